This design comes from an exercise in tuning for small area, a short achievable clock period and few clock cycles on the open sky130 flow, not from production work.
RTL that was checked went through simulation tests only; none was proved equivalent to the original.
The runs stand in the order in which they began. Some may have run side by side, so a run need not build on the results above it, and the first need not be the original design.
Not every run is shown, and edits may drop behaviour that the tests do not exercise.
Function not checked in runs 2, 6 to 9, 11, 14 and 15: the RTL went through the layout flow alone.
Power and IR drop assume default switching activity.

### run.sh
#!/bin/bash
# synth_recipe.tcl (not shown) runs the flow's synth.tcl, then flattens the netlist and writes it again
# the make line also repeats each setting of config.mk as NAME=value (left out here)
make -C /OpenROAD-flow-scripts/flow DESIGN_CONFIG=/design/flow/config.mk WORK_HOME=/design/flow/orfs CLKGATE_MAP_FILE= SYNTH_SCRIPT=/design/flow/synth_recipe.tcl finish
### config.mk
export PLATFORM = sky130hd
export DESIGN_NAME = interp_pair
export DESIGN_NICKNAME = interp_pair
export VERILOG_FILES = /design/flow/design.v
export SDC_FILE = /design/flow/constraint.sdc
export NUM_CORES = 4
export LEC_CHECK = 0
export CAP_MARGIN = 20
export CELL_PAD_IN_SITES_DETAIL_PLACEMENT = 1
export CELL_PAD_IN_SITES_GLOBAL_PLACEMENT = 2
export CORE_MARGIN = 2
export CORE_UTILIZATION = 30
export PLACE_DENSITY = 0.45
export SLEW_MARGIN = 20
### constraint.sdc
create_clock -name core_clock -period 16.0 [get_ports {clk}]
set_input_delay 3.2000 -clock core_clock [delete_from_list [all_inputs] [get_ports {clk}]]
set_output_delay 3.2000 -clock core_clock [all_outputs]
set_load 0.01 [all_outputs]
### design.v
module interp_lane (
    input  wire [31:0] in,
    input  wire [4:0]  shift,
    input  wire [4:0]  mask_lsb,
    input  wire [4:0]  mask_msb,
    input  wire        is_signed,
    output wire [31:0] result,      
    output wire        overf        
);
    wire [31:0] shifted = in >> shift;
    wire [31:0] upto    = 32'hFFFFFFFF >> (5'd31 - mask_msb);   
    wire [31:0] above   = ~upto;                                
    wire [31:0] window  = upto & (32'hFFFFFFFF << mask_lsb);
    wire [31:0] masked  = shifted & window;
    wire        sign    = masked[mask_msb];
    assign overf  = |(shifted & above);
    assign result = (is_signed && sign) ? (masked | above) : masked;
endmodule
module interp_unit #(
    parameter BLEND_CAPABLE = 1,
    parameter CLAMP_CAPABLE = 0
) (
    input  wire        clk,
    input  wire        rst,
    input  wire        op_valid,
    input  wire [4:0]  sel,
    input  wire [31:0] wdata,
    output reg  [31:0] rdata
);
    localparam RD_ACCUM0   = 5'h00, RD_ACCUM1   = 5'h01,
               RD_BASE0    = 5'h02, RD_BASE1    = 5'h03, RD_BASE2 = 5'h04,
               RD_POP0     = 5'h05, RD_POP1     = 5'h06, RD_POP2  = 5'h07,
               RD_PEEK0    = 5'h08, RD_PEEK1    = 5'h09, RD_PEEK2 = 5'h0A,
               RD_CTRL0    = 5'h0B, RD_CTRL1    = 5'h0C,
               RD_PEEKRAW0 = 5'h0D, RD_PEEKRAW1 = 5'h0E;
    localparam WR_ACCUM0   = 5'h10, WR_ACCUM1   = 5'h11,
               WR_BASE0    = 5'h12, WR_BASE1    = 5'h13, WR_BASE2 = 5'h14,
               WR_CTRL0    = 5'h1B, WR_CTRL1    = 5'h1C,
               WR_ADD0     = 5'h1D, WR_ADD1     = 5'h1E, WR_BASE01 = 5'h1F;
    reg [31:0] accum0, accum1;
    reg [31:0] base0, base1, base2;
    reg [22:0] ctrl0, ctrl1;
    wire do_clamp = (CLAMP_CAPABLE != 0) && ctrl0[22];
    wire do_blend = (BLEND_CAPABLE != 0) && ctrl1[21];
    wire [31:0] input0 = ctrl0[16] ? accum1 : accum0;
    wire [31:0] input1 = ctrl1[16] ? accum0 : accum1;
    wire [31:0] sres0, sres1;
    wire        overf0, overf1;
    interp_lane u_lane0 (
        .in(input0), .shift(ctrl0[4:0]), .mask_lsb(ctrl0[9:5]),
        .mask_msb(ctrl0[14:10]), .is_signed(ctrl0[15]),
        .result(sres0), .overf(overf0)
    );
    interp_lane u_lane1 (
        .in(input1), .shift(ctrl1[4:0]), .mask_lsb(ctrl1[9:5]),
        .mask_msb(ctrl1[14:10]), .is_signed(ctrl1[15]),
        .result(sres1), .overf(overf1)
    );
    wire overf = overf0 | overf1;
    wire [31:0] add0 = base0 + (ctrl0[18] ? input0 : sres0);
    wire [31:0] add1 = base1 + (ctrl1[18] ? input1 : sres1);
    wire [31:0] full = base2 + sres0 + (do_blend ? 32'd0 : sres1);
    wire below = ctrl0[15] ? ($signed(sres0) < $signed(base0)) : (sres0 < base0);
    wire over  = ctrl0[15] ? ($signed(sres0) > $signed(base1)) : (sres0 > base1);
    wire [31:0] clamp0 = below ? base0 : (over ? base1 : sres0);
    wire [7:0]  alpha = sres1[7:0];
    wire        bsgn  = ctrl1[15];
    wire signed [32:0] b0x  = {bsgn & base0[31], base0};
    wire signed [32:0] b1x  = {bsgn & base1[31], base1};
    wire signed [32:0] diff = b1x - b0x;
    wire signed [41:0] prod = $signed({1'b0, alpha}) * diff;
    wire signed [41:0] prod_adj = (bsgn && prod[41]) ? prod + 42'sd255 : prod;
    wire signed [41:0] quot = prod_adj >>> 8;
    wire [31:0] blend1 = base0 + quot[31:0];
    wire [31:0] force0 = {2'b00, ctrl0[20:19], 28'd0};
    wire [31:0] force1 = {2'b00, ctrl1[20:19], 28'd0};
    wire [31:0] lane0 = do_blend ? {24'd0, alpha}
                                 : ((do_clamp ? clamp0 : add0) | force0);
    wire [31:0] lane1 = (do_blend ? blend1 : add1) | force1;
    always @(*) begin
        case (sel)
            RD_ACCUM0:   rdata = accum0;
            RD_ACCUM1:   rdata = accum1;
            RD_BASE0:    rdata = base0;
            RD_BASE1:    rdata = base1;
            RD_BASE2:    rdata = base2;
            RD_POP0,
            RD_PEEK0:    rdata = lane0;
            RD_POP1,
            RD_PEEK1:    rdata = lane1;
            RD_POP2,
            RD_PEEK2:    rdata = full;
            RD_CTRL0:    rdata = {6'd0, overf, overf1, overf0, ctrl0};
            RD_CTRL1:    rdata = {9'd0, ctrl1};
            RD_PEEKRAW0: rdata = sres0;
            RD_PEEKRAW1: rdata = sres1;
            default:     rdata = 32'd0;
        endcase
    end
    wire sg0 = do_blend ? ctrl1[15] : ctrl0[15];
    wire sg1 = ctrl1[15];
    always @(posedge clk) begin
        if (rst) begin
            accum0 <= 32'd0;
            accum1 <= 32'd0;
            base0  <= 32'd0;
            base1  <= 32'd0;
            base2  <= 32'd0;
            ctrl0  <= 23'd0;
            ctrl1  <= 23'd0;
        end else if (op_valid) begin
            case (sel)
                WR_ACCUM0: accum0 <= wdata;
                WR_ACCUM1: accum1 <= wdata;
                WR_BASE0:  base0  <= wdata;
                WR_BASE1:  base1  <= wdata;
                WR_BASE2:  base2  <= wdata;
                WR_CTRL0:  ctrl0  <= wdata[22:0];
                WR_CTRL1:  ctrl1  <= wdata[22:0];
                WR_ADD0:   accum0 <= accum0 + wdata;
                WR_ADD1:   accum1 <= accum1 + wdata;
                WR_BASE01: begin
                    base0 <= {{16{sg0 & wdata[15]}}, wdata[15:0]};
                    base1 <= {{16{sg1 & wdata[31]}}, wdata[31:16]};
                end
                RD_POP0, RD_POP1, RD_POP2: begin
                    accum0 <= ctrl0[17] ? lane1 : lane0;
                    accum1 <= ctrl1[17] ? lane0 : lane1;
                end
                default: ;
            endcase
        end
    end
endmodule
module interp_pair (
    input  wire        clk,
    input  wire        rst,
    input  wire        req_valid,
    output wire        req_ready,
    input  wire        req_unit,
    input  wire [4:0]  req_sel,
    input  wire [31:0] req_wdata,
    output reg         resp_valid,
    output reg  [31:0] resp_rdata
);
    wire [31:0] rdata0, rdata1;
    assign req_ready = 1'b1;
    interp_unit #(.BLEND_CAPABLE(1), .CLAMP_CAPABLE(0)) u_interp0 (
        .clk(clk), .rst(rst),
        .op_valid(req_valid && !req_unit),
        .sel(req_sel), .wdata(req_wdata), .rdata(rdata0)
    );
    interp_unit #(.BLEND_CAPABLE(0), .CLAMP_CAPABLE(1)) u_interp1 (
        .clk(clk), .rst(rst),
        .op_valid(req_valid && req_unit),
        .sel(req_sel), .wdata(req_wdata), .rdata(rdata1)
    );
    always @(posedge clk) begin
        if (rst) begin
            resp_valid <= 1'b0;
            resp_rdata <= 32'd0;
        end else begin
            resp_valid <= req_valid && !req_sel[4];
            resp_rdata <= req_unit ? rdata1 : rdata0;
        end
    end
endmodule
==> results.cfg, run 1 <==
[worst_setup_path]
cpPeakStageDelay_ns = 0.75
cp-end-kind = flip-flop
crit_path_max_fanout = 38
path_class = reg2reg
cp.arrival_ns = 16.01
reg2reg_slack_ns = 0.57
crit_slowest_cell = a221oi_1
cp_data_required_time_ns = 16.58
worstSetupStartpointType = flip-flop

[floorplanning]
start_util = 0.301
ios = 75
die_height_microns = 498
die_w_microns = 498
num_rows = 181
die_area_sq_mm = 0.248
design.core.area_sq_mm = 0.243

[clocking]
cts_repair_resize_count = 0
cts_max_level = 3
numCtsBuffers = 73
cts_tree = built
clock-sinks = 445
clk_latency_ns = 0.78
post_cts.repair.setup_buffers = 0
cts_hold_buf = 0
path_clk_slew_ns = 0.06
cts.path.max_buffers = 3
cts_root_buffer = clkbuf_16

[routing]
wl_per_cell_microns = 40.3
dr.pass1.iters = 8
detail-route-antenna-nets = 0
dr_total_vias = 84762
dr.first_iter.drc_count = 8312
remaining_drc_errors = 0
via_per_inst = 6.52
totalWireLength_microns = 524000

[power_and_ir_drop]
p_sw_frac = 0.388
comb_power_share = 0.251
p_int_mw = 2.42
switching_power_mw = 1.54
p_leak_nw = 32.7
p_total_mw = 3.96
p_clk_frac = 0.453
ir_worst_vdd_mv = 0.0827
power_density_mw_per_mm2 = 48.6
seq_power_share = 0.297

[place]
gp_congestion = 1.02
numPlacedInstances = 12817
dp_slack_ns = 0.705
io_buffers = 73
placed_area_sq_mm = 0.0789
dp_hpwl_microns = 419000

[logic_synthesis]
synth-simple-area-share = 0.201
syn_area_sq_mm = 0.0732
synth_top_area_cell = dfxtp_1
yosys.area_share.adder = 0.165
avgSynthCellArea_sq_um = 7.48
synth_top_area_share = 0.122
synth_top_cells_by_count = 1180 x nand2_1, 868 x a21oi_1, 839 x nor2_1
ys_seq_area_frac = 0.122
yosysUniqueCellTypes = 111
synth_edf_count = 0
synth_mux_area_frac = 0.116
ys_async_sr_fraction = 0
synth_xor_xnor_area_share = 0.0450
syn_inst = 9781
synth_area_leaders = dfxtp_1 12%, ha_1 8.9%, fa_1 7.6%
synth-seq-cells = 445
synth.most_common_cell = nand2_1
synth-compound-area-share = 0.281
synth_comb_area_leader = compound AO/OA/AOI/OAI gates
ys_warn_count = 3
synthFlopType = dfxtp_1

[grt]
grt_pass1_vias = 84962
grt_first_pass_wirelength_microns = 715000
grtUsageTotal = 0.409
grt_max_degree = 156
antenna_found_initial = 40
overflow = 0

[min_path]
hp-class = reg2reg

[sta]
grt_setup_unrepaired = false
slew_headroom = 0.0898
hold_viol = 0
slew_viol_final = 0
clock_skew_ns = 0.0530
setup_viol = 0
finalWorstSetupSlack_ns = 0.570
hold_ws_ns = 0.454
fmaxAchievable_mhz = 64.8
period_needed_ns = 15.43
worstMarginPinSlew_ns = 1.36
setup-tns-final_ns = 0
fin_crit_sh = 0.964

[run]
cap_violations = 0

[cells_and_area]
fin_util = 0.336
drive_above_1_share = 0.111
layout.cells.non_filler = 13007
nets = 10531
fillers = 29262
fin_area_sq_mm = 0.0815
area_delta_synth_final_pct = 11.4

[status]
outcome = complete, no violations
-- cell families after synthesis --
| kind of cell | count (synthesis) |
|---|---|
| mux | 582 |
| buf+inv | 1305 |
| xor+xnor | 376 |
| other cells | 1 |
| compound gates | 3053 |
| fa+ha+maj | 799 |
| simple gates | 3220 |
| flops | 445 |
-- power groups by stage --
stage | combinational [mW] | sequential, mW | clock (mW)
2_1_floorplan | 0.507 | 1.17 | 0
3_3_place_gp | 0.958 | 1.19 | 0
3_5_place_dp | 0.961 | 1.19 | 0
4_1_cts | 0.966 | 1.17 | 1.81
5_1_grt | 1.02 | 1.17 | 1.84
6_report | 0.993 | 1.17 | 1.79
-- worst paths after layout --
kind                                    startpoint                                 to  cells past startpoint
hold reg to reg   u_interp1.ctrl0[18]$_SDFFE_PP0P_   u_interp1.ctrl0[18]$_SDFFE_PP0P_                      2
setup / recovery  u_interp0.ctrl1[16]$_SDFFE_PP0P_  u_interp0.accum0[28]$_SDFFE_PP0P_                     46
setup reg to reg  u_interp0.ctrl1[16]$_SDFFE_PP0P_  u_interp0.accum0[28]$_SDFFE_PP0P_                     46
hold / removal    u_interp1.ctrl0[18]$_SDFFE_PP0P_   u_interp1.ctrl0[18]$_SDFFE_PP0P_                      2
-- worst max-delay path: cells and delay by family (launching register included) --
family	cells	cell delay [ns]
and+or+nand+nor	11	2.04
muxes	1	0.69
xor gates and xnor gates	1	0.15
AOI/OAI and AO/OA	22	7.81
buffers and inverters	5	1.15
adders and majority gates	6	2.66
DFF	1	0.66
-- cells in the final DEF (no fill, tap or decap), types with 68 or more instances in the layout --
cell type,Yosys,layout
a211oi_1,214,211
a21o_1,169,169
a21oi_1,868,863
a221oi_1,201,200
a22oi_1,121,121
a31oi_1,114,110
and2_1,78,77
and3_1,101,101
buf_4,17,417
clkbuf_16,0,76
dfxtp_1,445,422
fa_1,278,278
ha_1,521,521
inv_1,628,628
mux2_2,86,86
mux2i_1,292,289
mux4_2,204,204
nand2_1,1180,1177
nand2b_1,100,100
nand3_1,210,208
nand4_1,97,97
nor2_1,839,818
nor2b_1,102,102
nor3_1,236,220
o211ai_1,89,89
o21a_1,96,96
o21ai_0,450,441
or2_2,69,69
or3_1,71,68
xnor2_1,227,227
xor2_1,149,149
-- final cells by class --
class | count | area (sq um) | share of cell area
multi-input combinational | 8031 | 59600 | 0.732
sequential | 445 | 8950 | 0.110
tap | 3202 | 4010 | 0.0492
timing repair buffer | 494 | 3870 | 0.0475
inverter | 646 | 2420 | 0.0297
clock buffer | 104 | 2150 | 0.0263
clock inverter | 26 | 324 | 0.00398
antenna | 59 | 148 | 0.00181
-- metal layers --
metal	vias to the layer above	global-route usage	wire length (microns)
li1	35844	-	-
met1	43509	0.470	196000
met2	4107	0.667	240000
met3	1288	0.0687	36900
met4	14	0.337	50700
met5	-	0	99
Testbench counts, summed over its fixed seeds: cycles 24,016.
==> run 2, diff against run 1 <==
==> design.v (replaced) <==
module interp_lane (
    input  wire [31:0] in,
    input  wire [4:0]  shift,
    input  wire [4:0]  mask_lsb,
    input  wire [4:0]  mask_msb,
    input  wire        is_signed,
    output wire [31:0] result,      
    output wire        overf        
);
    wire [31:0] shifted = in >> shift;
    wire [31:0] upto    = ~(32'hFFFFFFFE << mask_msb);         
    wire [31:0] above   = ~upto;                                
    wire [31:0] window  = upto & (32'hFFFFFFFF << mask_lsb);
    wire [5:0]  sidx    = {1'b0, mask_msb} + {1'b0, shift};
    wire        sign    = ~sidx[5] & in[sidx[4:0]];
    wire        sext    = is_signed & sign;
    assign overf  = |(shifted & above);
    assign result = (shifted & window) | (above & {32{sext}});
endmodule
module interp_unit (
    input  wire        clk,
    input  wire        rst,
    input  wire        op_valid,    
    input  wire [4:0]  sel,
    input  wire [31:0] wdata,
    input  wire        sg0,         
    input  wire [31:0] pop0,        
    input  wire [31:0] pop1,        
    input  wire [31:0] addv,        
    output reg  [31:0] accum0,
    output reg  [31:0] accum1,
    output reg  [31:0] base0,
    output reg  [31:0] base1,
    output reg  [31:0] base2,
    output reg  [22:0] ctrl0,
    output reg  [22:0] ctrl1
);
    wire sg1 = ctrl1[15];
    wire is_pop = (sel == 5'h05) || (sel == 5'h06) || (sel == 5'h07);
    always @(posedge clk) begin
        if (rst) begin
            accum0 <= 32'd0;
            accum1 <= 32'd0;
            base0  <= 32'd0;
            base1  <= 32'd0;
            base2  <= 32'd0;
            ctrl0  <= 23'd0;
            ctrl1  <= 23'd0;
        end else if (op_valid) begin
            if (is_pop) begin
                accum0 <= pop0;
                accum1 <= pop1;
            end
            case (sel)
                5'h10: accum0 <= wdata;
                5'h11: accum1 <= wdata;
                5'h12: base0  <= wdata;
                5'h13: base1  <= wdata;
                5'h14: base2  <= wdata;
                5'h1B: ctrl0  <= wdata[22:0];
                5'h1C: ctrl1  <= wdata[22:0];
                5'h1D: accum0 <= addv;
                5'h1E: accum1 <= addv;
                5'h1F: begin
                    base0 <= {{16{sg0 & wdata[15]}}, wdata[15:0]};
                    base1 <= {{16{sg1 & wdata[31]}}, wdata[31:16]};
                end
                default: ;
            endcase
        end
    end
endmodule
module interp_pair (
    input  wire        clk,
    input  wire        rst,
    input  wire        req_valid,
    output wire        req_ready,
    input  wire        req_unit,
    input  wire [4:0]  req_sel,
    input  wire [31:0] req_wdata,
    output reg         resp_valid,
    output reg  [31:0] resp_rdata
);
    assign req_ready = 1'b1;
    reg        r_v;
    reg        r_u;
    reg [4:0]  r_sel;
    reg [31:0] r_wd;
    always @(posedge clk) begin
        if (rst) r_v <= 1'b0;
        else     r_v <= req_valid;
        r_u   <= req_unit;
        r_sel <= req_sel;
        r_wd  <= req_wdata;
    end
    wire [31:0] a00, a01, b00, b01, b02;    
    wire [31:0] a10, a11, b10, b11, b12;    
    wire [22:0] c00, c01, c10, c11;
    wire [31:0] pop0, pop1, addv;
    wire sg0_u0 = c01[21] ? c01[15] : c00[15];
    wire sg0_u1 = c10[15];
    interp_unit u_interp0 (
        .clk(clk), .rst(rst), .op_valid(r_v && !r_u),
        .sel(r_sel), .wdata(r_wd), .sg0(sg0_u0),
        .pop0(pop0), .pop1(pop1), .addv(addv),
        .accum0(a00), .accum1(a01), .base0(b00), .base1(b01), .base2(b02),
        .ctrl0(c00), .ctrl1(c01)
    );
    interp_unit u_interp1 (
        .clk(clk), .rst(rst), .op_valid(r_v && r_u),
        .sel(r_sel), .wdata(r_wd), .sg0(sg0_u1),
        .pop0(pop0), .pop1(pop1), .addv(addv),
        .accum0(a10), .accum1(a11), .base0(b10), .base1(b11), .base2(b12),
        .ctrl0(c10), .ctrl1(c11)
    );
    wire [22:0] c0 = r_u ? c10 : c00;
    wire [22:0] c1 = r_u ? c11 : c01;
    wire [31:0] b0 = r_u ? b10 : b00;
    wire [31:0] b1 = r_u ? b11 : b01;
    wire [31:0] b2 = r_u ? b12 : b02;
    wire [31:0] acc_a = r_u ? a10 : a00;
    wire [31:0] acc_b = r_u ? a11 : a01;
    wire do_blend = !r_u && c01[21];
    wire do_clamp =  r_u && c10[22];
    wire is_add   = (r_sel == 5'h1D) || (r_sel == 5'h1E);
    wire xs0 = is_add ? r_sel[1] : c0[16];
    wire [31:0] input0 = xs0    ? acc_b : acc_a;
    wire [31:0] input1 = c1[16] ? acc_a : acc_b;
    wire [31:0] sres0, sres1;
    wire        overf0, overf1;
    interp_lane u_lane0 (
        .in(input0), .shift(c0[4:0]), .mask_lsb(c0[9:5]),
        .mask_msb(c0[14:10]), .is_signed(c0[15]),
        .result(sres0), .overf(overf0)
    );
    interp_lane u_lane1 (
        .in(input1), .shift(c1[4:0]), .mask_lsb(c1[9:5]),
        .mask_msb(c1[14:10]), .is_signed(c1[15]),
        .result(sres1), .overf(overf1)
    );
    wire overf = overf0 | overf1;
    wire        sub0 = do_clamp && !is_add;
    wire        raw0 = is_add || (c0[18] && !do_clamp);
    wire [31:0] opa0 = is_add ? r_wd : (sub0 ? ~b10 : b0);
    wire [31:0] x0   = raw0 ? input0 : sres0;
    wire [32:0] sum0 = {1'b0, opa0} + {1'b0, x0} + {32'd0, sub0};
    wire [31:0] add0 = sum0[31:0];
    assign addv = add0;
    wire [31:0] x1   = c1[18] ? input1 : sres1;
    wire [31:0] add1 = b1 + x1;
    wire [31:0] full = b2 + sres0 + (do_blend ? 32'd0 : sres1);
    wire        csg   = c10[15];
    wire        below = (csg && (sres0[31] != b10[31])) ? sres0[31] : !sum0[32];
    wire [31:0] xcmp  = {sres0[31] ^ csg, sres0[30:0]};
    wire [31:0] b1cmp = {b11[31] ^ csg, b11[30:0]};
    wire        over  = xcmp > b1cmp;
    wire [31:0] clamp0 = below ? b10 : (over ? b11 : sres0);
    wire [7:0]  alpha = sres1[7:0];
    wire        bsgn  = c01[15];
    wire [32:0] diff  = {bsgn & b01[31], b01} - {bsgn & b00[31], b00};
    wire        dneg  = diff[32];
    wire [39:0] pp0, pp1, pp2, pp3, pp4, pp5, pp6, pp7, ppb;
    assign pp0 = {6'd0, ~(alpha[0] & dneg), (alpha[0] & dneg), {32{alpha[0]}} & diff[31:0]};
    assign pp1 = {6'd0, ~(alpha[1] & dneg), {32{alpha[1]}} & diff[31:0], 1'd0};
    assign pp2 = {5'd0, ~(alpha[2] & dneg), {32{alpha[2]}} & diff[31:0], 2'd0};
    assign pp3 = {4'd0, ~(alpha[3] & dneg), {32{alpha[3]}} & diff[31:0], 3'd0};
    assign pp4 = {3'd0, ~(alpha[4] & dneg), {32{alpha[4]}} & diff[31:0], 4'd0};
    assign pp5 = {2'd0, ~(alpha[5] & dneg), {32{alpha[5]}} & diff[31:0], 5'd0};
    assign pp6 = {1'd0, ~(alpha[6] & dneg), {32{alpha[6]}} & diff[31:0], 6'd0};
    assign pp7 = {      ~(alpha[7] & dneg), {32{alpha[7]}} & diff[31:0], 7'd0};
    assign ppb = {b00, {8{bsgn & dneg}}};
    wire [39:0] s1 = pp0 ^ pp1 ^ pp2, k1 = {(pp0 & pp1) | (pp0 & pp2) | (pp1 & pp2), 1'b0};
    wire [39:0] s2 = pp3 ^ pp4 ^ pp5, k2 = {(pp3 & pp4) | (pp3 & pp5) | (pp4 & pp5), 1'b0};
    wire [39:0] s3 = pp6 ^ pp7 ^ ppb, k3 = {(pp6 & pp7) | (pp6 & ppb) | (pp7 & ppb), 1'b0};
    wire [39:0] s4 = s1 ^ k1 ^ s2,    k4 = {(s1 & k1) | (s1 & s2) | (k1 & s2), 1'b0};
    wire [39:0] s5 = k2 ^ s3 ^ k3,    k5 = {(k2 & s3) | (k2 & k3) | (s3 & k3), 1'b0};
    wire [39:0] s6 = s4 ^ k4 ^ s5,    k6 = {(s4 & k4) | (s4 & s5) | (k4 & s5), 1'b0};
    wire [39:0] s7 = s6 ^ k6 ^ k5,    k7 = {(s6 & k6) | (s6 & k5) | (k6 & k5), 1'b0};
    wire [39:0] bsum = s7 + k7;
    wire [31:0] blend1 = bsum[39:8];
    wire [31:0] force0 = {2'b00, c0[20:19], 28'd0};
    wire [31:0] force1 = {2'b00, c1[20:19], 28'd0};
    wire [31:0] lane0 = do_blend ? {24'd0, alpha}
                                 : ((do_clamp ? clamp0 : add0) | force0);
    wire [31:0] lane1 = (do_blend ? blend1 : add1) | force1;
    assign pop0 = c0[17] ? lane1 : lane0;
    assign pop1 = c1[17] ? lane0 : lane1;
    reg [31:0] rdata;
    always @(*) begin
        case (r_sel)
            5'h00:   rdata = acc_a;
            5'h01:   rdata = acc_b;
            5'h02:   rdata = b0;
            5'h03:   rdata = b1;
            5'h04:   rdata = b2;
            5'h05,
            5'h08:   rdata = lane0;
            5'h06,
            5'h09:   rdata = lane1;
            5'h07,
            5'h0A:   rdata = full;
            5'h0B:   rdata = {6'd0, overf, overf1, overf0, c0};
            5'h0C:   rdata = {9'd0, c1};
            5'h0D:   rdata = sres0;
            5'h0E:   rdata = sres1;
            default: rdata = 32'd0;
        endcase
    end
    always @(posedge clk) begin
        if (rst) begin
            resp_valid <= 1'b0;
            resp_rdata <= 32'd0;
        end else begin
            resp_valid <= r_v && !r_sel[4];
            resp_rdata <= rdata;
        end
    end
endmodule
==> run 2 against run 1 <==
Against the previous run: worst hold slack worse by 0.0019 ns; sequential share of layout area increased by 6.0 points; clock power decreased by 4%; synthesized cell count decreased by 32%; count of clock-buffer cells in the layout is 8 lower; non-clock buffer count shrank 145; design area down 30%; combinational power shrank 44%.
==> results.cfg, run 2 <==
[clocking]
clock-sinks = 484
numCtsBuffers = 69
cts_repair_resize_count = 0
cts_tree = built
cts_hold_buf = 0
clk_latency_ns = 0.72
post_cts.repair.setup_buffers = 0
cts.path.max_buffers = 3
cts_root_buffer = clkbuf_16
path_clk_slew_ns = 0.06
cts_max_level = 3

[cells_and_area]
fin_area_sq_mm = 0.0572
final_common_cell = nand2_1
multi_input_area_sq_mm = 0.0379
fin_util = 0.342
seqCellArea_sq_mm = 0.00970
nets = 7138
fillers = 20103
drive_above_1_share = 0.104
area_delta_synth_final_pct = 13.1
most-common-layout-cells = 904 x nand2_1, 698 x nor2_1, 577 x a21oi_1, 481 x dfxtp_1, 401 x inv_1

[sta]
period_needed_ns = 13.25
clock_skew_ns = 0.0429
slew_viol_final = 0
fmaxAchievable_mhz = 75.5
setup_viol = 0
setup-tns-final_ns = 0
hold_viol = 0
slew_headroom = 0.0857
grt_setup_unrepaired = false
fin_crit_sh = 0.828
finalWorstSetupSlack_ns = 2.75
worstMarginPinSlew_ns = 1.34

[grt]
grt_pass1_vias = 53480
antenna_found_initial = 41
grt_first_pass_wirelength_microns = 458000
grtUsageTotal = 0.381
met1_usage = 0.518
met2_usage = 0.541
overflow = 0
grt_max_degree = 85
grt_most_used_layer = met2
grt.met3_usage = 0.0744

[logic_synthesis]
synth-seq-cells = 484
synth.most_common_cell = nand2_1
ys_seq_area_frac = 0.192
syn_area_sq_mm = 0.0506
ys_warn_count = 2
synth_top_area_cell = dfxtp_1
syn_inst = 6651
ys_async_sr_fraction = 0
synth_edf_count = 0
synth_top_area_share = 0.192
yosysUniqueCellTypes = 102
synth_area_leaders = dfxtp_1 19%, fa_1 10%, mux2i_1 7.0%
avgSynthCellArea_sq_um = 7.60
synth_top_cells_by_count = 907 x nand2_1, 715 x nor2_1, 579 x a21oi_1
synthFlopType = dfxtp_1

[worst_setup_path]
cp_data_required_time_ns = 16.63
crit_path_max_fanout = 47
reg2regPathDepth = 35
worstSetupStartpointType = flip-flop
r2r_end = u_interp1.accum1[12]$_SDFFE_PP0P_
cp.arrival_ns = 13.88
cpPeakStageDelay_ns = 0.85
reg2reg_slack_ns = 2.75
path_class = reg2reg
crit_slowest_cell = o21ai_0
cp-end-kind = flip-flop
path_common_cell = fa_1
reg2reg_from = r_u$_DFF_P_

[routing]
dr.pass1.iters = 6
dr.first_iter.drc_count = 6607
totalWireLength_microns = 336000
via_per_inst = 6.19
wl_per_cell_microns = 37.9
detail-route-antenna-nets = 0
dr_total_vias = 54993
remaining_drc_errors = 0

[floorplanning]
ios = 75
die_height_microns = 415
num_rows = 150
start_util = 0.302
design.core.area_sq_mm = 0.167
die_area_sq_mm = 0.172
die_w_microns = 415

[power_and_ir_drop]
power_density_mw_per_mm2 = 61.4
p_leak_nw = 22.0
p_total_mw = 3.51
ir_worst_vdd_mv = 0.0822

[place]
dp_hpwl_microns = 265000
gp_congestion = 1.06
io_buffers = 73
dp_slack_ns = 3.04
placed_area_sq_mm = 0.0547

[status]
outcome = complete, no violations

[min_path]
holdPathStages = 2
hp-class = reg2reg
min_delay_worst_endpoint = u_interp0.base2[4]$_SDFFE_PP0P_
min_from = u_interp0.base2[4]$_SDFFE_PP0P_

[run]
cap_violations = 0
## run 2: cell types whose count changed after synthesis, sizes merged, moves of 112 or more
cell,delta
inv,-234
ha,-303
a221oi,-125
nor2,-121
mux4,-172
o21ai,-127
clkbuf,-159
nor3,-125
nand2,-271
a21oi,-290
nand3,-112
## run 2: report_power, final
group	switching, mW	internal [mW]	total [mW]
registers	0.0231	1.22	1.24
clock network	0.695	1.01	1.71
logic	0.413	0.149	0.561
## run 2: worst max-delay path, delay by kind of cell, from the launching register on
family                     cells  cell delay, ns
AOI/OAI and AO/OA             12            3.80
adders and majority gates      7            3.28
buffers and inverters          7            2.49
muxes                          5            1.79
DFF                            1            0.77
xor gates and xnor gates       2            0.48
and+or+nand+nor                2            0.30
## run 2: cells by family (layout without fill, tap and decap cells)
group / count (synthesis) / count (layout) / share of synthesized area
AO/OA/AOI/OAI: 1929 / 1929 / 0.250
XOR/XNOR: 191 / 191 / 0.0332
adder cells (fa/ha/maj): 480 / 480 / 0.158
buffers and inverters: 864 / 882 / 0.0681
flip-flops: 484 / 484 / 0.192
multiplexers: 506 / 506 / 0.112
other: 1 / 17 / 0.0000742
AND/OR/NAND/NOR: 2196 / 2196 / 0.188
## run 2: layout make-up
cell class,instances,share of cell area
clock buffers,96,0.0346
inverters,410,0.0269
flip-flops and latches,484,0.170
clock inverters,27,0.00746
diodes,16,0.000700
multi-input cells,5303,0.663
repair buffers,349,0.0495
well taps,2204,0.0482
## run 2: through the flow
stage | hold slack (ns) | instances
6_report | 0.452 | 8889
4_1_cts | 0.452 | 8872
3_5_place_dp | 0.445 | 8749
5_1_grt | 0.459 | 8875
2_1_floorplan | 0.428 | 6651
3_3_place_gp | 0.437 | 8746
## run 2: worst max-delay path by stage
| stage | startpoint | end | slack, ns | depth (start not counted) |
|---|---|---|---|---|
| detailed placement | r_u$_DFF_P_ | u_interp1.accum1[12]$_SDFFE_PP0P_ | 3.04 | 35 |
| global route | r_u$_DFF_P_ | u_interp1.accum1[12]$_SDFFE_PP0P_ | 2.34 | 35 |
| floorplan | r_u$_DFF_P_ | u_interp0.accum0[30]$_SDFFE_PP0P_ | 5.35 | 44 |
| CTS | r_u$_DFF_P_ | u_interp1.accum1[12]$_SDFFE_PP0P_ | 3.03 | 35 |
| finish | r_u$_DFF_P_ | u_interp1.accum1[12]$_SDFFE_PP0P_ | 2.75 | 35 |
| global placement | r_u$_DFF_P_ | u_interp1.accum1[12]$_SDFFE_PP0P_ | 3.28 | 33 |
## run 2: per-layer routing
metal	up-vias	wire, microns
li1	23533	-
met2	2675	136000
met3	732	27200
met1	28041	147000
met4	12	26400
met5	-	104
==> run 3, diff against run 2 <==
--- a/design.v
+++ b/design.v
@@ -4,6 +4,7 @@
     input  wire [4:0]  mask_lsb,
     input  wire [4:0]  mask_msb,
     input  wire        is_signed,
+    input  wire [5:0]  sidx,        
     output wire [31:0] result,      
     output wire        overf        
 );
@@ -11,7 +12,6 @@
     wire [31:0] upto    = ~(32'hFFFFFFFE << mask_msb);         
     wire [31:0] above   = ~upto;                                
     wire [31:0] window  = upto & (32'hFFFFFFFF << mask_lsb);
-    wire [5:0]  sidx    = {1'b0, mask_msb} + {1'b0, shift};
     wire        sign    = ~sidx[5] & in[sidx[4:0]];
     wire        sext    = is_signed & sign;
     assign overf  = |(shifted & above);
@@ -24,9 +24,8 @@
     input  wire [4:0]  sel,
     input  wire [31:0] wdata,
     input  wire        sg0,         
-    input  wire [31:0] pop0,        
-    input  wire [31:0] pop1,        
-    input  wire [31:0] addv,        
+    input  wire [31:0] nacc0,       
+    input  wire [31:0] nacc1,       
     output reg  [31:0] accum0,
     output reg  [31:0] accum1,
     output reg  [31:0] base0,
@@ -35,8 +34,10 @@
     output reg  [22:0] ctrl0,
     output reg  [22:0] ctrl1
 );
-    wire sg1 = ctrl1[15];
+    wire sg1    = ctrl1[15];
     wire is_pop = (sel == 5'h05) || (sel == 5'h06) || (sel == 5'h07);
+    wire en0    = is_pop || (sel == 5'h10) || (sel == 5'h1D);
+    wire en1    = is_pop || (sel == 5'h11) || (sel == 5'h1E);
     always @(posedge clk) begin
         if (rst) begin
             accum0 <= 32'd0;
@@ -47,20 +48,14 @@
             ctrl0  <= 23'd0;
             ctrl1  <= 23'd0;
         end else if (op_valid) begin
-            if (is_pop) begin
-                accum0 <= pop0;
-                accum1 <= pop1;
-            end
+            if (en0) accum0 <= nacc0;
+            if (en1) accum1 <= nacc1;
             case (sel)
-                5'h10: accum0 <= wdata;
-                5'h11: accum1 <= wdata;
                 5'h12: base0  <= wdata;
                 5'h13: base1  <= wdata;
                 5'h14: base2  <= wdata;
                 5'h1B: ctrl0  <= wdata[22:0];
                 5'h1C: ctrl1  <= wdata[22:0];
-                5'h1D: accum0 <= addv;
-                5'h1E: accum1 <= addv;
                 5'h1F: begin
                     base0 <= {{16{sg0 & wdata[15]}}, wdata[15:0]};
                     base1 <= {{16{sg1 & wdata[31]}}, wdata[31:16]};
@@ -96,68 +91,103 @@
     wire [31:0] a00, a01, b00, b01, b02;    
     wire [31:0] a10, a11, b10, b11, b12;    
     wire [22:0] c00, c01, c10, c11;
-    wire [31:0] pop0, pop1, addv;
+    wire [31:0] nacc0, nacc1;
     wire sg0_u0 = c01[21] ? c01[15] : c00[15];
     wire sg0_u1 = c10[15];
     interp_unit u_interp0 (
         .clk(clk), .rst(rst), .op_valid(r_v && !r_u),
         .sel(r_sel), .wdata(r_wd), .sg0(sg0_u0),
-        .pop0(pop0), .pop1(pop1), .addv(addv),
+        .nacc0(nacc0), .nacc1(nacc1),
         .accum0(a00), .accum1(a01), .base0(b00), .base1(b01), .base2(b02),
         .ctrl0(c00), .ctrl1(c01)
     );
     interp_unit u_interp1 (
         .clk(clk), .rst(rst), .op_valid(r_v && r_u),
         .sel(r_sel), .wdata(r_wd), .sg0(sg0_u1),
-        .pop0(pop0), .pop1(pop1), .addv(addv),
+        .nacc0(nacc0), .nacc1(nacc1),
         .accum0(a10), .accum1(a11), .base0(b10), .base1(b11), .base2(b12),
         .ctrl0(c10), .ctrl1(c11)
     );
-    wire [22:0] c0 = r_u ? c10 : c00;
-    wire [22:0] c1 = r_u ? c11 : c01;
+    wire fw_c0 = r_v && (r_u == req_unit) && (r_sel == 5'h1B);
+    wire fw_c1 = r_v && (r_u == req_unit) && (r_sel == 5'h1C);
+    wire [22:0] c0_n = fw_c0 ? r_wd[22:0] : (req_unit ? c10 : c00);
+    wire [22:0] c1_n = fw_c1 ? r_wd[22:0] : (req_unit ? c11 : c01);
+    wire wr_n   = (req_sel == 5'h10) || (req_sel == 5'h11);    
+    wire add_n  = (req_sel == 5'h1D) || (req_sel == 5'h1E);    
+    wire racc_n = (req_sel == 5'h00) || (req_sel == 5'h01);    
+    wire wacc_n = wr_n || add_n;
+    wire xs0_n  = add_n ? req_sel[1] : racc_n ? req_sel[0] : c0_n[16];
+    wire clp_n  = req_unit && c0_n[22];
+    wire u      = req_unit;
+    reg [22:0] c0, c1;            
+    reg [5:0]  sidx0, sidx1;      
+    reg [3:0]  isel0, isel1;      
+    reg        do_blend, do_clamp, raw0, opw, cr0, cr1;
+    reg [1:0]  f0, f1;
+    always @(posedge clk) begin
+        c0       <= c0_n;
+        c1       <= c1_n;
+        sidx0    <= {1'b0, c0_n[14:10]} + {1'b0, c0_n[4:0]};
+        sidx1    <= {1'b0, c1_n[14:10]} + {1'b0, c1_n[4:0]};
+        isel0    <= wr_n ? 4'd0 :
+                    {u & xs0_n, u & ~xs0_n, ~u & xs0_n, ~u & ~xs0_n};
+        isel1    <= {u & ~c1_n[16], u & c1_n[16], ~u & ~c1_n[16], ~u & c1_n[16]};
+        do_blend <= ~u & c1_n[21] & ~wacc_n;
+        do_clamp <= clp_n & ~wacc_n;
+        raw0     <= wacc_n | (c0_n[18] & ~clp_n);
+        opw      <= wacc_n;
+        cr0      <= ~wacc_n & c0_n[17];
+        cr1      <= wacc_n | c1_n[17];
+        f0       <= wacc_n ? 2'b00 : c0_n[20:19];
+        f1       <= c1_n[20:19];
+    end
     wire [31:0] b0 = r_u ? b10 : b00;
     wire [31:0] b1 = r_u ? b11 : b01;
     wire [31:0] b2 = r_u ? b12 : b02;
-    wire [31:0] acc_a = r_u ? a10 : a00;
-    wire [31:0] acc_b = r_u ? a11 : a01;
-    wire do_blend = !r_u && c01[21];
-    wire do_clamp =  r_u && c10[22];
-    wire is_add   = (r_sel == 5'h1D) || (r_sel == 5'h1E);
-    wire xs0 = is_add ? r_sel[1] : c0[16];
-    wire [31:0] input0 = xs0    ? acc_b : acc_a;
-    wire [31:0] input1 = c1[16] ? acc_a : acc_b;
+    wire [31:0] input0 = ({32{isel0[0]}} & a00) | ({32{isel0[1]}} & a01) |
+                         ({32{isel0[2]}} & a10) | ({32{isel0[3]}} & a11);
+    wire [31:0] input1 = ({32{isel1[0]}} & a00) | ({32{isel1[1]}} & a01) |
+                         ({32{isel1[2]}} & a10) | ({32{isel1[3]}} & a11);
     wire [31:0] sres0, sres1;
     wire        overf0, overf1;
     interp_lane u_lane0 (
         .in(input0), .shift(c0[4:0]), .mask_lsb(c0[9:5]),
-        .mask_msb(c0[14:10]), .is_signed(c0[15]),
+        .mask_msb(c0[14:10]), .is_signed(c0[15]), .sidx(sidx0),
         .result(sres0), .overf(overf0)
     );
     interp_lane u_lane1 (
         .in(input1), .shift(c1[4:0]), .mask_lsb(c1[9:5]),
-        .mask_msb(c1[14:10]), .is_signed(c1[15]),
+        .mask_msb(c1[14:10]), .is_signed(c1[15]), .sidx(sidx1),
         .result(sres1), .overf(overf1)
     );
     wire overf = overf0 | overf1;
-    wire        sub0 = do_clamp && !is_add;
-    wire        raw0 = is_add || (c0[18] && !do_clamp);
-    wire [31:0] opa0 = is_add ? r_wd : (sub0 ? ~b10 : b0);
+    wire [31:0] opa0 = opw ? r_wd : (do_clamp ? ~b10 : b0);
     wire [31:0] x0   = raw0 ? input0 : sres0;
-    wire [32:0] sum0 = {1'b0, opa0} + {1'b0, x0} + {32'd0, sub0};
+    wire [32:0] sum0 = {1'b0, opa0} + {1'b0, x0} + {32'd0, do_clamp};
     wire [31:0] add0 = sum0[31:0];
-    assign addv = add0;
     wire [31:0] x1   = c1[18] ? input1 : sres1;
     wire [31:0] add1 = b1 + x1;
     wire [31:0] full = b2 + sres0 + (do_blend ? 32'd0 : sres1);
-    wire        csg   = c10[15];
+    wire        csg   = c0[15];
     wire        below = (csg && (sres0[31] != b10[31])) ? sres0[31] : !sum0[32];
     wire [31:0] xcmp  = {sres0[31] ^ csg, sres0[30:0]};
     wire [31:0] b1cmp = {b11[31] ^ csg, b11[30:0]};
     wire        over  = xcmp > b1cmp;
     wire [31:0] clamp0 = below ? b10 : (over ? b11 : sres0);
     wire [7:0]  alpha = sres1[7:0];
-    wire        bsgn  = c01[15];
-    wire [32:0] diff  = {bsgn & b01[31], b01} - {bsgn & b00[31], b00};
+    wire        bsgn  = c1[15];
+    wire        we0   = r_v && !r_u;
+    wire        wb01  = we0 && (r_sel == 5'h1F);
+    wire [31:0] nb0   = (we0 && r_sel == 5'h12) ? r_wd :
+                        wb01 ? {{16{sg0_u0 & r_wd[15]}}, r_wd[15:0]} : b00;
+    wire [31:0] nb1   = (we0 && r_sel == 5'h13) ? r_wd :
+                        wb01 ? {{16{c01[15] & r_wd[31]}}, r_wd[31:16]} : b01;
+    wire        nsg   = (we0 && r_sel == 5'h1C) ? r_wd[15] : c01[15];
+    reg  [32:0] diff;
+    always @(posedge clk) begin
+        if (rst) diff <= 33'd0;
+        else     diff <= {nsg & nb1[31], nb1} - {nsg & nb0[31], nb0};
+    end
     wire        dneg  = diff[32];
     wire [39:0] pp0, pp1, pp2, pp3, pp4, pp5, pp6, pp7, ppb;
     assign pp0 = {6'd0, ~(alpha[0] & dneg), (alpha[0] & dneg), {32{alpha[0]}} & diff[31:0]};
@@ -178,18 +208,18 @@
     wire [39:0] s7 = s6 ^ k6 ^ k5,    k7 = {(s6 & k6) | (s6 & k5) | (k6 & k5), 1'b0};
     wire [39:0] bsum = s7 + k7;
     wire [31:0] blend1 = bsum[39:8];
-    wire [31:0] force0 = {2'b00, c0[20:19], 28'd0};
-    wire [31:0] force1 = {2'b00, c1[20:19], 28'd0};
+    wire [31:0] force0 = {2'b00, f0, 28'd0};
+    wire [31:0] force1 = {2'b00, f1, 28'd0};
     wire [31:0] lane0 = do_blend ? {24'd0, alpha}
                                  : ((do_clamp ? clamp0 : add0) | force0);
     wire [31:0] lane1 = (do_blend ? blend1 : add1) | force1;
-    assign pop0 = c0[17] ? lane1 : lane0;
-    assign pop1 = c1[17] ? lane0 : lane1;
+    assign nacc0 = cr0 ? lane1 : lane0;
+    assign nacc1 = cr1 ? lane0 : lane1;
     reg [31:0] rdata;
     always @(*) begin
         case (r_sel)
-            5'h00:   rdata = acc_a;
-            5'h01:   rdata = acc_b;
+            5'h00,
+            5'h01:   rdata = input0;
             5'h02:   rdata = b0;
             5'h03:   rdata = b1;
             5'h04:   rdata = b2;
@@ -207,12 +237,8 @@
         endcase
     end
     always @(posedge clk) begin
-        if (rst) begin
-            resp_valid <= 1'b0;
-            resp_rdata <= 32'd0;
-        end else begin
-            resp_valid <= r_v && !r_sel[4];
-            resp_rdata <= rdata;
-        end
+        if (rst) resp_valid <= 1'b0;
+        else     resp_valid <= r_v && !r_sel[4];
+        resp_rdata <= rdata;
     end
 endmodule
==> flow/run.sh (new file) <==
#!/bin/bash
set -euo pipefail
MARGIN=${MARGIN:-9.5}
bash standard.sh SETUP_SLACK_MARGIN=$MARGIN finish > standard_make.log 2>&1
==> standard.sh (new file) <==
#!/bin/bash
# synth_recipe.tcl (not shown) runs the flow's synth.tcl, then flattens the netlist and writes it again
# the make line also repeats each setting of config.mk as NAME=value (left out here)
make -C /OpenROAD-flow-scripts/flow DESIGN_CONFIG=/design/flow/config.mk WORK_HOME=/design/flow/orfs CLKGATE_MAP_FILE= SYNTH_SCRIPT=/design/flow/synth_recipe.tcl "${@:-finish}"
removed: run.sh
==> run 3 against run 2 <==
Against the previous run: fmax increased by 63%; largest power group unchanged; largest cell class unchanged; critical path depth decreased by 12; cell count increased by 4.1%; synthesized cell count decreased by 0.71%; worst setup slack improved by 5.1 ns; count of clock-buffer cells in the layout increased by 24; register-to-register slack improved by 5.1 ns; clock power increased by 12%; routed wire length increased by 5.5%.
==> results.cfg, run 3 <==
[routing]
dr_total_vias = 56373
remaining_drc_errors = 0
detail-route-antenna-nets = 0
totalWireLength_microns = 355000
dr.first_iter.drc_count = 6271
via_per_inst = 6.09
dr.pass1.iters = 6
wl_per_cell_microns = 38.4

[status]
outcome = complete, no violations

[sta]
setup-tns-final_ns = 0
clock_skew_ns = 0.0854
grt_setup_unrepaired = true
slew_viol_final = 0
period_needed_ns = 8.12
slew_headroom = 0.156
setup_viol = 0
fmaxAchievable_mhz = 123
fin_crit_sh = 0.508
hold_viol = 0
worstMarginPinSlew_ns = 1.27

[clocking]
cts.path.max_buffers = 3
cts_max_level = 3
cts_root_buffer = clkbuf_16
path_clk_slew_ns = 0.06
clk_latency_ns = 0.78
cts_tree = built
numCtsBuffers = 79
clock-sinks = 591

[logic_synthesis]
synth.most_common_cell = nand2_1
synth_area_leaders = dfxtp_1 23%, fa_1 10%, nand2_1 6.5%
synth_top_area_cell = dfxtp_1
synthFlopType = dfxtp_1
synth_edf_count = 0
yosysUniqueCellTypes = 103
ys_seq_area_frac = 0.228
ys_warn_count = 2
synth_top_area_share = 0.228
synth-seq-cells = 591
avgSynthCellArea_sq_um = 7.87
syn_area_sq_mm = 0.0520
synth_top_cells_by_count = 903 x nand2_1, 640 x nor2_1, 591 x dfxtp_1
syn_inst = 6604
ys_async_sr_fraction = 0

[cells_and_area]
regMostFlops = diff
nets = 7385
fin_area_sq_mm = 0.0668
fillers = 20056
layout.cells.non_filler = 9253
largest_reg_flops = 33
drive_above_1_share = 0.223
most-common-layout-cells = 853 x nand2_1, 617 x nor2_1, 578 x dfxtp_1, 510 x a21oi_1, 415 x buf_4
fin_util = 0.388
area_delta_synth_final_pct = 28.4
final_common_cell = nand2_1

[worst_setup_path]
crit_slowest_cell = o21bai_1
crit_chain = buf_8 -> a22oi_1 -> and2_1 -> mux4_2 -> nand4_1 -> nand4_2 -> or3_4 -> o22ai_1 -> nor2_1 -> a31oi_2 -> ha_1 -> o21a_1 -> o221ai_1 -> a2111o_1 -> a21oi_1 -> nand4bb_1 -> nand2b_1 -> a31oi_1 -> xor2_1 -> o22ai_1 -> o21bai_1 -> a22oi_2 -> a211oi_1
path_class = reg2reg
cp_data_required_time_ns = 16.63
cp.arrival_ns = 8.75
worstSetupStartpointType = flip-flop
cpPeakStageDelay_ns = 0.96
crit_path_max_fanout = 32
cp-end-kind = flip-flop
path_common_cell = o22ai_1

[min_path]
hp-class = reg2reg

[grt]
grtUsageTotal = 0.393
overflow = 0
antenna_found_initial = 45
grt_first_pass_wirelength_microns = 478000
grt_pass1_vias = 55143
grt_max_degree = 95

[power_and_ir_drop]
ir_worst_vdd_mv = 0.114
p_leak_nw = 26.0
p_total_mw = 4.07
power_density_mw_per_mm2 = 60.9

[floorplanning]
design.core.area_sq_mm = 0.172
die_w_microns = 420
die_height_microns = 420
ios = 75
num_rows = 152
start_util = 0.302
die_area_sq_mm = 0.177

[place]
dp_hpwl_microns = 268000
gp_congestion = 1.03
placed_area_sq_mm = 0.0561
io_buffers = 73
numPlacedInstances = 8757

[run]
cap_violations = 0
==> run 3: cell types whose count changed in the layout (fill, tap and decap cells not counted), sizes merged, moves of 54 or more <==
cell and delta:
a22oi +97, o21ai -60, nor2b +127, buf +295, o22ai -57, dfxtp +107
and2 +74, nor2 -78, xnor2 -54, mux2i -158
==> run 3: area by class of cell <==
type                            count  area, sq um  area share
Antenna cell                       14         35.0    0.000525
Clock buffer                      120         2320      0.0348
Clock inverter                     26          444     0.00665
Inverter                          372         1410      0.0211
Multi-Input combinational cell   5173        41100       0.616
Sequential cell                   591        11900       0.178
Tap cell                         2310         2890      0.0433
Timing Repair Buffer              647         6690       0.100
==> run 3: metrics by stage <==
step | setup slack (ns) | hold WS, ns
final | 7.88 | 0.451
after global routing | 7.71 | 0.472
after CTS | 7.97 | 0.455
after detailed placement | 6.05 | 0.447
after global placement | 6.04 | 0.439
after floorplan | 8.55 | 0.433
==> run 3: final timing paths <==
path / startpoint / endpoint / slack [ns] / cells after the start
setup reg to reg: isel0[2]$_SDFF_PP0_ / u_interp0.accum0[29]$_SDFFE_PP0P_ / 7.88 / 23
setup / recovery: isel0[2]$_SDFF_PP0_ / u_interp0.accum0[29]$_SDFFE_PP0P_ / 7.88 / 23
hold / removal: u_interp0.ctrl0[22]$_SDFFE_PP0P_ / u_interp0.ctrl0[22]$_SDFFE_PP0P_ / 0.45 / 2
hold reg to reg: u_interp0.ctrl0[22]$_SDFFE_PP0P_ / u_interp0.ctrl0[22]$_SDFFE_PP0P_ / 0.45 / 2
==> run 3: cell families (layout without fill, tap and decap cells) <==
kind of cell             count (synthesis)  after routing  synth area share
AO/OA/AOI/OAI                         1884           1884             0.244
XOR/XNOR                               125            125            0.0213
adder cells (fa/ha/maj)                480            480             0.153
buffers and inverters                  840           1165            0.0629
flip-flops                             591            591             0.228
multiplexers                           360            360            0.0887
other                                    1             15         0.0000721
AND/OR/NAND/NOR                       2323           2323             0.203
==> run 3: routing by layer <==
metal / vias to the layer above / GRT usage / wire length (microns)
met4: 16 / 0.210 / 23400
met3: 652 / 0.0873 / 30100
li1: 24001 / - / -
met1: 29112 / 0.520 / 149000
met5: - / 0 / 110
met2: 2592 / 0.594 / 152000
==> run 3: power by group <==
part	internal, mW	switching, mW	total (mW)
logic	0.196	0.399	0.595
clock network	1.10	0.813	1.91
registers	1.50	0.0623	1.56
total	2.79	1.27	4.07
==> run 3: worst max-delay path, delay by kind of cell (launching register included) <==
family,cells,cell delay (ns)
adder cells (fa/ha/maj),1,0.33
multiplexers,1,0.55
XOR/XNOR,1,0.19
buffers and inverters,1,0.32
AO/OA/AOI/OAI,12,4.14
AND/OR/NAND/NOR,7,1.96
flip-flops,1,0.36
==> run 3: what timing repair did <==
| item | CTS | global route |
|---|---|---|
| endpoints found under the setup margin | 177 | 164 |
| setup buffers | 244 | 74 |
| gates cloned | 18 | 0 |
| pin swaps | 151 | 186 |
| hold buffers | 0 | 0 |
| gates resized for setup | 553 | 317 |
Testbench counts for the RTL of run 3, summed over its fixed seeds: cycles 24,023.
==> run 4, diff against run 3 <==
==> flow/run.sh (replaced) <==
#!/bin/bash
set -euo pipefail
MARGIN=${MARGIN:-8}
bash standard.sh SETUP_SLACK_MARGIN=$MARGIN finish > standard_make.log 2>&1
==> run 4 against run 3 <==
Against the previous run: core utilization down 1.6 points; routed wire length down 2.4%; die area unchanged; total power up 0.14%.
==> results.cfg, run 4 <==
[status]
outcome = complete, no violations

[floorplanning]
design.core.area_sq_mm = 0.172
die_height_microns = 420
ios = 75
die_area_sq_mm = 0.177
start_util = 0.302
die_w_microns = 420
num_rows = 152

[place]
placed_area_sq_mm = 0.0558
dp_hpwl_microns = 263000
gp_congestion = 1.04
io_buffers = 73

[clocking]
cts_max_level = 3
clk_latency_ns = 0.75
cts.path.max_buffers = 3
clock-sinks = 591
path_clk_slew_ns = 0.07
cts_root_buffer = clkbuf_16
cts_tree = built
cts_hold_buf = 0
numCtsBuffers = 79

[worst_setup_path]
cp-end-kind = flip-flop
crit_slowest_cell = fa_1
reg2reg_from = isel1[3]$_DFF_P_
path_class = reg2reg
crit_path_max_fanout = 8
worstSetupStartpointType = flip-flop
cp_data_required_time_ns = 16.60
r2r_end = resp_rdata[29]$_DFF_P_
critical-path-top-delay-family = compound AO/OA/AOI/OAI gates
cpPeakStageDelay_ns = 0.55
cp_num_buf_inv = 9
cp.arrival_ns = 8.77
reg2reg_slack_ns = 7.83
reg2regPathDepth = 30

[power_and_ir_drop]
p_total_mw = 4.07
p_leak_nw = 24.8
switching_power_mw = 1.26
seq_power_share = 0.384
ir_worst_vdd_mv = 0.0789
p_clk_frac = 0.478
comb_power_share = 0.139
power_density_mw_per_mm2 = 63.7
p_sw_frac = 0.310
p_int_mw = 2.81

[min_path]
holdPathStages = 2
min_delay_worst_endpoint = u_interp1.ctrl0[14]$_SDFFE_PP0P_
min_from = u_interp1.ctrl0[14]$_SDFFE_PP0P_
hp-class = reg2reg

[routing]
via_per_inst = 6.08
detail-route-antenna-nets = 0
dr.pass1.iters = 5
dr.first_iter.drc_count = 5668
totalWireLength_microns = 346000
dr_total_vias = 55339
wl_per_cell_microns = 38.1
remaining_drc_errors = 0

[cells_and_area]
final_common_cell = nand2_1
largest_reg_flops = 33
area_delta_synth_final_pct = 23.0
regMostFlops = diff
drive_above_1_share = 0.185
most-common-layout-cells = 878 x nand2_1, 624 x nor2_1, 577 x dfxtp_1, 516 x a21oi_1, 353 x inv_1
nets = 7234
fin_area_sq_mm = 0.0639

[logic_synthesis]
synth_top_cells_by_count = 903 x nand2_1, 640 x nor2_1, 591 x dfxtp_1
synth_area_leaders = dfxtp_1 23%, fa_1 10%, nand2_1 6.5%
ys_async_sr_fraction = 0
syn_inst = 6604
synth-seq-cells = 591
ys_warn_count = 2
synth.most_common_cell = nand2_1
synth_top_area_share = 0.228
ys_seq_area_frac = 0.228
synthFlopType = dfxtp_1
syn_area_sq_mm = 0.0520
avgSynthCellArea_sq_um = 7.87
synth_top_area_cell = dfxtp_1
synth_edf_count = 0
yosysUniqueCellTypes = 103

[sta]
setup-tns-final_ns = 0
grt_setup_unrepaired = true
setup_viol = 0
fin_crit_sh = 0.511
hold_ws_ns = 0.453
slew_headroom = 0.137
clock_skew_ns = 0.0605
hold_viol = 0
slew_viol_final = 0
fmaxAchievable_mhz = 122
worstMarginPinSlew_ns = 1.26
period_needed_ns = 8.17

[grt]
grt_pass1_vias = 54158
antenna_found_initial = 48
grt_max_degree = 158
grt_first_pass_wirelength_microns = 467000
grtUsageTotal = 0.383
overflow = 0

[run]
cap_violations = 0
==> run 4: cells by family (layout without fill, tap and decap cells) <==
| family | count (synthesis) | in the layout | synth area share |
|---|---|---|---|
| flip-flops | 591 | 591 | 0.228 |
| buffers and inverters | 840 | 1012 | 0.0629 |
| AND/OR/NAND/NOR | 2323 | 2323 | 0.203 |
| multiplexers | 360 | 360 | 0.0887 |
| XOR/XNOR | 125 | 125 | 0.0213 |
| other | 1 | 13 | 0.0000721 |
| AO/OA/AOI/OAI | 1884 | 1884 | 0.244 |
| adder cells (fa/ha/maj) | 480 | 480 | 0.153 |
==> run 4: layout make-up <==
type                            instances  area (sq um)
Timing Repair Buffer                  495          5020
Multi-Input combinational cell       5173         39900
Tap cell                             2310          2890
Antenna cell                           12          30.0
Fill cell                           20162        108000
Clock buffer                          113          2320
Timing Repair inverter                  1          5.00
Sequential cell                       591         11900
Clock inverter                         31           455
Inverter                              372          1410
==> run 4: worst max path at each step <==
stage                      from                           endpoint  depth (start not counted)
3_3_place_gp   isel1[3]$_DFF_P_  u_interp0.accum0[21]$_SDFFE_PP0P_                         28
6_report       isel1[3]$_DFF_P_             resp_rdata[29]$_DFF_P_                         30
5_1_grt        isel1[3]$_DFF_P_             resp_rdata[29]$_DFF_P_                         35
3_5_place_dp   isel1[2]$_DFF_P_  u_interp1.accum0[21]$_SDFFE_PP0P_                         28
2_1_floorplan     c1[1]$_DFF_P_  u_interp0.accum0[31]$_SDFFE_PP0P_                         30
4_1_cts        isel1[3]$_DFF_P_             resp_rdata[19]$_DFF_P_                         34
==> run 4: worst register-to-register path, delay by kind of cell (launching register included) <==
| family | cells | cell delay [ns] |
|---|---|---|
| and+or+nand+nor | 2 | 0.19 |
| AOI/OAI and AO/OA | 9 | 2.71 |
| adders and majority gates | 5 | 2.35 |
| xor gates and xnor gates | 1 | 0.06 |
| buffers and inverters | 9 | 1.18 |
| muxes | 4 | 1.11 |
| DFF | 1 | 0.41 |
==> run 4: what timing repair did <==
item / CTS / global route
hold endpoints to repair: 0 / 0
endpoints found under the setup margin: 160 / 157
gates cloned: 18 / 3
setup buffers: 118 / 57
gates resized for setup: 409 / 274
pin swaps: 76 / 150
==> run 4: metrics by stage <==
step	util	instances	worst slack, ns
after global placement	0.324	8744	6.02
after detailed placement	0.325	8745	5.82
after global routing	0.372	9088	7.62
final	0.372	9098	7.83
after CTS	0.361	9025	7.94
after floorplan	-	6604	8.01
==> run 4: power by group through the flow <==
stage / clock, mW / sequential, mW / combinational [mW]
2_1_floorplan: 0 / 1.56 / 0.274
3_3_place_gp: 0 / 1.59 / 0.502
3_5_place_dp: 0 / 1.59 / 0.503
4_1_cts: 1.99 / 1.56 / 0.530
5_1_grt: 2.04 / 1.57 / 0.579
6_report: 1.95 / 1.56 / 0.565
==> run 4: layer usage <==
| layer | wire length [microns] | GRT usage |
|---|---|---|
| met5 | 116 | 0 |
| met4 | 23500 | 0.220 |
| met3 | 27500 | 0.0776 |
| met2 | 148000 | 0.575 |
| met1 | 147000 | 0.509 |
==> run 5, diff against run 4 <==
--- a/config.mk
+++ b/config.mk
@@ -9,6 +9,6 @@
 export CELL_PAD_IN_SITES_DETAIL_PLACEMENT = 1
 export CELL_PAD_IN_SITES_GLOBAL_PLACEMENT = 2
 export CORE_MARGIN = 2
-export CORE_UTILIZATION = 30
-export PLACE_DENSITY = 0.45
+export CORE_UTILIZATION = 55
+export PLACE_DENSITY = 0.65
 export SLEW_MARGIN = 20
==> run 5 against run 4 <==
Against the previous run: synthesized cell count is the same; area after synthesis is the same; the run now fails in 3_1_place_gp_skip_io.
==> results.cfg, run 5 <==
[status]
outcome = did not finish
stop_stage = 3_1_place_gp_skip_io
error = [ERROR GPL-0301] Utilization 103.059 % exceeds 100%.

[floorplanning]
start_util = 0.556
die_height_microns = 311
num_rows = 112
die_w_microns = 311

[logic_synthesis]
synth-seq-cells = 591
syn_inst = 6604
synth.most_common_cell = nand2_1
syn_area_sq_mm = 0.0520
ys_warn_count = 2
ys_seq_area_frac = 0.228
ys_async_sr_fraction = 0
synth_edf_count = 0
synth_top_area_cell = dfxtp_1
synth_top_cells_by_count = 903 x nand2_1, 640 x nor2_1, 591 x dfxtp_1
synth_area_leaders = dfxtp_1 23%, fa_1 10%, nand2_1 6.5%
synthFlopType = dfxtp_1
avgSynthCellArea_sq_um = 7.87
synth_top_area_share = 0.228
yosysUniqueCellTypes = 103
==> run 5: cell counts after synthesis <==
No cell type changed its count.
==> run 5: cell families after synthesis <==
logic type / after synthesis / share of synthesized area
flops: 591 / 0.228
other cells: 1 / 0.0000721
fa+ha+maj: 480 / 0.153
buf+inv: 840 / 0.0629
compound gates: 1884 / 0.244
mux: 360 / 0.0887
simple gates: 2323 / 0.203
xor+xnor: 125 / 0.0213
==> run 6, diff against run 5 <==
==> design.v (replaced) <==
module interp_lane (
    input  wire [31:0] in,
    input  wire [4:0]  shift,
    input  wire [4:0]  mask_lsb,
    input  wire [4:0]  mask_msb,
    input  wire        is_signed,
    input  wire [5:0]  sidx,        
    output wire [31:0] result,      
    output wire        overf        
);
    wire [31:0] shifted = in >> shift;
    wire [31:0] upto    = ~(32'hFFFFFFFE << mask_msb);         
    wire [31:0] above   = ~upto;                                
    wire [31:0] window  = upto & (32'hFFFFFFFF << mask_lsb);
    wire        sign    = ~sidx[5] & in[sidx[4:0]];
    wire        sext    = is_signed & sign;
    assign overf  = |(shifted & above);
    assign result = (shifted & window) | (above & {32{sext}});
endmodule
module interp_ksadd #(parameter W = 32) (
    input  wire [W-1:0] a,
    input  wire [W-1:0] b,
    input  wire         cin,
    output wire [W-1:0] s
);
    localparam L = $clog2(W);
    wire [W-1:0] g [0:L];
    wire [W-1:0] p [0:L];
    assign g[0] = (a & b) | ({{(W-1){1'b0}}, cin} & (a ^ b));
    assign p[0] = a ^ b;
    genvar i, k;
    generate
        for (k = 0; k < L; k = k + 1) begin : lvl
            for (i = 0; i < W; i = i + 1) begin : bit_
                if (i >= (1 << k)) begin : comb
                    assign g[k+1][i] = g[k][i] | (p[k][i] & g[k][i-(1<<k)]);
                    assign p[k+1][i] = p[k][i] & p[k][i-(1<<k)];
                end else begin : pass
                    assign g[k+1][i] = g[k][i];
                    assign p[k+1][i] = p[k][i];
                end
            end
        end
    endgenerate
    assign s = p[0] ^ {g[L][W-2:0], cin};
endmodule
module interp_unit (
    input  wire        clk,
    input  wire        rst,
    input  wire        op_valid,    
    input  wire [4:0]  sel,
    input  wire [31:0] wdata,
    input  wire        sg0,         
    input  wire        sg1,         
    input  wire [31:0] nacc0,       
    input  wire [31:0] nacc1,       
    output reg  [31:0] accum0,
    output reg  [31:0] accum1,
    output reg  [31:0] base0,
    output reg  [31:0] base1,
    output reg  [31:0] base2,
    output reg  [22:0] ctrl0,
    output reg  [22:0] ctrl1,
    output wire [6:0]  zf,          
    output wire [6:0]  zf_next      
);
    wire is_pop = (sel == 5'h05) || (sel == 5'h06) || (sel == 5'h07);
    wire [6:0] we;
    assign we[0] = op_valid && (is_pop || (sel == 5'h10) || (sel == 5'h1D));
    assign we[1] = op_valid && (is_pop || (sel == 5'h11) || (sel == 5'h1E));
    assign we[2] = op_valid && ((sel == 5'h12) || (sel == 5'h1F));
    assign we[3] = op_valid && ((sel == 5'h13) || (sel == 5'h1F));
    assign we[4] = op_valid && (sel == 5'h14);
    assign we[5] = op_valid && (sel == 5'h1B);
    assign we[6] = op_valid && (sel == 5'h1C);
    reg [6:0] z;
    assign zf      = z;
    assign zf_next = rst ? 7'h7F : (z & ~we);
    always @(posedge clk) begin
        z <= zf_next;
        if (we[0]) accum0 <= nacc0;
        if (we[1]) accum1 <= nacc1;
        if (we[2]) base0  <= (sel == 5'h1F) ? {{16{sg0 & wdata[15]}}, wdata[15:0]} : wdata;
        if (we[3]) base1  <= (sel == 5'h1F) ? {{16{sg1 & wdata[31]}}, wdata[31:16]} : wdata;
        if (we[4]) base2  <= wdata;
        if (we[5]) ctrl0  <= wdata[22:0];
        if (we[6]) ctrl1  <= wdata[22:0];
    end
endmodule
module interp_pair (
    input  wire        clk,
    input  wire        rst,
    input  wire        req_valid,
    output wire        req_ready,
    input  wire        req_unit,
    input  wire [4:0]  req_sel,
    input  wire [31:0] req_wdata,
    output reg         resp_valid,
    output reg  [31:0] resp_rdata
);
    assign req_ready = 1'b1;
    reg        r_v;
    reg        r_u;
    reg [4:0]  r_sel;
    reg [31:0] r_wd;
    always @(posedge clk) begin
        if (rst) r_v <= 1'b0;
        else     r_v <= req_valid;
        r_u   <= req_unit;
        r_sel <= req_sel;
        r_wd  <= req_wdata;
    end
    wire [31:0] a00, a01, b00, b01, b02;    
    wire [31:0] a10, a11, b10, b11, b12;    
    wire [22:0] c00, c01, c10, c11;
    wire [31:0] nacc0, nacc1;
    wire [6:0]  z0, z1, z0n, z1n;       
    wire c00s = c00[15] & ~z0[5];
    wire c01s = c01[15] & ~z0[6];
    wire c01b = c01[21] & ~z0[6];
    wire c10s = c10[15] & ~z1[5];
    wire c11s = c11[15] & ~z1[6];
    wire sg0_u0 = c01b ? c01s : c00s;
    wire sg0_u1 = c10s;
    interp_unit u_interp0 (
        .clk(clk), .rst(rst), .op_valid(r_v && !r_u),
        .sel(r_sel), .wdata(r_wd), .sg0(sg0_u0), .sg1(c01s),
        .nacc0(nacc0), .nacc1(nacc1),
        .accum0(a00), .accum1(a01), .base0(b00), .base1(b01), .base2(b02),
        .ctrl0(c00), .ctrl1(c01), .zf(z0), .zf_next(z0n)
    );
    interp_unit u_interp1 (
        .clk(clk), .rst(rst), .op_valid(r_v && r_u),
        .sel(r_sel), .wdata(r_wd), .sg0(sg0_u1), .sg1(c11s),
        .nacc0(nacc0), .nacc1(nacc1),
        .accum0(a10), .accum1(a11), .base0(b10), .base1(b11), .base2(b12),
        .ctrl0(c10), .ctrl1(c11), .zf(z1), .zf_next(z1n)
    );
    wire fw_c0 = r_v && (r_u == req_unit) && (r_sel == 5'h1B);
    wire fw_c1 = r_v && (r_u == req_unit) && (r_sel == 5'h1C);
    wire [22:0] c0_n = fw_c0 ? r_wd[22:0] :
                       req_unit ? (c10 & {23{~z1[5]}}) : (c00 & {23{~z0[5]}});
    wire [22:0] c1_n = fw_c1 ? r_wd[22:0] :
                       req_unit ? (c11 & {23{~z1[6]}}) : (c01 & {23{~z0[6]}});
    wire        u    = req_unit;
    wire [4:0]  s    = req_sel;
    wire wr_n   = (s == 5'h10) || (s == 5'h11);            
    wire add_n  = (s == 5'h1D) || (s == 5'h1E);            
    wire racc_n = (s == 5'h00) || (s == 5'h01);            
    wire rb0_n  = (s == 5'h02);
    wire rb1_n  = (s == 5'h03);
    wire rb2_n  = (s == 5'h04);
    wire rr0_n  = (s == 5'h0D);
    wire rr1_n  = (s == 5'h0E);
    wire rc1_n  = (s == 5'h0C);
    wire eng_n  = (s >= 5'h05) && (s <= 5'h0B);            
    wire wacc_n = wr_n || add_n;
    wire pl0_n  = !eng_n;
    wire pl1_n  = !eng_n;
    wire xs0_n  = add_n ? s[1] : racc_n ? s[0] : c0_n[16];
    wire z0_n   = wr_n || rb0_n || rb2_n;                  
    wire z1_n   = rb1_n || rb2_n || rc1_n;                 
    wire clp_n  = u && c0_n[22];
    reg [22:0] c0, c1;            
    reg [5:0]  sidx0, sidx1;      
    reg [3:0]  isel0, isel1;      
    reg        do_blend, do_clamp, raw0, raw1, opw, opz0, opz1, opc1, cr0, cr1;
    reg [1:0]  f0, f1;
    reg [3:0]  rsel;              
    reg [1:0]  bs0, bs1, bs2;     
    always @(posedge clk) begin
        c0       <= c0_n;
        c1       <= c1_n;
        sidx0    <= {1'b0, c0_n[14:10]} + {1'b0, c0_n[4:0]};
        sidx1    <= {1'b0, c1_n[14:10]} + {1'b0, c1_n[4:0]};
        isel0    <= z0_n ? 4'd0 :
                    {u & xs0_n & ~z1n[1], u & ~xs0_n & ~z1n[0],
                     ~u & xs0_n & ~z0n[1], ~u & ~xs0_n & ~z0n[0]};
        isel1    <= z1_n ? 4'd0 :
                    {u & ~c1_n[16] & ~z1n[1], u & c1_n[16] & ~z1n[0],
                     ~u & ~c1_n[16] & ~z0n[1], ~u & c1_n[16] & ~z0n[0]};
        bs0      <= {u & ~z1n[2], ~u & ~z0n[2]};
        bs1      <= {u & ~z1n[3], ~u & ~z0n[3]};
        bs2      <= {u & ~z1n[4], ~u & ~z0n[4]};
        do_blend <= ~u & c1_n[21] & ~pl1_n;
        do_clamp <= clp_n & ~pl0_n;
        raw0     <= wacc_n | racc_n | rb0_n | (c0_n[18] & ~clp_n & ~rr0_n);
        raw1     <= (c1_n[18] & ~rr1_n) | rb1_n | rc1_n;
        opw      <= wacc_n;
        opz0     <= racc_n | rr0_n;
        opz1     <= rr1_n;
        opc1     <= rc1_n;
        cr0      <= ~pl0_n & c0_n[17];
        cr1      <= wacc_n | (~pl1_n & c1_n[17]);
        f0       <= pl0_n ? 2'b00 : c0_n[20:19];
        f1       <= pl1_n ? 2'b00 : c1_n[20:19];
        rsel     <= {s == 5'h0B,
                     rb2_n || s == 5'h07 || s == 5'h0A,
                     rb1_n || rc1_n || rr1_n || s == 5'h06 || s == 5'h09,
                     racc_n || rb0_n || rr0_n || s == 5'h05 || s == 5'h08};
    end
    wire [31:0] b0 = ({32{bs0[1]}} & b10) | ({32{bs0[0]}} & b00);
    wire [31:0] b1 = ({32{bs1[1]}} & b11) | ({32{bs1[0]}} & b01);
    wire [31:0] b2 = ({32{bs2[1]}} & b12) | ({32{bs2[0]}} & b02);
    wire [31:0] input0 = ({32{isel0[0]}} & a00) | ({32{isel0[1]}} & a01) |
                         ({32{isel0[2]}} & a10) | ({32{isel0[3]}} & a11);
    wire [31:0] input1 = ({32{isel1[0]}} & a00) | ({32{isel1[1]}} & a01) |
                         ({32{isel1[2]}} & a10) | ({32{isel1[3]}} & a11);
    wire [31:0] sres0, sres1;
    wire        overf0, overf1;
    interp_lane u_lane0 (
        .in(input0), .shift(c0[4:0]), .mask_lsb(c0[9:5]),
        .mask_msb(c0[14:10]), .is_signed(c0[15]), .sidx(sidx0),
        .result(sres0), .overf(overf0)
    );
    interp_lane u_lane1 (
        .in(input1), .shift(c1[4:0]), .mask_lsb(c1[9:5]),
        .mask_msb(c1[14:10]), .is_signed(c1[15]), .sidx(sidx1),
        .result(sres1), .overf(overf1)
    );
    wire overf = overf0 | overf1;
    wire [31:0] opa0 = opw ? r_wd : opz0 ? 32'd0 : (do_clamp ? ~b0 : b0);
    wire [31:0] x0   = raw0 ? input0 : sres0;
    wire [32:0] sum0 = {1'b0, opa0} + {1'b0, x0} + {32'd0, do_clamp};
    wire [31:0] add0 = sum0[31:0];
    wire [31:0] opa1 = opz1 ? 32'd0 : opc1 ? {9'd0, c1} : b1;
    wire [31:0] x1   = raw1 ? input1 : sres1;
    wire [31:0] add1 = opa1 + x1;
    wire [31:0] full = b2 + sres0 + (do_blend ? 32'd0 : sres1);
    wire        csg   = c0[15];
    wire        below = (csg && (sres0[31] != b0[31])) ? sres0[31] : !sum0[32];
    wire [31:0] xcmp  = {sres0[31] ^ csg, sres0[30:0]};
    wire [31:0] b1cmp = {b1[31] ^ csg, b1[30:0]};
    wire        over  = xcmp > b1cmp;
    wire [31:0] clamp0 = below ? b0 : (over ? b1 : sres0);
    wire [7:0]  alpha = sres1[7:0];
    wire        bsgn  = c1[15];
    wire [32:0] diff;
    interp_ksadd #(.W(33)) u_diff (
        .a({bsgn & b1[31], b1}), .b(~{bsgn & b0[31], b0}), .cin(1'b1), .s(diff)
    );
    wire        dneg  = diff[32];
    wire [39:0] pp0, pp1, pp2, pp3, pp4, pp5, pp6, pp7, ppb;
    assign pp0 = {6'd0, ~(alpha[0] & dneg), (alpha[0] & dneg), {32{alpha[0]}} & diff[31:0]};
    assign pp1 = {6'd0, ~(alpha[1] & dneg), {32{alpha[1]}} & diff[31:0], 1'd0};
    assign pp2 = {5'd0, ~(alpha[2] & dneg), {32{alpha[2]}} & diff[31:0], 2'd0};
    assign pp3 = {4'd0, ~(alpha[3] & dneg), {32{alpha[3]}} & diff[31:0], 3'd0};
    assign pp4 = {3'd0, ~(alpha[4] & dneg), {32{alpha[4]}} & diff[31:0], 4'd0};
    assign pp5 = {2'd0, ~(alpha[5] & dneg), {32{alpha[5]}} & diff[31:0], 5'd0};
    assign pp6 = {1'd0, ~(alpha[6] & dneg), {32{alpha[6]}} & diff[31:0], 6'd0};
    assign pp7 = {      ~(alpha[7] & dneg), {32{alpha[7]}} & diff[31:0], 7'd0};
    assign ppb = {b0, {8{bsgn & dneg}}};
    wire [39:0] s1 = pp0 ^ pp1 ^ pp2, k1 = {(pp0 & pp1) | (pp0 & pp2) | (pp1 & pp2), 1'b0};
    wire [39:0] s2 = pp3 ^ pp4 ^ pp5, k2 = {(pp3 & pp4) | (pp3 & pp5) | (pp4 & pp5), 1'b0};
    wire [39:0] s3 = pp6 ^ pp7 ^ ppb, k3 = {(pp6 & pp7) | (pp6 & ppb) | (pp7 & ppb), 1'b0};
    wire [39:0] s4 = s1 ^ k1 ^ s2,    k4 = {(s1 & k1) | (s1 & s2) | (k1 & s2), 1'b0};
    wire [39:0] s5 = k2 ^ s3 ^ k3,    k5 = {(k2 & s3) | (k2 & k3) | (s3 & k3), 1'b0};
    wire [39:0] s6 = s4 ^ k4 ^ s5,    k6 = {(s4 & k4) | (s4 & s5) | (k4 & s5), 1'b0};
    wire [39:0] s7 = s6 ^ k6 ^ k5,    k7 = {(s6 & k6) | (s6 & k5) | (k6 & k5), 1'b0};
    wire [39:0] bsum;
    interp_ksadd #(.W(40)) u_bsum (.a(s7), .b(k7), .cin(1'b0), .s(bsum));
    wire [31:0] blend1 = bsum[39:8];
    wire [31:0] force0 = {2'b00, f0, 28'd0};
    wire [31:0] force1 = {2'b00, f1, 28'd0};
    wire [31:0] lane0 = do_blend ? {24'd0, alpha}
                                 : ((do_clamp ? clamp0 : add0) | force0);
    wire [31:0] lane1 = (do_blend ? blend1 : add1) | force1;
    assign nacc0 = cr0 ? lane1 : lane0;
    assign nacc1 = cr1 ? lane0 : lane1;
    wire [31:0] rdata = ({32{rsel[0]}} & lane0) | ({32{rsel[1]}} & lane1) |
                        ({32{rsel[2]}} & full)  |
                        ({32{rsel[3]}} & {6'd0, overf, overf1, overf0, c0});
    always @(posedge clk) begin
        if (rst) resp_valid <= 1'b0;
        else     resp_valid <= r_v && !r_sel[4];
        resp_rdata <= rdata;
    end
endmodule
--- a/config.mk
+++ b/config.mk
@@ -9,6 +9,6 @@
 export CELL_PAD_IN_SITES_DETAIL_PLACEMENT = 1
 export CELL_PAD_IN_SITES_GLOBAL_PLACEMENT = 2
 export CORE_MARGIN = 2
-export CORE_UTILIZATION = 55
-export PLACE_DENSITY = 0.65
+export CORE_UTILIZATION = 30
+export PLACE_DENSITY = 0.45
 export SLEW_MARGIN = 20
==> run 6 against run 5 <==
Against the previous run: now clean on timing, DRC and antenna; synthesized cell count fell by 18%; area after synthesis fell by 4.3%.
==> results.cfg, run 6 <==
[status]
outcome = complete, no violations

[cells_and_area]
seqCellArea_sq_mm = 0.0159
drive_above_1_share = 0.200
nets = 6168
multi_input_area_sq_mm = 0.0343
layout.cells.non_filler = 7902
area_delta_synth_final_pct = 24.0
fillers = 18574
final_common_cell = nand2_1
most-common-layout-cells = 595 x nand2_1, 472 x nor2_1, 412 x edfxtp_1, 318 x inv_1, 314 x buf_4

[power_and_ir_drop]
p_leak_nw = 24.1
comb_power_share = 0.125
p_int_mw = 2.79
p_total_mw = 3.87
p_sw_frac = 0.281
ir_worst_vdd_mv = 0.0871
power_density_mw_per_mm2 = 62.7
switching_power_mw = 1.09
seq_power_share = 0.430
p_clk_frac = 0.444

[logic_synthesis]
synth.most_common_cell = nand2_1
synth_top_cells_by_count = 607 x nand2_1, 500 x nor2_1, 412 x edfxtp_1
synthFlopType = edfxtp_1
synth_area_leaders = edfxtp_1 25%, fa_1 10%, dfxtp_1 7.1%
syn_inst = 5396
avgSynthCellArea_sq_um = 9.23
synth-seq-cells = 588
synth_top_area_share = 0.249
synth_top_area_cell = edfxtp_1
yosysUniqueCellTypes = 100
syn_area_sq_mm = 0.0498
ys_warn_count = 4
synth_edf_count = 412
ys_async_sr_fraction = 0
ys_seq_area_frac = 0.319

[clocking]
cts_max_level = 3
clk_latency_ns = 0.72
cts_tree = built
clock-sinks = 588
numCtsBuffers = 73
path_clk_slew_ns = 0.06
cts.path.max_buffers = 3
cts_root_buffer = clkbuf_16

[floorplanning]
ios = 75
start_util = 0.302
die_height_microns = 411
design.core.area_sq_mm = 0.165
die_area_sq_mm = 0.169
num_rows = 149
die_w_microns = 411

[worst_setup_path]
crit_path_max_fanout = 8
path_common_cell = fa_2
cp.arrival_ns = 9.02
cpPeakStageDelay_ns = 0.60
cp-end-kind = flip-flop
cp_data_required_time_ns = 16.44
path_class = reg2reg
crit_slowest_cell = fa_2
worstSetupStartpointType = flip-flop

[grt]
grt_pass1_vias = 47428
grt_max_degree = 55
grtUsageTotal = 0.351
antenna_found_initial = 26
overflow = 0
grt_first_pass_wirelength_microns = 410000

[routing]
detail-route-antenna-nets = 0
via_per_inst = 6.07
totalWireLength_microns = 302000
dr_total_vias = 47969
dr.pass1.iters = 6
dr.first_iter.drc_count = 5116
wl_per_cell_microns = 38.3
remaining_drc_errors = 0

[place]
dp_hpwl_microns = 238000
io_buffers = 73
numPlacedInstances = 7560
gp_congestion = 0.994

[sta]
hold_ws_ns = 0.450
fin_crit_sh = 0.536
worstMarginPinSlew_ns = 1.31
grt_setup_unrepaired = true
fmaxAchievable_mhz = 117
period_needed_ns = 8.58
slew_viol_final = 0
setup_viol = 0
hold_viol = 0
slew_headroom = 0.129
setup-tns-final_ns = 0
clock_skew_ns = 0.0389

[min_path]
hp-class = reg2reg

[run]
cap_violations = 0
run 6: changes by cell type after synthesis, sizes merged, moves of 54 or more:
cell,previous run,this run
a211oi,192,47
a21oi,551,327
a22o,26,116
a22oi,142,232
clkbuf,398,249
dfxtp,591,176
edfxtp,0,412
mux2,87,33
mux2i,201,113
nand2,904,607
nor2,640,500
nor2b,178,53
xnor2,76,131
run 6: final cells by class:
class                      count  share of cell area
multi-input combinational   4148               0.556
sequential                   588               0.258
timing repair buffer         493              0.0798
tap                         2189              0.0444
clock buffer                 108              0.0342
inverter                     343              0.0210
clock inverter                28             0.00608
antenna                        5            0.000203
run 6: path summary, 6_finish.rpt:
path	slack, ns	start	endpoint	depth (start not counted)
max	7.42	bs1[1]$_DFF_P_	u_interp0.accum1[29]$_DFFE_PP_	33
min	0.45	u_interp1.z[3]$_DFF_P_	u_interp1.z[3]$_DFF_P_	1
max reg2reg	7.42	bs1[1]$_DFF_P_	u_interp0.accum1[29]$_DFFE_PP_	33
min reg2reg	0.45	u_interp1.z[3]$_DFF_P_	u_interp1.z[3]$_DFF_P_	1
run 6: repair_timing:
item	CTS	global route
setup buffers	154	30
endpoints found under the setup margin	160	159
gates resized for setup	564	127
gates cloned	15	2
hold buffers	0	0
hold endpoints to repair	0	0
pin swaps	115	57
run 6: kinds of logic (layout without fill, tap and decap cells):
group | after synthesis | count (layout) | share of synthesized area
adders and majority gates | 481 | 481 | 0.160
muxes | 224 | 224 | 0.0655
and+or+nand+nor | 1662 | 1662 | 0.150
buffers and inverters | 660 | 972 | 0.0515
xor gates and xnor gates | 195 | 195 | 0.0343
AOI/OAI and AO/OA | 1585 | 1585 | 0.219
DFF | 588 | 588 | 0.319
other | 1 | 6 | 0.0000753
run 6: layer usage:
layer	routed length, microns	vias to the layer above	track usage
met5	42	-	0
met4	15400	8	0.145
met3	20100	439	0.0459
met2	133000	2130	0.539
met1	134000	25094	0.494
li1	-	20298	-
run 6: metrics by stage:
| step | worst slack [ns] | cell area (sq um) | utilization |
|---|---|---|---|
| 2_1_floorplan | 8.00 | 49900 | - |
| 3_3_place_gp | 4.63 | 53900 | 0.327 |
| 3_5_place_dp | 4.91 | 54000 | 0.327 |
| 4_1_cts | 7.43 | 60800 | 0.369 |
| 5_1_grt | 7.19 | 61700 | 0.375 |
| 6_report | 7.42 | 61700 | 0.375 |
run 6: power by group through the flow:
stage	sequential, mW	combinational [mW]	clock (mW)
after CTS	1.67	0.465	1.76
final	1.67	0.486	1.72
after detailed placement	1.70	0.420	0
after global routing	1.67	0.503	1.81
after global placement	1.70	0.420	0
after floorplan	1.69	0.206	0
run 6: worst max-delay path: cells and delay by family (launching register included):
| kind | cells | cell delay [ns] |
|---|---|---|
| AO/OA/AOI/OAI | 18 | 3.94 |
| XOR/XNOR | 2 | 0.44 |
| adder cells (fa/ha/maj) | 7 | 2.85 |
| AND/OR/NAND/NOR | 2 | 0.29 |
| flip-flops | 1 | 0.38 |
| buffers and inverters | 4 | 0.39 |
==> run 7, diff against run 6 <==
--- a/design.v
+++ b/design.v
@@ -235,10 +235,18 @@
     wire [31:0] clamp0 = below ? b0 : (over ? b1 : sres0);
     wire [7:0]  alpha = sres1[7:0];
     wire        bsgn  = c1[15];
-    wire [32:0] diff;
-    interp_ksadd #(.W(33)) u_diff (
-        .a({bsgn & b1[31], b1}), .b(~{bsgn & b0[31], b0}), .cin(1'b1), .s(diff)
-    );
+    wire        we0   = r_v && !r_u;
+    wire        wb01  = we0 && (r_sel == 5'h1F);
+    wire [31:0] nb0   = (we0 && r_sel == 5'h12) ? r_wd :
+                        wb01 ? {{16{sg0_u0 & r_wd[15]}}, r_wd[15:0]} :
+                        (b00 & {32{~z0n[2]}});
+    wire [31:0] nb1   = (we0 && r_sel == 5'h13) ? r_wd :
+                        wb01 ? {{16{c01s & r_wd[31]}}, r_wd[31:16]} :
+                        (b01 & {32{~z0n[3]}});
+    wire        nsg   = (we0 && r_sel == 5'h1C) ? r_wd[15] : (c01[15] & ~z0n[6]);
+    reg  [32:0] diff;
+    always @(posedge clk)
+        diff <= {nsg & nb1[31], nb1} - {nsg & nb0[31], nb0};
     wire        dneg  = diff[32];
     wire [39:0] pp0, pp1, pp2, pp3, pp4, pp5, pp6, pp7, ppb;
     assign pp0 = {6'd0, ~(alpha[0] & dneg), (alpha[0] & dneg), {32{alpha[0]}} & diff[31:0]};
==> run 7 against run 6 <==
Against the previous run: register-to-register slack better by 0.39 ns; sequential power is 9% higher; critical path depth fell by 1; first-iteration DRC count is 8.7% lower; core utilization is 0.32 points lower; flip-flop and latch count grew 33; fmax increased by 4.8%; routed wire length fell by 0.68%; critical path type unchanged.
==> results.cfg, run 7 <==
[status]
outcome = complete, no violations

[logic_synthesis]
synth-seq-cells = 621
synth.most_common_cell = nand2_1
synth_top_cells_by_count = 557 x nand2_1, 420 x nor2_1, 412 x a21oi_1, 412 x edfxtp_1, 320 x inv_1
yosys.area_share.adder = 0.157
synth_comb_area_leader = compound AO/OA/AOI/OAI gates
synth_mux_area_frac = 0.0720
synth-simple-area-share = 0.158
synth-compound-area-share = 0.207
avgSynthCellArea_sq_um = 9.32
synth_area_leaders = edfxtp_1 24%, fa_1 10%, dfxtp_1 8.2%
synth_top_area_cell = edfxtp_1
synthFlopType = edfxtp_1
synth_xor_xnor_area_share = 0.0293
synth_edf_count = 412
yosysUniqueCellTypes = 105
ys_warn_count = 3
syn_area_sq_mm = 0.0508
ys_async_sr_fraction = 0
syn_inst = 5445
synth_top_area_share = 0.244
ys_seq_area_frac = 0.326

[cells_and_area]
regMostFlops = diff
most-common-layout-cells = 540 x nand2_1, 412 x edfxtp_1, 400 x nor2_1, 376 x a21oi_1, 309 x inv_1
fin_util = 0.371
largest_reg_flops = 33
drive_above_1_share = 0.184
multi_input_area_sq_mm = 0.0337
final_common_cell = nand2_1
seqCellArea_sq_mm = 0.0166
fillers = 18779
nets = 6209
area_delta_synth_final_pct = 22.6

[routing]
dr_total_vias = 47274
detail-route-antenna-nets = 0
via_per_inst = 5.92
dr.pass1.iters = 7
remaining_drc_errors = 0
dr.first_iter.drc_count = 4672
totalWireLength_microns = 300000
wl_per_cell_microns = 37.6

[floorplanning]
ios = 75
die_area_sq_mm = 0.173
design.core.area_sq_mm = 0.168
num_rows = 150
die_w_microns = 415
die_height_microns = 415
start_util = 0.303

[worst_setup_path]
path_common_cell = fa_1
worstSetupStartpointType = flip-flop
cp_data_required_time_ns = 16.44
cp.arrival_ns = 8.63
cp-end-kind = flip-flop
reg2reg_from = isel1[0]$_SDFF_PP0_
reg2regPathDepth = 32
path_class = reg2reg
cpPeakStageDelay_ns = 0.60
reg2reg_slack_ns = 7.81
r2r_end = u_interp1.accum0[29]$_DFFE_PP_
crit_path_max_fanout = 9
crit_start = isel1[0]$_SDFF_PP0_
crit_slowest_cell = fa_1

[sta]
setup-tns-final_ns = 0
fin_crit_sh = 0.512
grt_setup_unrepaired = true
finalWorstSetupSlack_ns = 7.81
worstMarginPinSlew_ns = 1.29
fmaxAchievable_mhz = 122
setup_viol = 0
clock_skew_ns = 0.0381
period_needed_ns = 8.19
slew_viol_final = 0
hold_viol = 0
slew_headroom = 0.137

[grt]
met1_usage = 0.482
grt_pass1_vias = 46869
grt_max_degree = 62
grt.met3_usage = 0.0359
grt_most_used_layer = met2
antenna_found_initial = 30
grtUsageTotal = 0.336
met2_usage = 0.517
overflow = 0
grt_first_pass_wirelength_microns = 403000

[clocking]
cts_tree = built
path_clk_slew_ns = 0.06
cts_max_level = 3
cts_hold_buf = 0
clk_latency_ns = 0.75
numCtsBuffers = 83
cts.path.max_buffers = 3
clock-sinks = 621
cts_root_buffer = clkbuf_16

[min_path]
min_from = u_interp1.z[3]$_DFF_P_
min_delay_worst_endpoint = u_interp1.z[3]$_DFF_P_
holdPathStages = 1
hp-class = reg2reg

[power_and_ir_drop]
power_density_mw_per_mm2 = 70.0
p_leak_nw = 24.3
p_total_mw = 4.36
ir_worst_vdd_mv = 0.0792

[run]
cap_violations = 0

[place]
dp_hpwl_microns = 225000
io_buffers = 73
dp_slack_ns = 5.79
gp_congestion = 0.937
## run 7: logic make-up (layout without fill, tap and decap cells)
kind of cell / count (synthesis) / in the layout
other: 1 / 22
adders and majority gates: 480 / 480
AOI/OAI and AO/OA: 1561 / 1561
DFF: 621 / 621
buffers and inverters: 650 / 964
and+or+nand+nor: 1701 / 1701
xor gates and xnor gates: 170 / 170
muxes: 261 / 261
## run 7: worst max-delay path by stage
stage | endpoint | cells after the start
finish | u_interp1.accum0[29]$_DFFE_PP_ | 32
global route | u_interp1.accum0[29]$_DFFE_PP_ | 36
CTS | u_interp1.accum0[29]$_DFFE_PP_ | 33
detailed placement | u_interp1.accum1[28]$_DFFE_PP_ | 26
global placement | u_interp0.accum1[28]$_DFFE_PP_ | 29
floorplan | u_interp0.accum1[20]$_DFFE_PP_ | 28
## run 7: routing by layer
metal	routed length (microns)	part of all wire
met3	17600	0.059
met4	13400	0.045
met5	60	0.00020
met2	132000	0.44
met1	137000	0.46
## run 7: cell type report
cell class	instances	share of cell area
well taps	2204	0.0443
diodes	21	0.000844
repair inverters	1	0.0000804
inverters	332	0.0202
multi-input cells	4174	0.541
flip-flops and latches	621	0.266
clock buffers	105	0.0362
repair buffers	475	0.0798
clock inverters	51	0.0109
## run 7: per-stage QoR
step                      cells  instance area, sq um  hold slack [ns]
after detailed placement   7629                 54800            0.440
final                      7984                 62200            0.450
after CTS                  7893                 60600            0.454
after global placement     7628                 54800            0.432
after global routing       7970                 62200            0.479
after floorplan            5445                 50800            0.424
## run 7: critical path: cells and delay by family (launching register included)
kind | cells | cell delay, ns
simple gates | 4 | 0.72
mux | 2 | 0.72
fa+ha+maj | 5 | 2.42
buf+inv | 11 | 1.53
flops | 1 | 0.38
compound gates | 10 | 2.05
## run 7: power by group
| part | switching (mW) | internal, mW | total (mW) |
|---|---|---|---|
| combinational | 0.324 | 0.157 | 0.482 |
| sequential | 0.0677 | 1.75 | 1.82 |
| clock | 0.840 | 1.22 | 2.06 |
## run 7: what timing repair did
item / CTS / global route
setup endpoints to repair: 163 / 142
cloned: 18 / 5
setup buffers: 90 / 65
pin swaps: 80 / 92
resized for setup: 299 / 189
==> run 8, diff against run 7 <==
--- a/design.v
+++ b/design.v
@@ -239,32 +239,32 @@
     wire        wb01  = we0 && (r_sel == 5'h1F);
     wire [31:0] nb0   = (we0 && r_sel == 5'h12) ? r_wd :
                         wb01 ? {{16{sg0_u0 & r_wd[15]}}, r_wd[15:0]} :
-                        (b00 & {32{~z0n[2]}});
+                        (b00 & {32{~z0[2]}});
     wire [31:0] nb1   = (we0 && r_sel == 5'h13) ? r_wd :
                         wb01 ? {{16{c01s & r_wd[31]}}, r_wd[31:16]} :
-                        (b01 & {32{~z0n[3]}});
-    wire        nsg   = (we0 && r_sel == 5'h1C) ? r_wd[15] : (c01[15] & ~z0n[6]);
+                        (b01 & {32{~z0[3]}});
+    wire        nsg   = (we0 && r_sel == 5'h1C) ? r_wd[15] : (c01[15] & ~z0[6]);
+    wire [32:0] diff_n = {nsg & nb1[31], nb1} - {nsg & nb0[31], nb0};
     reg  [32:0] diff;
-    always @(posedge clk)
-        diff <= {nsg & nb1[31], nb1} - {nsg & nb0[31], nb0};
-    wire        dneg  = diff[32];
-    wire [39:0] pp0, pp1, pp2, pp3, pp4, pp5, pp6, pp7, ppb;
-    assign pp0 = {6'd0, ~(alpha[0] & dneg), (alpha[0] & dneg), {32{alpha[0]}} & diff[31:0]};
-    assign pp1 = {6'd0, ~(alpha[1] & dneg), {32{alpha[1]}} & diff[31:0], 1'd0};
-    assign pp2 = {5'd0, ~(alpha[2] & dneg), {32{alpha[2]}} & diff[31:0], 2'd0};
-    assign pp3 = {4'd0, ~(alpha[3] & dneg), {32{alpha[3]}} & diff[31:0], 3'd0};
-    assign pp4 = {3'd0, ~(alpha[4] & dneg), {32{alpha[4]}} & diff[31:0], 4'd0};
-    assign pp5 = {2'd0, ~(alpha[5] & dneg), {32{alpha[5]}} & diff[31:0], 5'd0};
-    assign pp6 = {1'd0, ~(alpha[6] & dneg), {32{alpha[6]}} & diff[31:0], 6'd0};
-    assign pp7 = {      ~(alpha[7] & dneg), {32{alpha[7]}} & diff[31:0], 7'd0};
-    assign ppb = {b0, {8{bsgn & dneg}}};
+    reg  [34:0] diff3;            
+    always @(posedge clk) begin
+        diff  <= diff_n;
+        diff3 <= {{2{diff_n[32]}}, diff_n} + {diff_n[32], diff_n, 1'b0};
+    end
+    wire [34:0] d1 = {{2{diff[32]}}, diff};
+    wire [34:0] d2 = {diff[32], diff, 1'b0};
+    wire [34:0] m0 = alpha[1] ? (alpha[0] ? diff3 : d2) : (alpha[0] ? d1 : 35'd0);
+    wire [34:0] m1 = alpha[3] ? (alpha[2] ? diff3 : d2) : (alpha[2] ? d1 : 35'd0);
+    wire [34:0] m2 = alpha[5] ? (alpha[4] ? diff3 : d2) : (alpha[4] ? d1 : 35'd0);
+    wire [34:0] m3 = alpha[7] ? (alpha[6] ? diff3 : d2) : (alpha[6] ? d1 : 35'd0);
+    wire [39:0] pp0 = {4'd0, ~m0[34], m0[33:0]} + 40'hAC_0000_0000;
+    wire [39:0] pp1 = {2'd0, ~m1[34], m1[33:0], 2'd0};
+    wire [39:0] pp2 = {~m2[34], m2[33:0], 4'd0};
+    wire [39:0] pp3 = {m3[33:0], 6'd0};
+    wire [39:0] ppb = {b0, {8{bsgn & diff[32]}}};
     wire [39:0] s1 = pp0 ^ pp1 ^ pp2, k1 = {(pp0 & pp1) | (pp0 & pp2) | (pp1 & pp2), 1'b0};
-    wire [39:0] s2 = pp3 ^ pp4 ^ pp5, k2 = {(pp3 & pp4) | (pp3 & pp5) | (pp4 & pp5), 1'b0};
-    wire [39:0] s3 = pp6 ^ pp7 ^ ppb, k3 = {(pp6 & pp7) | (pp6 & ppb) | (pp7 & ppb), 1'b0};
-    wire [39:0] s4 = s1 ^ k1 ^ s2,    k4 = {(s1 & k1) | (s1 & s2) | (k1 & s2), 1'b0};
-    wire [39:0] s5 = k2 ^ s3 ^ k3,    k5 = {(k2 & s3) | (k2 & k3) | (s3 & k3), 1'b0};
-    wire [39:0] s6 = s4 ^ k4 ^ s5,    k6 = {(s4 & k4) | (s4 & s5) | (k4 & s5), 1'b0};
-    wire [39:0] s7 = s6 ^ k6 ^ k5,    k7 = {(s6 & k6) | (s6 & k5) | (k6 & k5), 1'b0};
+    wire [39:0] s2 = pp3 ^ ppb ^ s1,  k2 = {(pp3 & ppb) | (pp3 & s1) | (ppb & s1), 1'b0};
+    wire [39:0] s7 = s2 ^ k2 ^ k1,    k7 = {(s2 & k2) | (s2 & k1) | (k2 & k1), 1'b0};
     wire [39:0] bsum;
     interp_ksadd #(.W(40)) u_bsum (.a(s7), .b(k7), .cin(1'b0), .s(bsum));
     wire [31:0] blend1 = bsum[39:8];
==> run 8 against run 7 <==
Against the previous run: still clean; area after synthesis increased by 0.18%; cell count increased by 0.54%; clock power decreased by 3%; critical endpoint is now u_interp1.accum0[30]$_DFFE_PP_; largest power group is now registers.
==> results.cfg, run 8 <==
[status]
outcome = complete, no violations

[floorplanning]
design.core.area_sq_mm = 0.169
die_area_sq_mm = 0.173
ios = 75
die_w_microns = 416
start_util = 0.301
num_rows = 151
die_height_microns = 416

[worst_setup_path]
reg2regPathDepth = 34
crit_slowest_cell = mux4_2
cp.arrival_ns = 8.59
path_common_cell = fa_1
reg2reg_from = isel1[2]$_SDFF_PP0_
r2r_end = u_interp1.accum0[30]$_DFFE_PP_
worstSetupStartpointType = flip-flop
cp_data_required_time_ns = 16.47
path_class = reg2reg
cp-end-kind = flip-flop
reg2reg_slack_ns = 7.88
crit_path_max_fanout = 16
cpPeakStageDelay_ns = 0.55

[min_path]
holdPathStages = 1
min_delay_worst_endpoint = u_interp1.z[3]$_DFF_P_
min_from = u_interp1.z[3]$_DFF_P_
hp-class = reg2reg

[cells_and_area]
final_common_cell = nor2_1
fillers = 19087
area_delta_synth_final_pct = 21.0
largest_reg_flops = 34
most-common-layout-cells = 538 x nor2_1, 526 x nand2_1, 482 x a21oi_1, 412 x edfxtp_1, 290 x buf_4
layout.cells.non_filler = 8027
nets = 6159
drive_above_1_share = 0.176
regMostFlops = diff3

[clocking]
cts.path.max_buffers = 3
clock-sinks = 654
cts_tree = built
cts_max_level = 3
clk_latency_ns = 0.75
cts_hold_buf = 0
numCtsBuffers = 84
path_clk_slew_ns = 0.06
cts_root_buffer = clkbuf_16

[sta]
worstMarginPinSlew_ns = 1.24
period_needed_ns = 8.12
slew_viol_final = 0
setup_viol = 0
hold_viol = 0
clock_skew_ns = 0.0432
grt_setup_unrepaired = true
slew_headroom = 0.170
fin_crit_sh = 0.507
setup-tns-final_ns = 0
fmaxAchievable_mhz = 123

[run]
cap_violations = 0

[power_and_ir_drop]
ir_worst_vdd_mv = 0.0813
p_leak_nw = 24.5
power_density_mw_per_mm2 = 75.6

[logic_synthesis]
ys_async_sr_fraction = 0
synth_top_area_cell = edfxtp_1
ys_seq_area_frac = 0.339
synthFlopType = edfxtp_1
yosysUniqueCellTypes = 89
synth-seq-cells = 654
synth_top_cells_by_count = 555 x nor2_1, 552 x nand2_1, 523 x a21oi_1
synth_edf_count = 412
synth.most_common_cell = nor2_1
avgSynthCellArea_sq_um = 9.08
syn_area_sq_mm = 0.0509
synth_top_area_share = 0.243
synth_area_leaders = edfxtp_1 24%, dfxtp_1 9.5%, ha_1 6.0%
syn_inst = 5598
ys_warn_count = 3

[grt]
grt_first_pass_wirelength_microns = 405000
overflow = 0
grt_pass1_vias = 47142
grt_max_degree = 60
antenna_found_initial = 28
grtUsageTotal = 0.336

[place]
dp_hpwl_microns = 233000
io_buffers = 73
numPlacedInstances = 7727
gp_congestion = 0.949

[routing]
totalWireLength_microns = 299000
dr_total_vias = 47924
dr.first_iter.drc_count = 4930
remaining_drc_errors = 0
wl_per_cell_microns = 37.3
detail-route-antenna-nets = 0
via_per_inst = 5.97
dr.pass1.iters = 6
## run 8: cells by family after synthesis
kind of cell / Yosys count / share of synthesized area
AO/OA/AOI/OAI: 1697 / 0.217
XOR/XNOR: 212 / 0.0365
adder cells (fa/ha/maj): 384 / 0.115
buffers and inverters: 613 / 0.0463
flip-flops: 654 / 0.339
multiplexers: 382 / 0.0991
other: 1 / 0.0000737
AND/OR/NAND/NOR: 1655 / 0.148
## run 8: worst max-delay path, delay by kind of cell (launching register included)
kind	cells	cell delay (ns)
adders and majority gates	4	1.94
muxes	5	1.61
and+or+nand+nor	10	1.36
buffers and inverters	9	1.25
AOI/OAI and AO/OA	6	1.23
DFF	1	0.39
## run 8: worst max-delay path by stage
stage,startpoint,to,slack [ns],cells after the start
6_report,isel1[2]$_SDFF_PP0_,u_interp1.accum0[30]$_DFFE_PP_,7.88,34
5_1_grt,isel1[1]$_SDFF_PP0_,u_interp1.accum0[30]$_DFFE_PP_,7.70,35
4_1_cts,isel1[0]$_SDFF_PP0_,u_interp0.accum1[30]$_DFFE_PP_,7.76,35
3_5_place_dp,isel1[2]$_SDFF_PP0_,u_interp0.accum0[29]$_DFFE_PP_,5.79,30
3_3_place_gp,isel1[0]$_SDFF_PP0_,u_interp0.accum0[29]$_DFFE_PP_,5.92,30
2_1_floorplan,c1[0]$_DFF_P_,u_interp0.accum0[29]$_DFFE_PP_,8.15,30
## run 8: report_power, final
part           internal [mW]  switching [mW]  leakage [nW]
combinational          0.225           0.408          17.4
clock                   1.17           0.835          1.37
sequential              1.86           0.156          5.71
total                   3.25            1.40          24.5
## run 8: final cells by class
cell class	count	area (sq um)	area share
sequential	654	17200	0.280
clock inverter	43	548	0.00891
clock buffer	112	2300	0.0374
multi-input combinational	4332	33400	0.543
timing repair buffer	435	4370	0.0710
antenna	5	12.5	0.000203
tap	2218	2780	0.0451
inverter	228	881	0.0143
## run 8: metal layers
metal | share of wire | track usage | up-vias
met3 | 0.063 | 0.0466 | 353
met5 | 0.00011 | 0 | -
li1 | - | - | 20859
met2 | 0.44 | 0.514 | 1845
met4 | 0.048 | 0.142 | 6
met1 | 0.45 | 0.472 | 24861
## run 8: repair_timing
item | CTS | global route
gates resized for setup | 339 | 173
setup buffers | 70 | 49
cloned | 15 | 6
pin swaps | 60 | 85
setup endpoints to repair | 175 | 172
hold endpoints to repair | 0 | 0
## run 8: through the flow
stage / worst slack, ns / cell area, sq um / utilization / hold WS (ns) / power [mW]
2_1_floorplan: 8.15 / 50900 / - / 0.424 / 2.33
3_3_place_gp: 5.92 / 54700 / 0.324 / 0.431 / 2.64
3_5_place_dp: 5.79 / 54800 / 0.324 / 0.441 / 2.65
4_1_cts: 7.76 / 60300 / 0.357 / 0.455 / 4.66
5_1_grt: 7.70 / 61500 / 0.364 / 0.462 / 4.79
6_report: 7.88 / 61500 / 0.364 / 0.451 / 4.65
==> run 9, diff against run 8 <==
--- a/config.mk
+++ b/config.mk
@@ -10,5 +10,7 @@
 export CELL_PAD_IN_SITES_GLOBAL_PLACEMENT = 2
 export CORE_MARGIN = 2
 export CORE_UTILIZATION = 30
+export CTS_BUF_LIST = sky130_fd_sc_hd__clkbuf_8
 export PLACE_DENSITY = 0.45
 export SLEW_MARGIN = 20
+export TNS_END_PERCENT = 30
==> run 9 against run 8 <==
Against the previous run: synthesized cell count did not move; critical endpoint is now u_interp0.accum0[19]$_DFFE_PP_; worst setup slack gained 0.019 ns; clock power fell by 6%; routed wire length up 0.27%; worst hold slack worse by 0.00071 ns; clock skew grew 0.031 ns; sequential power is essentially flat; via count grew 0.47%; still clean; combinational power hardly changed.
==> results.cfg, run 9 <==
[cells_and_area]
most-common-layout-cells = 537 x nor2_1, 526 x nand2_1, 480 x a21oi_1, 412 x edfxtp_1, 289 x buf_4
fillers = 19157
largest_reg_flops = 34
fin_area_sq_mm = 0.0614
multi_input_area_sq_mm = 0.0333
final_common_cell = nor2_1
area_delta_synth_final_pct = 20.8
regMostFlops = diff3
seqCellArea_sq_mm = 0.0172
nets = 6212
drive_above_1_share = 0.181

[grt]
grt_pass1_vias = 47640
overflow = 0
grt_max_degree = 60
antenna_found_initial = 27
grtUsageTotal = 0.339
grt_first_pass_wirelength_microns = 408000

[floorplanning]
design.core.area_sq_mm = 0.169
die_w_microns = 416
die_area_sq_mm = 0.173
num_rows = 151
die_height_microns = 416
ios = 75
start_util = 0.301

[logic_synthesis]
synth_xor_xnor_area_share = 0.0365
avgSynthCellArea_sq_um = 9.08
synth_edf_count = 412
synthFlopType = edfxtp_1
synth-seq-cells = 654
synth_top_cells_by_count = 555 x nor2_1, 552 x nand2_1, 523 x a21oi_1
syn_inst = 5598
ys_warn_count = 3
synth_top_area_cell = edfxtp_1
synth_comb_area_leader = compound AO/OA/AOI/OAI gates
synth_area_leaders = edfxtp_1 24%, dfxtp_1 9.5%, ha_1 6.0%
yosys.area_share.adder = 0.115
yosysUniqueCellTypes = 89
synth-compound-area-share = 0.217
syn_area_sq_mm = 0.0509
synth-simple-area-share = 0.148
synth_mux_area_frac = 0.0991
ys_async_sr_fraction = 0
ys_seq_area_frac = 0.339
synth_top_area_share = 0.243
synth.most_common_cell = nor2_1

[worst_setup_path]
worstSetupStartpointType = flip-flop
cp-end-kind = flip-flop
crit_path_end = u_interp0.accum0[19]$_DFFE_PP_
reg2regPathDepth = 33
path_class = reg2reg
crit_slowest_cell = fa_1
crit_start = isel1[1]$_SDFF_PP0_
cp_data_required_time_ns = 16.67
cpPeakStageDelay_ns = 0.53
reg2reg_from = isel1[1]$_SDFF_PP0_
r2r_end = u_interp0.accum0[19]$_DFFE_PP_
cp.arrival_ns = 8.77
reg2reg_slack_ns = 7.90
crit_path_max_fanout = 24

[clocking]
cts_hold_buf = 0
clock-sinks = 654
clk_latency_ns = 0.97
cts_max_level = 4
cts_root_buffer = clkbuf_8
numCtsBuffers = 134
cts.path.max_buffers = 3
path_clk_slew_ns = 0.07
cts_tree = built

[min_path]
hp-class = reg2reg

[sta]
fmaxAchievable_mhz = 123
slew_viol_final = 0
grt_setup_unrepaired = true
setup_viol = 0
slew_headroom = 0.211
worstMarginPinSlew_ns = 1.17
period_needed_ns = 8.10
fin_crit_sh = 0.506
clock_skew_ns = 0.0746
hold_viol = 0
setup-tns-final_ns = 0
hold_ws_ns = 0.450

[status]
outcome = complete, no violations

[routing]
dr.first_iter.drc_count = 5047
totalWireLength_microns = 300000
dr.pass1.iters = 9
via_per_inst = 5.92
dr_total_vias = 48149
dr_wl_met2_microns = 130000
remaining_drc_errors = 0
top_layer = met4
wl_met3_microns = 18500
detail-route-antenna-nets = 0
wl_per_cell_microns = 36.9
route.layer.met1.wl_microns = 136000

[power_and_ir_drop]
ir_worst_vdd_mv = 0.0914
p_total_mw = 4.53
p_leak_nw = 24.6
power_density_mw_per_mm2 = 73.7

[place]
placed_area_sq_mm = 0.0548
dp_hpwl_microns = 233000
io_buffers = 73
gp_congestion = 0.949

[run]
cap_violations = 0
-- run 9: cell counts after synthesis --
Identical to the previous run, type by type.
-- run 9: area by class of cell --
class | instances | share of cell area
diodes | 11 | 0.000448
clock buffers | 151 | 0.0338
clock inverters | 95 | 0.0118
inverters | 228 | 0.0143
multi-input cells | 4332 | 0.542
flip-flops and latches | 654 | 0.281
well taps | 2218 | 0.0452
repair buffers | 438 | 0.0718
-- run 9: logic make-up (layout without fill, tap and decap cells) --
kind of cell / Yosys count / after routing
AND/OR/NAND/NOR: 1655 / 1656
XOR/XNOR: 212 / 212
other: 1 / 12
buffers and inverters: 613 / 912
flip-flops: 654 / 654
AO/OA/AOI/OAI: 1697 / 1697
multiplexers: 382 / 382
adder cells (fa/ha/maj): 384 / 384
-- run 9: worst min-delay path by stage --
| stage | slack [ns] | to | depth (start not counted) | startpoint |
|---|---|---|---|---|
| after floorplan | 0.42 | u_interp0.base2[31]$_DFFE_PP_ | 0 | r_wd[31]$_DFF_P_ |
| after global placement | 0.43 | u_interp1.z[2]$_DFF_P_ | 1 | u_interp1.z[2]$_DFF_P_ |
| after detailed placement | 0.44 | u_interp1.z[4]$_DFF_P_ | 1 | u_interp1.z[4]$_DFF_P_ |
| after CTS | 0.45 | u_interp1.z[4]$_DFF_P_ | 1 | u_interp1.z[4]$_DFF_P_ |
| after global routing | 0.46 | u_interp1.z[3]$_DFF_P_ | 1 | u_interp1.z[3]$_DFF_P_ |
| final | 0.45 | u_interp1.z[3]$_DFF_P_ | 1 | u_interp1.z[3]$_DFF_P_ |
-- run 9: stage by stage --
step	util	instances	worst slack (ns)
6_report	0.364	8127	7.90
5_1_grt	0.364	8120	7.73
3_3_place_gp	0.324	7721	5.92
2_1_floorplan	-	5598	8.15
4_1_cts	0.358	8073	7.84
3_5_place_dp	0.324	7727	5.79
-- run 9: power by group --
group          switching (mW)  internal (mW)  total (mW)
sequential              0.157           1.86        2.02
combinational           0.405          0.223       0.629
clock                   0.879           1.00        1.88
total                    1.44           3.09        4.53
-- run 9: critical path: cells and delay by family, from the launching register on --
family          cells  cell delay (ns)
buf+inv             7             0.87
compound gates     13             1.94
fa+ha+maj           4             1.87
xor+xnor            1             0.38
flops               1             0.42
simple gates        4             0.82
mux                 4             1.45
-- run 9: what timing repair did --
| action | CTS | global route |
|---|---|---|
| gates cloned | 18 | 2 |
| setup buffers | 82 | 41 |
| gates resized for setup | 352 | 157 |
| setup endpoints to repair | 175 | 171 |
| pin swaps | 65 | 71 |
-- run 9: metal layers --
metal  GRT usage  vias up
li1            -    20964
met1       0.477    25007
met2       0.515     1808
met3      0.0506      370
met4       0.144        0
met5           0        -
==> run 10, diff against run 9 <==
--- a/design.v
+++ b/design.v
@@ -23,7 +23,7 @@
     input  wire         cin,
     output wire [W-1:0] s
 );
-    localparam L = $clog2(W);
+    localparam L = (W > 32) ? 6 : (W > 16) ? 5 : (W > 8) ? 4 : (W > 4) ? 3 : 2;
     wire [W-1:0] g [0:L];
     wire [W-1:0] p [0:L];
     assign g[0] = (a & b) | ({{(W-1){1'b0}}, cin} & (a ^ b));
--- a/config.mk
+++ b/config.mk
@@ -10,7 +10,5 @@
 export CELL_PAD_IN_SITES_GLOBAL_PLACEMENT = 2
 export CORE_MARGIN = 2
 export CORE_UTILIZATION = 30
-export CTS_BUF_LIST = sky130_fd_sc_hd__clkbuf_8
 export PLACE_DENSITY = 0.45
 export SLEW_MARGIN = 20
-export TNS_END_PERCENT = 30
==> run 10 against run 9 <==
Against the previous run: still clean on timing, DRC and antenna; via count shrank 0.47%; routed wire length shrank 0.27%; core utilization grew 0.070 points; design area grew 0.19%; sequential power is essentially flat; count of clock-buffer cells in the layout shrank 39; worst hold slack gained 0.00071 ns; combinational power is essentially flat; total power grew 2.7%; clock skew shrank 0.031 ns; cell count shrank 1.2%; largest cell class unchanged.
==> results.cfg, run 10 <==
[routing]
dr_total_vias = 47924
remaining_drc_errors = 0
detail-route-antenna-nets = 0
via_per_inst = 5.97
dr.first_iter.drc_count = 4930
dr.pass1.iters = 6
totalWireLength_microns = 299000
wl_per_cell_microns = 37.3

[floorplanning]
design.core.area_sq_mm = 0.169
die_area_sq_mm = 0.173
num_rows = 151
die_w_microns = 416
ios = 75
die_height_microns = 416
start_util = 0.301

[clocking]
cts.path.max_buffers = 3
clk_latency_ns = 0.75
cts_root_buffer = clkbuf_16
clock-sinks = 654
numCtsBuffers = 84
cts_tree = built
path_clk_slew_ns = 0.06
cts_max_level = 3
cts_hold_buf = 0

[sta]
period_needed_ns = 8.12
hold_viol = 0
fmaxAchievable_mhz = 123
slew_headroom = 0.170
fin_crit_sh = 0.507
worstMarginPinSlew_ns = 1.24
setup_viol = 0
grt_setup_unrepaired = true
setup-tns-final_ns = 0
slew_viol_final = 0
clock_skew_ns = 0.0432

[grt]
antenna_found_initial = 28
grt_pass1_vias = 47142
grt_first_pass_wirelength_microns = 405000
overflow = 0
grtUsageTotal = 0.336
grt_max_degree = 60

[cells_and_area]
drive_above_1_share = 0.176
final_common_cell = nor2_1
fillers = 19087
fin_area_sq_mm = 0.0615
regMostFlops = diff3
area_delta_synth_final_pct = 21.0
largest_reg_flops = 34
seqCellArea_sq_mm = 0.0172
most-common-layout-cells = 538 x nor2_1, 526 x nand2_1, 482 x a21oi_1, 412 x edfxtp_1, 290 x buf_4
nets = 6159
multi_input_area_sq_mm = 0.0334
layout.cells.non_filler = 8027

[logic_synthesis]
synth_top_area_share = 0.243
ys_seq_area_frac = 0.339
synthFlopType = edfxtp_1
synth_edf_count = 412
synth-seq-cells = 654
synth_area_leaders = edfxtp_1 24%, dfxtp_1 9.5%, ha_1 6.0%
syn_inst = 5598
synth.most_common_cell = nor2_1
avgSynthCellArea_sq_um = 9.08
ys_warn_count = 3
ys_async_sr_fraction = 0
synth_top_cells_by_count = 555 x nor2_1, 552 x nand2_1, 523 x a21oi_1
yosysUniqueCellTypes = 89
synth_top_area_cell = edfxtp_1
syn_area_sq_mm = 0.0509

[worst_setup_path]
crit_path_max_fanout = 16
cp_data_required_time_ns = 16.47
reg2reg_slack_ns = 7.88
cp-end-kind = flip-flop
cpPeakStageDelay_ns = 0.55
path_common_cell = fa_1
crit_slowest_cell = mux4_2
path_class = reg2reg
cp.arrival_ns = 8.59
worstSetupStartpointType = flip-flop

[run]
cap_violations = 0

[place]
io_buffers = 73
numPlacedInstances = 7727
placed_area_sq_mm = 0.0548
dp_hpwl_microns = 233000
gp_congestion = 0.949

[power_and_ir_drop]
ir_worst_vdd_mv = 0.0813
p_leak_nw = 24.5
power_density_mw_per_mm2 = 75.6

[status]
outcome = complete, no violations

[min_path]
hp-class = reg2reg
run 10: changes by cell type in the layout (fill, tap and decap cells not counted), moves of 6 or more:
cell       previous run  this run
clkbuf_1              0        20
mux2i_2               6        12
diode_2              11         5
clkbuf_16             1        90
xnor2_1             137       131
inv_1               232       203
clkbuf_8            152         8
clkinv_2             16         9
clkinv_1             26        10
run 10: per-stage QoR:
step / power, mW / hold slack [ns] / utilization / worst slack, ns
2_1_floorplan: 2.33 / 0.424 / - / 8.15
3_5_place_dp: 2.65 / 0.441 / 0.324 / 5.79
3_3_place_gp: 2.64 / 0.431 / 0.324 / 5.92
4_1_cts: 4.66 / 0.455 / 0.357 / 7.76
5_1_grt: 4.79 / 0.462 / 0.364 / 7.70
6_report: 4.65 / 0.451 / 0.364 / 7.88
run 10: power by group:
part	switching (mW)	internal [mW]
registers	0.156	1.86
clock network	0.835	1.17
logic	0.408	0.225
run 10: layout make-up:
type	instances	area share
Antenna cell	5	0.000203
Sequential cell	654	0.280
Clock buffer	112	0.0374
Tap cell	2218	0.0451
Clock inverter	43	0.00891
Multi-Input combinational cell	4332	0.543
Timing Repair Buffer	435	0.0710
Inverter	228	0.0143
run 10: kinds of logic after synthesis:
logic type | synth area share
AOI/OAI and AO/OA | 0.217
xor gates and xnor gates | 0.0365
adders and majority gates | 0.115
buffers and inverters | 0.0463
DFF | 0.339
muxes | 0.0991
other | 0.0000737
and+or+nand+nor | 0.148
run 10: final timing paths:
check | from | to | depth (start not counted)
setup / recovery | isel1[2]$_SDFF_PP0_ | u_interp1.accum0[30]$_DFFE_PP_ | 34
hold / removal | u_interp1.z[3]$_DFF_P_ | u_interp1.z[3]$_DFF_P_ | 1
setup reg to reg | isel1[2]$_SDFF_PP0_ | u_interp1.accum0[30]$_DFFE_PP_ | 34
hold reg to reg | u_interp1.z[3]$_DFF_P_ | u_interp1.z[3]$_DFF_P_ | 1
run 10: critical path: cells and delay by family (launching register included):
kind / cells / cell delay (ns)
adders and majority gates: 4 / 1.94
AOI/OAI and AO/OA: 6 / 1.23
DFF: 1 / 0.39
muxes: 5 / 1.61
and+or+nand+nor: 10 / 1.36
buffers and inverters: 9 / 1.25
run 10: repair_timing:
action | 4_1_cts | 5_1_grt
endpoints found under the setup margin | 175 | 172
gates cloned | 15 | 6
pin swaps | 60 | 85
resized for setup | 339 | 173
setup buffers | 70 | 49
run 10: metal layers:
layer / GRT usage / wire length [microns] / up-vias
met1: 0.472 / 135000 / 24861
li1: - / - / 20859
met2: 0.514 / 131000 / 1845
met3: 0.0466 / 18900 / 353
met5: 0 / 33 / -
met4: 0.142 / 14400 / 6
Testbench counts for the RTL of run 10, summed over its fixed seeds: cycles 24,023.
==> run 11, diff against run 10 <==
--- a/design.v
+++ b/design.v
@@ -268,14 +268,24 @@
     wire [39:0] bsum;
     interp_ksadd #(.W(40)) u_bsum (.a(s7), .b(k7), .cin(1'b0), .s(bsum));
     wire [31:0] blend1 = bsum[39:8];
-    wire [31:0] force0 = {2'b00, f0, 28'd0};
-    wire [31:0] force1 = {2'b00, f1, 28'd0};
-    wire [31:0] lane0 = do_blend ? {24'd0, alpha}
-                                 : ((do_clamp ? clamp0 : add0) | force0);
-    wire [31:0] lane1 = (do_blend ? blend1 : add1) | force1;
-    assign nacc0 = cr0 ? lane1 : lane0;
-    assign nacc1 = cr1 ? lane0 : lane1;
-    wire [31:0] rdata = ({32{rsel[0]}} & lane0) | ({32{rsel[1]}} & lane1) |
+    wire        l0a = do_blend;                   
+    wire        l0c = !do_blend && do_clamp;      
+    wire        l0s = !do_blend && !do_clamp;     
+    wire [1:0]  l0f = do_blend ? 2'b00 : f0;      
+    wire [4:0]  n0 = cr0 ? {!do_blend, do_blend, 3'b000} : {2'b00, l0s, l0c, l0a};
+    wire [4:0]  n1 = cr1 ? {2'b00, l0s, l0c, l0a} : {!do_blend, do_blend, 3'b000};
+    wire [1:0]  nf0 = cr0 ? f1 : l0f;
+    wire [1:0]  nf1 = cr1 ? l0f : f1;
+    wire [4:0]  rs = ({5{rsel[0]}} & {2'b00, l0s, l0c, l0a}) |
+                     ({5{rsel[1]}} & {!do_blend, do_blend, 3'b000});
+    wire [1:0]  rf = ({2{rsel[0]}} & l0f) | ({2{rsel[1]}} & f1);
+    wire [31:0] a32 = {24'd0, alpha};
+    assign nacc0 = ({32{n0[0]}} & a32) | ({32{n0[1]}} & clamp0) | ({32{n0[2]}} & add0) |
+                   ({32{n0[3]}} & blend1) | ({32{n0[4]}} & add1) | {2'b00, nf0, 28'd0};
+    assign nacc1 = ({32{n1[0]}} & a32) | ({32{n1[1]}} & clamp0) | ({32{n1[2]}} & add0) |
+                   ({32{n1[3]}} & blend1) | ({32{n1[4]}} & add1) | {2'b00, nf1, 28'd0};
+    wire [31:0] rdata = ({32{rs[0]}} & a32) | ({32{rs[1]}} & clamp0) | ({32{rs[2]}} & add0) |
+                        ({32{rs[3]}} & blend1) | ({32{rs[4]}} & add1) | {2'b00, rf, 28'd0} |
                         ({32{rsel[2]}} & full)  |
                         ({32{rsel[3]}} & {6'd0, overf, overf1, overf0, c0});
     always @(posedge clk) begin
--- a/config.mk
+++ b/config.mk
@@ -10,5 +10,7 @@
 export CELL_PAD_IN_SITES_GLOBAL_PLACEMENT = 2
 export CORE_MARGIN = 2
 export CORE_UTILIZATION = 30
+export CTS_BUF_LIST = sky130_fd_sc_hd__clkbuf_8
 export PLACE_DENSITY = 0.45
 export SLEW_MARGIN = 20
+export TNS_END_PERCENT = 30
==> run 11 against run 10 <==
Against the previous run: routed wire length grew 9.1%; largest power group unchanged; clock skew grew 0.024 ns; non-clock buffer count grew 67; still clean on timing, DRC and antenna; critical endpoint is now u_interp0.accum1[18]$_DFFE_PP_; sequential power is essentially flat; largest cell class unchanged.
==> results.cfg, run 11 <==
[clocking]
cts.path.max_buffers = 3
cts_hold_buf = 0
cts_root_buffer = clkbuf_8
cts_max_level = 4
clk_latency_ns = 0.96
clock-sinks = 654
cts_tree = built
numCtsBuffers = 134
path_clk_slew_ns = 0.06

[power_and_ir_drop]
switching_power_mw = 1.43
seq_power_share = 0.442
power_density_mw_per_mm2 = 71.3
p_leak_nw = 26.2
p_sw_frac = 0.316
ir_worst_vdd_mv = 0.0861
p_clk_frac = 0.417
p_int_mw = 3.09
comb_power_share = 0.141

[sta]
clock_skew_ns = 0.0675
finalWorstSetupSlack_ns = 7.90
slew_headroom = 0.109
hold_viol = 0
setup-tns-final_ns = 0
fin_crit_sh = 0.506
fmaxAchievable_mhz = 124
slew_viol_final = 0
grt_setup_unrepaired = true
worstMarginPinSlew_ns = 1.34
period_needed_ns = 8.10
setup_viol = 0

[worst_setup_path]
reg2reg_from = isel0[2]$_SDFF_PP0_
cp.arrival_ns = 8.73
path_common_cell = mux2i_1
crit_chain = buf_6 -> a22oi_1 -> and2_1 -> mux4_2 -> mux2i_1 -> mux2i_1 -> nor2_1 -> a21oi_1 -> a21oi_1 -> ha_1 -> nand4_1 -> nor4_1 -> o21a_1 -> o32ai_1 -> nand4_1 -> o21ai_4 -> buf_4 -> mux2i_1 -> o21ai_0 -> o311ai_0 -> a31oi_1 -> o22ai_2
worstSetupStartpointType = flip-flop
cp_data_required_time_ns = 16.64
reg2reg_slack_ns = 7.90
crit_slowest_cell = a21oi_1
crit_path_max_fanout = 32
cpPeakStageDelay_ns = 0.95
cp-end-kind = flip-flop
r2r_end = u_interp0.accum1[18]$_DFFE_PP_
crit_path_end = u_interp0.accum1[18]$_DFFE_PP_
reg2regPathDepth = 22
crit_start = isel0[2]$_SDFF_PP0_
path_class = reg2reg

[routing]
dr_total_vias = 50752
detail-route-antenna-nets = 0
dr.first_iter.drc_count = 5459
dr.pass1.iters = 6
totalWireLength_microns = 327000
remaining_drc_errors = 0
wl_per_cell_microns = 38.8
via_per_inst = 6.03

[floorplanning]
num_rows = 153
design.core.area_sq_mm = 0.173
die_w_microns = 421
ios = 75
die_height_microns = 421
die_area_sq_mm = 0.177
start_util = 0.301

[logic_synthesis]
synth_edf_count = 412
synth.most_common_cell = nor2_1
synth_top_area_cell = edfxtp_1
synthFlopType = edfxtp_1
ys_async_sr_fraction = 0
synth_top_cells_by_count = 528 x nor2_1, 525 x a21oi_1, 517 x nand2_1
syn_inst = 5719
synth_area_leaders = edfxtp_1 24%, dfxtp_1 9.3%, ha_1 5.8%
yosysUniqueCellTypes = 109
ys_seq_area_frac = 0.330
syn_area_sq_mm = 0.0522
avgSynthCellArea_sq_um = 9.12
ys_warn_count = 3
synth-seq-cells = 654
synth_top_area_share = 0.237

[status]
outcome = complete, no violations

[cells_and_area]
final_common_cell = nor2_1
drive_above_1_share = 0.183
area_delta_synth_final_pct = 21.5
most-common-layout-cells = 512 x nor2_1, 502 x nand2_1, 485 x a21oi_1, 412 x edfxtp_1, 338 x buf_4
nets = 6386
largest_reg_flops = 34
fillers = 19620
regMostFlops = diff3
layout.cells.non_filler = 8417

[place]
dp_hpwl_microns = 247000
gp_congestion = 0.972
io_buffers = 73
numPlacedInstances = 7975
dp_slack_ns = 5.61

[min_path]
holdPathStages = 1
hp-class = reg2reg

[grt]
overflow = 0
grtUsageTotal = 0.353
grt_pass1_vias = 49901
grt_max_degree = 53
grt_first_pass_wirelength_microns = 435000
antenna_found_initial = 29

[run]
cap_violations = 0
run 11: cell count changes in the layout (fill, tap and decap cells not counted), sizes merged, moves of 24 or more:
cell and change:
inv +81, buf +62, clkbuf +41, a22oi -39
nand2 -33, a221oi +30, a31oi +29, nand3 +28
nor2 -26, o21ai +24
run 11: cells by family after synthesis:
group | count (synthesis) | synth area share
compound gates | 1841 | 0.237
fa+ha+maj | 383 | 0.112
simple gates | 1581 | 0.137
xor+xnor | 207 | 0.0348
other cells | 1 | 0.0000719
mux | 396 | 0.0984
buf+inv | 656 | 0.0505
flops | 654 | 0.330
run 11: critical path, delay by kind of cell (launching register included):
family          cells  cell delay (ns)
buf+inv             2             0.91
fa+ha+maj           1             0.42
mux                 4             1.84
flops               1             0.35
simple gates        5             1.04
compound gates     10             3.18
run 11: what timing repair did:
item,4_1_cts,5_1_grt
setup endpoints to repair,173,168
gates cloned,11,11
setup buffers,66,87
pin swaps,26,92
gates resized for setup,217,261
run 11: per-layer routing:
layer / wire length, microns / vias up / global-route usage / part of all wire
li1: - / 21711 / - / -
met1: 139000 / 26336 / 0.463 / 0.43
met4: 23300 / 8 / 0.211 / 0.071
met5: 47 / - / 0 / 0.00014
met3: 20200 / 597 / 0.0521 / 0.062
met2: 144000 / 2100 / 0.549 / 0.44
run 11: power groups by stage:
stage / combinational [mW] / sequential [mW] / clock, mW
4_1_cts: 0.618 / 1.99 / 1.93
3_5_place_dp: 0.604 / 2.02 / 0
6_report: 0.635 / 2.00 / 1.89
3_3_place_gp: 0.597 / 2.03 / 0
2_1_floorplan: 0.398 / 1.94 / 0
5_1_grt: 0.679 / 2.00 / 1.99
run 11: area by class of cell:
type / instances / area [sq um] / area share
diodes: 21 / 52.6 / 0.000829
clock buffers: 146 / 2010 / 0.0317
clock inverters: 99 / 778 / 0.0123
inverters: 261 / 1010 / 0.0160
multi-input cells: 4409 / 34200 / 0.540
flip-flops and latches: 654 / 17200 / 0.272
well taps: 2325 / 2910 / 0.0459
repair buffers: 502 / 5100 / 0.0806
run 11: worst min path at each step:
| stage | startpoint | endpoint | slack (ns) |
|---|---|---|---|
| floorplan | u_interp0.z[0]$_DFF_P_ | u_interp0.z[0]$_DFF_P_ | 0.42 |
| global placement | u_interp1.z[3]$_DFF_P_ | u_interp1.z[3]$_DFF_P_ | 0.43 |
| detailed placement | u_interp1.z[3]$_DFF_P_ | u_interp1.z[3]$_DFF_P_ | 0.44 |
| CTS | u_interp1.z[3]$_DFF_P_ | u_interp1.z[3]$_DFF_P_ | 0.45 |
| global route | u_interp1.z[3]$_DFF_P_ | u_interp1.z[3]$_DFF_P_ | 0.47 |
| finish | u_interp1.z[3]$_DFF_P_ | u_interp1.z[3]$_DFF_P_ | 0.44 |
run 11: through the flow:
| step | hold WS [ns] | utilization | total power, mW | instance area, sq um |
|---|---|---|---|---|
| CTS | 0.449 | 0.353 | 4.54 | 61200 |
| finish | 0.444 | 0.366 | 4.52 | 63400 |
| global placement | 0.430 | 0.325 | 2.62 | 56200 |
| floorplan | 0.423 | - | 2.34 | 52200 |
| detailed placement | 0.436 | 0.325 | 2.63 | 56300 |
| global route | 0.468 | 0.366 | 4.68 | 63300 |
==> run 12, diff against run 11 <==
--- a/design.v
+++ b/design.v
@@ -268,24 +268,14 @@
     wire [39:0] bsum;
     interp_ksadd #(.W(40)) u_bsum (.a(s7), .b(k7), .cin(1'b0), .s(bsum));
     wire [31:0] blend1 = bsum[39:8];
-    wire        l0a = do_blend;                   
-    wire        l0c = !do_blend && do_clamp;      
-    wire        l0s = !do_blend && !do_clamp;     
-    wire [1:0]  l0f = do_blend ? 2'b00 : f0;      
-    wire [4:0]  n0 = cr0 ? {!do_blend, do_blend, 3'b000} : {2'b00, l0s, l0c, l0a};
-    wire [4:0]  n1 = cr1 ? {2'b00, l0s, l0c, l0a} : {!do_blend, do_blend, 3'b000};
-    wire [1:0]  nf0 = cr0 ? f1 : l0f;
-    wire [1:0]  nf1 = cr1 ? l0f : f1;
-    wire [4:0]  rs = ({5{rsel[0]}} & {2'b00, l0s, l0c, l0a}) |
-                     ({5{rsel[1]}} & {!do_blend, do_blend, 3'b000});
-    wire [1:0]  rf = ({2{rsel[0]}} & l0f) | ({2{rsel[1]}} & f1);
-    wire [31:0] a32 = {24'd0, alpha};
-    assign nacc0 = ({32{n0[0]}} & a32) | ({32{n0[1]}} & clamp0) | ({32{n0[2]}} & add0) |
-                   ({32{n0[3]}} & blend1) | ({32{n0[4]}} & add1) | {2'b00, nf0, 28'd0};
-    assign nacc1 = ({32{n1[0]}} & a32) | ({32{n1[1]}} & clamp0) | ({32{n1[2]}} & add0) |
-                   ({32{n1[3]}} & blend1) | ({32{n1[4]}} & add1) | {2'b00, nf1, 28'd0};
-    wire [31:0] rdata = ({32{rs[0]}} & a32) | ({32{rs[1]}} & clamp0) | ({32{rs[2]}} & add0) |
-                        ({32{rs[3]}} & blend1) | ({32{rs[4]}} & add1) | {2'b00, rf, 28'd0} |
+    wire [31:0] force0 = {2'b00, f0, 28'd0};
+    wire [31:0] force1 = {2'b00, f1, 28'd0};
+    wire [31:0] lane0 = do_blend ? {24'd0, alpha}
+                                 : ((do_clamp ? clamp0 : add0) | force0);
+    wire [31:0] lane1 = (do_blend ? blend1 : add1) | force1;
+    assign nacc0 = cr0 ? lane1 : lane0;
+    assign nacc1 = cr1 ? lane0 : lane1;
+    wire [31:0] rdata = ({32{rsel[0]}} & lane0) | ({32{rsel[1]}} & lane1) |
                         ({32{rsel[2]}} & full)  |
                         ({32{rsel[3]}} & {6'd0, overf, overf1, overf0, c0});
     always @(posedge clk) begin
==> flow/run.sh (replaced) <==
#!/bin/bash
set -euo pipefail
MARGIN=${MARGIN:-7.5}
bash standard.sh SETUP_SLACK_MARGIN=$MARGIN finish > standard_make.log 2>&1
==> run 12 against run 11 <==
Against the previous run: first-iteration DRC count is 5.7% lower; sequential share of layout area rose by 1.6 points; via count is 6.1% lower; combinational power is 2% lower; cell count fell by 4.2%; area after synthesis shrank 2.5%; largest cell class unchanged; synthesized cell count is 2.1% lower; sequential power barely moved; global-route usage shrank 1.8 points; still clean; design area down 5.4%; total power about the same.
==> results.cfg, run 12 <==
[worst_setup_path]
cp_data_required_time_ns = 16.77
cp.arrival_ns = 9.25
crit_start = c1[2]$_DFF_P_
cpPeakStageDelay_ns = 0.71
crit_slowest_cell = a2111oi_1
reg2reg_from = c1[2]$_DFF_P_
cp_num_buf_inv = 7
critical-path-top-delay-family = compound AO/OA/AOI/OAI gates
path_class = reg2reg
reg2regPathDepth = 29
worstSetupStartpointType = flip-flop
r2r_end = resp_rdata[19]$_DFF_P_
reg2reg_slack_ns = 7.52
crit_path_max_fanout = 29
cp-end-kind = flip-flop

[sta]
period_needed_ns = 8.48
fin_crit_sh = 0.530
clock_skew_ns = 0.0788
hold_ws_ns = 0.450
worstMarginPinSlew_ns = 1.22
grt_setup_unrepaired = true
setup_viol = 0
slew_viol_final = 0
fmaxAchievable_mhz = 118
setup-tns-final_ns = 0
slew_headroom = 0.182
hold_viol = 0

[logic_synthesis]
ys_seq_area_frac = 0.339
ys_async_sr_fraction = 0
syn_inst = 5598
avgSynthCellArea_sq_um = 9.08
synth_edf_count = 412
syn_area_sq_mm = 0.0509
synthFlopType = edfxtp_1
ys_warn_count = 3
synth.most_common_cell = nor2_1
yosysUniqueCellTypes = 89
synth_area_leaders = edfxtp_1 24%, dfxtp_1 9.5%, ha_1 6.0%
synth-seq-cells = 654
synth_top_area_cell = edfxtp_1
synth_top_area_share = 0.243
synth_top_cells_by_count = 555 x nor2_1, 552 x nand2_1, 523 x a21oi_1

[cells_and_area]
area_delta_synth_final_pct = 17.8
drive_above_1_share = 0.155
most-common-layout-cells = 544 x nor2_1, 532 x nand2_1, 498 x a21oi_1, 412 x edfxtp_1, 286 x o21ai_0
largest_reg_flops = 34
nets = 6148
multi_input_area_sq_mm = 0.0326
layout.cells.non_filler = 8063
fillers = 19248
final_common_cell = nor2_1
regMostFlops = diff3
seqCellArea_sq_mm = 0.0172

[clocking]
cts_max_level = 4
clock-sinks = 654
numCtsBuffers = 134
path_clk_slew_ns = 0.06
cts_tree = built
clk_latency_ns = 0.97
cts.path.max_buffers = 3
cts_root_buffer = clkbuf_8

[floorplanning]
die_area_sq_mm = 0.173
num_rows = 151
design.core.area_sq_mm = 0.169
start_util = 0.301
ios = 75
die_w_microns = 416
die_height_microns = 416

[place]
numPlacedInstances = 7727
gp_congestion = 0.949
io_buffers = 73
dp_hpwl_microns = 233000

[power_and_ir_drop]
p_leak_nw = 24.1
p_total_mw = 4.52
ir_worst_vdd_mv = 0.0914
power_density_mw_per_mm2 = 75.5

[grt]
grt_first_pass_wirelength_microns = 403000
grt_pass1_vias = 47098
grtUsageTotal = 0.335
antenna_found_initial = 25
grt_max_degree = 60
overflow = 0

[status]
outcome = complete, no violations

[run]
cap_violations = 0

[routing]
totalWireLength_microns = 298000
dr.first_iter.drc_count = 5147
dr.pass1.iters = 6
remaining_drc_errors = 0
dr_total_vias = 47637
wl_per_cell_microns = 37.0
via_per_inst = 5.91
detail-route-antenna-nets = 0

[min_path]
min_delay_worst_endpoint = u_interp1.z[3]$_DFF_P_
hp-class = reg2reg
min_from = u_interp1.z[3]$_DFF_P_
holdPathStages = 1
==> run 12: cell types whose count changed in the layout (fill, tap and decap cells not counted), sizes merged, moves of 29 or more <==
cell | previous run | this run
buf | 411 | 287
nand2 | 519 | 552
a22oi | 208 | 247
inv | 308 | 265
a221oi | 43 | 14
a31oi | 55 | 26
==> run 12: how the worst max path moves through the flow <==
stage	slack (ns)	end	cells past startpoint
floorplan	8.15	u_interp0.accum0[29]$_DFFE_PP_	30
global placement	5.92	u_interp0.accum0[29]$_DFFE_PP_	30
detailed placement	5.79	u_interp0.accum0[29]$_DFFE_PP_	30
CTS	7.46	u_interp0.accum0[13]$_DFFE_PP_	31
global route	7.33	resp_rdata[19]$_DFF_P_	29
finish	7.52	resp_rdata[19]$_DFF_P_	29
==> run 12: routing by layer <==
layer	vias to the layer above	share of wire	track usage
met5	-	0.000044	0
met4	2	0.047	0.141
met3	345	0.060	0.0496
met2	1775	0.44	0.508
met1	24656	0.46	0.472
li1	20859	-	-
==> run 12: logic make-up (layout without fill, tap and decap cells) <==
family | after synthesis | after routing | share of synthesized area
multiplexers | 382 | 382 | 0.0991
buffers and inverters | 613 | 847 | 0.0463
XOR/XNOR | 212 | 212 | 0.0365
flip-flops | 654 | 654 | 0.339
AND/OR/NAND/NOR | 1655 | 1656 | 0.148
other | 1 | 12 | 0.0000737
AO/OA/AOI/OAI | 1697 | 1698 | 0.217
adder cells (fa/ha/maj) | 384 | 384 | 0.115
==> run 12: final cells by class <==
type,instances,area share
timing repair buffer,373,0.0604
clock buffer,151,0.0347
multi-input combinational,4333,0.544
clock inverter,95,0.0121
sequential,654,0.288
inverter,228,0.0145
antenna,11,0.000459
tap,2218,0.0463
==> run 12: timing repair <==
action | CTS | global route
pin swaps | 7 | 34
resized for setup | 154 | 162
setup buffers | 16 | 45
setup endpoints to repair | 170 | 167
hold buffers | 0 | 0
gates cloned | 10 | 7
==> run 12: per-stage QoR <==
step	setup slack, ns	util	instance area, sq um
floorplan	8.15	-	50900
global placement	5.92	0.324	54700
detailed placement	5.79	0.324	54800
CTS	7.46	0.347	58700
global route	7.33	0.355	59900
finish	7.52	0.355	59900
==> run 12: report_power, final <==
group          total, mW  switching, mW  internal, mW
Combinational      0.622          0.403         0.219
Sequential          2.02          0.158          1.86
Clock               1.88          0.878          1.00
Total               4.52           1.44          3.08
Testbench counts for the RTL of run 12, summed over its fixed seeds: cycles 24,023.
==> run 13, diff against run 12 <==
==> flow/run.sh (replaced) <==
#!/bin/bash
set -euo pipefail
MARGIN=${MARGIN:-8}
bash standard.sh SETUP_SLACK_MARGIN=$MARGIN REMOVE_ABC_BUFFERS=1 finish > standard_make.log 2>&1
==> run 13 against run 12 <==
Against the previous run: critical path depth is 4 higher; critical path type unchanged; flip-flop and latch count stayed put; largest cell class unchanged; largest power group unchanged; global-route usage is 0.11 points higher; clock power is 7% lower.
==> results.cfg, run 13 <==
[status]
outcome = complete, no violations

[grt]
grt_first_pass_wirelength_microns = 405000
overflow = 0
grt_pass1_vias = 47788
grtUsageTotal = 0.336
grt_max_degree = 60
antenna_found_initial = 26

[power_and_ir_drop]
p_leak_nw = 24.2
ir_worst_vdd_mv = 0.0687
power_density_mw_per_mm2 = 72.6

[sta]
period_needed_ns = 8.13
clock_skew_ns = 0.0705
slew_headroom = 0.125
fmaxAchievable_mhz = 123
finalWorstSetupSlack_ns = 7.87
hold_ws_ns = 0.456
hold_viol = 0
setup_viol = 0
worstMarginPinSlew_ns = 1.31
slew_viol_final = 0
fin_crit_sh = 0.508
setup-tns-final_ns = 0
grt_setup_unrepaired = true

[logic_synthesis]
synth_edf_count = 412
synth-seq-cells = 654
syn_inst = 5598
synth_top_area_cell = edfxtp_1
ys_warn_count = 3
syn_area_sq_mm = 0.0509
ys_async_sr_fraction = 0
synth.most_common_cell = nor2_1
avgSynthCellArea_sq_um = 9.08
synth_top_cells_by_count = 555 x nor2_1, 552 x nand2_1, 523 x a21oi_1
ys_seq_area_frac = 0.339
synthFlopType = edfxtp_1
synth_area_leaders = edfxtp_1 24%, dfxtp_1 9.5%, ha_1 6.0%
synth_top_area_share = 0.243
yosysUniqueCellTypes = 89

[clocking]
clock-sinks = 654
numCtsBuffers = 120
clk_latency_ns = 0.95
path_clk_slew_ns = 0.06
cts_tree = built
cts_max_level = 3
cts_root_buffer = clkbuf_8
cts.path.max_buffers = 3

[worst_setup_path]
cp-end-kind = flip-flop
cpPeakStageDelay_ns = 0.54
cp_data_required_time_ns = 16.62
cp.arrival_ns = 8.75
path_class = reg2reg
worstSetupStartpointType = flip-flop
crit_slowest_cell = mux4_2
crit_path_max_fanout = 15

[floorplanning]
ios = 75
start_util = 0.301
design.core.area_sq_mm = 0.169
die_height_microns = 416
die_area_sq_mm = 0.173
num_rows = 151
die_w_microns = 416

[cells_and_area]
final_common_cell = nor2_1
area_delta_synth_final_pct = 18.6
layout.cells.non_filler = 8062
fillers = 19272
drive_above_1_share = 0.165
largest_reg_flops = 34
multi_input_area_sq_mm = 0.0330
seqCellArea_sq_mm = 0.0173
most-common-layout-cells = 540 x nor2_1, 528 x nand2_1, 482 x a21oi_1, 412 x edfxtp_1, 280 x o21ai_0
fin_util = 0.357
nets = 6160
regMostFlops = diff3

[run]
cap_violations = 0

[routing]
totalWireLength_microns = 299000
remaining_drc_errors = 0
dr_total_vias = 47869
dr.pass1.iters = 8
dr.first_iter.drc_count = 4880
wl_per_cell_microns = 37.1
detail-route-antenna-nets = 0
via_per_inst = 5.94

[place]
gp_congestion = 0.939
io_buffers = 73
dp_hpwl_microns = 230000
numPlacedInstances = 7721
dp_slack_ns = 5.64

[min_path]
hp-class = reg2reg
==> run 13: changes by cell type in the layout (fill, tap and decap cells not counted), moves of 7 or more <==
cell	delta
a21oi_2	+14
a21oi_1	-16
ha_4	+8
inv_1	+11
mux2i_2	+8
clkbuf_8	-13
ha_1	-11
buf_4	+17
mux2i_1	-7
==> run 13: cells by family after synthesis <==
group	Yosys count	share of synthesized area
simple gates	1655	0.148
buf+inv	613	0.0463
fa+ha+maj	384	0.115
xor+xnor	212	0.0365
flops	654	0.339
compound gates	1697	0.217
other cells	1	0.0000737
mux	382	0.0991
==> run 13: worst paths after layout <==
check	start	end	slack, ns	depth (start not counted)
worst max-delay path	isel1[2]$_SDFF_PP0_	u_interp0.accum0[30]$_DFFE_PP_	7.87	33
worst min-delay path	u_interp1.z[3]$_DFF_P_	u_interp1.z[3]$_DFF_P_	0.46	1
worst max register to register	isel1[2]$_SDFF_PP0_	u_interp0.accum0[30]$_DFFE_PP_	7.87	33
worst min register to register	u_interp1.z[3]$_DFF_P_	u_interp1.z[3]$_DFF_P_	0.46	1
==> run 13: worst max-delay path, delay by kind of cell (launching register included) <==
kind | cells | cell delay [ns]
flops | 1 | 0.40
buf+inv | 8 | 1.30
simple gates | 8 | 1.28
mux | 6 | 1.85
compound gates | 7 | 1.23
fa+ha+maj | 4 | 1.76
==> run 13: report_power, final <==
part	internal [mW]	total (mW)	switching, mW
combinational	0.222	0.622	0.400
clock	0.920	1.74	0.824
sequential	1.86	2.02	0.154
total	3.01	4.38	1.38
==> run 13: layout make-up <==
class                      count  area share
sequential                   654       0.286
timing repair buffer         399      0.0644
clock inverter                89      0.0116
multi-input combinational   4333       0.546
tap                         2218      0.0460
inverter                     228      0.0144
antenna                        5    0.000207
clock buffer                 136      0.0310
==> run 13: routing by layer <==
metal | up-vias | global-route usage | share of wire
met5 | - | 0 | 0.00012
met4 | 6 | 0.149 | 0.052
met3 | 395 | 0.0387 | 0.059
met2 | 1760 | 0.519 | 0.44
met1 | 24844 | 0.470 | 0.45
li1 | 20864 | - | -
==> run 13: what timing repair did <==
item                       in CTS  in global routing
setup endpoints to repair     169                169
hold buffers                    0                  0
gates cloned                   13                  5
setup buffers                  62                 30
pin swaps                      42                 31
gates resized for setup       285                141
==> run 13: stage by stage <==
stage / power, mW / instance area, sq um
after floorplan: 2.31 / 49400
after global placement: 2.63 / 54700
after detailed placement: 2.63 / 54700
after CTS: 4.40 / 59400
after global routing: 4.52 / 60300
final: 4.38 / 60300
==> run 14, diff against run 13 <==
--- a/design.v
+++ b/design.v
@@ -168,6 +168,7 @@
     reg [1:0]  f0, f1;
     reg [3:0]  rsel;              
     reg [1:0]  bs0, bs1, bs2;     
+    reg [3:0]  dw;                
     always @(posedge clk) begin
         c0       <= c0_n;
         c1       <= c1_n;
@@ -179,6 +180,7 @@
         isel1    <= z1_n ? 4'd0 :
                     {u & ~c1_n[16] & ~z1n[1], u & c1_n[16] & ~z1n[0],
                      ~u & ~c1_n[16] & ~z0n[1], ~u & c1_n[16] & ~z0n[0]};
+        dw       <= {~u && s == 5'h1C, ~u && s == 5'h1F, ~u && s == 5'h13, ~u && s == 5'h12};
         bs0      <= {u & ~z1n[2], ~u & ~z0n[2]};
         bs1      <= {u & ~z1n[3], ~u & ~z0n[3]};
         bs2      <= {u & ~z1n[4], ~u & ~z0n[4]};
@@ -235,21 +237,31 @@
     wire [31:0] clamp0 = below ? b0 : (over ? b1 : sres0);
     wire [7:0]  alpha = sres1[7:0];
     wire        bsgn  = c1[15];
-    wire        we0   = r_v && !r_u;
-    wire        wb01  = we0 && (r_sel == 5'h1F);
-    wire [31:0] nb0   = (we0 && r_sel == 5'h12) ? r_wd :
+    wire        wb0   = r_v && dw[0];
+    wire        wb1   = r_v && dw[1];
+    wire        wb01  = r_v && dw[2];
+    wire        wc1   = r_v && dw[3];
+    wire [31:0] nb0   = wb0 ? r_wd :
                         wb01 ? {{16{sg0_u0 & r_wd[15]}}, r_wd[15:0]} :
                         (b00 & {32{~z0[2]}});
-    wire [31:0] nb1   = (we0 && r_sel == 5'h13) ? r_wd :
+    wire [31:0] nb1   = wb1 ? r_wd :
                         wb01 ? {{16{c01s & r_wd[31]}}, r_wd[31:16]} :
                         (b01 & {32{~z0[3]}});
-    wire        nsg   = (we0 && r_sel == 5'h1C) ? r_wd[15] : (c01[15] & ~z0[6]);
-    wire [32:0] diff_n = {nsg & nb1[31], nb1} - {nsg & nb0[31], nb0};
+    wire        nsg   = wc1 ? r_wd[15] : (c01[15] & ~z0[6]);
+    wire [32:0] nb0x  = {nsg & nb0[31], nb0};
+    wire [32:0] nb1x  = {nsg & nb1[31], nb1};
+    wire [32:0] diff_n = nb1x - nb0x;
+    wire [34:0] q1 = {{2{nb1x[32]}}, nb1x};
+    wire [34:0] q2 = {nb1x[32], nb1x, 1'b0};
+    wire [34:0] q3 = ~{{2{nb0x[32]}}, nb0x};
+    wire [34:0] q4 = ~{nb0x[32], nb0x, 1'b0};
+    wire [34:0] t1 = q1 ^ q2 ^ q3, u1 = {(q1 & q2) | (q1 & q3) | (q2 & q3), 1'b1};
+    wire [34:0] t2 = t1 ^ u1 ^ q4, u2 = {(t1 & u1) | (t1 & q4) | (u1 & q4), 1'b1};
     reg  [32:0] diff;
     reg  [34:0] diff3;            
     always @(posedge clk) begin
         diff  <= diff_n;
-        diff3 <= {{2{diff_n[32]}}, diff_n} + {diff_n[32], diff_n, 1'b0};
+        diff3 <= t2 + u2;
     end
     wire [34:0] d1 = {{2{diff[32]}}, diff};
     wire [34:0] d2 = {diff[32], diff, 1'b0};
==> run 14 against run 13 <==
Against the previous run: non-clock buffer count rose by 2; count of clock-buffer cells in the layout is 17 higher; global-route usage up 0.13 points; synthesized cell count up 0.41%; largest cell class unchanged; highest routed layer unchanged.
==> results.cfg, run 14 <==
[min_path]
min_from = u_interp1.z[3]$_DFF_P_
holdPathStages = 1
hp-class = reg2reg
min_delay_worst_endpoint = u_interp1.z[3]$_DFF_P_

[grt]
grt_first_pass_wirelength_microns = 407000
grt_pass1_vias = 47609
grtUsageTotal = 0.337
antenna_found_initial = 21
grt_max_degree = 81
overflow = 0

[sta]
clock_skew_ns = 0.0549
hold_viol = 0
setup-tns-final_ns = 0
slew_viol_final = 0
fin_crit_sh = 0.524
setup_viol = 0
period_needed_ns = 8.39
grt_setup_unrepaired = true
slew_headroom = 0.141
worstMarginPinSlew_ns = 1.29
fmaxAchievable_mhz = 119

[floorplanning]
die_area_sq_mm = 0.174
die_w_microns = 417
design.core.area_sq_mm = 0.169
ios = 75
die_height_microns = 417
start_util = 0.302
num_rows = 151

[logic_synthesis]
synth_edf_count = 412
syn_area_sq_mm = 0.0512
synth_top_area_share = 0.242
avgSynthCellArea_sq_um = 9.11
ys_async_sr_fraction = 0
synth-seq-cells = 659
ys_seq_area_frac = 0.338
synth_area_leaders = edfxtp_1 24%, dfxtp_1 9.7%, fa_1 7.9%
syn_inst = 5621
synth.most_common_cell = nand2_1
yosysUniqueCellTypes = 93
synth_top_area_cell = edfxtp_1
synthFlopType = edfxtp_1
ys_warn_count = 3
synth_top_cells_by_count = 577 x nand2_1, 538 x nor2_1, 438 x a21oi_1

[power_and_ir_drop]
p_total_mw = 4.53
p_leak_nw = 25.4
ir_worst_vdd_mv = 0.0907
power_density_mw_per_mm2 = 74.9

[place]
dp_hpwl_microns = 227000
io_buffers = 73
gp_congestion = 0.971

[worst_setup_path]
worstSetupStartpointType = flip-flop
crit_path_max_fanout = 19
path_class = reg2reg
reg2reg_slack_ns = 7.61
cp_num_buf_inv = 6
reg2regPathDepth = 30
r2r_end = u_interp0.accum0[29]$_DFFE_PP_
crit_slowest_cell = fa_1
cp-end-kind = flip-flop
cp_data_required_time_ns = 16.66
critical-path-top-delay-family = compound AO/OA/AOI/OAI gates
reg2reg_from = isel1[2]$_SDFF_PP0_
cpPeakStageDelay_ns = 0.51
path_common_cell = fa_1
cp.arrival_ns = 9.05

[routing]
wl_per_cell_microns = 36.6
totalWireLength_microns = 298000
dr_total_vias = 47485
remaining_drc_errors = 0
dr.pass1.iters = 7
detail-route-antenna-nets = 0
dr.first_iter.drc_count = 4648
via_per_inst = 5.84

[cells_and_area]
fillers = 19345
area_delta_synth_final_pct = 18.2
nets = 6277
largest_reg_flops = 35
drive_above_1_share = 0.149
most-common-layout-cells = 561 x nand2_1, 525 x nor2_1, 412 x a21oi_1, 412 x edfxtp_1, 361 x inv_1
final_common_cell = nand2_1
regMostFlops = diff3

[clocking]
cts_max_level = 4
cts.path.max_buffers = 3
clock-sinks = 659
clk_latency_ns = 0.96
numCtsBuffers = 137
cts_hold_buf = 0
cts_tree = built
cts_root_buffer = clkbuf_8
path_clk_slew_ns = 0.06

[status]
outcome = complete, no violations

[run]
cap_violations = 0
[run 14: cell types whose count changed in the layout (fill, tap and decap cells not counted), moves of 33 or more]
cell / change
fa_1: +66
inv_1: +108
mux2_2: +36
nand2_1: +33
mux4_2: -55
a21oi_1: -70
mux2i_1: +33
nor3b_1: -35
[run 14: report_power, final]
part / leakage [nW] / total, mW / internal [mW] / switching, mW
clock: 1.61 / 1.87 / 0.989 / 0.885
combinational: 18.0 / 0.615 / 0.221 / 0.395
sequential: 5.76 / 2.04 / 1.88 / 0.161
[run 14: cells by family (layout without fill, tap and decap cells)]
kind of cell / count (synthesis) / count (layout) / synth area share
flip-flops: 659 / 659 / 0.338
AO/OA/AOI/OAI: 1635 / 1635 / 0.210
multiplexers: 394 / 394 / 0.0883
buffers and inverters: 699 / 981 / 0.0524
AND/OR/NAND/NOR: 1570 / 1570 / 0.135
other: 1 / 14 / 0.0000732
adder cells (fa/ha/maj): 448 / 448 / 0.139
XOR/XNOR: 215 / 215 / 0.0368
[run 14: layer usage]
metal | vias up | wire length [microns] | global-route usage
li1 | 20676 | - | -
met1 | 24702 | 134000 | 0.467
met2 | 1692 | 133000 | 0.528
met3 | 407 | 17400 | 0.0478
met4 | 8 | 13400 | 0.135
met5 | - | 49 | 0
[run 14: how the worst max path moves through the flow]
stage / start / endpoint / slack (ns) / cells after the start
floorplan: c1[0]$_DFF_P_ / u_interp0.accum0[29]$_DFFE_PP_ / 3.39 / 31
global placement: c1[0]$_DFF_P_ / u_interp0.accum0[27]$_DFFE_PP_ / 5.47 / 34
detailed placement: c1[0]$_DFF_P_ / u_interp0.accum0[29]$_DFFE_PP_ / 5.35 / 33
CTS: isel1[2]$_SDFF_PP0_ / u_interp1.accum0[20]$_DFFE_PP_ / 7.72 / 38
global route: isel1[2]$_SDFF_PP0_ / u_interp1.accum0[20]$_DFFE_PP_ / 7.36 / 38
finish: isel1[2]$_SDFF_PP0_ / u_interp0.accum0[29]$_DFFE_PP_ / 7.61 / 30
[run 14: layout make-up]
type	count	area, sq um	share of cell area
multi-input combinational	4263	32500	0.536
sequential	659	17300	0.286
timing repair buffer	401	3880	0.0641
tap	2218	2780	0.0458
clock buffer	153	2110	0.0348
inverter	324	1230	0.0204
clock inverter	100	684	0.0113
antenna	13	32.5	0.000537
timing repair inverter	3	20.0	0.000331
[run 14: repair_timing]
| action | 4_1_cts | 5_1_grt |
|---|---|---|
| pin swaps | 62 | 11 |
| endpoints found under the setup margin | 160 | 162 |
| setup buffers | 91 | 6 |
| cloned | 16 | 0 |
| resized for setup | 285 | 49 |
[run 14: per-stage QoR]
step	worst slack, ns	utilization	hold slack, ns	cell area [sq um]	instances
detailed placement	5.35	0.325	0.444	55000	7755
global placement	5.47	0.325	0.435	55000	7752
floorplan	3.39	-	0.424	49700	5246
global route	7.36	0.357	0.471	60500	8126
CTS	7.72	0.355	0.457	60200	8115
finish	7.61	0.357	0.452	60500	8134
[run 14: worst reg2reg max path, delay by kind of cell (launching register included)]
family          cells  cell delay, ns
mux                 5            1.37
simple gates        3            0.26
flops               1            0.38
xor+xnor            1            0.19
buf+inv             6            1.26
fa+ha+maj           4            1.84
compound gates     11            2.85
==> run 15, diff against run 14 <==
==> config.mk (replaced) <==
export PLATFORM = sky130hd
export DESIGN_NAME = interp_pair
export DESIGN_NICKNAME = interp_pair
export VERILOG_FILES = /design/flow/design.v
export SDC_FILE = /design/flow/constraint.sdc
export NUM_CORES = 4
export LEC_CHECK = 0
export CAP_MARGIN = 20
export CELL_PAD_IN_SITES_DETAIL_PLACEMENT = 0
export CELL_PAD_IN_SITES_GLOBAL_PLACEMENT = 1
export CORE_MARGIN = 2
export CORE_UTILIZATION = 38
export CTS_BUF_LIST = sky130_fd_sc_hd__clkbuf_8
export PLACE_DENSITY = 0.52
export SLEW_MARGIN = 20
export TNS_END_PERCENT = 30
==> run 15 against run 14 <==
Against the previous run: still clean on timing, DRC and antenna; combinational power down 6.8%; cell count fell by 6.3%; via count is 1.5% lower; count of clock-buffer cells in the layout shrank 20; area after synthesis unchanged; clock skew rose by 0.059 ns; critical path type unchanged.
==> results.cfg, run 15 <==
[routing]
dr_total_vias = 46790
top_layer = met5
wl_met3_microns = 21200
remaining_drc_errors = 0
wl_per_cell_microns = 33.8
detail-route-antenna-nets = 0
dr.pass1.iters = 8
via_per_inst = 6.14
totalWireLength_microns = 258000
route.layer.met1.wl_microns = 110000
dr_wl_met2_microns = 111000
dr.first_iter.drc_count = 5231

[cells_and_area]
largest_reg_flops = 35
fillers = 13175
drive_above_1_share = 0.142
regMostFlops = diff3
final_common_cell = nand2_1
nets = 6229
area_delta_synth_final_pct = 16.3
most-common-layout-cells = 562 x nand2_1, 526 x nor2_1, 416 x a21oi_1, 412 x edfxtp_1, 345 x inv_1
layout.cells.non_filler = 7623

[sta]
worstMarginPinSlew_ns = 1.27
grt_setup_unrepaired = true
clock_skew_ns = 0.114
fin_crit_sh = 0.508
setup_viol = 0
slew_headroom = 0.143
finalWorstSetupSlack_ns = 7.88
setup-tns-final_ns = 0
period_needed_ns = 8.12
hold_viol = 0
slew_viol_final = 0
fmaxAchievable_mhz = 123

[logic_synthesis]
synth_top_area_cell = edfxtp_1
yosysUniqueCellTypes = 93
ys_async_sr_fraction = 0
avgSynthCellArea_sq_um = 9.11
ys_warn_count = 3
synth.most_common_cell = nand2_1
synth-seq-cells = 659
syn_area_sq_mm = 0.0512
synth_top_cells_by_count = 577 x nand2_1, 538 x nor2_1, 438 x a21oi_1
synth_area_leaders = edfxtp_1 24%, dfxtp_1 9.7%, fa_1 7.9%
synthFlopType = edfxtp_1
syn_inst = 5621
synth_top_area_share = 0.242
ys_seq_area_frac = 0.338
synth_edf_count = 412

[clocking]
cts_root_buffer = clkbuf_8
cts_hold_buf = 0
cts_max_level = 3
cts.path.max_buffers = 3
path_clk_slew_ns = 0.06
clk_latency_ns = 0.92
clock-sinks = 659
cts_tree = built
numCtsBuffers = 120

[power_and_ir_drop]
power_density_mw_per_mm2 = 73.3
p_total_mw = 4.36
p_leak_nw = 25.1
ir_worst_vdd_mv = 0.0766

[worst_setup_path]
cp_data_required_time_ns = 16.64
cpPeakStageDelay_ns = 0.52
path_class = reg2reg
crit_slowest_cell = fa_1
cp-end-kind = flip-flop
cp.arrival_ns = 8.76
path_common_cell = buf_12
crit_path_max_fanout = 8
worstSetupStartpointType = flip-flop

[min_path]
hp-class = reg2reg

[floorplanning]
die_w_microns = 371
die_height_microns = 371
start_util = 0.383
die_area_sq_mm = 0.138
num_rows = 134
design.core.area_sq_mm = 0.134
ios = 75

[grt]
grtUsageTotal = 0.365
antenna_found_initial = 20
grt_first_pass_wirelength_microns = 353000
grt_pass1_vias = 44618
overflow = 0
grt_max_degree = 77

[place]
gp_congestion = 0.974
dp_hpwl_microns = 191000
dp_slack_ns = 5.72
io_buffers = 73
numPlacedInstances = 7291

[status]
outcome = complete, no violations

[run]
cap_violations = 0
run 15: cell counts after synthesis:
Identical to the previous run, type by type.
run 15: worst paths after layout:
path / start / endpoint / slack [ns] / cells past startpoint
min reg2reg: u_interp1.z[2]$_DFF_P_ / u_interp1.z[2]$_DFF_P_ / 0.46 / 1
max: isel1[0]$_SDFF_PP0_ / u_interp0.accum0[31]$_DFFE_PP_ / 7.88 / 43
max reg2reg: isel1[0]$_SDFF_PP0_ / u_interp0.accum0[31]$_DFFE_PP_ / 7.88 / 43
min: u_interp1.z[2]$_DFF_P_ / u_interp1.z[2]$_DFF_P_ / 0.46 / 1
run 15: through the flow:
| stage | hold WS, ns | instance area, sq um | utilization |
|---|---|---|---|
| after floorplan | 0.424 | 49700 | - |
| after CTS | 0.459 | 58800 | 0.440 |
| final | 0.459 | 59500 | 0.446 |
| after global placement | 0.432 | 54400 | 0.407 |
| after detailed placement | 0.445 | 54400 | 0.407 |
| after global routing | 0.480 | 59500 | 0.446 |
run 15: what timing repair did:
action / 4_1_cts / 5_1_grt
cloned: 14 / 5
resized for setup: 216 / 100
setup buffers: 58 / 19
pin swaps: 40 / 20
endpoints found under the setup margin: 160 / 161
run 15: kinds of logic (layout without fill, tap and decap cells):
kind of cell	count (synthesis)	in the layout	synth area share
adder cells (fa/ha/maj)	448	448	0.139
AO/OA/AOI/OAI	1635	1635	0.210
AND/OR/NAND/NOR	1570	1570	0.135
flip-flops	659	659	0.338
XOR/XNOR	215	215	0.0368
buffers and inverters	699	926	0.0524
other	1	8	0.0000732
multiplexers	394	394	0.0883
run 15: layout make-up:
| cell class | instances | area, sq um | share of cell area |
|---|---|---|---|
| inverter | 324 | 1230 | 0.0207 |
| multi-input combinational | 4263 | 32300 | 0.542 |
| timing repair buffer | 372 | 3810 | 0.0639 |
| clock inverter | 96 | 802 | 0.0135 |
| timing repair inverter | 1 | 7.51 | 0.000126 |
| antenna | 7 | 17.5 | 0.000294 |
| tap | 1768 | 2210 | 0.0372 |
| sequential | 659 | 17300 | 0.291 |
| clock buffer | 133 | 1830 | 0.0307 |
run 15: layer usage:
metal,global-route usage,vias to the layer above
met5,0,-
met4,0.187,10
met3,0.0630,487
met2,0.547,2277
met1,0.505,23429
li1,-,20587
run 15: where the power goes:
| part | leakage, nW | total [mW] | internal [mW] | switching, mW |
|---|---|---|---|---|
| sequential | 5.76 | 2.01 | 1.88 | 0.130 |
| clock | 1.47 | 1.78 | 0.944 | 0.833 |
| combinational | 17.9 | 0.573 | 0.217 | 0.357 |
run 15: worst max-delay path: cells and delay by family, from the launching register on:
family,cells,cell delay [ns]
multiplexers,2,0.59
buffers and inverters,14,1.85
flip-flops,1,0.47
adder cells (fa/ha/maj),4,1.67
AO/OA/AOI/OAI,16,2.33
AND/OR/NAND/NOR,7,0.86
==> run 16, diff against run 15 <==
--- a/design.v
+++ b/design.v
@@ -251,18 +251,13 @@
     wire [32:0] nb0x  = {nsg & nb0[31], nb0};
     wire [32:0] nb1x  = {nsg & nb1[31], nb1};
     wire [32:0] diff_n = nb1x - nb0x;
-    wire [34:0] q1 = {{2{nb1x[32]}}, nb1x};
-    wire [34:0] q2 = {nb1x[32], nb1x, 1'b0};
-    wire [34:0] q3 = ~{{2{nb0x[32]}}, nb0x};
-    wire [34:0] q4 = ~{nb0x[32], nb0x, 1'b0};
-    wire [34:0] t1 = q1 ^ q2 ^ q3, u1 = {(q1 & q2) | (q1 & q3) | (q2 & q3), 1'b1};
-    wire [34:0] t2 = t1 ^ u1 ^ q4, u2 = {(t1 & u1) | (t1 & q4) | (u1 & q4), 1'b1};
     reg  [32:0] diff;
-    reg  [34:0] diff3;            
-    always @(posedge clk) begin
-        diff  <= diff_n;
-        diff3 <= t2 + u2;
-    end
+    always @(posedge clk)
+        diff <= diff_n;
+    wire [34:0] diff3;
+    interp_ksadd #(.W(35)) u_diff3 (
+        .a({{2{diff[32]}}, diff}), .b({diff[32], diff, 1'b0}), .cin(1'b0), .s(diff3)
+    );
     wire [34:0] d1 = {{2{diff[32]}}, diff};
     wire [34:0] d2 = {diff[32], diff, 1'b0};
     wire [34:0] m0 = alpha[1] ? (alpha[0] ? diff3 : d2) : (alpha[0] ? d1 : 35'd0);
==> config.mk (replaced) <==
export PLATFORM = sky130hd
export DESIGN_NAME = interp_pair
export DESIGN_NICKNAME = interp_pair
export VERILOG_FILES = /design/flow/design.v
export SDC_FILE = /design/flow/constraint.sdc
export NUM_CORES = 4
export LEC_CHECK = 0
export CAP_MARGIN = 20
export CELL_PAD_IN_SITES_DETAIL_PLACEMENT = 1
export CELL_PAD_IN_SITES_GLOBAL_PLACEMENT = 2
export CORE_MARGIN = 2
export CORE_UTILIZATION = 30
export CTS_BUF_LIST = sky130_fd_sc_hd__clkbuf_8
export PLACE_DENSITY = 0.45
export SLEW_MARGIN = 20
export TNS_END_PERCENT = 30
==> run 16 against run 15 <==
Against the previous run: worst setup slack got worse by 0.068 ns; non-clock buffer count increased by 103; worst hold slack got worse by 0.0088 ns; clock skew decreased by 0.039 ns; count of clock-buffer cells in the layout increased by 7; first-iteration DRC count decreased by 5.0%; clock power decreased by 3%; design area increased by 0.66%; critical path type unchanged; critical endpoint is now u_interp0.accum1[31]$_DFFE_PP_.
==> results.cfg, run 16 <==
[routing]
detail-route-antenna-nets = 0
via_per_inst = 5.92
wl_per_cell_microns = 37.3
remaining_drc_errors = 0
dr.first_iter.drc_count = 4970
dr_total_vias = 47029
dr.pass1.iters = 6
totalWireLength_microns = 297000

[cells_and_area]
area_delta_synth_final_pct = 21.2
regMostFlops = diff
most-common-layout-cells = 490 x nor2_1, 488 x nand2_1, 433 x a21oi_1, 412 x edfxtp_1, 328 x buf_4
fillers = 18623
fin_area_sq_mm = 0.0599
nets = 6061
largest_reg_flops = 33
drive_above_1_share = 0.179
final_common_cell = nor2_1
seqCellArea_sq_mm = 0.0167
multi_input_area_sq_mm = 0.0322
fin_util = 0.364
layout.cells.non_filler = 7948

[clocking]
numCtsBuffers = 119
path_clk_slew_ns = 0.06
clock-sinks = 625
clk_latency_ns = 0.95
cts_root_buffer = clkbuf_8
cts.path.max_buffers = 3
cts_hold_buf = 0
cts_tree = built
cts_max_level = 3

[sta]
period_needed_ns = 8.19
finalWorstSetupSlack_ns = 7.81
grt_setup_unrepaired = true
fmaxAchievable_mhz = 122
worstMarginPinSlew_ns = 1.28
hold_ws_ns = 0.450
slew_viol_final = 0
fin_crit_sh = 0.512
setup-tns-final_ns = 0
setup_viol = 0
hold_viol = 0
clock_skew_ns = 0.0748
slew_headroom = 0.148

[worst_setup_path]
path_common_cell = a21o_1
cp_num_buf_inv = 6
reg2regPathDepth = 34
crit_path_max_fanout = 7
cpPeakStageDelay_ns = 0.54
reg2reg_from = isel1[2]$_SDFF_PP0_
cp.arrival_ns = 8.83
critical-path-top-delay-family = compound AO/OA/AOI/OAI gates
r2r_end = u_interp0.accum1[31]$_DFFE_PP_
reg2reg_slack_ns = 7.81
path_class = reg2reg
crit_path_end = u_interp0.accum1[31]$_DFFE_PP_
crit_slowest_cell = fa_1
worstSetupStartpointType = flip-flop
crit_start = isel1[2]$_SDFF_PP0_
cp-end-kind = flip-flop
cp.depth = 34
cp_data_required_time_ns = 16.64

[grt]
antenna_found_initial = 33
overflow = 0
grt_first_pass_wirelength_microns = 399000
grtUsageTotal = 0.342
grt_pass1_vias = 46295
grt_max_degree = 58

[logic_synthesis]
synth.most_common_cell = nor2_1
yosysUniqueCellTypes = 98
synthFlopType = edfxtp_1
ys_async_sr_fraction = 0
synth-seq-cells = 625
synth_edf_count = 412
syn_area_sq_mm = 0.0495
avgSynthCellArea_sq_um = 9.14
synth_top_area_share = 0.250
ys_seq_area_frac = 0.336
ys_warn_count = 4
synth_area_leaders = edfxtp_1 25%, dfxtp_1 8.6%, ha_1 6.1%
synth_top_area_cell = edfxtp_1
syn_inst = 5413
synth_top_cells_by_count = 507 x nor2_1, 492 x nand2_1, 477 x a21oi_1

[power_and_ir_drop]
power_density_mw_per_mm2 = 71.5
switching_power_mw = 1.36
p_leak_nw = 24.2
p_sw_frac = 0.318
p_total_mw = 4.28
ir_worst_vdd_mv = 0.0662
p_clk_frac = 0.404
p_int_mw = 2.92
comb_power_share = 0.161
seq_power_share = 0.435

[place]
numPlacedInstances = 7530
placed_area_sq_mm = 0.0534
io_buffers = 73
gp_congestion = 0.991
dp_hpwl_microns = 226000
dp_slack_ns = 5.20

[floorplanning]
start_util = 0.301
ios = 75
design.core.area_sq_mm = 0.164
die_area_sq_mm = 0.168
num_rows = 149
die_w_microns = 410
die_height_microns = 410

[run]
cap_violations = 0

[min_path]
hp-class = reg2reg

[status]
outcome = complete, no violations
## run 16: changes by cell type in the layout (fill, tap and decap cells not counted), sizes merged, moves of 36 or more
| cell | change |
|---|---|
| fa | -61 |
| a21oi | +40 |
| buf | +101 |
| a22o | +43 |
| nand2 | -85 |
| mux2i | -45 |
| nor3b | +36 |
## run 16: area by class of cell
type	count	area share
antenna	18	0.000752
multi-input combinational	4142	0.537
clock buffer	140	0.0321
clock inverter	85	0.0110
timing repair buffer	475	0.0779
sequential	625	0.278
inverter	274	0.0176
tap	2189	0.0457
## run 16: worst reg2reg max path, delay by kind of cell (launching register included)
kind                     cells  cell delay (ns)
flip-flops                   1             0.38
adder cells (fa/ha/maj)      4             1.81
AND/OR/NAND/NOR              6             1.26
multiplexers                 3             1.18
buffers and inverters        6             0.70
AO/OA/AOI/OAI               13             2.28
XOR/XNOR                     2             0.36
## run 16: layer usage
metal  track usage  part of all wire  up-vias
met3        0.0525             0.067      426
met4         0.149             0.051        8
met1         0.468              0.44    24349
met5             0           0.00016        -
li1              -                 -    20454
met2         0.534              0.44     1792
## run 16: timing repair
action	4_1_cts	5_1_grt
resized for setup	286	163
hold endpoints to repair	0	0
setup buffers	84	73
pin swaps	49	71
endpoints found under the setup margin	160	159
cloned	8	9
## run 16: kinds of logic after synthesis
| logic type | Yosys count | share of synthesized area |
|---|---|---|
| flops | 625 | 0.336 |
| fa+ha+maj | 383 | 0.118 |
| buf+inv | 646 | 0.0507 |
| simple gates | 1478 | 0.135 |
| other cells | 1 | 0.0000758 |
| compound gates | 1727 | 0.233 |
| mux | 355 | 0.0913 |
| xor+xnor | 198 | 0.0351 |
## run 16: worst min-delay path by stage
stage / from / end / cells after the start
finish: u_interp1.z[3]$_DFF_P_ / u_interp1.z[3]$_DFF_P_ / 1
CTS: u_interp1.z[3]$_DFF_P_ / u_interp1.z[3]$_DFF_P_ / 1
global placement: u_interp1.z[3]$_DFF_P_ / u_interp1.z[3]$_DFF_P_ / 1
floorplan: u_interp1.z[3]$_DFF_P_ / u_interp1.z[3]$_DFF_P_ / 1
detailed placement: u_interp1.z[3]$_DFF_P_ / u_interp1.z[3]$_DFF_P_ / 1
global route: u_interp1.z[4]$_DFF_P_ / u_interp1.z[4]$_DFF_P_ / 1
## run 16: power by group through the flow
stage          clock network (mW)  logic, mW  registers, mW
2_1_floorplan                   0      0.359           1.85
3_3_place_gp                    0      0.636           1.89
3_5_place_dp                    0      0.635           1.89
4_1_cts                      1.78      0.661           1.86
5_1_grt                      1.84      0.731           1.86
6_report                     1.73      0.690           1.86
Testbench counts for the RTL of run 16, summed over its fixed seeds: cycles 24,023.
==> run 17, diff against run 16 <==
--- a/design.v
+++ b/design.v
@@ -168,7 +168,6 @@
     reg [1:0]  f0, f1;
     reg [3:0]  rsel;              
     reg [1:0]  bs0, bs1, bs2;     
-    reg [3:0]  dw;                
     always @(posedge clk) begin
         c0       <= c0_n;
         c1       <= c1_n;
@@ -180,7 +179,6 @@
         isel1    <= z1_n ? 4'd0 :
                     {u & ~c1_n[16] & ~z1n[1], u & c1_n[16] & ~z1n[0],
                      ~u & ~c1_n[16] & ~z0n[1], ~u & c1_n[16] & ~z0n[0]};
-        dw       <= {~u && s == 5'h1C, ~u && s == 5'h1F, ~u && s == 5'h13, ~u && s == 5'h12};
         bs0      <= {u & ~z1n[2], ~u & ~z0n[2]};
         bs1      <= {u & ~z1n[3], ~u & ~z0n[3]};
         bs2      <= {u & ~z1n[4], ~u & ~z0n[4]};
@@ -237,27 +235,22 @@
     wire [31:0] clamp0 = below ? b0 : (over ? b1 : sres0);
     wire [7:0]  alpha = sres1[7:0];
     wire        bsgn  = c1[15];
-    wire        wb0   = r_v && dw[0];
-    wire        wb1   = r_v && dw[1];
-    wire        wb01  = r_v && dw[2];
-    wire        wc1   = r_v && dw[3];
-    wire [31:0] nb0   = wb0 ? r_wd :
+    wire        we0   = r_v && !r_u;
+    wire        wb01  = we0 && (r_sel == 5'h1F);
+    wire [31:0] nb0   = (we0 && r_sel == 5'h12) ? r_wd :
                         wb01 ? {{16{sg0_u0 & r_wd[15]}}, r_wd[15:0]} :
                         (b00 & {32{~z0[2]}});
-    wire [31:0] nb1   = wb1 ? r_wd :
+    wire [31:0] nb1   = (we0 && r_sel == 5'h13) ? r_wd :
                         wb01 ? {{16{c01s & r_wd[31]}}, r_wd[31:16]} :
                         (b01 & {32{~z0[3]}});
-    wire        nsg   = wc1 ? r_wd[15] : (c01[15] & ~z0[6]);
-    wire [32:0] nb0x  = {nsg & nb0[31], nb0};
-    wire [32:0] nb1x  = {nsg & nb1[31], nb1};
-    wire [32:0] diff_n = nb1x - nb0x;
+    wire        nsg   = (we0 && r_sel == 5'h1C) ? r_wd[15] : (c01[15] & ~z0[6]);
+    wire [32:0] diff_n = {nsg & nb1[31], nb1} - {nsg & nb0[31], nb0};
     reg  [32:0] diff;
-    always @(posedge clk)
-        diff <= diff_n;
-    wire [34:0] diff3;
-    interp_ksadd #(.W(35)) u_diff3 (
-        .a({{2{diff[32]}}, diff}), .b({diff[32], diff, 1'b0}), .cin(1'b0), .s(diff3)
-    );
+    reg  [34:0] diff3;            
+    always @(posedge clk) begin
+        diff  <= diff_n;
+        diff3 <= {{2{diff_n[32]}}, diff_n} + {diff_n[32], diff_n, 1'b0};
+    end
     wire [34:0] d1 = {{2{diff[32]}}, diff};
     wire [34:0] d2 = {diff[32], diff, 1'b0};
     wire [34:0] m0 = alpha[1] ? (alpha[0] ? diff3 : d2) : (alpha[0] ? d1 : 35'd0);
==> config.mk (replaced) <==
export PLATFORM = sky130hd
export DESIGN_NAME = interp_pair
export DESIGN_NICKNAME = interp_pair
export VERILOG_FILES = /design/flow/design.v
export SDC_FILE = /design/flow/constraint.sdc
export NUM_CORES = 4
export LEC_CHECK = 0
export CAP_MARGIN = 20
export CELL_PAD_IN_SITES_DETAIL_PLACEMENT = 0
export CELL_PAD_IN_SITES_GLOBAL_PLACEMENT = 1
export CORE_MARGIN = 2
export CORE_UTILIZATION = 38
export CTS_BUF_LIST = sky130_fd_sc_hd__clkbuf_8
export PLACE_DENSITY = 0.52
export SLEW_MARGIN = 20
export TNS_END_PERCENT = 30
==> run 17 against run 16 <==
Against the previous run: fmax fell by 1.7%; sequential power rose by 8%; combinational power fell by 15%; worst setup slack got worse by 0.14 ns; first-iteration DRC count rose by 30%; die area fell by 19%; design area fell by 0.34%; sequential share of layout area rose by 1.0 points; critical path type unchanged.
==> results.cfg, run 17 <==
[routing]
dr.pass1.iters = 7
totalWireLength_microns = 270000
detail-route-antenna-nets = 0
via_per_inst = 6.37
remaining_drc_errors = 0
dr_total_vias = 48346
wl_per_cell_microns = 35.5
dr.first_iter.drc_count = 6441

[clocking]
cts_root_buffer = clkbuf_8
cts_hold_buf = 0
clock-sinks = 654
path_clk_slew_ns = 0.06
cts_max_level = 3
numCtsBuffers = 120
cts.path.max_buffers = 3
clk_latency_ns = 0.93
cts_tree = built

[cells_and_area]
area_delta_synth_final_pct = 17.5
fin_area_sq_mm = 0.0597
seqCellArea_sq_mm = 0.0172
nets = 6129
final_common_cell = nor2_1
regMostFlops = diff3
most-common-layout-cells = 542 x nor2_1, 530 x nand2_1, 487 x a21oi_1, 412 x edfxtp_1, 277 x o21ai_0
largest_reg_flops = 34
fillers = 13121
multi_input_area_sq_mm = 0.0329
drive_above_1_share = 0.161

[logic_synthesis]
syn_inst = 5598
synth.most_common_cell = nor2_1
synth_top_cells_by_count = 555 x nor2_1, 552 x nand2_1, 523 x a21oi_1
synth_edf_count = 412
synth_area_leaders = edfxtp_1 24%, dfxtp_1 9.5%, ha_1 6.0%
synth-seq-cells = 654
ys_warn_count = 3
synth_top_area_share = 0.243
yosysUniqueCellTypes = 89
ys_async_sr_fraction = 0
syn_area_sq_mm = 0.0509
synthFlopType = edfxtp_1
synth_top_area_cell = edfxtp_1
avgSynthCellArea_sq_um = 9.08
ys_seq_area_frac = 0.339

[status]
outcome = complete, no violations

[sta]
slew_headroom = 0.0796
setup-tns-final_ns = 0
period_needed_ns = 8.33
worstMarginPinSlew_ns = 1.38
slew_viol_final = 0
fin_crit_sh = 0.521
setup_viol = 0
fmaxAchievable_mhz = 120
hold_viol = 0
clock_skew_ns = 0.0644
grt_setup_unrepaired = true

[worst_setup_path]
worstSetupStartpointType = flip-flop
cpPeakStageDelay_ns = 0.60
crit_slowest_cell = a221oi_1
crit_path_max_fanout = 33
cp_data_required_time_ns = 16.62
cp.arrival_ns = 8.95
r2r_end = resp_rdata[20]$_DFF_P_
crit_chain = buf_6 -> a22oi_1 -> nand2_2 -> mux4_2 -> mux4_2 -> and4b_1 -> a21o_1 -> buf_4 -> a21oi_1 -> inv_1 -> fa_1 -> ha_1 -> or3_1 -> o2111ai_1 -> a21oi_1 -> o31a_1 -> a211oi_1 -> o21bai_1 -> a21o_1 -> nand2_1 -> o221ai_1 -> a221oi_1 -> o221ai_1
path_class = reg2reg
reg2reg_from = isel0[0]$_SDFF_PP0_
cp_num_buf_inv = 3
cp-end-kind = flip-flop
reg2regPathDepth = 23
reg2reg_slack_ns = 7.67
critical-path-top-delay-family = compound AO/OA/AOI/OAI gates

[place]
dp_hpwl_microns = 204000
placed_area_sq_mm = 0.0540
gp_congestion = 1.03
io_buffers = 73

[power_and_ir_drop]
p_leak_nw = 24.1
switching_power_mw = 1.36
comb_power_share = 0.131
p_clk_frac = 0.419
ir_worst_vdd_mv = 0.0700
power_density_mw_per_mm2 = 75.0
p_int_mw = 3.12
seq_power_share = 0.450
p_sw_frac = 0.304

[grt]
grt_max_degree = 61
antenna_found_initial = 20
grtUsageTotal = 0.385
overflow = 0
grt_pass1_vias = 45106
grt_first_pass_wirelength_microns = 369000

[floorplanning]
die_w_microns = 370
ios = 75
design.core.area_sq_mm = 0.133
start_util = 0.382
num_rows = 134
die_height_microns = 370
die_area_sq_mm = 0.137

[min_path]
min_delay_worst_endpoint = u_interp1.z[2]$_DFF_P_
holdPathStages = 1
min_from = u_interp1.z[2]$_DFF_P_
hp-class = reg2reg

[run]
cap_violations = 0
-- run 17: worst max-delay path by stage --
stage                             start  slack [ns]                        endpoint  cells past startpoint
detailed placement  isel1[1]$_SDFF_PP0_        6.02  u_interp0.accum0[31]$_DFFE_PP_                     32
CTS                 isel1[0]$_SDFF_PP0_        7.86  u_interp0.accum0[19]$_DFFE_PP_                     33
global placement    isel1[1]$_SDFF_PP0_        6.06  u_interp0.accum0[31]$_DFFE_PP_                     32
floorplan                 c1[0]$_DFF_P_        3.80  u_interp0.accum0[30]$_DFFE_PP_                     26
global route        isel1[1]$_SDFF_PP0_        7.60  u_interp0.accum0[30]$_DFFE_PP_                     33
finish              isel0[0]$_SDFF_PP0_        7.67          resp_rdata[20]$_DFF_P_                     23
-- run 17: cell type report --
class                           count  share of cell area
Multi-Input combinational cell   4335               0.551
Clock buffer                      142              0.0327
Inverter                          228              0.0148
Tap cell                         1768              0.0370
Antenna cell                        8            0.000335
Sequential cell                   654               0.289
Timing Repair Buffer              366              0.0619
Clock inverter                     88              0.0139
-- run 17: what timing repair did --
action | in CTS | in global routing
endpoints found under the hold margin | 0 | 0
pin swaps | 42 | 51
setup buffers | 55 | 30
cloned | 17 | 3
setup endpoints to repair | 178 | 170
gates resized for setup | 273 | 134
-- run 17: layer usage --
metal / up-vias / global-route usage / wire length [microns]
met4: 8 / 0.187 / 16000
met2: 2828 / 0.559 / 112000
li1: 20839 / - / -
met1: 24144 / 0.550 / 115000
met5: - / 0 / 61
met3: 527 / 0.0691 / 26200
-- run 17: power groups by stage --
stage                     Clock (mW)  Sequential, mW  Combinational (mW)
after floorplan                    0            1.97               0.339
after global placement             0            2.04               0.549
after detailed placement           0            2.04               0.552
after CTS                       1.90            2.00               0.566
after global routing            1.97            2.02               0.629
final                           1.88            2.01               0.588
-- run 17: through the flow --
stage	instances	power (mW)	util	hold WS [ns]	setup WS, ns
CTS	7548	4.47	0.442	0.451	7.86
floorplan	5213	2.31	-	0.424	3.80
global placement	7245	2.59	0.405	0.431	6.06
finish	7589	4.48	0.449	0.453	7.67
detailed placement	7246	2.59	0.405	0.437	6.02
global route	7582	4.62	0.449	0.458	7.60
-- run 17: kinds of logic after synthesis --
family	share of synthesized area
compound gates	0.217
simple gates	0.148
flops	0.339
buf+inv	0.0463
fa+ha+maj	0.115
mux	0.0991
xor+xnor	0.0365
other cells	0.0000737
Testbench counts for the RTL of run 17, summed over its fixed seeds: cycles 24,023.
==> run 18, diff against run 17 <==
--- a/design.v
+++ b/design.v
@@ -168,6 +168,7 @@
     reg [1:0]  f0, f1;
     reg [3:0]  rsel;              
     reg [1:0]  bs0, bs1, bs2;     
+    reg [3:0]  dw;                
     always @(posedge clk) begin
         c0       <= c0_n;
         c1       <= c1_n;
@@ -179,6 +180,7 @@
         isel1    <= z1_n ? 4'd0 :
                     {u & ~c1_n[16] & ~z1n[1], u & c1_n[16] & ~z1n[0],
                      ~u & ~c1_n[16] & ~z0n[1], ~u & c1_n[16] & ~z0n[0]};
+        dw       <= {~u && s == 5'h1C, ~u && s == 5'h1F, ~u && s == 5'h13, ~u && s == 5'h12};
         bs0      <= {u & ~z1n[2], ~u & ~z0n[2]};
         bs1      <= {u & ~z1n[3], ~u & ~z0n[3]};
         bs2      <= {u & ~z1n[4], ~u & ~z0n[4]};
@@ -235,22 +237,27 @@
     wire [31:0] clamp0 = below ? b0 : (over ? b1 : sres0);
     wire [7:0]  alpha = sres1[7:0];
     wire        bsgn  = c1[15];
-    wire        we0   = r_v && !r_u;
-    wire        wb01  = we0 && (r_sel == 5'h1F);
-    wire [31:0] nb0   = (we0 && r_sel == 5'h12) ? r_wd :
+    wire        wb0   = r_v && dw[0];
+    wire        wb1   = r_v && dw[1];
+    wire        wb01  = r_v && dw[2];
+    wire        wc1   = r_v && dw[3];
+    wire [31:0] nb0   = wb0 ? r_wd :
                         wb01 ? {{16{sg0_u0 & r_wd[15]}}, r_wd[15:0]} :
                         (b00 & {32{~z0[2]}});
-    wire [31:0] nb1   = (we0 && r_sel == 5'h13) ? r_wd :
+    wire [31:0] nb1   = wb1 ? r_wd :
                         wb01 ? {{16{c01s & r_wd[31]}}, r_wd[31:16]} :
                         (b01 & {32{~z0[3]}});
-    wire        nsg   = (we0 && r_sel == 5'h1C) ? r_wd[15] : (c01[15] & ~z0[6]);
-    wire [32:0] diff_n = {nsg & nb1[31], nb1} - {nsg & nb0[31], nb0};
+    wire        nsg   = wc1 ? r_wd[15] : (c01[15] & ~z0[6]);
+    wire [32:0] nb0x  = {nsg & nb0[31], nb0};
+    wire [32:0] nb1x  = {nsg & nb1[31], nb1};
+    wire [32:0] diff_n = nb1x - nb0x;
     reg  [32:0] diff;
-    reg  [34:0] diff3;            
-    always @(posedge clk) begin
-        diff  <= diff_n;
-        diff3 <= {{2{diff_n[32]}}, diff_n} + {diff_n[32], diff_n, 1'b0};
-    end
+    always @(posedge clk)
+        diff <= diff_n;
+    wire [34:0] diff3;
+    interp_ksadd #(.W(35)) u_diff3 (
+        .a({{2{diff[32]}}, diff}), .b({diff[32], diff, 1'b0}), .cin(1'b0), .s(diff3)
+    );
     wire [34:0] d1 = {{2{diff[32]}}, diff};
     wire [34:0] d2 = {diff[32], diff, 1'b0};
     wire [34:0] m0 = alpha[1] ? (alpha[0] ? diff3 : d2) : (alpha[0] ? d1 : 35'd0);
==> run 18 against run 17 <==
Against the previous run: cell count down 2.1%; still clean; flip-flop and latch count down 29; non-clock buffer count up 58; highest routed layer unchanged; die area down 2.7%; clock skew up 0.014 ns; routed wire length down 2.4%; core utilization up 0.33 points; sequential power down 8%; global-route usage up 0.24 points; critical endpoint unchanged; worst setup slack better by 0.20 ns; synthesized cell count down 3.3%.
==> results.cfg, run 18 <==
[cells_and_area]
fillers = 12774
drive_above_1_share = 0.163
fin_area_sq_mm = 0.0584
regMostFlops = diff
most-common-layout-cells = 491 x nor2_1, 488 x nand2_1, 439 x a21oi_1, 412 x edfxtp_1, 302 x inv_1
multi_input_area_sq_mm = 0.0319
seqCellArea_sq_mm = 0.0167
largest_reg_flops = 33
area_delta_synth_final_pct = 18.2
nets = 6003
fin_util = 0.452
final_common_cell = nor2_1

[worst_setup_path]
cp-end-kind = flip-flop
path_class = reg2reg
worstSetupStartpointType = flip-flop
reg2reg_from = isel0[0]$_SDFF_PP0_
crit_path_max_fanout = 17
crit_start = isel0[0]$_SDFF_PP0_
cp_data_required_time_ns = 16.77
cp.arrival_ns = 8.90

[logic_synthesis]
ys_warn_count = 4
synth_edf_count = 412
ys_async_sr_fraction = 0
synth_top_area_share = 0.250
synth_area_leaders = edfxtp_1 25%, dfxtp_1 8.6%, ha_1 6.1%
synth_top_area_cell = edfxtp_1
avgSynthCellArea_sq_um = 9.14
synthFlopType = edfxtp_1
ys_seq_area_frac = 0.336
synth-seq-cells = 625
yosysUniqueCellTypes = 98
synth_top_cells_by_count = 507 x nor2_1, 492 x nand2_1, 477 x a21oi_1
syn_inst = 5413
syn_area_sq_mm = 0.0495
synth.most_common_cell = nor2_1

[grt]
overflow = 0
grt_first_pass_wirelength_microns = 358000
grtUsageTotal = 0.388
grt_max_degree = 58
grt_pass1_vias = 44125
antenna_found_initial = 24

[status]
outcome = complete, no violations

[sta]
fmaxAchievable_mhz = 123
slew_headroom = 0.0909
hold_ws_ns = 0.454
slew_viol_final = 0
hold_viol = 0
setup_viol = 0
period_needed_ns = 8.13
fin_crit_sh = 0.508
grt_setup_unrepaired = true
clock_skew_ns = 0.0787
setup-tns-final_ns = 0
worstMarginPinSlew_ns = 1.35

[floorplanning]
start_util = 0.382
num_rows = 132
die_height_microns = 365
ios = 75
design.core.area_sq_mm = 0.129
die_w_microns = 365
die_area_sq_mm = 0.133

[routing]
dr.first_iter.drc_count = 6518
via_per_inst = 6.30
dr_total_vias = 46843
dr.pass1.iters = 6
remaining_drc_errors = 0
totalWireLength_microns = 263000
wl_per_cell_microns = 35.4
detail-route-antenna-nets = 0

[clocking]
path_clk_slew_ns = 0.07
cts_tree = built
cts.path.max_buffers = 3
clk_latency_ns = 0.90
cts_hold_buf = 0
cts_max_level = 3
numCtsBuffers = 112
clock-sinks = 625
cts_root_buffer = clkbuf_8

[power_and_ir_drop]
comb_power_share = 0.161
p_int_mw = 2.82
p_clk_frac = 0.389
power_density_mw_per_mm2 = 70.3
p_leak_nw = 23.7
p_sw_frac = 0.314
ir_worst_vdd_mv = 0.0663
seq_power_share = 0.450
switching_power_mw = 1.29

[place]
placed_area_sq_mm = 0.0527
io_buffers = 73
dp_hpwl_microns = 197000
gp_congestion = 1.05

[run]
cap_violations = 0

[min_path]
hp-class = reg2reg
min_from = u_interp1.z[4]$_DFF_P_
-- run 18: cell count changes after synthesis, moves of 24 or more --
cell | previous run | this run
nand2_1 | 552 | 492
a22oi_1 | 247 | 194
a22o_1 | 85 | 137
inv_1 | 220 | 268
nor2_1 | 555 | 507
a21oi_1 | 523 | 477
dfxtp_1 | 242 | 213
and2_1 | 78 | 54
-- run 18: cell type report --
cell class	count	share of cell area
Inverter	274	0.0180
Clock buffer	128	0.0301
Multi-Input combinational cell	4142	0.546
Clock inverter	86	0.0101
Tap cell	1742	0.0373
Timing Repair Buffer	424	0.0726
Antenna cell	12	0.000514
Sequential cell	625	0.286
-- run 18: per-layer routing --
layer	up-vias	part of all wire	track usage
met2	2610	0.42	0.572
met3	564	0.099	0.0900
met4	14	0.068	0.216
met1	23307	0.41	0.521
met5	-	0.00059	0.00436
li1	20348	-	-
-- run 18: timing repair --
item,in CTS,in global routing
setup endpoints to repair,160,158
setup buffers,97,21
cloned,17,3
pin swaps,58,32
gates resized for setup,281,108
-- run 18: worst paths after layout --
kind	end	depth (start not counted)	slack, ns
setup / recovery	resp_rdata[20]$_DFF_P_	23	7.87
hold / removal	u_interp1.z[4]$_DFF_P_	1	0.45
setup reg to reg	resp_rdata[20]$_DFF_P_	23	7.87
hold reg to reg	u_interp1.z[4]$_DFF_P_	1	0.45
-- run 18: kinds of logic after synthesis --
group                    synth area share
flip-flops                          0.336
AND/OR/NAND/NOR                     0.135
other                           0.0000758
adder cells (fa/ha/maj)             0.118
buffers and inverters              0.0507
AO/OA/AOI/OAI                       0.233
XOR/XNOR                           0.0351
multiplexers                       0.0913
-- run 18: critical path, cell delays in order (launching register included) --
cell and delay (ns):
dfxtp_4 0.45, buf_16 0.21, a22oi_1 0.48, nand3b_1 0.15, a21oi_1 0.60, o22ai_1 0.14, a211oi_1 0.40, nor3_2 0.06
buf_4 0.20, a21oi_1 0.72, inv_1 0.20, ha_1 0.36, nand4_1 0.09, or2_2 0.34, nor4_1 0.45, nand2_1 0.24
nor3_1 0.48, a21o_2 0.44, buf_4 0.41, mux2i_1 0.23, a211oi_1 0.09, a211oi_1 0.81, nand2_1 0.11, nand3_1 0.27
-- run 18: through the flow --
| step | total power [mW] | worst slack [ns] | instances |
|---|---|---|---|
| detailed placement | 2.48 | 5.69 | 7069 |
| global placement | 2.49 | 5.92 | 7068 |
| CTS | 4.10 | 7.90 | 7397 |
| global route | 4.24 | 7.70 | 7425 |
| floorplan | 2.21 | 3.13 | 5041 |
| finish | 4.11 | 7.87 | 7433 |
-- run 18: power by group through the flow --
stage / Combinational (mW) / Clock (mW) / Sequential [mW]
final: 0.661 / 1.60 / 1.85
after global routing: 0.702 / 1.69 / 1.85
after CTS: 0.637 / 1.62 / 1.84
after detailed placement: 0.607 / 0 / 1.88
after global placement: 0.610 / 0 / 1.88
after floorplan: 0.359 / 0 / 1.85
Testbench counts for the RTL of run 18, summed over its fixed seeds: cycles 24,023.
==> run 19, diff against run 18 <==
--- a/config.mk
+++ b/config.mk
@@ -9,8 +9,8 @@
 export CELL_PAD_IN_SITES_DETAIL_PLACEMENT = 0
 export CELL_PAD_IN_SITES_GLOBAL_PLACEMENT = 1
 export CORE_MARGIN = 2
-export CORE_UTILIZATION = 38
+export CORE_UTILIZATION = 42
 export CTS_BUF_LIST = sky130_fd_sc_hd__clkbuf_8
-export PLACE_DENSITY = 0.52
+export PLACE_DENSITY = 0.56
 export SLEW_MARGIN = 20
 export TNS_END_PERCENT = 30
==> run 19 against run 18 <==
Against the previous run: first-iteration DRC count down 6.0%; global-route usage rose by 1.4 points; highest routed layer unchanged; fmax fell by 0.74%; die area shrank 9.4%; routed wire length decreased by 5.3%; worst hold slack improved by 0.0031 ns; flip-flop and latch count did not move; total power decreased by 0.15%; sequential share of layout area up 0.28 points; combinational power decreased by 2%; critical path type unchanged.
==> results.cfg, run 19 <==
[routing]
via_per_inst = 6.55
detail-route-antenna-nets = 0
dr_total_vias = 47017
dr.first_iter.drc_count = 6124
wl_per_cell_microns = 34.7
totalWireLength_microns = 249000
dr.pass1.iters = 10
remaining_drc_errors = 0

[power_and_ir_drop]
ir_worst_vdd_mv = 0.0824
p_leak_nw = 23.6
power_density_mw_per_mm2 = 70.9

[place]
gp_congestion = 1.07
dp_slack_ns = 6.16
placed_area_sq_mm = 0.0523
numPlacedInstances = 6839
io_buffers = 73
dp_hpwl_microns = 186000

[floorplanning]
die_area_sq_mm = 0.121
die_w_microns = 347
die_height_microns = 347
start_util = 0.425
design.core.area_sq_mm = 0.117
num_rows = 125
ios = 75

[logic_synthesis]
synth_edf_count = 412
syn_inst = 5413
synth-seq-cells = 625
ys_seq_area_frac = 0.336
avgSynthCellArea_sq_um = 9.14
syn_area_sq_mm = 0.0495
synth_top_area_cell = edfxtp_1
synthFlopType = edfxtp_1
yosysUniqueCellTypes = 98
synth_area_leaders = edfxtp_1 25%, dfxtp_1 8.6%, ha_1 6.1%
synth_top_area_share = 0.250
ys_async_sr_fraction = 0
synth.most_common_cell = nor2_1
synth_top_cells_by_count = 507 x nor2_1, 492 x nand2_1, 477 x a21oi_1
ys_warn_count = 4

[clocking]
numCtsBuffers = 109
cts_hold_buf = 0
cts_max_level = 3
path_clk_slew_ns = 0.06
clk_latency_ns = 0.88
cts_root_buffer = clkbuf_8
cts.path.max_buffers = 3
clock-sinks = 625
cts_tree = built

[grt]
overflow = 0
grt_first_pass_wirelength_microns = 343000
grt_max_degree = 58
grt_pass1_vias = 43804
antenna_found_initial = 18
grtUsageTotal = 0.402

[worst_setup_path]
reg2regPathDepth = 35
worstSetupStartpointType = flip-flop
cp-end-kind = flip-flop
path_class = reg2reg
cpPeakStageDelay_ns = 0.56
crit_slowest_cell = fa_1
reg2reg_from = isel1[3]$_SDFF_PP0_
r2r_end = u_interp1.accum0[30]$_DFFE_PP_
crit_path_max_fanout = 16
cp_data_required_time_ns = 16.55
cp.arrival_ns = 8.74
reg2reg_slack_ns = 7.80

[min_path]
hp-class = reg2reg
min_delay_worst_endpoint = u_interp1.z[3]$_DFF_P_
min_from = u_interp1.z[3]$_DFF_P_
holdPathStages = 1

[sta]
setup_viol = 0
slew_viol_final = 0
clock_skew_ns = 0.0984
worstMarginPinSlew_ns = 1.29
fin_crit_sh = 0.512
hold_ws_ns = 0.457
setup-tns-final_ns = 0
slew_headroom = 0.128
period_needed_ns = 8.20
fmaxAchievable_mhz = 122
finalWorstSetupSlack_ns = 7.80
hold_viol = 0
grt_setup_unrepaired = true

[cells_and_area]
fin_area_sq_mm = 0.0579
area_delta_synth_final_pct = 17.0
largest_reg_flops = 33
nets = 5972
layout.cells.non_filler = 7175
final_common_cell = nor2_1
most-common-layout-cells = 493 x nor2_1, 489 x nand2_1, 438 x a21oi_1, 412 x edfxtp_1, 295 x inv_1
drive_above_1_share = 0.156
regMostFlops = diff

[status]
outcome = complete, no violations

[run]
cap_violations = 0
## run 19: per-stage QoR
stage	power, mW	utilization
after CTS	4.08	0.488
final	4.10	0.497
after global placement	2.48	0.449
after detailed placement	2.48	0.449
after floorplan	2.21	-
after global routing	4.22	0.497
## run 19: logic make-up (layout without fill, tap and decap cells)
family / after synthesis / in the layout / share of synthesized area
compound gates: 1727 / 1727 / 0.233
xor+xnor: 198 / 198 / 0.0351
fa+ha+maj: 383 / 383 / 0.118
buf+inv: 646 / 877 / 0.0507
flops: 625 / 625 / 0.336
mux: 355 / 355 / 0.0913
other cells: 1 / 8 / 0.0000758
simple gates: 1478 / 1478 / 0.135
## run 19: how the worst max path moves through the flow
stage | from | cells after the start | to
after global placement | isel1[2]$_SDFF_PP0_ | 31 | u_interp0.accum0[31]$_DFFE_PP_
final | isel1[3]$_SDFF_PP0_ | 35 | u_interp1.accum0[30]$_DFFE_PP_
after detailed placement | isel1[2]$_SDFF_PP0_ | 29 | u_interp0.accum1[8]$_DFFE_PP_
after floorplan | c1[0]$_DFF_P_ | 29 | u_interp0.accum0[30]$_DFFE_PP_
after CTS | isel1[2]$_SDFF_PP0_ | 32 | u_interp0.accum0[28]$_DFFE_PP_
after global routing | isel1[2]$_SDFF_PP0_ | 36 | u_interp1.accum0[31]$_DFFE_PP_
## run 19: area by class of cell
class,instances,area (sq um)
Antenna cell,7,17.5
Clock buffer,134,1840
Clock inverter,73,529
Fill cell,11124,58700
Inverter,274,1050
Multi-Input combinational cell,4142,31900
Sequential cell,625,16700
Tap cell,1524,1910
Timing Repair Buffer,395,3960
Timing Repair inverter,1,5.00
## run 19: where the power goes
| part | switching [mW] | internal [mW] | leakage (nW) | total (mW) |
|---|---|---|---|---|
| sequential | 0.101 | 1.76 | 5.46 | 1.86 |
| combinational | 0.414 | 0.234 | 16.8 | 0.648 |
| clock | 0.734 | 0.862 | 1.34 | 1.60 |
## run 19: worst max-delay path: cells and delay by family (launching register included)
kind            cells  cell delay, ns
flops               1            0.43
simple gates        7            1.28
compound gates     11            1.74
buf+inv             9            1.15
fa+ha+maj           4            1.82
mux                 4            1.48
## run 19: metal layers
metal  global-route usage  wire [microns]
met1                0.536          100000
met2                0.591          105000
met3                0.105           26900
met4                0.224           17000
met5                    0              81
## run 19: repair_timing
| item | CTS | global route |
|---|---|---|
| gates resized for setup | 251 | 130 |
| cloned | 16 | 2 |
| pin swaps | 42 | 63 |
| setup buffers | 68 | 34 |
| endpoints found under the setup margin | 160 | 158 |

-- afterwards: timing with drivers on the ports --
How much do the figures lean on ideal ports? The routed layouts below were timed once more, with nothing changed but the port constraints.
Step 1 assumes that a clkbuf_16 drives the clock port and a buf_2 every other input.
Step 2, shift: input delay + t, output delay - t, t = (earliest + latest rising clock arrival at the registers) / 2. This alone moves slack from input paths to output paths.
Three values: no drivers, after step 1, after step 2; two values: the first two.
run | t (ns) | setup WS [ns] | clock arrival spread, ns | worst data-port slew with drivers (ns)
run 1 | 0.857 | 0.570 / 0.570 / 0.570 | 0.056 / 0.057 | 0.08
run 2 | 0.801 | 2.750 / 2.750 / 2.750 | 0.043 / 0.042 | 0.08
run 3 | 0.821 | 7.879 / 7.879 / 7.879 | 0.086 / 0.087 | 0.05
run 4 | 0.814 | 7.826 / 7.826 / 7.826 | 0.060 / 0.061 | 0.05
run 6 | 0.783 | 7.417 / 7.417 / 7.417 | 0.039 / 0.038 | 0.06
run 7 | 0.812 | 7.811 / 7.811 / 7.480 | 0.038 / 0.038 | 0.06
run 8 | 0.815 | 7.882 / 7.882 / 7.882 | 0.043 / 0.043 | 0.04
run 9 | 1.006 | 7.902 / 7.902 / 7.902 | 0.075 / 0.075 | 0.04
run 10 | 0.815 | 7.882 / 7.882 / 7.882 | 0.043 / 0.043 | 0.04
run 11 | 1.000 | 7.904 / 7.904 / 7.904 | 0.069 / 0.069 | 0.04
run 12 | 1.006 | 7.523 / 7.523 / 7.523 | 0.079 / 0.079 | 0.04
run 13 | 0.990 | 7.871 / 7.871 / 7.871 | 0.071 / 0.071 | 0.04
run 14 | 1.014 | 7.610 / 7.610 / 7.610 | 0.055 / 0.055 | 0.05
run 15 | 0.931 | 7.877 / 7.877 / 7.877 | 0.115 / 0.114 | 0.04
run 16 | 0.990 | 7.809 / 7.809 / 7.809 | 0.076 / 0.075 | 0.11
run 17 | 0.967 | 7.668 / 7.668 / 7.668 | 0.068 / 0.068 | 0.04
run 18 | 0.945 | 7.865 / 7.865 / 7.865 | 0.079 / 0.079 | 0.05
run 19 | 0.900 | 7.804 / 7.804 / 7.804 | 0.099 / 0.099 | 0.04
After both steps setup and hold are still met in every run listed. For run 7, which loses most, drivers alone change the setup slack by 0.000 ns; drivers and shift together by -0.331 ns.
